Source: an optimization exercise on an open RTL-to-GDS flow (aim: small area, a short achievable clock period and few clock cycles). Production flows keep margins and buffers that such runs may drop.
At most, simulation tests tie the RTL to the original design; equivalence was not proved.
Runs are listed by start time; runs that overlapped did not see each other's results, and the first one shown may already differ from the original design.
Some runs may be left out. An edit can pass the tests and still lose a function that they never use.
Only the layout flow was run in runs 5, 8 and 11 to 15; the RTL was not checked for function there.

### config.mk
export PLATFORM = sky130hd
export DESIGN_NAME = binimg_cq
export DESIGN_NICKNAME = binimg_cq
export VERILOG_FILES = /design/flow/design.v
export SDC_FILE = /design/flow/constraint.sdc
export NUM_CORES = 4
export LEC_CHECK = 0
export CAP_MARGIN = 20
export CORE_MARGIN = 2
export CORE_UTILIZATION = 40
export SLEW_MARGIN = 20
### run.sh
#!/bin/bash
# synth_recipe.tcl (not shown) runs the flow's synth.tcl, then flattens the netlist and writes it again
# the make line also repeats each setting of config.mk as NAME=value (left out here)
make -C /OpenROAD-flow-scripts/flow DESIGN_CONFIG=/design/flow/config.mk WORK_HOME=/design/flow/orfs CLKGATE_MAP_FILE= SYNTH_SCRIPT=/design/flow/synth_recipe.tcl finish
### design.v
module cq_lut (
    input  wire [3:0] idx,
    output reg  [8:0] deg
);
    always @(*) begin
        case (idx)
            4'd0:  deg = 9'd0;
            4'd1:  deg = 9'd21;
            4'd2:  deg = 9'd41;
            4'd3:  deg = 9'd62;
            4'd4:  deg = 9'd83;
            4'd5:  deg = 9'd103;
            4'd6:  deg = 9'd124;
            4'd7:  deg = 9'd145;
            4'd8:  deg = 9'd165;
            4'd9:  deg = 9'd186;
            4'd10: deg = 9'd207;
            4'd11: deg = 9'd227;
            4'd12: deg = 9'd248;
            4'd13: deg = 9'd269;
            4'd14: deg = 9'd289;
            default: deg = 9'd310;
        endcase
    end
endmodule
module cq_dec (
    input  wire [7:0]  pix,
    output wire [15:0] q,
    output wire        gray
);
    wire [3:0] h4 = pix[7:4];
    wire [3:0] l4 = pix[3:0];
    wire [8:0] hue;
    cq_lut u_lut (.idx(h4), .deg(hue));
    assign gray = (l4 == 4'd0);
    assign q = gray ? {1'b0, 1'b0, 1'b0, h4, 9'd0}
                    : {1'b1, 1'b1, 1'b0, l4, hue};
endmodule
module cq_enc (
    input  wire [15:0] q,
    output reg  [7:0]  pix,
    output wire        range_err,
    output wire        gray,
    output reg         nomatch,
    output wire        lz
);
    wire       s  = q[15];
    wire       ls = q[14];
    wire [4:0] ln = q[13:9];
    wire [8:0] hue = q[8:0];
    assign range_err = ls ? (ln > 5'd17) : (ln > 5'd15);
    assign gray = ~s;
    wire [10:0] lo_15  = (11'd34 * ln + 11'd15) / 11'd30;
    wire [3:0]  lo     = ls ? ln[3:0] : lo_15[3:0];
    wire [8:0]  hi_17  = (9'd15 * ln) / 9'd17;
    wire [3:0]  hi_g   = ls ? hi_17[3:0] : ln[3:0];
    reg [3:0] idx;
    reg       found;
    reg [8:0] ent;
    integer   i;
    always @(*) begin
        idx   = 4'd0;
        found = 1'b0;
        for (i = 0; i < 16; i = i + 1) begin
            ent = lut_val(i[3:0]);
            if (!found && ent == hue) begin
                idx   = i[3:0];
                found = 1'b1;
            end
        end
    end
    always @(*) begin
        if (s) begin
            pix     = {idx, lo};
            nomatch = ~found;
        end else begin
            pix     = {hi_g, 4'd0};
            nomatch = 1'b0;
        end
    end
    assign lz = s & (lo == 4'd0);
    function [8:0] lut_val(input [3:0] k);
        case (k)
            4'd0:  lut_val = 9'd0;
            4'd1:  lut_val = 9'd21;
            4'd2:  lut_val = 9'd41;
            4'd3:  lut_val = 9'd62;
            4'd4:  lut_val = 9'd83;
            4'd5:  lut_val = 9'd103;
            4'd6:  lut_val = 9'd124;
            4'd7:  lut_val = 9'd145;
            4'd8:  lut_val = 9'd165;
            4'd9:  lut_val = 9'd186;
            4'd10: lut_val = 9'd207;
            4'd11: lut_val = 9'd227;
            4'd12: lut_val = 9'd248;
            4'd13: lut_val = 9'd269;
            4'd14: lut_val = 9'd289;
            default: lut_val = 9'd310;
        endcase
    endfunction
endmodule
module cq_rgb2q (
    input  wire [7:0]  r,
    input  wire [7:0]  g,
    input  wire [7:0]  b,
    output wire [15:0] q,
    output wire        gray
);
    wire [7:0] cmax = (r >= g) ? ((r >= b) ? r : b) : ((g >= b) ? g : b);
    wire [7:0] cmin = (r <= g) ? ((r <= b) ? r : b) : ((g <= b) ? g : b);
    wire [7:0] d    = cmax - cmin;
    wire [8:0] sm   = cmax + cmin;
    assign gray = (d == 8'd0);
    reg [4:0]  k;
    reg [9:0]  kbest_d, kd;
    integer    j;
    always @(*) begin
        k       = 5'd1;
        kbest_d = (sm >= 9'd30) ? (sm - 10'd30) : (10'd30 - sm);
        for (j = 2; j <= 16; j = j + 1) begin
            kd = (sm >= 30 * j) ? (sm - 30 * j) : (30 * j - sm);
            if (kd < kbest_d) begin
                k       = j[4:0];
                kbest_d = kd;
            end
        end
    end
    reg signed [19:0] n;
    always @(*) begin
        if (cmax == r) begin
            n = 20'sd60 * ($signed({12'd0, g}) - $signed({12'd0, b}));
            if (n < 0)
                n = n + 20'sd360 * $signed({12'd0, d});
        end else if (cmax == g) begin
            n = 20'sd60 * ($signed({12'd0, b}) - $signed({12'd0, r})) + 20'sd120 * $signed({12'd0, d});
        end else begin
            n = 20'sd60 * ($signed({12'd0, r}) - $signed({12'd0, g})) + 20'sd240 * $signed({12'd0, d});
        end
    end
    reg [3:0]         hidx;
    reg signed [19:0] hbest_d, hd, t;
    integer           i;
    always @(*) begin
        hidx    = 4'd0;
        hbest_d = (n < 0) ? -n : n;
        for (i = 1; i < 16; i = i + 1) begin
            t  = n - $signed({11'd0, lut_val(i[3:0])}) * $signed({12'd0, d});
            hd = (t < 0) ? -t : t;
            if (hd < hbest_d) begin
                hidx    = i[3:0];
                hbest_d = hd;
            end
        end
    end
    assign q = gray ? {1'b0, 1'b1, k, 9'd0}
                    : {1'b1, 1'b1, k, lut_val(hidx)};
    function [8:0] lut_val(input [3:0] kk);
        case (kk)
            4'd0:  lut_val = 9'd0;
            4'd1:  lut_val = 9'd21;
            4'd2:  lut_val = 9'd41;
            4'd3:  lut_val = 9'd62;
            4'd4:  lut_val = 9'd83;
            4'd5:  lut_val = 9'd103;
            4'd6:  lut_val = 9'd124;
            4'd7:  lut_val = 9'd145;
            4'd8:  lut_val = 9'd165;
            4'd9:  lut_val = 9'd186;
            4'd10: lut_val = 9'd207;
            4'd11: lut_val = 9'd227;
            4'd12: lut_val = 9'd248;
            4'd13: lut_val = 9'd269;
            4'd14: lut_val = 9'd289;
            default: lut_val = 9'd310;
        endcase
    endfunction
endmodule
module cq_q2rgb (
    input  wire [15:0] q,
    output reg  [23:0] rgb,
    output wire        range_err,
    output wire        gray
);
    wire       s   = q[15];
    wire       ls  = q[14];
    wire [4:0] ln  = q[13:9];
    wire [8:0] hue = q[8:0];
    assign range_err = ls ? (ln > 5'd17) : (ln > 5'd15);
    assign gray = ~s;
    wire [4:0] den = ls ? 5'd17 : 5'd15;    
    wire [4:0] u   = ls ? 5'd15 : 5'd17;    
    wire [5:0] two_ln = {ln, 1'b0};
    wire [5:0] dev    = (two_ln >= {1'b0, den}) ? (two_ln - {1'b0, den}) : ({1'b0, den} - two_ln);
    wire [5:0] a_raw  = {1'b0, den} - dev;
    wire [5:0] a      = s ? a_raw : 6'd0;
    wire [4:0] half_a = a[5:1];
    wire [9:0] hi = u * (ln + half_a);      
    wire [9:0] lo = u * (ln - half_a);      
    wire [8:0] hmod = hue % 9'd120;
    wire [6:0] tt   = (hmod >= 9'd60) ? (9'd120 - hmod) : hmod;
    wire [17:0] num = 18'd60 * lo + a * u * tt;
    wire [17:0] mid = num / 18'd60;
    always @(*) begin
        if (hue < 9'd60)       rgb = {hi[7:0],  mid[7:0], lo[7:0]};
        else if (hue < 9'd120) rgb = {mid[7:0], hi[7:0],  lo[7:0]};
        else if (hue < 9'd180) rgb = {lo[7:0],  hi[7:0],  mid[7:0]};
        else if (hue < 9'd240) rgb = {lo[7:0],  mid[7:0], hi[7:0]};
        else if (hue < 9'd300) rgb = {mid[7:0], lo[7:0],  hi[7:0]};
        else                   rgb = {hi[7:0],  lo[7:0],  mid[7:0]};
    end
endmodule
module cq_exec (
    input  wire [31:0] cmd,
    output reg  [31:0] rsp,
    output reg  [63:0] rgba
);
    localparam [3:0] OP_DEC = 4'h1, OP_ENC = 4'h2, OP_RGB2Q = 4'h3, OP_Q2RGB = 4'h4,
                     OP_PACK = 4'h5, OP_UNPACK = 4'h6, OP_LUTRD = 4'h7;
    localparam [3:0] ST_OK = 4'd0, ST_ILLEGAL = 4'd1, ST_QRANGE = 4'd2;
    wire [3:0]  opc = cmd[31:28];
    wire [3:0]  mbz = cmd[27:24];
    wire [23:0] op  = cmd[23:0];
    wire [15:0] dec_q;
    wire        dec_gray;
    cq_dec u_dec (.pix(op[7:0]), .q(dec_q), .gray(dec_gray));
    wire [15:0] r2q_q;
    wire        r2q_gray;
    cq_rgb2q u_rgb2q (.r(op[23:16]), .g(op[15:8]), .b(op[7:0]), .q(r2q_q), .gray(r2q_gray));
    wire [15:0] enc_in = (opc == OP_PACK) ? r2q_q : op[15:0];
    wire [7:0]  enc_pix;
    wire        enc_err, enc_gray, enc_nomatch, enc_lz;
    cq_enc u_enc (.q(enc_in), .pix(enc_pix), .range_err(enc_err), .gray(enc_gray),
                  .nomatch(enc_nomatch), .lz(enc_lz));
    wire [15:0] q2r_in = (opc == OP_UNPACK) ? dec_q : op[15:0];
    wire [23:0] q2r_rgb;
    wire        q2r_err, q2r_gray;
    cq_q2rgb u_q2rgb (.q(q2r_in), .rgb(q2r_rgb), .range_err(q2r_err), .gray(q2r_gray));
    wire [8:0] lut_deg;
    cq_lut u_lut (.idx(op[3:0]), .deg(lut_deg));
    reg illegal;
    always @(*) begin
        case (opc)
            OP_DEC, OP_UNPACK: illegal = (op[23:8] != 16'd0);
            OP_ENC, OP_Q2RGB:  illegal = (op[23:16] != 8'd0);
            OP_RGB2Q, OP_PACK: illegal = 1'b0;
            OP_LUTRD:          illegal = (op[23:4] != 20'd0);
            default:           illegal = 1'b1;
        endcase
        if (mbz != 4'd0)
            illegal = 1'b1;
    end
    always @(*) begin
        rsp  = 32'd0;
        rgba = 64'd0;
        if (illegal) begin
            rsp = {ST_ILLEGAL, 28'd0};
        end else begin
            case (opc)
                OP_DEC:
                    rsp = {ST_OK, 1'b0, 1'b0, 1'b0, dec_gray, 8'd0, dec_q};
                OP_ENC, OP_PACK:
                    if (enc_err)
                        rsp = {ST_QRANGE, 28'd0};
                    else
                        rsp = {ST_OK, 1'b0, enc_lz, enc_nomatch, enc_gray, 16'd0, enc_pix};
                OP_RGB2Q:
                    rsp = {ST_OK, 1'b0, 1'b0, 1'b0, r2q_gray, 8'd0, r2q_q};
                OP_Q2RGB, OP_UNPACK:
                    if (q2r_err) begin
                        rsp = {ST_QRANGE, 28'd0};
                    end else begin
                        rsp  = {ST_OK, 1'b0, 1'b0, 1'b0, q2r_gray, q2r_rgb};
                        rgba = {q2r_rgb[23:16], q2r_rgb[23:16], q2r_rgb[15:8], q2r_rgb[15:8],
                                q2r_rgb[7:0], q2r_rgb[7:0], 16'hFFFF};
                    end
                default:   
                    rsp = {ST_OK, 4'd0, 15'd0, lut_deg};
            endcase
        end
    end
endmodule
module binimg_cq (
    input  wire        clk,
    input  wire        rst,
    input  wire        cmd_valid,
    output wire        cmd_ready,
    input  wire [31:0] cmd_word,
    output wire        rsp_valid,
    input  wire        rsp_ready,
    output wire [31:0] rsp_word,
    output wire [63:0] rsp_rgba16
);
    reg        pend_full;
    reg [31:0] pend_word;
    reg [63:0] pend_rgba;
    wire [31:0] exec_rsp;
    wire [63:0] exec_rgba;
    cq_exec u_exec (.cmd(cmd_word), .rsp(exec_rsp), .rgba(exec_rgba));
    assign cmd_ready  = ~pend_full;
    assign rsp_valid  = pend_full;
    assign rsp_word   = pend_word;
    assign rsp_rgba16 = pend_rgba;
    always @(posedge clk) begin
        if (rst) begin
            pend_full <= 1'b0;
        end else if (cmd_valid && cmd_ready) begin
            pend_full <= 1'b1;
            pend_word <= exec_rsp;
            pend_rgba <= exec_rgba;
        end else if (rsp_valid && rsp_ready) begin
            pend_full <= 1'b0;
        end
    end
endmodule
### constraint.sdc
create_clock -name core_clock -period 60.0 [get_ports {clk}]
set_input_delay 12.0000 -clock core_clock [delete_from_list [all_inputs] [get_ports {clk}]]
set_output_delay 12.0000 -clock core_clock [all_outputs]
set_load 0.01 [all_outputs]
==> run summary, run 1 <==
synthesized cell area=68,900 µm²; crit-path max cell delay=670 ps; Detailed Place HPWL=247,000 µm; final clock skew=11.7 ps; crit path DAT=58,100 ps; Warnings, synthesis=6; final hold vios=0; Hold Path Depth=1; Slew HR=0.211; Hold Buf Count CTS=0; DR WL met2=127,000 µm; DR WL/cell=22.9 µm; Clock Root Buffer=clkbuf_16; I/O Pins=134; worst-margin pin slew=1180 ps; status=complete, no violations; Crit. End Element=flip-flop; Fmax=17.2 MHz; critical path type=in -> reg; gr usage total=0.318; top_reg_cell synth=edfxtp_1; cell taking the most area after synthesis=ha_1; sequential element share of the synthesized area=0.0238; full die area=176,000 µm²; initial antenna violation count=15; Critical Path Fanout Max=16; Iter 0 DRT Violations=6,814; r2r setup slk=58,440 ps; top layer in use=met5; core area=171,000 µm²; via count=74,615; clock sinks=55; Worst-Skew Late Latency=320 ps; final slew viol count=0; Compound-Gate Fraction of Synth Area=0.263; routed vias/inst=5.85; PortBufs=130; xor and xnor area share after synthesis=0.118; Max-Cap Viols=0; minimum clock period=58,050 ps; post-synth top area share=0.226; GP Congestion=1.04; Syn-to-layout area delta=20.3%; post-synthesis mux area share=0.0287; row count=152; synth unique cells=138; CTS buffer count=5; simple-gate share of the synthesized area=0.185; Chip Height=419 µm; asr flop ratio synth=0; Yosys reg bits=55; htree depth=2; Critical-path top delay cell=a2111oi_0; FILL cells=17,173; average size of a mapped cell=7.30 µm²; Worst-path clk slew=80 ps; top post-synthesis cells by area=ha_1 (23%), xnor2_1 (8.4%), fa_1 (7.7%), a21oi_1 (5.8%), inv_1 (5.4%); Post-DRT Antenna Nets=0; GRT overflow=0; initial core utilization=0.402; final setup violation count=0; NumNets Final=11,985; Pre-Repair DR Iteration Count=9; final core occ=0.483; DRC=0; first-pass GRT wire length=431,000 µm; Most common cell on crit path=a21o_1; Die X=419 µm; EDFF count, synth=54; reg2reg path depth=2; Tcrit/Tclk final=0.967; Synth Instances=9,441; largest net degree at the start of global routing=55; routed wl met3=23,800 µm; HP Class=reg -> reg; fraction of layout instances using a drive strength above 1=0.165; CTS max path bufs=2; endpoint required time on the critical path=60,050 ps; adder-cell share of the synthesized area=0.304; Met1 Wirelength=126,000 µm; vias in the first global route=70,222; main combinational cell family by area after synthesis=adder cells; clock tree from TritonCTS=done; critical path launch point type=input pin; Detailed Route WL=293,000 µm
-- per-layer routing --
| layer | track usage | up-vias |
|---|---|---|
| li1 | - | 35453 |
| met1 | 0.427 | 35451 |
| met2 | 0.510 | 3033 |
| met3 | 0.0452 | 666 |
| met4 | 0.125 | 12 |
| met5 | 0 | - |
-- through the flow --
stage	setup WS, ps	setup TNS, ps	hold slack, ps	std cells	instance area (µm²)
2_1_floorplan	3.70	0	542	9472	69200
3_3_place_gp	-236	-236	526	12676	80400
3_5_place_dp	-744	-1830	567	12676	80400
4_1_cts	10.6	0	580	12686	80700
5_1_grt	-612	-3630	609	12753	82800
6_report	1950	0	575	12758	82800
-- synth_stat cells, types with 25 or more instances --
master    count
a21boi_0     36
o21a_1      159
clkbuf_1    237
nor3_1      180
a21oi_1     795
xnor2_1     660
nor3b_1      25
o22ai_1      40
a211oi_1     75
xor2_1      269
nor2_1      819
o21bai_1    126
and3_1       56
a21o_1      275
nand4_1      83
a31oi_1     107
mux2i_1     133
o31ai_1      51
o221ai_1     29
or2_2        57
nand2b_1    125
inv_1       982
nand3b_1     27
a22oi_1      27
a221oi_1     28
nor4_1       50
nor2b_1     105
a211o_1      32
nand2_1     682
fa_1        265
and2_1       86
buf_4        53
o21ai_0     510
o211ai_1     90
o21ai_1      34
or3_1        97
mux2_2       48
buf_1        30
edfxtp_1     54
ha_1       1242
nand3_1     161
-- final timing paths --
path | start | endpoint
setup / recovery | cmd_word[1] | pend_word[6]$_SDFFCE_PP0P_
hold / removal | pend_full$_SDFFE_PP0P_ | pend_full$_SDFFE_PP0P_
setup reg to reg | pend_full$_SDFFE_PP0P_ | pend_word[24]$_SDFFCE_PP0P_
hold reg to reg | pend_full$_SDFFE_PP0P_ | pend_full$_SDFFE_PP0P_
-- cell type report --
class,count,area [µm²],share of cell area
clock buffer,6,129,0.00156
inverter,1003,3780,0.0457
sequential,55,1640,0.0198
tap,2310,2890,0.0349
timing repair buffer,1309,10400,0.125
clock inverter,2,60.1,0.000725
multi-input combinational,8068,63900,0.772
antenna,5,12.5,0.000151
-- critical path, delay by kind of cell --
family / cells / cell delay [ps]
buf+inv: 45 / 6330
fa+ha+maj: 23 / 6600
simple gates: 60 / 8730
mux: 5 / 1060
xor+xnor: 4 / 820
compound gates: 127 / 22500
-- flip-flops by register name, summed over array words and instances, names as in the netlist --
register,count
pend_rgba,25
pend_word,29
pend_full,1
-- logic make-up (layout without fill, tap and decap cells) --
family,Yosys count,after routing
AOI/OAI and AO/OA,2752,2752
xor gates and xnor gates,930,930
adders and majority gates,1514,1514
buffers and inverters,1349,2320
DFF,55,55
muxes,188,188
other,2,38
and+or+nand+nor,2651,2651
-- cell usage in the layout, fill, tap and decap left out, types with 159 or more instances in the layout --
cell type and n:
a21o_1 274, nand2_1 674, fa_1 263, a21oi_1 742
o21ai_0 462, xor2_1 262, buf_4 1148, nor2_1 796
nand3_1 159, ha_1 1216, inv_1 969, xnor2_1 638
nor3_1 168
-- timing repair --
action	4_1_cts	5_1_grt
pin swaps	2	160
hold endpoints to repair	0	0
resized for setup	10	377
endpoints found under the setup margin	5	11
setup buffers	2	69
Testbench counts, summed over its fixed seeds: cycles 160,000.
Power of run 1 is left out: the tool's default activity adds up to more than one toggle a clock period on the data nets, which glitch-free logic cannot reach.
==> run 2, diff against run 1 <==
==> design.v (replaced) <==
module bq_lut (
    input  wire [3:0] i,
    output wire [8:0] deg
);
    localparam [143:0] LUTV = {9'd310, 9'd289, 9'd269, 9'd248, 9'd227, 9'd207, 9'd186, 9'd165,
                               9'd145, 9'd124, 9'd103, 9'd83, 9'd62, 9'd41, 9'd21, 9'd0};
    assign deg = LUTV[i*9 +: 9];
endmodule
module bq_g17 (
    input  wire [4:0] x,
    output wire [3:0] y
);
    localparam [127:0] G17V = {56'd0, 4'd15, 4'd14, 4'd13, 4'd12, 4'd11, 4'd10, 4'd9, 4'd8,
                               4'd7, 4'd7, 4'd6, 4'd5, 4'd4, 4'd3, 4'd2, 4'd1, 4'd0, 4'd0};
    assign y = G17V[x*4 +: 4];
endmodule
module bq_r2q (
    input  wire [7:0] r,
    input  wire [7:0] g,
    input  wire [7:0] b,
    output wire       gray,
    output reg  [4:0] k,
    output reg  [3:0] idx
);
    wire rg = (r >= g), rb = (r >= b), gb = (g >= b);
    wire secR = rg & rb;             
    wire secG = ~rg & gb;            
    wire [7:0] cmax = rg ? (rb ? r : b) : (gb ? g : b);
    wire [7:0] cmin = rg ? (gb ? b : g) : (rb ? b : r);
    wire [7:0] cmed = secR ? (gb ? g : b) : secG ? (rb ? r : b) : (rg ? r : g);
    wire [7:0] dd = cmax - cmin;
    wire [7:0] ff = cmed - cmin;     
    wire [8:0] sm = cmax + cmin;
    assign gray = (dd == 8'd0);
    wire       neg = secR ? ~gb : secG ? rb : ~rg;
    wire [2:0] m = secR ? 3'd2 : secG ? (neg ? 3'd1 : 3'd3) : (neg ? 3'd0 : 3'd4);
    wire signed [17:0] vv = $signed({1'b0, ff, 7'd0}) - $signed({1'b0, ff, 3'd0})
                          - $signed({1'b0, dd, 2'd0}) - $signed({1'b0, dd})
                          - $signed({1'b0, dd, 3'd0}) * $signed({1'b0, m})
                          - $signed({17'd0, ~neg});
    wire [14:0] d41 = {dd, 5'd0} + {dd, 3'd0} + dd;
    wire t0 = vv < 0;
    wire t1 = vv < $signed({3'd0, d41});
    wire t2 = vv < $signed({2'd0, d41, 1'b0});
    wire [1:0] cnt = t0 ? 2'd3 : t1 ? 2'd2 : t2 ? 2'd1 : 2'd0;
    always @(*) begin
        if (secR) idx = neg ? 4'd15 : 4'd3 - cnt;
        else if (secG) idx = neg ? 4'd3 + cnt : 4'd9 - cnt;
        else idx = neg ? 4'd9 + cnt : 4'd15 - cnt;
    end
    always @(*) begin
        if (sm <= 9'd45) k = 5'd1;
        else if (sm <= 9'd75) k = 5'd2;
        else if (sm <= 9'd105) k = 5'd3;
        else if (sm <= 9'd135) k = 5'd4;
        else if (sm <= 9'd165) k = 5'd5;
        else if (sm <= 9'd195) k = 5'd6;
        else if (sm <= 9'd225) k = 5'd7;
        else if (sm <= 9'd255) k = 5'd8;
        else if (sm <= 9'd285) k = 5'd9;
        else if (sm <= 9'd315) k = 5'd10;
        else if (sm <= 9'd345) k = 5'd11;
        else if (sm <= 9'd375) k = 5'd12;
        else if (sm <= 9'd405) k = 5'd13;
        else if (sm <= 9'd435) k = 5'd14;
        else if (sm <= 9'd465) k = 5'd15;
        else k = 5'd16;
    end
endmodule
module bq_q2r (
    input  wire        s,
    input  wire        ls,
    input  wire [4:0]  ln,
    input  wire [8:0]  hue,
    output reg  [23:0] rgb
);
    wire [4:0] d     = ls ? 5'd17 : 5'd15;
    wire       lwr = ({ln, 1'b0} < {1'b0, d});
    wire [4:0] x_hi  = s ? (lwr ? {ln[3:0], 1'b0} : d) : ln;
    wire [4:0] x_lo  = s ? (lwr ? 5'd0 : ({ln[3:0], 1'b0} - d)) : ln;
    wire [3:0] h     = s ? (lwr ? ln[3:0] : d[3:0] - ln[3:0]) : 4'd0;    
    wire [7:0] v_hi = ls ? ({x_hi[3:0], 4'd0} - {4'd0, x_hi[3:0]}) + (x_hi[4] ? 8'd240 : 8'd0)
                         : {x_hi[3:0], x_hi[3:0]};
    wire [7:0] v_lo = ls ? ({x_lo[3:0], 4'd0} - {4'd0, x_lo[3:0]}) + (x_lo[4] ? 8'd240 : 8'd0)
                         : {x_lo[3:0], x_lo[3:0]};
    wire a60  = hue >= 9'd60,  a120 = hue >= 9'd120, a180 = hue >= 9'd180, a240 = hue >= 9'd240,
         a300 = hue >= 9'd300, a360 = hue >= 9'd360, a420 = hue >= 9'd420, a480 = hue >= 9'd480;
    wire [5:0] mlow = a420 ? 6'd32 : a300 ? 6'd40 : a180 ? 6'd48 : a60 ? 6'd56 : 6'd0;  
    wire       above = a480 | (a360 & ~a420) | (a240 & ~a300) | (a120 & ~a180) | ~a60;
    wire [5:0] df = hue[5:0] - mlow;
    wire [5:0] tt = above ? df : (6'd0 - df);
    wire [9:0]  pp  = h * tt;
    wire [20:0] p17 = {pp, 11'd0} + {pp, 8'd0} + {pp, 4'd0} + pp + 21'd64;
    wire [7:0]  dm  = ls ? pp[8:1] : p17[19:12];
    wire [7:0]  v_md = v_lo + dm;
    always @(*) begin
        if (~a60)       rgb = {v_hi, v_md, v_lo};
        else if (~a120) rgb = {v_md, v_hi, v_lo};
        else if (~a180) rgb = {v_lo, v_hi, v_md};
        else if (~a240) rgb = {v_lo, v_md, v_hi};
        else if (~a300) rgb = {v_md, v_lo, v_hi};
        else            rgb = {v_hi, v_lo, v_md};
    end
endmodule
module bq_enc (
    input  wire [15:0] q,
    output wire [7:0]  pix,
    output wire        lz,
    output wire        nomatch
);
    wire       s  = q[15];
    wire       ls = q[14];
    wire [4:0] ln = q[13:9];
    wire [8:0] hue = q[8:0];
    localparam [63:0] LO15V = {4'd1, 4'd0, 4'd15, 4'd14, 4'd12, 4'd11, 4'd10, 4'd9,
                               4'd8, 4'd7, 4'd6, 4'd5, 4'd3, 4'd2, 4'd1, 4'd0};
    wire [3:0] lo15 = LO15V[ln[3:0]*4 +: 4];            
    wire [3:0] lo = ls ? ln[3:0] : lo15;
    wire [3:0] g17;
    bq_g17 u_g17 (.x(ln), .y(g17));
    wire [3:0] hg = ls ? g17 : ln[3:0];
    reg  [3:0] idx;
    reg        found;
    integer    i;
    localparam [143:0] LUTV = {9'd310, 9'd289, 9'd269, 9'd248, 9'd227, 9'd207, 9'd186, 9'd165,
                               9'd145, 9'd124, 9'd103, 9'd83, 9'd62, 9'd41, 9'd21, 9'd0};
    always @(*) begin
        idx = 4'd0;
        found = 1'b0;
        for (i = 0; i < 16; i = i + 1)
            if (hue == LUTV[i*9 +: 9]) begin
                idx = idx | i[3:0];
                found = 1'b1;
            end
    end
    assign pix = s ? {idx, lo} : {hg, 4'd0};
    assign lz = s & (lo == 4'd0);
    assign nomatch = s & ~found;
endmodule
module bq_core (
    input  wire [31:0] cmd,
    output wire        st_ill,      
    output wire        st_qr,       
    output wire        f_lz,
    output wire        f_nm,
    output wire        f_gray,
    output wire [23:0] res,
    output wire        rgba_en      
);
    wire [3:0]  opc = cmd[31:28];
    wire [23:0] op  = cmd[23:0];
    wire op_dec = (opc == 4'd1), op_enc = (opc == 4'd2), op_r2q = (opc == 4'd3),
         op_q2r = (opc == 4'd4), op_pck = (opc == 4'd5), op_upk = (opc == 4'd6),
         op_lut = (opc == 4'd7);
    assign st_ill = (cmd[27:24] != 4'd0) | (opc == 4'd0) | opc[3]
                  | ((op_dec | op_upk) & (op[23:8] != 16'd0))
                  | ((op_enc | op_q2r) & (op[23:16] != 8'd0))
                  | (op_lut & (op[23:4] != 20'd0));
    wire [3:0] h4 = op[7:4];
    wire [3:0] l4 = op[3:0];
    wire       dgray = (l4 == 4'd0);
    wire [8:0] lut_h4, lut_lo;
    bq_lut u_lut_h4 (.i(h4), .deg(lut_h4));
    bq_lut u_lut_lo (.i(l4), .deg(lut_lo));
    wire [7:0] e_pix;
    wire       e_lz, e_nm;
    bq_enc u_enc (.q(op[15:0]), .pix(e_pix), .lz(e_lz), .nomatch(e_nm));
    wire       e_rerr = op[13] & (~op[14] | (op[12:10] != 3'd0));
    wire       r_gray;
    wire [4:0] kk;
    wire [3:0] ridx;
    bq_r2q u_r2q (.r(op[23:16]), .g(op[15:8]), .b(op[7:0]), .gray(r_gray), .k(kk), .idx(ridx));
    wire [8:0] r_lut;
    bq_lut u_lut_r (.i(ridx), .deg(r_lut));
    wire [3:0] k_g17;
    bq_g17 u_g17 (.x(kk), .y(k_g17));
    wire [8:0] r_hue = r_gray ? 9'd0 : r_lut;
    wire [7:0] p_byte = r_gray ? {k_g17, 4'd0} : {ridx, kk[3:0]};
    wire       q_s   = op_upk ? ~dgray : op[15];
    wire       q_ls  = op_upk ? ~dgray : op[14];
    wire [4:0] q_ln  = op_upk ? {1'b0, dgray ? h4 : l4} : op[13:9];
    wire [8:0] q_hue = op_upk ? (dgray ? 9'd0 : lut_h4) : op[8:0];
    wire       q_rerr = op[13] & (~op[14] | (op[12:10] != 3'd0));
    wire [23:0] q_rgb;
    bq_q2r u_q2r (.s(q_s), .ls(q_ls), .ln(q_ln), .hue(q_hue), .rgb(q_rgb));
    assign st_qr = ~st_ill & ((op_enc & e_rerr) | (op_q2r & q_rerr));
    wire ok = ~st_ill & ~st_qr;
    assign f_gray = ok & ((op_dec & dgray) | (op_enc & ~op[15]) | ((op_r2q | op_pck) & r_gray)
                        | ((op_q2r | op_upk) & ~q_s));
    assign f_lz = ok & ((op_enc & e_lz) | (op_pck & ~r_gray & kk[4]));
    assign f_nm = ok & op_enc & e_nm;
    assign rgba_en = ok & (op_q2r | op_upk);
    assign res = {24{ok}} & (
          ({24{op_dec}} & {8'd0, ~dgray, ~dgray, 1'b0, dgray ? h4 : l4, dgray ? 9'd0 : lut_h4})
        | ({24{op_enc}} & {16'd0, e_pix})
        | ({24{op_r2q}} & {8'd0, ~r_gray, 1'b1, kk, r_hue})
        | ({24{op_pck}} & {16'd0, p_byte})
        | ({24{op_q2r | op_upk}} & q_rgb)
        | ({24{op_lut}} & {15'd0, lut_lo}));
endmodule
module binimg_cq (
    input  wire        clk,
    input  wire        rst,
    input  wire        cmd_valid,
    output wire        cmd_ready,
    input  wire [31:0] cmd_word,
    output wire        rsp_valid,
    input  wire        rsp_ready,
    output wire [31:0] rsp_word,
    output wire [63:0] rsp_rgba16
);
    reg        vi, vo, vo2;
    reg [31:0] ireg;
    reg [29:0] oreg, oreg2;    
    wire        c_ill, c_qr, c_lz, c_nm, c_gray, c_rgba;
    wire [23:0] c_res;
    bq_core u_core (.cmd(ireg), .st_ill(c_ill), .st_qr(c_qr), .f_lz(c_lz), .f_nm(c_nm),
                    .f_gray(c_gray), .res(c_res), .rgba_en(c_rgba));
    wire [29:0] c_word = {c_rgba, c_ill, c_qr, c_lz, c_nm, c_gray, c_res};
    assign cmd_ready  = ~(vi & vo2);
    assign rsp_valid  = vo;
    assign rsp_word   = {2'b00, oreg[27], oreg[28], 1'b0, oreg[26:0]};
    assign rsp_rgba16 = {{2{oreg[23:16]}}, {2{oreg[15:8]}}, {2{oreg[7:0]}}, 16'hFFFF} & {64{oreg[29]}};
    wire o_free  = ~vo | rsp_ready;        
    wire acc     = cmd_valid & cmd_ready;
    wire i_to_o  = vi & o_free & ~vo2;
    wire i_to_o2 = vi & (vo2 ? o_free : ~o_free);
    wire i_move  = i_to_o | i_to_o2;
    always @(posedge clk) begin
        if (acc) ireg <= cmd_word;
        if (o_free) oreg <= vo2 ? oreg2 : c_word;
        if (i_to_o2) oreg2 <= c_word;
        if (rst) begin
            vi <= 1'b0; vo <= 1'b0; vo2 <= 1'b0;
        end else begin
            vi  <= acc | (vi & ~i_move);
            vo  <= o_free ? (vo2 | vi) : 1'b1;
            vo2 <= vo2 ? (~o_free | vi) : (vi & ~o_free);
        end
    end
endmodule
==> run 2 against run 1 <==
Net effect:
- synthesized area fell by 77%
- highest routed layer unchanged
- critical path depth fell by 262
- worst setup slack improved by 44000 ps
- critical endpoint is now rsp_rgba16[31]
- first-iteration DRC count fell by 81%
- cell area fell by 79%
- sequential share of layout area rose by 14 points
==> run summary, run 2 <==
Warnings, synthesis=4 (was 6); Syn-to-layout area delta=11.5% (was 20.3%); count leader, synth=ha_1 (unchanged); crit-path cells=and2_1 -> clkdlybuf4s50_1; synthesized cell area=16,000 µm² (was 68,900 µm²); top post-synthesis cells by area=ha_1 (18%), edfxtp_1 (17%), fa_1 (5.5%), a21oi_1 (4.5%), inv_1 (4.0%) (was ha_1 (23%), xnor2_1 (8.4%), fa_1 (7.7%), a21oi_1 (5.8%), inv_1 (5.4%)); clock sinks=95 (was 55); PortBufs=130 (unchanged); average size of a mapped cell=8.27 µm² (was 7.30 µm²); DRC=0 (unchanged); WHS=523 ps (was 575 ps); max reg flops=32 (was 29); # diodes=0 (was 5); NumNets Final=2,297 (was 11,985); most common cell after layout, fill and taps aside=ha_1 (unchanged); initial antenna violation count=2 (was 15); first-pass GRT wire length=79,000 µm (was 431,000 µm); EDFF count, synth=92 (was 54); xor and xnor area share after synthesis=0.0491 (was 0.118); GRT overflow=0 (unchanged); adder-cell share of the synthesized area=0.236 (was 0.304); final slew viol count=0 (unchanged); Max-Cap Viols=0 (unchanged); Die X=204 µm (was 419 µm); critical path launch point type=flip-flop (was input pin); Compound-Gate Fraction of Synth Area=0.257 (was 0.263); post-synthesis mux area share=0.0309 (was 0.0287); CTS buffer count=9 (was 5); Pre-Repair DR Iteration Count=5 (was 9); pre-CTS WS=46,140 ps (was -744 ps); status=complete, no violations (unchanged); Synth Instances=1,930 (was 9,441); final clock skew=20.9 ps (was 11.7 ps); routed vias/inst=5.87 (was 5.85); I/O Pins=134 (unchanged); Tcrit/Tclk final=0.236 (was 0.967); Multi-input gate area=11,900 µm² (was 63,900 µm²); via count=14,780 (was 74,615); Crit. End Element=output pin (was flip-flop); Critical Path Fanout Max=40 (was 16); setup bufs post-CTS=0 (was 2); core area=39,500 µm² (was 171,000 µm²); asr flop ratio synth=0 (unchanged); CTS max path bufs=2 (unchanged); largest registers=ireg: 32 flops, oreg2: 30 flops, oreg: 30 flops (was pend_word: 29 flops, pend_rgba: 25 flops, pend_full: 1 flops); final hold vios=0 (unchanged); crit-path max cell delay=940 ps (was 670 ps); Yosys reg bits=95 (was 55); Clock Root Buffer=clkbuf_16 (unchanged); setup_tns=0 ps (unchanged); crit path DAT=2160 ps (was 58,100 ps); Register Area=2820 µm² (was 1640 µm²); Top reg by flops=ireg (was pend_word); synth unique cells=116 (was 138); HP Class=reg -> reg (unchanged); minimum clock period=14,160 ps (was 58,050 ps); DR WL/cell=19.9 µm (was 22.9 µm); initial core utilization=0.404 (was 0.402); Worst-path clk slew=80 ps (about the same); FILL cells=3,911 (was 17,173); Fmax=70.6 MHz (was 17.2 MHz); Slew HR=0.303 (was 0.211); row count=73 (was 152); most frequent cells in the layout=ha_1 (231), inv_1 (167), nor2_1 (152) (was ha_1 (1,216), buf_4 (1,148), inv_1 (969)); critical path type=reg -> out (was in -> reg); Detailed Route WL=50,100 µm (was 293,000 µm); Detailed Place HPWL=40,100 µm (was 247,000 µm); full die area=41,500 µm² (was 176,000 µm²); Worst-Skew Late Latency=380 ps (was 320 ps); largest net degree at the start of global routing=44 (was 55); main combinational cell family by area after synthesis=compound AO/OA/AOI/OAI gates (was adder cells); Iter 0 DRT Violations=1,316 (was 6,814); post-synth top area share=0.181 (was 0.226); Critical-path top delay cell=edfxtp_1 (was a2111oi_0); gr usage total=0.240 (was 0.318); sequential element share of the synthesized area=0.177 (was 0.0238); endpoint required time on the critical path=48,000 ps (was 60,050 ps); htree depth=3 (was 2); clock tree from TritonCTS=done (unchanged); top cells by count, synth=ha_1 (231), inv_1 (168), nor2_1 (152), nand2_1 (149), a21oi_1 (142) (was ha_1 (1,242), inv_1 (982), nor2_1 (819), a21oi_1 (795), nand2_1 (682)); # resized after CTS=0 (was 10); simple-gate share of the synthesized area=0.170 (was 0.185); final core occ=0.450 (was 0.483); RSZ-0062 raised after global routing=no; Post-DRT Antenna Nets=0 (unchanged); final setup violation count=0 (unchanged); fraction of layout instances using a drive strength above 1=0.0618 (was 0.165); slack of the critical path=45,840 ps (was 1950 ps); cell taking the most area after synthesis=ha_1 (unchanged); GP Congestion=0.953 (was 1.04); Hold Buf Count CTS=0 (unchanged); vias in the first global route=14,122 (was 70,222); Chip Height=204 µm (was 419 µm); worst-margin pin slew=1040 ps (was 1180 ps); top_reg_cell synth=edfxtp_1 (unchanged)
run 2: cell count changes after synthesis, moves of 221 or more:
cell,change
ha_1,-1011
inv_1,-814
nor2_1,-667
a21oi_1,-653
xnor2_1,-595
nand2_1,-533
o21ai_0,-398
xor2_1,-249
a21o_1,-243
fa_1,-221
run 2: through the flow:
stage	std cells	instance area [µm²]
6_report	2516	17800
4_1_cts	2516	17800
2_1_floorplan	1932	16000
3_3_place_gp	2500	17500
5_1_grt	2516	17800
3_5_place_dp	2500	17500
run 2: path summary, 6_finish.rpt:
path                                          from                 to  slack (ps)  depth (start not counted)
worst max register to register   ireg[6]$_DFFE_PP_  oreg[2]$_DFFE_PN_       45970                         50
worst min-delay path                 vi$_SDFF_PP0_     vo2$_SDFF_PP0_         520                          2
worst max-delay path            oreg[29]$_DFFE_PN_     rsp_rgba16[31]       45840                          2
worst min register to register       vi$_SDFF_PP0_     vo2$_SDFF_PP0_         520                          2
run 2: layout make-up:
cell class,instances,share of cell area
Clock inverter,7,0.00576
Multi-Input combinational cell,1556,0.668
Inverter,175,0.0372
Sequential cell,95,0.159
Tap cell,525,0.0369
Clock buffer,9,0.0127
Timing Repair Buffer,149,0.0811
run 2: layer usage:
layer	vias up	routed length, µm	track usage
met5	-	26	0
met4	4	691	0.0428
met3	63	4270	0.0551
met2	592	21000	0.361
met1	6998	24000	0.352
li1	7123	-	-
run 2: worst max-delay path: cells and delay by family (launching register included):
kind | cells | cell delay, ps
AND/OR/NAND/NOR | 1 | 300
flip-flops | 1 | 940
buffers and inverters | 1 | 560
run 2: logic make-up (layout without fill, tap and decap cells):
logic type | Yosys count | after routing
flip-flops | 95 | 95
buffers and inverters | 281 | 340
other | 1 | 3
AO/OA/AOI/OAI | 596 | 596
AND/OR/NAND/NOR | 551 | 551
adder cells (fa/ha/maj) | 275 | 275
XOR/XNOR | 87 | 87
multiplexers | 44 | 44
Testbench counts for the RTL of run 2, summed over its fixed seeds: cycles 80,016.
Power of run 2 is left out for the same reason.
==> run 3, diff against run 2 <==
--- a/design.v
+++ b/design.v
@@ -1 +1,19 @@
+module bq_rca #(parameter W = 8) (
+    input  wire [W-1:0] a,
+    input  wire [W-1:0] b,
+    input  wire         ci,
+    output wire [W-1:0] s,
+    output wire         co
+);
+    wire [W:0] c;
+    assign c[0] = ci;
+    genvar i;
+    generate
+        for (i = 0; i < W; i = i + 1) begin : g_bit
+            assign s[i]   = a[i] ^ b[i] ^ c[i];
+            assign c[i+1] = (a[i] & b[i]) | (c[i] & (a[i] ^ b[i]));
+        end
+    endgenerate
+    assign co = c[W];
+endmodule
 module bq_lut (
@@ -6,3 +24,10 @@
                                9'd145, 9'd124, 9'd103, 9'd83, 9'd62, 9'd41, 9'd21, 9'd0};
-    assign deg = LUTV[i*9 +: 9];
+    reg [8:0] d;
+    integer   j;
+    always @(*) begin
+        d = 9'd0;
+        for (j = 0; j < 16; j = j + 1)
+            if (i == j) d = d | LUTV[j*9 +: 9];
+    end
+    assign deg = d;
 endmodule
@@ -14,3 +39,10 @@
                                4'd7, 4'd7, 4'd6, 4'd5, 4'd4, 4'd3, 4'd2, 4'd1, 4'd0, 4'd0};
-    assign y = G17V[x*4 +: 4];
+    reg [3:0] t;
+    integer   j;
+    always @(*) begin
+        t = 4'd0;
+        for (j = 0; j < 18; j = j + 1)
+            if (x == j) t = t | G17V[j*4 +: 4];
+    end
+    assign y = t;
 endmodule
@@ -24,3 +56,7 @@
 );
-    wire rg = (r >= g), rb = (r >= b), gb = (g >= b);
+    wire [7:0] unused0, unused1, unused2;
+    wire rg, rb, gb;                 
+    bq_rca #(8) u_rg (.a(r), .b(~g), .ci(1'b1), .s(unused0), .co(rg));
+    bq_rca #(8) u_rb (.a(r), .b(~b), .ci(1'b1), .s(unused1), .co(rb));
+    bq_rca #(8) u_gb (.a(g), .b(~b), .ci(1'b1), .s(unused2), .co(gb));
     wire secR = rg & rb;             
@@ -30,5 +66,8 @@
     wire [7:0] cmed = secR ? (gb ? g : b) : secG ? (rb ? r : b) : (rg ? r : g);
-    wire [7:0] dd = cmax - cmin;
-    wire [7:0] ff = cmed - cmin;     
-    wire [8:0] sm = cmax + cmin;
+    wire [7:0] dd, ff;
+    wire [8:0] sm;
+    wire       c0, c1;
+    bq_rca #(8) u_dd (.a(cmax), .b(~cmin), .ci(1'b1), .s(dd), .co(c0));
+    bq_rca #(8) u_ff (.a(cmed), .b(~cmin), .ci(1'b1), .s(ff), .co(c1));
+    bq_rca #(8) u_sm (.a(cmax), .b(cmin), .ci(1'b0), .s(sm[7:0]), .co(sm[8]));
     assign gray = (dd == 8'd0);
@@ -36,10 +75,31 @@
     wire [2:0] m = secR ? 3'd2 : secG ? (neg ? 3'd1 : 3'd3) : (neg ? 3'd0 : 3'd4);
-    wire signed [17:0] vv = $signed({1'b0, ff, 7'd0}) - $signed({1'b0, ff, 3'd0})
-                          - $signed({1'b0, dd, 2'd0}) - $signed({1'b0, dd})
-                          - $signed({1'b0, dd, 3'd0}) * $signed({1'b0, m})
-                          - $signed({17'd0, ~neg});
-    wire [14:0] d41 = {dd, 5'd0} + {dd, 3'd0} + dd;
-    wire t0 = vv < 0;
-    wire t1 = vv < $signed({3'd0, d41});
-    wire t2 = vv < $signed({2'd0, d41, 1'b0});
+    wire [9:0] md_a;
+    wire       md_c;
+    bq_rca #(9) u_md (.a(m[1] ? {dd, 1'b0} : 9'd0), .b(m[0] ? {1'b0, dd} : 9'd0), .ci(1'b0),
+                      .s(md_a[8:0]), .co(md_c));
+    wire [9:0] md = m[2] ? {dd, 2'd0} : {md_c, md_a[8:0]};
+    wire [11:0] f15;
+    wire        c2;
+    bq_rca #(12) u_f15 (.a({ff, 4'd0}), .b(~{4'd0, ff}), .ci(1'b1), .s(f15), .co(c2));
+    wire [12:0] u1;
+    wire        c3;
+    bq_rca #(13) u_u1 (.a({1'b0, f15}), .b(~{3'd0, md}), .ci(1'b1), .s(u1), .co(c3));
+    wire [10:0] d5;
+    wire        c4;
+    bq_rca #(10) u_d5 (.a({dd, 2'd0}), .b({2'd0, dd}), .ci(1'b0), .s(d5[9:0]), .co(d5[10]));
+    wire [15:0] vv;
+    wire        c5;
+    bq_rca #(16) u_vv (.a({u1, 3'd0}), .b(~{5'd0, d5}), .ci(neg), .s(vv), .co(c5));
+    wire [13:0] d41;
+    wire [11:0] d9;
+    wire        c7;
+    bq_rca #(11) u_d9 (.a({dd, 3'd0}), .b({3'd0, dd}), .ci(1'b0), .s(d9[10:0]), .co(d9[11]));
+    bq_rca #(14) u_d41 (.a({1'b0, dd, 5'd0}), .b({2'd0, d9}), .ci(1'b0), .s(d41), .co(c7));
+    wire [14:0] w1, w2;
+    wire        ge1, ge2;           
+    bq_rca #(15) u_t1 (.a(vv[14:0]), .b(~{1'b0, d41}), .ci(1'b1), .s(w1), .co(ge1));
+    bq_rca #(15) u_t2 (.a(vv[14:0]), .b(~{d41, 1'b0}), .ci(1'b1), .s(w2), .co(ge2));
+    wire t0 = vv[15];
+    wire t1 = ~ge1;
+    wire t2 = ~ge2;
     wire [1:0] cnt = t0 ? 2'd3 : t1 ? 2'd2 : t2 ? 2'd1 : 2'd0;
@@ -76,11 +136,12 @@
 );
-    wire [4:0] d     = ls ? 5'd17 : 5'd15;
-    wire       lwr = ({ln, 1'b0} < {1'b0, d});
-    wire [4:0] x_hi  = s ? (lwr ? {ln[3:0], 1'b0} : d) : ln;
-    wire [4:0] x_lo  = s ? (lwr ? 5'd0 : ({ln[3:0], 1'b0} - d)) : ln;
-    wire [3:0] h     = s ? (lwr ? ln[3:0] : d[3:0] - ln[3:0]) : 4'd0;    
-    wire [7:0] v_hi = ls ? ({x_hi[3:0], 4'd0} - {4'd0, x_hi[3:0]}) + (x_hi[4] ? 8'd240 : 8'd0)
-                         : {x_hi[3:0], x_hi[3:0]};
-    wire [7:0] v_lo = ls ? ({x_lo[3:0], 4'd0} - {4'd0, x_lo[3:0]}) + (x_lo[4] ? 8'd240 : 8'd0)
-                         : {x_lo[3:0], x_lo[3:0]};
+    wire       lwr = ls ? (ln[4:3] == 2'd0 || ln == 5'd8) : (ln[4:3] == 2'd0);    
+    wire [4:0] ln2d = {ln[3:0], 1'b0} + (ls ? 5'd15 : 5'd17);                     
+    wire [4:0] y  = s ? (lwr ? {ln[3:0], 1'b0} : ln2d) : ln;
+    wire [7:0] uy;
+    wire       c0;
+    bq_rca #(8) u_uy (.a({y[3:0], 4'd0}), .b(ls ? ~{4'd0, y[3:0]} : {4'd0, y[3:0]}), .ci(ls), .s(uy), .co(c0));
+    wire [7:0] uy2 = {uy[7:4] - {3'd0, y[4]}, uy[3:0]};    
+    wire [7:0] v_hi = (s & ~lwr) ? 8'd255 : uy2;
+    wire [7:0] v_lo = (s & lwr) ? 8'd0 : uy2;
+    wire [3:0] h = s ? (lwr ? ln[3:0] : (ls ? 4'd1 : 4'd15) - ln[3:0]) : 4'd0;    
     wire a60  = hue >= 9'd60,  a120 = hue >= 9'd120, a180 = hue >= 9'd180, a240 = hue >= 9'd240,
@@ -89,8 +150,12 @@
     wire       above = a480 | (a360 & ~a420) | (a240 & ~a300) | (a120 & ~a180) | ~a60;
-    wire [5:0] df = hue[5:0] - mlow;
-    wire [5:0] tt = above ? df : (6'd0 - df);
-    wire [9:0]  pp  = h * tt;
-    wire [20:0] p17 = {pp, 11'd0} + {pp, 8'd0} + {pp, 4'd0} + pp + 21'd64;
-    wire [7:0]  dm  = ls ? pp[8:1] : p17[19:12];
-    wire [7:0]  v_md = v_lo + dm;
+    wire [5:0] df, tt;
+    wire       c1, c2;
+    bq_rca #(6) u_df (.a(hue[5:0]), .b(~mlow), .ci(1'b1), .s(df), .co(c1));
+    bq_rca #(6) u_tt (.a(above ? df : ~df), .b(6'd0), .ci(~above), .s(tt), .co(c2));
+    wire [8:0] pa = (h[0] ? {3'd0, tt} : 9'd0) + (h[1] ? {2'd0, tt, 1'b0} : 9'd0)
+                  + (h[2] ? {1'd0, tt, 2'b0} : 9'd0);
+    wire [9:0] pp = h[3] ? {1'b0, tt, 3'd0} : {1'b0, pa};
+    wire [9:0] yy = {pp[8:0], 1'b0} + (pp[0] ? 10'd15 : 10'd0);
+    wire [7:0] dm = pp[8:1] + (ls ? 5'd0 : yy / 10'd30);
+    wire [7:0] v_md = v_lo + dm;
     always @(*) begin
@@ -116,3 +181,9 @@
                                4'd8, 4'd7, 4'd6, 4'd5, 4'd3, 4'd2, 4'd1, 4'd0};
-    wire [3:0] lo15 = LO15V[ln[3:0]*4 +: 4];            
+    reg  [3:0] lo15;                                    
+    integer    j;
+    always @(*) begin
+        lo15 = 4'd0;
+        for (j = 0; j < 16; j = j + 1)
+            if (ln[3:0] == j) lo15 = lo15 | LO15V[j*4 +: 4];
+    end
     wire [3:0] lo = ls ? ln[3:0] : lo15;
==> run 3 against run 2 <==
Net effect:
- clock skew down 8.6 ps
- maximum frequency down 6.6%
- synthesized cell count down 14%
- worst setup slack worse by 1000 ps
- synthesized area down 14%
- critical path type is now reg -> reg
- highest routed layer is now met4
==> run summary, run 3 <==
Multi-input gate area=9740 µm² (was 11,900 µm²); PortBufs=130 (unchanged); max reg flops=32 (unchanged); Worst-Skew Late Latency=370 ps (was 380 ps); htree depth=3 (unchanged); largest net degree at the start of global routing=53 (was 44); synth unique cells=105 (was 116); most frequent cells in the layout=nand2_1 (175), nor2_1 (145), inv_1 (133) (was ha_1 (231), inv_1 (167), nor2_1 (152)); largest registers=ireg: 32 flops, oreg2: 30 flops, oreg: 30 flops (unchanged); # diodes=0 (unchanged); worst setup path start=ireg[1]$_DFFE_PP_ (was oreg[29]$_DFFE_PN_); clock sinks=95 (unchanged); Post-DRT Antenna Nets=0 (unchanged); Worst-path clk slew=80 ps (about the same); Chip Height=190 µm (was 204 µm); sequential element share of the synthesized area=0.205 (was 0.177); crit path DAT=15,260 ps (was 2160 ps); Max-Cap Viols=0 (unchanged); GP Congestion=0.944 (was 0.953); Critical-path top delay cell=a2111oi_0 (was edfxtp_1); top_reg_cell synth=edfxtp_1 (unchanged); setup_tns=0 ps (unchanged); final slew viol count=0 (unchanged); worst r2r src=ireg[1]$_DFFE_PP_ (was ireg[6]$_DFFE_PP_); DR WL/cell=19.7 µm (was 19.9 µm); critical path launch point type=flip-flop (unchanged); vias in the first global route=11,794 (was 14,122); synthesized cell area=13,800 µm² (was 16,000 µm²); Slew HR=0.273 (was 0.303); Pre-Repair DR Iteration Count=6 (was 5); GRT overflow=0 (unchanged); Most common cell on crit path=fa_1; row count=67 (was 73); Critical Path Fanout Max=20 (was 40); cell taking the most area after synthesis=edfxtp_1 (was ha_1); Detailed Place HPWL=33,200 µm (was 40,100 µm); critical path type=reg -> reg (was reg -> out); core area=33,700 µm² (was 39,500 µm²); initial core utilization=0.409 (was 0.404); most common cell after layout, fill and taps aside=nand2_1 (was ha_1); Syn-to-layout area delta=12.1% (was 11.5%); RR Endpoint=oreg[6]$_DFFE_PN_ (was oreg[2]$_DFFE_PN_); final setup violation count=0 (unchanged); via count=12,772 (was 14,780); CTS buffer count=9 (unchanged); routed vias/inst=5.95 (was 5.87); HP Class=reg -> reg (unchanged); gr usage total=0.234 (was 0.240); DRC=0 (unchanged); setup bufs post-CTS=0 (unchanged); RSZ-0062 raised after global routing=no (unchanged); top cells by count, synth=nand2_1 (175), nor2_1 (145), inv_1 (134), ha_1 (117), edfxtp_1 (92) (was ha_1 (231), inv_1 (168), nor2_1 (152), nand2_1 (149), a21oi_1 (142)); Warnings, synthesis=6 (was 4); Crit. End Element=flip-flop (was output pin); clock tree from TritonCTS=done (unchanged); worst-margin pin slew=1060 ps (was 1040 ps); Die X=190 µm (was 204 µm); top post-synthesis cells by area=edfxtp_1 (20%), fa_1 (12%), ha_1 (11%), nand2_1 (4.8%), nor2_1 (4.0%) (was ha_1 (18%), edfxtp_1 (17%), fa_1 (5.5%), a21oi_1 (4.5%), inv_1 (4.0%)); endpoint required time on the critical path=60,090 ps (was 48,000 ps); crit-path max cell delay=940 ps (about the same); first-pass GRT wire length=66,700 µm (was 79,000 µm); full die area=35,900 µm² (was 41,500 µm²); minimum clock period=15,170 ps (was 14,160 ps); NumNets Final=1,927 (was 2,297); CTS max path bufs=2 (unchanged); Clock Root Buffer=clkbuf_16 (unchanged); Register Area=2820 µm² (about the same); Top reg by flops=ireg (unchanged); asr flop ratio synth=0 (unchanged); I/O Pins=134 (unchanged); Synth Instances=1,652 (was 1,930); final clock skew=12.3 ps (was 20.9 ps); reg2reg path depth=45 (was 50); Hold Buf Count CTS=0 (unchanged); Fmax=65.9 MHz (was 70.6 MHz); Hold Path Depth=2 (unchanged); count leader, synth=nand2_1 (was ha_1); status=complete, no violations (unchanged); Min-Delay Endpoint=vo2$_SDFF_PP0_ (unchanged); final hold vios=0 (unchanged); Yosys reg bits=95 (unchanged); HP Start=vi$_SDFF_PP0_ (unchanged); r2r setup slk=44,830 ps (was 45,970 ps); post-synth top area share=0.201 (was 0.181); Iter 0 DRT Violations=1,465 (was 1,316); average size of a mapped cell=8.34 µm² (was 8.27 µm²); Detailed Route WL=42,200 µm (was 50,100 µm); EDFF count, synth=92 (unchanged); fraction of layout instances using a drive strength above 1=0.0600 (was 0.0618); # resized after CTS=0 (unchanged); Tcrit/Tclk final=0.253 (was 0.236); initial antenna violation count=0 (was 2); FILL cells=3,321 (was 3,911)
run 3: cell types whose count changed in the layout (fill, tap and decap cells not counted), moves of 14 or more:
cell / delta
o21bai_1: -14
o21ai_0: -31
xnor2_1: -34
fa_1: +36
a21oi_1: -56
ha_1: -114
nand2_1: +26
inv_1: -34
run 3: layer usage:
layer / GRT usage / vias up / routed length (µm)
li1: - / 6024 / -
met1: 0.352 / 6061 / 20200
met2: 0.351 / 634 / 17700
met3: 0.0424 / 53 / 3550
met4: 0.0477 / 0 / 720
met5: 0 / - / 0
run 3: area by class of cell:
cell class | count | area share
clock buffers | 9 | 0.0146
clock inverters | 7 | 0.00422
inverters | 137 | 0.0333
multi-input cells | 1294 | 0.631
flip-flops and latches | 95 | 0.183
well taps | 448 | 0.0363
repair buffers | 157 | 0.0973
run 3: worst max-delay path: cells and delay by family (launching register included):
| kind | cells | cell delay, ps |
|---|---|---|
| AOI/OAI and AO/OA | 15 | 4820 |
| adders and majority gates | 17 | 6210 |
| and+or+nand+nor | 6 | 2110 |
| DFF | 1 | 800 |
| buffers and inverters | 7 | 930 |
run 3: worst max path at each step:
stage          slack [ps]  cells after the start                 end
5_1_grt             43700                     45   oreg[6]$_DFFE_PN_
4_1_cts             44990                     45   oreg[6]$_DFFE_PN_
3_3_place_gp        45390                     46   oreg[2]$_DFFE_PN_
2_1_floorplan       46420                      3  oreg2[0]$_DFFE_PP_
3_5_place_dp        45020                     45   oreg[6]$_DFFE_PN_
6_report            44830                     45   oreg[6]$_DFFE_PN_
run 3: per-stage QoR:
step	setup slack, ps	instance area, µm²	cells	utilization	hold slack, ps
2_1_floorplan	46420	13800	1654	-	469
3_3_place_gp	45390	15100	2130	0.449	489
3_5_place_dp	45020	15100	2131	0.449	513
4_1_cts	44990	15400	2147	0.458	527
5_1_grt	43700	15400	2147	0.458	548
6_report	44830	15400	2147	0.458	523
run 3: cell families (layout without fill, tap and decap cells):
family / Yosys count / after routing / share of synthesized area
DFF: 95 / 95 / 0.205
xor gates and xnor gates: 51 / 51 / 0.0338
and+or+nand+nor: 556 / 556 / 0.195
muxes: 34 / 34 / 0.0279
buffers and inverters: 265 / 310 / 0.0881
other: 1 / 3 / 0.000272
adders and majority gates: 199 / 199 / 0.224
AOI/OAI and AO/OA: 451 / 451 / 0.226
Testbench counts for the RTL of run 3, summed over its fixed seeds: cycles 80,016.
Power of run 3 is left out for the same reason.
==> run 4, diff against run 3 <==
--- a/config.mk
+++ b/config.mk
@@ -7,2 +7,3 @@
 export LEC_CHECK = 0
+export ABC_AREA = 1
 export CAP_MARGIN = 20
==> run 4 against run 3 <==
Net effect:
- first-iteration DRC count down 21%
- hold slack worse by 1.9 ps
- cell area down 1.1%
- sequential share of layout area up 0.20 points
- sequential cell count unchanged
- still clean on timing, DRC and antenna
- wire length down 7.1%
- synthesized area down 2.0%
- utilization down 0.068 points
==> run summary, run 4 <==
status=complete, no violations (unchanged); Chip Height=188 µm (was 190 µm); setup_tns=0 ps (unchanged); top cells by count, synth=nand2_1 (439), inv_1 (312), nor2_1 (169), ha_1 (117), o21ai_0 (115) (was nand2_1 (175), nor2_1 (145), inv_1 (134), ha_1 (117), edfxtp_1 (92)); DR WL/cell=16.3 µm (was 19.7 µm); RSZ-0062 raised after global routing=no (unchanged); htree depth=3 (unchanged); Critical-path top delay cell=edfxtp_1 (was a2111oi_0); Die X=188 µm (was 190 µm); Hold Buf Count CTS=0 (unchanged); DRC=0 (unchanged); RR Endpoint=oreg[7]$_DFFE_PN_ (was oreg[6]$_DFFE_PN_); Slew HR=0.210 (was 0.273); Synth Instances=1,881 (was 1,652); final core occ=0.457 (was 0.458); via count=12,697 (was 12,772); clock sinks=95 (unchanged); EDFF count, synth=92 (unchanged); critical path launch point type=flip-flop (unchanged); row count=67 (unchanged); Critical Path Fanout Max=23 (was 20); minimum clock period=14,000 ps (was 15,170 ps); Tcrit/Tclk final=0.233 (was 0.253); core area=33,400 µm² (was 33,700 µm²); Yosys reg bits=95 (unchanged); crit path DAT=2000 ps (was 15,260 ps); clock tree from TritonCTS=done (unchanged); Detailed Place HPWL=31,600 µm (was 33,200 µm); cell taking the most area after synthesis=edfxtp_1 (unchanged); Hold Path Depth=2 (unchanged); Pre-Repair DR Iteration Count=6 (unchanged); I/O Pins=134 (unchanged); setup bufs post-CTS=0 (unchanged); critical path type=reg -> out (was reg -> reg); top_reg_cell synth=edfxtp_1 (unchanged); average size of a mapped cell=7.18 µm² (was 8.34 µm²); CTS buffer count=9 (unchanged); most frequent cells in the layout=nand2_1 (439), inv_1 (312), nor2_1 (168) (was nand2_1 (175), nor2_1 (145), inv_1 (133)); # resized after CTS=0 (unchanged); Max-Cap Viols=0 (unchanged); Warnings, synthesis=6 (unchanged); Fmax=71.4 MHz (was 65.9 MHz); GP Congestion=0.987 (was 0.944); fraction of layout instances using a drive strength above 1=0.0573 (was 0.0600); # diodes=0 (unchanged); Post-DRT Antenna Nets=0 (unchanged); PortBufs=130 (unchanged); Worst-path clk slew=80 ps (about the same); top post-synthesis cells by area=edfxtp_1 (20%), nand2_1 (12%), fa_1 (12%), ha_1 (11%), inv_1 (8.7%) (was edfxtp_1 (20%), fa_1 (12%), ha_1 (11%), nand2_1 (4.8%), nor2_1 (4.0%)); Crit. End Element=output pin (was flip-flop); vias in the first global route=11,980 (was 11,794); sequential element share of the synthesized area=0.209 (was 0.205); first-pass GRT wire length=63,800 µm (was 66,700 µm); gr usage total=0.225 (was 0.234); Detailed Route WL=39,200 µm (was 42,200 µm); FILL cells=3,463 (was 3,321); asr flop ratio synth=0 (unchanged); CTS max path bufs=2 (unchanged); initial antenna violation count=0 (unchanged); largest net degree at the start of global routing=41 (was 53); post-synth top area share=0.205 (was 0.201); final hold vios=0 (unchanged); final slew viol count=0 (unchanged); reg2reg path depth=68 (was 45); final clock skew=19.6 ps (was 12.3 ps); synthesized cell area=13,500 µm² (was 13,800 µm²); crit-path cells=buf_8 -> nand2_1 -> inv_1 -> clkdlybuf4s50_1; synth unique cells=75 (was 105); final setup violation count=0 (unchanged); Syn-to-layout area delta=13.0% (was 12.1%); worst r2r src=ireg[7]$_DFFE_PP_ (was ireg[1]$_DFFE_PP_); largest registers=ireg: 32 flops, oreg2: 30 flops, oreg: 30 flops (unchanged); HP Start=oreg2[26]$_DFFE_PP_ (was vi$_SDFF_PP0_); most common cell after layout, fill and taps aside=nand2_1 (unchanged); GRT overflow=0 (unchanged); r2r setup slk=47,220 ps (was 44,830 ps); initial core utilization=0.405 (was 0.409); HP Class=reg -> reg (unchanged); endpoint required time on the critical path=48,000 ps (was 60,090 ps); routed vias/inst=5.29 (was 5.95); crit-path max cell delay=700 ps (was 940 ps); Top reg by flops=ireg (unchanged); full die area=35,200 µm² (was 35,900 µm²); worst-margin pin slew=1160 ps (was 1060 ps); max reg flops=32 (unchanged); count leader, synth=nand2_1 (unchanged); Worst-Skew Late Latency=380 ps (was 370 ps); Min-Delay Endpoint=oreg[26]$_DFFE_PN_ (was vo2$_SDFF_PP0_); Iter 0 DRT Violations=1,156 (was 1,465); Clock Root Buffer=clkbuf_16 (unchanged); NumNets Final=2,181 (was 1,927)
-- run 4: area by class of cell --
type / count / area, µm² / area share
Clock buffer: 9 / 225 / 0.0148
Sequential cell: 95 / 2820 / 0.185
Timing Repair Buffer: 141 / 1390 / 0.0912
Multi-Input combinational cell: 1353 / 8850 / 0.580
Clock inverter: 7 / 97.6 / 0.00640
Tap cell: 448 / 561 / 0.0367
Inverter: 348 / 1310 / 0.0858
-- run 4: how the worst max path moves through the flow --
stage	start	slack, ps	cells after the start	to
floorplan	rsp_ready	45460	4	oreg2[0]$_DFFE_PP_
global placement	rsp_ready	46110	7	oreg2[6]$_DFFE_PP_
detailed placement	oreg[29]$_DFFE_PN_	46060	3	rsp_rgba16[26]
CTS	oreg[29]$_DFFE_PN_	45650	3	rsp_rgba16[26]
global route	oreg[29]$_DFFE_PN_	45830	4	rsp_rgba16[26]
finish	oreg[29]$_DFFE_PN_	46000	4	rsp_rgba16[26]
-- run 4: metal layers --
| metal | wire length (µm) | track usage |
|---|---|---|
| met1 | 18600 | 0.329 |
| met2 | 16800 | 0.345 |
| met3 | 2930 | 0.0341 |
| met4 | 850 | 0.0609 |
| met5 | 0 | 0 |
-- run 4: logic make-up (layout without fill, tap and decap cells) --
group | count (synthesis) | after routing | share of synthesized area
fa+ha+maj | 197 | 197 | 0.227
compound gates | 340 | 340 | 0.155
xor+xnor | 39 | 39 | 0.0284
flops | 95 | 95 | 0.209
simple gates | 772 | 772 | 0.243
buf+inv | 435 | 505 | 0.136
mux | 2 | 2 | 0.00148
other cells | 1 | 3 | 0.000278
-- run 4: per-stage QoR --
stage	worst slack (ps)	area, µm²	hold WS, ps	std cells
global route	45830	15300	547	2401
floorplan	45460	13500	489	1883
finish	46000	15300	521	2401
global placement	46110	14900	501	2384
CTS	45650	15200	524	2400
detailed placement	46060	14900	507	2384
-- run 4: worst max-delay path, delay by kind of cell (launching register included) --
| family | cells | cell delay, ps |
|---|---|---|
| buffers and inverters | 3 | 850 |
| flip-flops | 1 | 700 |
| AND/OR/NAND/NOR | 1 | 70 |
Power of run 4 is left out for the same reason.
==> run 5, diff against run 4 <==
--- a/design.v
+++ b/design.v
@@ -171,2 +171,3 @@
     input  wire [15:0] q,
+    input  wire [3:0]  g17,         
     output wire [7:0]  pix,
@@ -189,4 +190,2 @@
     wire [3:0] lo = ls ? ln[3:0] : lo15;
-    wire [3:0] g17;
-    bq_g17 u_g17 (.x(ln), .y(g17));
     wire [3:0] hg = ls ? g17 : ln[3:0];
@@ -210,4 +209,17 @@
 endmodule
-module bq_core (
+module bq_pre (
     input  wire [31:0] cmd,
+    output wire [2:0]  op3
+);
+    wire [3:0]  opc = cmd[31:28];
+    wire [23:0] opd = cmd[23:0];
+    wire        ill = (cmd[27:24] != 4'd0) | (opc == 4'd0) | opc[3]
+                    | (((opc == 4'd1) | (opc == 4'd6)) & (opd[23:8] != 16'd0))
+                    | (((opc == 4'd2) | (opc == 4'd4)) & (opd[23:16] != 8'd0))
+                    | ((opc == 4'd7) & (opd[23:4] != 20'd0));
+    assign op3 = ill ? 3'd0 : opc[2:0];
+endmodule
+module bq_core (
+    input  wire [2:0]  op3,
+    input  wire [23:0] op,
     output wire        st_ill,      
@@ -218,13 +230,13 @@
     output wire [23:0] res,
-    output wire        rgba_en      
+    output wire        rgba_en,     
+    output wire        gb_en        
 );
-    wire [3:0]  opc = cmd[31:28];
-    wire [23:0] op  = cmd[23:0];
-    wire op_dec = (opc == 4'd1), op_enc = (opc == 4'd2), op_r2q = (opc == 4'd3),
-         op_q2r = (opc == 4'd4), op_pck = (opc == 4'd5), op_upk = (opc == 4'd6),
-         op_lut = (opc == 4'd7);
-    assign st_ill = (cmd[27:24] != 4'd0) | (opc == 4'd0) | opc[3]
-                  | ((op_dec | op_upk) & (op[23:8] != 16'd0))
-                  | ((op_enc | op_q2r) & (op[23:16] != 8'd0))
-                  | (op_lut & (op[23:4] != 20'd0));
+    wire op_dec = (op3 == 3'd1), op_enc = (op3 == 3'd2), op_r2q = (op3 == 3'd3),
+         op_q2r = (op3 == 3'd4), op_pck = (op3 == 3'd5), op_upk = (op3 == 3'd6),
+         op_lut = (op3 == 3'd7);
+    assign st_ill = (op3 == 3'd0);
+    wire       r_gray;
+    wire [4:0] kk;
+    wire [3:0] ridx;
+    bq_r2q u_r2q (.r(op[23:16]), .g(op[15:8]), .b(op[7:0]), .gray(r_gray), .k(kk), .idx(ridx));
     wire [3:0] h4 = op[7:4];
@@ -232,29 +244,25 @@
     wire       dgray = (l4 == 4'd0);
-    wire [8:0] lut_h4, lut_lo;
-    bq_lut u_lut_h4 (.i(h4), .deg(lut_h4));
-    bq_lut u_lut_lo (.i(l4), .deg(lut_lo));
+    wire [3:0] lut_i = op_lut ? l4 : op_r2q ? ridx : h4;
+    wire [8:0] lut_o;
+    bq_lut u_lut (.i(lut_i), .deg(lut_o));
+    wire [8:0] hue_f = lut_o & ~{9{op_r2q ? r_gray : (dgray & ~op_lut)}};
+    wire       e_s  = op[15];
+    wire       e_ls = op[14];
+    wire [4:0] e_ln = op[13:9];
+    wire [3:0] g17;
+    bq_g17 u_g17 (.x(op_pck ? kk : e_ln), .y(g17));
     wire [7:0] e_pix;
     wire       e_lz, e_nm;
-    bq_enc u_enc (.q(op[15:0]), .pix(e_pix), .lz(e_lz), .nomatch(e_nm));
-    wire       e_rerr = op[13] & (~op[14] | (op[12:10] != 3'd0));
-    wire       r_gray;
-    wire [4:0] kk;
-    wire [3:0] ridx;
-    bq_r2q u_r2q (.r(op[23:16]), .g(op[15:8]), .b(op[7:0]), .gray(r_gray), .k(kk), .idx(ridx));
-    wire [8:0] r_lut;
-    bq_lut u_lut_r (.i(ridx), .deg(r_lut));
-    wire [3:0] k_g17;
-    bq_g17 u_g17 (.x(kk), .y(k_g17));
-    wire [8:0] r_hue = r_gray ? 9'd0 : r_lut;
-    wire [7:0] p_byte = r_gray ? {k_g17, 4'd0} : {ridx, kk[3:0]};
-    wire       q_s   = op_upk ? ~dgray : op[15];
-    wire       q_ls  = op_upk ? ~dgray : op[14];
-    wire [4:0] q_ln  = op_upk ? {1'b0, dgray ? h4 : l4} : op[13:9];
-    wire [8:0] q_hue = op_upk ? (dgray ? 9'd0 : lut_h4) : op[8:0];
-    wire       q_rerr = op[13] & (~op[14] | (op[12:10] != 3'd0));
+    bq_enc u_enc (.q(op[15:0]), .g17(g17), .pix(e_pix), .lz(e_lz), .nomatch(e_nm));
+    wire       rerr = e_ln[4] & (~e_ls | (e_ln[3:1] != 3'd0));     
+    wire [7:0] p_byte = r_gray ? {g17, 4'd0} : {ridx, kk[3:0]};
+    wire       q_s   = op_upk ? ~dgray : e_s;
+    wire       q_ls  = op_upk ? ~dgray : e_ls;
+    wire [4:0] q_ln  = op_upk ? {1'b0, dgray ? h4 : l4} : e_ln;
+    wire [8:0] q_hue = op_upk ? hue_f : op[8:0];
     wire [23:0] q_rgb;
     bq_q2r u_q2r (.s(q_s), .ls(q_ls), .ln(q_ln), .hue(q_hue), .rgb(q_rgb));
-    assign st_qr = ~st_ill & ((op_enc & e_rerr) | (op_q2r & q_rerr));
+    assign st_qr = (op_enc | op_q2r) & rerr;
     wire ok = ~st_ill & ~st_qr;
-    assign f_gray = ok & ((op_dec & dgray) | (op_enc & ~op[15]) | ((op_r2q | op_pck) & r_gray)
+    assign f_gray = ok & ((op_dec & dgray) | (op_enc & ~e_s) | ((op_r2q | op_pck) & r_gray)
                         | ((op_q2r | op_upk) & ~q_s));
@@ -263,9 +271,10 @@
     assign rgba_en = ok & (op_q2r | op_upk);
+    assign gb_en = op_q2r | op_upk;
+    wire [6:0] q16_hi = op_r2q ? {~r_gray, 1'b1, kk} : {~dgray, ~dgray, 1'b0, dgray ? h4 : l4};
     assign res = {24{ok}} & (
-          ({24{op_dec}} & {8'd0, ~dgray, ~dgray, 1'b0, dgray ? h4 : l4, dgray ? 9'd0 : lut_h4})
+          ({24{op_dec | op_r2q}} & {8'd0, q16_hi, hue_f})
+        | ({24{op_lut}} & {15'd0, hue_f})
         | ({24{op_enc}} & {16'd0, e_pix})
-        | ({24{op_r2q}} & {8'd0, ~r_gray, 1'b1, kk, r_hue})
         | ({24{op_pck}} & {16'd0, p_byte})
-        | ({24{op_q2r | op_upk}} & q_rgb)
-        | ({24{op_lut}} & {15'd0, lut_lo}));
+        | ({24{op_q2r | op_upk}} & q_rgb));
 endmodule
@@ -283,9 +292,12 @@
     reg        vi, vo, vo2;
-    reg [31:0] ireg;
-    reg [29:0] oreg, oreg2;    
-    wire        c_ill, c_qr, c_lz, c_nm, c_gray, c_rgba;
+    reg [26:0] ireg;           
+    reg [30:0] oreg, oreg2;    
+    wire [2:0] pre_op3;
+    bq_pre u_pre (.cmd(cmd_word), .op3(pre_op3));
+    wire        c_ill, c_qr, c_lz, c_nm, c_gray, c_rgba, c_gb;
     wire [23:0] c_res;
-    bq_core u_core (.cmd(ireg), .st_ill(c_ill), .st_qr(c_qr), .f_lz(c_lz), .f_nm(c_nm),
-                    .f_gray(c_gray), .res(c_res), .rgba_en(c_rgba));
-    wire [29:0] c_word = {c_rgba, c_ill, c_qr, c_lz, c_nm, c_gray, c_res};
+    bq_core u_core (.op3(ireg[26:24]), .op(ireg[23:0]), .st_ill(c_ill), .st_qr(c_qr),
+                    .f_lz(c_lz), .f_nm(c_nm), .f_gray(c_gray), .res(c_res),
+                    .rgba_en(c_rgba), .gb_en(c_gb));
+    wire [30:0] c_word = {c_gb, c_rgba, c_ill, c_qr, c_lz, c_nm, c_gray, c_res};
     assign cmd_ready  = ~(vi & vo2);
@@ -293,12 +305,10 @@
     assign rsp_word   = {2'b00, oreg[27], oreg[28], 1'b0, oreg[26:0]};
-    assign rsp_rgba16 = {{2{oreg[23:16]}}, {2{oreg[15:8]}}, {2{oreg[7:0]}}, 16'hFFFF} & {64{oreg[29]}};
-    wire o_free  = ~vo | rsp_ready;        
-    wire acc     = cmd_valid & cmd_ready;
-    wire i_to_o  = vi & o_free & ~vo2;
-    wire i_to_o2 = vi & (vo2 ? o_free : ~o_free);
-    wire i_move  = i_to_o | i_to_o2;
+    assign rsp_rgba16 = {oreg[23:16], oreg[23:16], {2{oreg[15:8] & {8{oreg[30]}}}},
+                         {2{oreg[7:0] & {8{oreg[30]}}}}, {16{oreg[29]}}};
+    wire o_free = ~vo | rsp_ready;        
+    wire acc    = cmd_valid & cmd_ready;
     always @(posedge clk) begin
-        if (acc) ireg <= cmd_word;
+        if (acc) ireg <= {pre_op3, cmd_word[23:0]};
         if (o_free) oreg <= vo2 ? oreg2 : c_word;
-        if (i_to_o2) oreg2 <= c_word;
+        if (~vo2 | o_free) oreg2 <= c_word;
         if (rst) begin
@@ -306,5 +316,5 @@
         end else begin
-            vi  <= acc | (vi & ~i_move);
-            vo  <= o_free ? (vo2 | vi) : 1'b1;
-            vo2 <= vo2 ? (~o_free | vi) : (vi & ~o_free);
+            vi  <= acc | (vi & vo2 & ~o_free);
+            vo  <= ~o_free | vo2 | vi;
+            vo2 <= (~o_free & (vo2 | vi)) | (vo2 & vi);
         end
==> run 5 against run 4 <==
Net effect:
- cell area grew 0.61%
- first-iteration DRC count down 6.4%
- synthesized area increased by 2.4%
- wire length up 4.9%
- cell count is 2.2% higher
- clock skew decreased by 0.75 ps
- hold slack worse by 27 ps
- clock-buffer cell count grew 2
- worst setup slack lost 7800 ps
- die area is 2.4% higher
- via count is 1.4% higher
- largest cell class unchanged
- critical path depth increased by 110
==> run summary, run 5 <==
setup bufs post-CTS=0 (unchanged); Slew HR=0.294 (was 0.210); status=complete, no violations (unchanged); largest net degree at the start of global routing=37 (was 41); clock tree from TritonCTS=done (unchanged); worst r2r src=ireg[1]$_DFFE_PP_ (was ireg[7]$_DFFE_PP_); fraction of layout instances using a drive strength above 1=0.0601 (was 0.0573); Fmax=46.0 MHz (was 71.4 MHz); worst-margin pin slew=1060 ps (was 1160 ps); final clock skew=18.8 ps (was 19.6 ps); core area=34,300 µm² (was 33,400 µm²); count leader, synth=nand2_1 (unchanged); Die X=190 µm (was 188 µm); Yosys reg bits=92 (was 95); Detailed Place HPWL=33,200 µm (was 31,600 µm); crit path DAT=21,890 ps (was 2000 ps); PortBufs=130 (unchanged); Placed Cells=2,436 (was 2,384); initial antenna violation count=0 (unchanged); Tcrit/Tclk final=0.363 (was 0.233); Worst-path clk slew=80 ps (about the same); synthesized cell area=13,800 µm² (was 13,500 µm²); Synth Instances=1,963 (was 1,881); critical path launch point type=flip-flop (unchanged); critical path type=reg -> reg (was reg -> out); final core occ=0.448 (was 0.457); most common cell after layout, fill and taps aside=nand2_1 (unchanged); GRT overflow=0 (unchanged); Post-DRT Antenna Nets=0 (unchanged); routed vias/inst=5.25 (was 5.29); largest registers=oreg2: 31 flops, oreg: 31 flops, ireg: 27 flops (was ireg: 32 flops, oreg2: 30 flops, oreg: 30 flops); # diodes=0 (unchanged); final slew viol count=0 (unchanged); synth unique cells=65 (was 75); Critical Path Fanout Max=27 (was 23); pre-CTS WS=38,320 ps (was 46,060 ps); I/O Pins=134 (unchanged); gr usage total=0.229 (was 0.225); Min-Delay Endpoint=vo$_SDFF_PP0_ (was oreg[26]$_DFFE_PN_); CTS buffer count=9 (unchanged); HP Class=reg -> reg (unchanged); Chip Height=190 µm (was 188 µm); # resized after CTS=0 (unchanged); slack of the critical path=38,240 ps (was 46,000 ps); htree depth=3 (unchanged); Hold Path Depth=2 (unchanged); vias in the first global route=12,183 (was 11,980); Crit. End Element=flip-flop (was output pin); Critical-path top delay cell=o21ai_1 (was edfxtp_1); crit-path max cell delay=730 ps (was 700 ps); reg2reg path depth=114 (was 68); sequential element share of the synthesized area=0.198 (was 0.209); DRC=0 (unchanged); setup_tns=0 ps (unchanged); initial core utilization=0.403 (was 0.405); Clock Root Buffer=clkbuf_16 (unchanged); minimum clock period=21,760 ps (was 14,000 ps); CTS max path bufs=2 (unchanged); HP Start=vi$_SDFF_PP0_ (was oreg2[26]$_DFFE_PP_); most frequent cells in the layout=nand2_1 (490), inv_1 (321), nor2_1 (152) (was nand2_1 (439), inv_1 (312), nor2_1 (168)); final setup violation count=0 (unchanged); average size of a mapped cell=7.04 µm² (was 7.18 µm²); asr flop ratio synth=0 (unchanged); DR WL/cell=16.8 µm (was 16.3 µm); r2r setup slk=38,240 ps (was 47,220 ps); Hold Buf Count CTS=0 (unchanged); via count=12,869 (was 12,697); top post-synthesis cells by area=edfxtp_1 (19%), nand2_1 (13%), fa_1 (12%), ha_1 (10%), inv_1 (8.7%) (was edfxtp_1 (20%), nand2_1 (12%), fa_1 (12%), ha_1 (11%), inv_1 (8.7%)); cell taking the most area after synthesis=edfxtp_1 (unchanged); GP Congestion=0.955 (was 0.987); first-pass GRT wire length=65,400 µm (was 63,800 µm); Warnings, synthesis=6 (unchanged); NumNets Final=2,225 (was 2,181); RSZ-0062 raised after global routing=no (unchanged); post-synth top area share=0.193 (was 0.205); RR Endpoint=oreg[7]$_DFFE_PN_ (unchanged); Worst-Skew Late Latency=380 ps (about the same); Syn-to-layout area delta=11.0% (was 13.0%); FILL cells=3,574 (was 3,463); Iter 0 DRT Violations=1,082 (was 1,156); top cells by count, synth=nand2_1 (490), inv_1 (322), nor2_1 (152), ha_1 (116), o21ai_0 (102) (was nand2_1 (439), inv_1 (312), nor2_1 (169), ha_1 (117), o21ai_0 (115)); Final Instance Count excl. Fillers=2,453 (was 2,401); full die area=36,100 µm² (was 35,200 µm²); clock sinks=92 (was 95); row count=68 (was 67); final hold vios=0 (unchanged); top_reg_cell synth=edfxtp_1 (unchanged); Most common cell on crit path=nand2_1; Pre-Repair DR Iteration Count=5 (was 6); Max-Cap Viols=0 (unchanged); endpoint required time on the critical path=60,130 ps (was 48,000 ps); EDFF count, synth=89 (was 92); Detailed Route WL=41,100 µm (was 39,200 µm)
## run 5: area by class of cell
type                       instances  area, µm²  share of cell area
timing repair buffer             142       1410              0.0919
clock inverter                     5       68.8             0.00448
tap                              455        569              0.0371
sequential                        92       2730               0.178
inverter                         349       1310              0.0855
multi-input combinational       1399       9010               0.587
clock buffer                      11        243              0.0158
## run 5: critical path, delay by kind of cell, from the launching register on
family | cells | cell delay (ps)
adders and majority gates | 29 | 9660
and+or+nand+nor | 54 | 5470
AOI/OAI and AO/OA | 11 | 2730
buffers and inverters | 15 | 1740
xor gates and xnor gates | 5 | 1260
DFF | 1 | 600
## run 5: kinds of logic (layout without fill, tap and decap cells)
group,after synthesis,count (layout),synth area share
buffers and inverters,474,507,0.151
multiplexers,2,2,0.00145
adder cells (fa/ha/maj),196,196,0.221
AO/OA/AOI/OAI,301,301,0.132
XOR/XNOR,34,34,0.0215
AND/OR/NAND/NOR,863,863,0.276
flip-flops,92,92,0.198
other,1,3,0.000271
## run 5: worst max-delay path by stage
stage | startpoint | end | slack [ps]
3_5_place_dp | ireg[1]$_DFFE_PP_ | oreg[7]$_DFFE_PN_ | 38320
6_report | ireg[1]$_DFFE_PP_ | oreg[7]$_DFFE_PN_ | 38240
3_3_place_gp | ireg[1]$_DFFE_PP_ | oreg[7]$_DFFE_PN_ | 38890
5_1_grt | ireg[1]$_DFFE_PP_ | oreg[7]$_DFFE_PN_ | 36450
2_1_floorplan | ireg[1]$_DFFE_PP_ | oreg[7]$_DFFE_PN_ | 41280
4_1_cts | ireg[1]$_DFFE_PP_ | oreg[7]$_DFFE_PN_ | 38250
## run 5: metal layers
metal	part of all wire	wire, µm	track usage	vias up
met1	0.48	19900	0.337	6020
li1	-	-	-	6339
met3	0.062	2550	0.0310	59
met5	0	0	0	-
met4	0.024	974	0.0674	0
met2	0.43	17700	0.350	451
## run 5: per-stage QoR
step | cell area [µm²] | hold WS, ps
floorplan | 13800 | 460
global placement | 15000 | 485
detailed placement | 15000 | 490
CTS | 15300 | 501
global route | 15400 | 536
finish | 15400 | 494
Power of run 5 is not shown: the default activity estimate is doubtful for this run.
==> run 6, diff against run 5 <==
--- a/design.v
+++ b/design.v
@@ -244,6 +244,7 @@
     wire       dgray = (l4 == 4'd0);
-    wire [3:0] lut_i = op_lut ? l4 : op_r2q ? ridx : h4;
-    wire [8:0] lut_o;
-    bq_lut u_lut (.i(lut_i), .deg(lut_o));
-    wire [8:0] hue_f = lut_o & ~{9{op_r2q ? r_gray : (dgray & ~op_lut)}};
+    wire [8:0] lut_h4, lut_b;
+    bq_lut u_lut_h4 (.i(h4), .deg(lut_h4));
+    bq_lut u_lut_b (.i(op_lut ? l4 : ridx), .deg(lut_b));
+    wire [8:0] hue_d = lut_h4 & ~{9{dgray}};           
+    wire [8:0] hue_b = lut_b & ~{9{~op_lut & r_gray}};   
     wire       e_s  = op[15];
@@ -261,3 +262,3 @@
     wire [4:0] q_ln  = op_upk ? {1'b0, dgray ? h4 : l4} : e_ln;
-    wire [8:0] q_hue = op_upk ? hue_f : op[8:0];
+    wire [8:0] q_hue = op_upk ? hue_d : op[8:0];
     wire [23:0] q_rgb;
@@ -274,4 +275,5 @@
     assign res = {24{ok}} & (
-          ({24{op_dec | op_r2q}} & {8'd0, q16_hi, hue_f})
-        | ({24{op_lut}} & {15'd0, hue_f})
+          ({24{op_dec}} & {8'd0, q16_hi, hue_d})
+        | ({24{op_r2q}} & {8'd0, q16_hi, hue_b})
+        | ({24{op_lut}} & {15'd0, hue_b})
         | ({24{op_enc}} & {16'd0, e_pix})
==> flow/run.sh (new file) <==
#!/bin/bash
# Standard ORFS layout with two changes to how it is made (the constraint file is unchanged):
#  - ports are buffered with the plain sky130 buffer instead of the delay buffer ORFS picks;
#  - the timing repair steps aim for a shorter clock period than the constraint's.
set -euo pipefail
bash standard.sh "BUFFER_PORTS_ARGS=-buffer_cell sky130_fd_sc_hd__buf_1" SETUP_SLACK_MARGIN=46.5 TNS_END_PERCENT=0 finish > standard_flow.log 2>&1
==> standard.sh (new file) <==
#!/bin/bash
# synth_recipe.tcl (not shown) runs the flow's synth.tcl, then flattens the netlist and writes it again
# the make line also repeats each setting of config.mk as NAME=value (left out here)
make -C /OpenROAD-flow-scripts/flow DESIGN_CONFIG=/design/flow/config.mk WORK_HOME=/design/flow/orfs CLKGATE_MAP_FILE= SYNTH_SCRIPT=/design/flow/synth_recipe.tcl "${@:-finish}"
--- a/config.mk
+++ b/config.mk
@@ -7,3 +7,2 @@
 export LEC_CHECK = 0
-export ABC_AREA = 1
 export CAP_MARGIN = 20
removed: run.sh
==> run 6 against run 5 <==
Net effect:
- clock-buffer cell count fell by 2
- sequential cell count did not move
- register-to-register slack improved by 8800 ps
- first-iteration DRC count rose by 11%
==> run summary, run 6 <==
status=complete, no violations (unchanged); top cells by count, synth=nand2_1 (154), inv_1 (140), nor2_1 (123), ha_1 (117), o21ai_0 (95) (was nand2_1 (490), inv_1 (322), nor2_1 (152), ha_1 (116), o21ai_0 (102)); gr usage total=0.223 (was 0.229); asr flop ratio synth=0 (unchanged); RSZ-0062 raised after global routing=yes (was no); final setup violation count=0 (unchanged); CP Depth=3 (was 114); vias in the first global route=11,818 (was 12,183); minimum clock period=13,370 ps (was 21,760 ps); DR WL/cell=19.2 µm (was 16.8 µm); Syn-to-layout area delta=5.86% (was 11.0%); reg2reg path depth=47 (was 114); setup_tns=0 ps (unchanged); HP Class=reg -> reg (unchanged); r2r setup slk=47,060 ps (was 38,240 ps); Tcrit/Tclk final=0.223 (was 0.363); Register Area=2730 µm² (unchanged); # diodes=0 (unchanged); endpoint required time on the critical path=48,000 ps (was 60,130 ps); Critical-path top delay cell=buf_4 (was o21ai_1); Max-Cap Viols=0 (unchanged); HP Start=vi$_SDFF_PP0_ (unchanged); full die area=37,000 µm² (was 36,100 µm²); largest registers=oreg2: 31 flops, oreg: 31 flops, ireg: 27 flops (unchanged); clock tree from TritonCTS=done (unchanged); post-synth top area share=0.188 (was 0.193); Warnings, synthesis=6 (unchanged); clock sinks=92 (unchanged); Largest delay share family, worst path=buffers and inverters (was adder cells); I/O Pins=134 (unchanged); EDFF count, synth=89 (unchanged); Worst-Skew Late Latency=360 ps (was 380 ps); GRT overflow=0 (unchanged); Critical Path Fanout Max=47 (was 27); Clock Root Buffer=clkbuf_16 (unchanged); synthesized cell area=14,200 µm² (was 13,800 µm²); Pre-Repair DR Iteration Count=5 (unchanged); Hold Path Depth=2 (unchanged); post-synthesis mux area share=0.0313 (was 0.00145); fraction of layout instances using a drive strength above 1=0.0876 (was 0.0601); Hold Buf Count CTS=0 (unchanged); worst-margin pin slew=1080 ps (was 1060 ps); Synth Instances=1,675 (was 1,963); critical path launch point type=flip-flop (unchanged); CTS max path bufs=2 (unchanged); Detailed Place HPWL=32,500 µm (was 33,200 µm); cell taking the most area after synthesis=edfxtp_1 (unchanged); adder-cell share of the synthesized area=0.219 (was 0.221); largest net degree at the start of global routing=48 (was 37); routed vias/inst=5.97 (was 5.25); htree depth=3 (unchanged); Crit. End Element=output pin (was flip-flop); RR Endpoint=oreg[1]$_DFFE_PN_ (was oreg[7]$_DFFE_PN_); via count=12,866 (was 12,869); Compound-Gate Fraction of Synth Area=0.233 (was 0.132); CP bufs+invs=2 (was 15); final clock skew=15.0 ps (was 18.8 ps); count leader, synth=nand2_1 (unchanged); Iter 0 DRT Violations=1,206 (was 1,082); CTS buffer count=9 (unchanged); crit-path cells=buf_4 -> nand2_1 -> buf_1; crit-path max cell delay=420 ps (was 730 ps); simple-gate share of the synthesized area=0.184 (was 0.276); final hold vios=0 (unchanged); Multi-input gate area=10,100 µm² (was 9010 µm²); PortBufs=130 (unchanged); Yosys reg bits=92 (unchanged); initial antenna violation count=0 (unchanged); row count=68 (unchanged); Slew HR=0.277 (was 0.294); DRC=0 (unchanged); Fmax=74.8 MHz (was 46.0 MHz); worst r2r src=ireg[1]$_DFFE_PP_ (unchanged); final slew viol count=0 (unchanged); core area=34,700 µm² (was 34,300 µm²); Die X=192 µm (was 190 µm); most common cell after layout, fill and taps aside=nand2_1 (unchanged); GP Congestion=0.935 (was 0.955); xor and xnor area share after synthesis=0.0321 (was 0.0215); first-pass GRT wire length=65,400 µm (unchanged); initial core utilization=0.409 (was 0.403); sequential element share of the synthesized area=0.193 (was 0.198); most frequent cells in the layout=nand2_1 (154), inv_1 (139), buf_1 (130) (was nand2_1 (490), inv_1 (321), nor2_1 (152)); average size of a mapped cell=8.47 µm² (was 7.04 µm²); top_reg_cell synth=edfxtp_1 (unchanged); top post-synthesis cells by area=edfxtp_1 (19%), fa_1 (11%), ha_1 (10%), buf_4 (5.0%), nand2_1 (4.1%) (was edfxtp_1 (19%), nand2_1 (13%), fa_1 (12%), ha_1 (10%), inv_1 (8.7%)); Chip Height=192 µm (was 190 µm); synth unique cells=110 (was 65); Min-Delay Endpoint=vo2$_SDFF_PP0_ (was vo$_SDFF_PP0_); Post-DRT Antenna Nets=0 (unchanged); critical path type=reg -> out (was reg -> reg); Worst-path clk slew=70 ps (was 80 ps); main combinational cell family by area after synthesis=compound AO/OA/AOI/OAI gates (was simple AND/OR/NAND/NOR gates); Detailed Route WL=41,400 µm (was 41,100 µm); crit path DAT=1370 ps (was 21,890 ps); FILL cells=3,473 (was 3,574); NumNets Final=1,929 (was 2,225)
run 6: cell types whose count changed after synthesis, moves of 26 or more:
cell,before,now
nor2_1,152,123
nand2_2,28,2
nand2_1,490,154
and2_1,1,34
nand3_1,78,28
a21o_1,1,33
inv_1,322,140
run 6: worst max path at each step:
stage / from / to / slack (ps)
2_1_floorplan: rsp_ready / oreg2[0]$_DFFE_PP_ / 46690
3_3_place_gp: cmd_word[21] / ireg[26]$_SDFFCE_PP0P_ / 46530
3_5_place_dp: cmd_word[21] / ireg[26]$_SDFFCE_PP0P_ / 46460
4_1_cts: ireg[4]$_DFFE_PP_ / oreg[8]$_DFFE_PN_ / 46490
5_1_grt: ireg[1]$_DFFE_PP_ / oreg[1]$_DFFE_PN_ / 46390
6_report: vo2$_SDFF_PP0_ / cmd_ready / 46630
run 6: through the flow:
step	instances	setup slack, ps	hold slack, ps	area (µm²)	utilization
2_1_floorplan	1677	46690	462	14200	-
3_3_place_gp	2129	46530	496	14500	0.416
3_5_place_dp	2129	46460	505	14500	0.416
4_1_cts	2145	46490	516	14800	0.426
5_1_grt	2156	46390	538	15000	0.433
6_report	2156	46630	519	15000	0.433
run 6: what timing repair did:
action / CTS / global route
pin swaps: 0 / 1
cloned: 0 / 1
setup buffers: 0 / 10
gates resized for setup: 1 / 29
setup endpoints to repair: 2 / 26
run 6: routing by layer:
layer | part of all wire | vias up | track usage
met5 | 0 | - | 0
met4 | 0.017 | 0 | 0.0435
met3 | 0.083 | 73 | 0.0369
met2 | 0.42 | 655 | 0.339
met1 | 0.48 | 6113 | 0.332
li1 | - | 6025 | -
run 6: final cells by class:
| cell class | instances | share of cell area |
|---|---|---|
| well taps | 455 | 0.0379 |
| clock buffers | 9 | 0.0150 |
| clock inverters | 7 | 0.00766 |
| inverters | 143 | 0.0360 |
| repair buffers | 164 | 0.0508 |
| flip-flops and latches | 92 | 0.182 |
| multi-input cells | 1286 | 0.671 |
run 6: cells by family (layout without fill, tap and decap cells):
| kind of cell | Yosys count | in the layout |
|---|---|---|
| mux | 41 | 41 |
| fa+ha+maj | 201 | 201 |
| xor+xnor | 52 | 52 |
| other cells | 1 | 3 |
| buf+inv | 300 | 323 |
| compound gates | 467 | 467 |
| flops | 92 | 92 |
| simple gates | 521 | 522 |
run 6: worst min-delay path: cells and delay by family, from the launching register on:
kind,cells,cell delay [ps]
flip-flops,1,350
AND/OR/NAND/NOR,1,70
AO/OA/AOI/OAI,1,50
Testbench counts for the RTL of run 6, summed over its fixed seeds: cycles 80,016.
Power of run 6 is not shown: default switching activity piles up to over one toggle a cycle in this logic, so the estimate is an artifact.
==> run 7, diff against run 6 <==
==> run.sh (new file) <==
#!/bin/bash
# synth_recipe.tcl (not shown) runs the flow's synth.tcl, then flattens the netlist and writes it again
# the make line also repeats each setting of config.mk as NAME=value (left out here)
make -C /OpenROAD-flow-scripts/flow DESIGN_CONFIG=/design/flow/config.mk WORK_HOME=/design/flow/orfs CLKGATE_MAP_FILE= SYNTH_SCRIPT=/design/flow/synth_recipe.tcl finish
--- a/config.mk
+++ b/config.mk
@@ -7,2 +7,3 @@
 export LEC_CHECK = 0
+export ABC_AREA = 1
 export CAP_MARGIN = 20
removed: flow/run.sh
removed: standard.sh
==> run 7 against run 6 <==
Net effect:
- first-iteration DRC count is 13% lower
- sequential share of layout area is 0.061 points higher
- worst setup slack worse by 360 ps
- cell area is 0.33% lower
- register-to-register slack better by 70 ps
- synthesized cell count is 13% higher
- cell count is 10% higher
- via count is 4.9% lower
- utilization is 1.5 points higher
- still clean on timing, DRC and antenna
- clock skew is 2.9 ps lower
- die area is 4.4% lower
==> run summary, run 7 <==
status=complete, no violations (unchanged); clock sinks=92 (unchanged); average size of a mapped cell=7.16 µm² (was 8.47 µm²); GP Congestion=0.959 (was 0.935); htree depth=3 (unchanged); r2r setup slk=47,130 ps (was 47,060 ps); post-synth top area share=0.197 (was 0.188); DRC=0 (unchanged); WHS=516 ps (was 519 ps); minimum clock period=13,730 ps (was 13,370 ps); HP Class=reg -> reg (unchanged); GRT overflow=0 (unchanged); # diodes=0 (unchanged); Chip Height=188 µm (was 192 µm); CTS max path bufs=2 (unchanged); asr flop ratio synth=0 (unchanged); Post-DRT Antenna Nets=0 (unchanged); top_reg_cell synth=edfxtp_1 (unchanged); Max-Cap Viols=0 (unchanged); HP Start=oreg2[13]$_DFFE_PP_ (was vi$_SDFF_PP0_); Crit. End Element=output pin (unchanged); Fmax=72.8 MHz (was 74.8 MHz); CTS buffer count=9 (unchanged); I/O Pins=134 (unchanged); vias in the first global route=11,696 (was 11,818); routed vias/inst=5.16 (was 5.97); count leader, synth=nand2_1 (unchanged); core area=33,400 µm² (was 34,700 µm²); Pre-Repair DR Iteration Count=6 (was 5); final slew viol count=0 (unchanged); gr usage total=0.215 (was 0.223); final hold vios=0 (unchanged); Iter 0 DRT Violations=1,044 (was 1,206); DR WL/cell=16.0 µm (was 19.2 µm); post-synthesis mux area share=0 (was 0.0313); Detailed Route WL=37,900 µm (was 41,400 µm); Placed Cells=2,356 (was 2,129); setup bufs post-CTS=0 (unchanged); fraction of layout instances using a drive strength above 1=0.0473 (was 0.0876); final setup violation count=0 (unchanged); row count=67 (was 68); Die X=188 µm (was 192 µm); EDFF count, synth=89 (unchanged); worst setup path start=oreg[30]$_DFFE_PN_ (was vo2$_SDFF_PP0_); initial antenna violation count=0 (unchanged); via count=12,238 (was 12,866); endpoint required time on the critical path=48,000 ps (about the same); most common cell after layout, fill and taps aside=nand2_1 (unchanged); simple-gate share of the synthesized area=0.235 (was 0.184); largest registers=oreg2: 31 flops, oreg: 31 flops, ireg: 27 flops (unchanged); cell taking the most area after synthesis=edfxtp_1 (unchanged); Synth Instances=1,894 (was 1,675); full die area=35,400 µm² (was 37,000 µm²); crit path DAT=1730 ps (was 1370 ps); Critical Path Fanout Max=16 (was 47); # resized after CTS=0 (was 1); top cells by count, synth=nand2_1 (469), inv_1 (332), nor2_1 (134), ha_1 (117), o21ai_0 (110) (was nand2_1 (154), inv_1 (140), nor2_1 (123), ha_1 (117), o21ai_0 (95)); grt met2 use=0.340 (was 0.339); Final Cell Area=15,000 µm² (about the same); final clock skew=12.1 ps (was 15.0 ps); Warnings, synthesis=6 (unchanged); Worst-Skew Late Latency=360 ps (about the same); Slew HR=0.361 (was 0.277); Tcrit/Tclk final=0.229 (was 0.223); initial core utilization=0.405 (was 0.409); Worst-path clk slew=80 ps (was 70 ps); largest net degree at the start of global routing=38 (was 48); synthesized cell area=13,600 µm² (was 14,200 µm²); Final Instance Count excl. Fillers=2,372 (was 2,156); PortBufs=130 (unchanged); Compound-Gate Fraction of Synth Area=0.151 (was 0.233); main combinational cell family by area after synthesis=simple AND/OR/NAND/NOR gates (was compound AO/OA/AOI/OAI gates); Hold Buf Count CTS=0 (unchanged); setup_tns=0 ps (unchanged); RSZ-0062 raised after global routing=no (was yes); DP Area=14,700 µm² (was 14,500 µm²); first-pass GRT wire length=61,400 µm (was 65,400 µm); top post-synthesis cells by area=edfxtp_1 (20%), nand2_1 (13%), fa_1 (12%), ha_1 (11%), inv_1 (9.2%) (was edfxtp_1 (19%), fa_1 (11%), ha_1 (10%), buf_4 (5.0%), nand2_1 (4.1%)); xor and xnor area share after synthesis=0.0275 (was 0.0321); met3 usage=0.0232 (was 0.0369); NumNets Final=2,152 (was 1,929); most used routing layer=met2 (unchanged); most frequent cells in the layout=nand2_1 (469), inv_1 (332), nor2_1 (134) (was nand2_1 (154), inv_1 (139), buf_1 (130)); Syn-to-layout area delta=10.5% (was 5.86%); Yosys reg bits=92 (unchanged); adder-cell share of the synthesized area=0.226 (was 0.219); worst-margin pin slew=957 ps (was 1080 ps); Detailed Place HPWL=30,800 µm (was 32,500 µm); sequential element share of the synthesized area=0.202 (was 0.193); critical path type=reg -> out (unchanged); clock tree from TritonCTS=done (unchanged); worst r2r src=ireg[1]$_DFFE_PP_ (unchanged); synth unique cells=68 (was 110); Clock Root Buffer=clkbuf_16 (unchanged); met1 usage=0.310 (was 0.332); critical path launch point type=flip-flop (unchanged)
==> run 7: changes by cell type after synthesis, moves of 17 or more <==
cell | previous run | this run
nand2b_1 | 19 | 0
a21o_1 | 33 | 1
mux2_2 | 23 | 0
and2_1 | 34 | 2
clkbuf_1 | 50 | 33
nand3_1 | 28 | 64
nor3_1 | 48 | 22
nand2_1 | 154 | 469
inv_2 | 0 | 17
inv_1 | 140 | 332
==> run 7: cell type report <==
| type | count | area (µm²) |
|---|---|---|
| well taps | 448 | 561 |
| flip-flops and latches | 92 | 2730 |
| clock inverters | 7 | 80.1 |
| inverters | 359 | 1350 |
| fillers | 3415 | 18500 |
| repair buffers | 135 | 1350 |
| clock buffers | 9 | 225 |
| multi-input cells | 1322 | 8680 |
==> run 7: stage by stage <==
step / worst slack (ps) / utilization
2_1_floorplan: 46800 / -
3_3_place_gp: 46200 / 0.438
3_5_place_dp: 46180 / 0.439
4_1_cts: 46230 / 0.448
5_1_grt: 46150 / 0.448
6_report: 46270 / 0.448
==> run 7: kinds of logic (layout without fill, tap and decap cells) <==
logic type | count (synthesis) | count (layout)
AO/OA/AOI/OAI | 330 | 330
adder cells (fa/ha/maj) | 197 | 197
buffers and inverters | 482 | 510
flip-flops | 92 | 92
AND/OR/NAND/NOR | 752 | 752
other | 1 | 3
XOR/XNOR | 40 | 40
==> run 7: path summary, 6_finish.rpt <==
kind / end / depth (start not counted)
min reg2reg: oreg[13]$_DFFE_PN_ / 2
min: oreg[13]$_DFFE_PN_ / 2
max: rsp_rgba16[43] / 3
max reg2reg: oreg[4]$_DFFE_PN_ / 60
==> run 7: worst max-delay path, stage by stage (launching register included) <==
cell	delay, ps
edfxtp_1	650
nand2_1	100
inv_1	90
clkdlybuf4s50_1	540
==> run 7: metal layers <==
metal | vias up | wire length [µm] | part of all wire
met5 | - | 0 | 0
met4 | 0 | 884 | 0.023
met3 | 71 | 2340 | 0.062
met2 | 426 | 16500 | 0.44
met1 | 5631 | 18200 | 0.48
li1 | 6110 | - | -
Power of run 7 is left out for the same reason.
==> run 8, diff against run 7 <==
--- a/design.v
+++ b/design.v
@@ -312,3 +312,3 @@
     always @(posedge clk) begin
-        if (acc) ireg <= {pre_op3, cmd_word[23:0]};
+        if (cmd_ready) ireg <= {pre_op3, cmd_word[23:0]};    
         if (o_free) oreg <= vo2 ? oreg2 : c_word;
==> flow/run.sh (new file) <==
#!/bin/bash
# Standard ORFS layout with two changes to how it is made (the constraint file is unchanged):
#  - ports are buffered with the plain sky130 buffer instead of the delay buffer ORFS picks;
#  - the timing repair steps aim for a shorter clock period than the constraint's.
set -euo pipefail
bash standard.sh "BUFFER_PORTS_ARGS=-buffer_cell sky130_fd_sc_hd__buf_1" SETUP_SLACK_MARGIN=47 TNS_END_PERCENT=0 finish > standard_flow.log 2>&1
==> standard.sh (new file) <==
#!/bin/bash
# synth_recipe.tcl (not shown) runs the flow's synth.tcl, then flattens the netlist and writes it again
# the make line also repeats each setting of config.mk as NAME=value (left out here)
make -C /OpenROAD-flow-scripts/flow DESIGN_CONFIG=/design/flow/config.mk WORK_HOME=/design/flow/orfs CLKGATE_MAP_FILE= SYNTH_SCRIPT=/design/flow/synth_recipe.tcl "${@:-finish}"
removed: run.sh
==> run 8 against run 7 <==
Net effect:
- wire length up 2.8%
- cell area fell by 3.1%
- critical path depth is 1 higher
- register-to-register slack gained 530 ps
- global-route usage rose by 0.56 points
- die area up 0.39%
- clock skew up 2.9 ps
- synthesized area up 0.40%
==> run summary, run 8 <==
status=complete, no violations (unchanged); DRC=0 (unchanged); minimum clock period=13,160 ps (was 13,730 ps); count leader, synth=nand2_1 (unchanged); GRT overflow=0 (unchanged); DR WL/cell=16.2 µm (was 16.0 µm); I/O Pins=134 (unchanged); Min-Delay Endpoint=oreg[11]$_DFFE_PN_ (was oreg[13]$_DFFE_PN_); slack of the critical path=46,840 ps (was 46,270 ps); asr flop ratio synth=0 (unchanged); clock tree from TritonCTS=done (unchanged); largest registers=oreg2: 31 flops, oreg: 31 flops, ireg: 27 flops (unchanged); critical path launch point type=flip-flop (unchanged); final setup violation count=0 (unchanged); most frequent cells in the layout=nand2_1 (464), inv_1 (326), nor2_1 (135) (was nand2_1 (469), inv_1 (332), nor2_1 (134)); via count=12,588 (was 12,238); EDFF count, synth=89 (unchanged); worst r2r src=ireg[9]$_DFFE_PN_ (was ireg[1]$_DFFE_PP_); CTS max path bufs=2 (unchanged); Critical Path Fanout Max=7 (was 16); r2r setup slk=47,660 ps (was 47,130 ps); Synth Instances=1,915 (was 1,894); Detailed Place HPWL=31,100 µm (was 30,800 µm); critical path type=reg -> out (unchanged); HP Start=oreg2[11]$_DFFE_PP_ (was oreg2[13]$_DFFE_PP_); CTS buffer count=9 (unchanged); final clock skew=15.0 ps (was 12.1 ps); Warnings, synthesis=6 (unchanged); HP Class=reg -> reg (unchanged); Yosys reg bits=92 (unchanged); row count=67 (unchanged); Clock Root Buffer=clkbuf_16 (unchanged); sequential element share of the synthesized area=0.201 (was 0.202); initial core utilization=0.406 (was 0.405); top cells by count, synth=nand2_1 (471), inv_1 (329), nor2_1 (135), o21ai_0 (128), ha_1 (117) (was nand2_1 (469), inv_1 (332), nor2_1 (134), ha_1 (117), o21ai_0 (110)); pre-CTS WS=46,620 ps (was 46,180 ps); CP Depth=4 (was 3); crit path DAT=1160 ps (was 1730 ps); final hold vios=0 (unchanged); initial antenna violation count=1 (was 0); Fmax=76.0 MHz (was 72.8 MHz); crit-path max cell delay=420 ps (was 650 ps); fraction of layout instances using a drive strength above 1=0.0638 (was 0.0473); final slew viol count=0 (unchanged); cell taking the most area after synthesis=edfxtp_1 (unchanged); Die X=188 µm (about the same); RSZ-0062 raised after global routing=yes (was no); largest net degree at the start of global routing=34 (was 38); first-pass GRT wire length=62,700 µm (was 61,400 µm); Hold Buf Count CTS=0 (unchanged); Worst-path clk slew=70 ps (was 80 ps); synthesized cell area=13,600 µm² (about the same); gr usage total=0.221 (was 0.215); Syn-to-layout area delta=6.59% (was 10.5%); synth unique cells=66 (was 68); worst setup path start=oreg[30]$_DFFE_PN_ (unchanged); Post-DRT Antenna Nets=0 (unchanged); setup_tns=0 ps (unchanged); most common cell after layout, fill and taps aside=nand2_1 (unchanged); endpoint required time on the critical path=48,000 ps (about the same); Iter 0 DRT Violations=1,300 (was 1,044); routed vias/inst=5.23 (was 5.16); average size of a mapped cell=7.11 µm² (was 7.16 µm²); Largest delay share family, worst path=flip-flops (unchanged); crit-path cells=buf_6 -> nand2_2 -> inv_1 -> buf_2 (was nand2_1 -> inv_1 -> clkdlybuf4s50_1); post-synth top area share=0.196 (was 0.197); worst-margin pin slew=995 ps (was 957 ps); clock sinks=92 (unchanged); top post-synthesis cells by area=edfxtp_1 (20%), nand2_1 (13%), fa_1 (12%), ha_1 (11%), inv_1 (9.1%) (was edfxtp_1 (20%), nand2_1 (13%), fa_1 (12%), ha_1 (11%), inv_1 (9.2%)); Chip Height=188 µm (about the same); Pre-Repair DR Iteration Count=6 (unchanged); Worst-Skew Late Latency=370 ps (was 360 ps); core area=33,500 µm² (was 33,400 µm²); Crit. End Element=output pin (unchanged); CP bufs+invs=3 (was 2); Detailed Route WL=39,000 µm (was 37,900 µm); Critical-path top delay cell=edfxtp_1 (unchanged); Max-Cap Viols=0 (unchanged); GP Congestion=0.959 (about the same); Hold Path Depth=2 (unchanged); htree depth=3 (unchanged); PortBufs=130 (unchanged); NumNets Final=2,188 (was 2,152); full die area=35,500 µm² (was 35,400 µm²); RR Endpoint=oreg[1]$_DFFE_PN_ (was oreg[4]$_DFFE_PN_); Tcrit/Tclk final=0.219 (was 0.229); reg2reg path depth=58 (was 60); vias in the first global route=11,662 (was 11,696); Slew HR=0.331 (was 0.361); top_reg_cell synth=edfxtp_1 (unchanged)
-- run 8: worst max path at each step --
stage	end	slack, ps
3_3_place_gp	oreg[4]$_DFFE_PN_	46570
6_report	rsp_rgba16[37]	46840
2_1_floorplan	oreg[0]$_DFFE_PN_	46910
4_1_cts	rsp_rgba16[30]	46850
3_5_place_dp	ireg[25]$_SDFFCE_PP0N_	46620
5_1_grt	rsp_rgba16[30]	46770
-- run 8: per-stage QoR --
step | std cells | instance area (µm²) | hold WS, ps | util
5_1_grt | 2408 | 14500 | 543 | 0.433
3_3_place_gp | 2377 | 13900 | 493 | 0.415
4_1_cts | 2404 | 14400 | 521 | 0.429
6_report | 2409 | 14500 | 517 | 0.433
3_5_place_dp | 2377 | 13900 | 498 | 0.415
2_1_floorplan | 1917 | 13600 | 460 | -
-- run 8: metal layers --
layer	track usage	up-vias	share of wire
met4	0.0574	0	0.021
met5	0	-	0
li1	-	6202	-
met1	0.321	5868	0.47
met2	0.348	462	0.44
met3	0.0274	56	0.065
-- run 8: kinds of logic (layout without fill, tap and decap cells) --
group,after synthesis,in the layout,share of synthesized area
adders and majority gates,197,197,0.225
buffers and inverters,478,521,0.157
AOI/OAI and AO/OA,329,329,0.144
other,1,4,0.000276
DFF,92,92,0.201
xor gates and xnor gates,40,40,0.0268
and+or+nand+nor,778,778,0.245
-- run 8: worst min-delay path: cells and delay by family, from the launching register on --
family	cells	cell delay [ps]
flip-flops	1	320
AND/OR/NAND/NOR	2	100
-- run 8: what timing repair did --
item,in CTS,in global routing
cloned,3,0
setup buffers,8,4
endpoints found under the setup margin,49,75
gates resized for setup,14,32
-- run 8: final cells by class --
| class | count | area [µm²] |
|---|---|---|
| inverters | 355 | 1340 |
| diodes | 1 | 2.50 |
| well taps | 448 | 561 |
| multi-input cells | 1347 | 8810 |
| clock buffers | 10 | 229 |
| fillers | 3521 | 19000 |
| clock inverters | 6 | 60.1 |
| flip-flops and latches | 92 | 2740 |
| repair buffers | 150 | 766 |
Power of run 8 is left out for the same reason.
==> run 9, diff against run 8 <==
--- a/design.v
+++ b/design.v
@@ -213,9 +213,4 @@
 );
-    wire [3:0]  opc = cmd[31:28];
-    wire [23:0] opd = cmd[23:0];
-    wire        ill = (cmd[27:24] != 4'd0) | (opc == 4'd0) | opc[3]
-                    | (((opc == 4'd1) | (opc == 4'd6)) & (opd[23:8] != 16'd0))
-                    | (((opc == 4'd2) | (opc == 4'd4)) & (opd[23:16] != 8'd0))
-                    | ((opc == 4'd7) & (opd[23:4] != 20'd0));
-    assign op3 = ill ? 3'd0 : opc[2:0];
+    wire bad = (cmd[27:24] != 4'd0) | cmd[31];
+    assign op3 = bad ? 3'd0 : cmd[30:28];
 endmodule
@@ -236,3 +231,6 @@
          op_lut = (op3 == 3'd7);
-    assign st_ill = (op3 == 3'd0);
+    assign st_ill = (op3 == 3'd0)
+                  | ((op3 == 3'd1 | op3 == 3'd6) & (op[23:8] != 16'd0))
+                  | ((op3 == 3'd2 | op3 == 3'd4) & (op[23:16] != 8'd0))
+                  | ((op3 == 3'd7) & (op[23:4] != 20'd0));
     wire       r_gray;
@@ -265,3 +263,3 @@
     bq_q2r u_q2r (.s(q_s), .ls(q_ls), .ln(q_ln), .hue(q_hue), .rgb(q_rgb));
-    assign st_qr = (op_enc | op_q2r) & rerr;
+    assign st_qr = ~st_ill & (op_enc | op_q2r) & rerr;
     wire ok = ~st_ill & ~st_qr;
@@ -272,3 +270,3 @@
     assign rgba_en = ok & (op_q2r | op_upk);
-    assign gb_en = op_q2r | op_upk;
+    assign gb_en = op_q2r | op_upk;                     
     wire [6:0] q16_hi = op_r2q ? {~r_gray, 1'b1, kk} : {~dgray, ~dgray, 1'b0, dgray ? h4 : l4};
@@ -293,14 +291,14 @@
 );
-    reg        vi, vo, vo2;
-    reg [26:0] ireg;           
-    reg [30:0] oreg, oreg2;    
+    reg        vi, vs, vo, rdy;
+    reg [26:0] ireg, sreg;     
+    reg [30:0] oreg;           
     wire [2:0] pre_op3;
     bq_pre u_pre (.cmd(cmd_word), .op3(pre_op3));
+    wire [26:0] cur = vs ? sreg : ireg;
     wire        c_ill, c_qr, c_lz, c_nm, c_gray, c_rgba, c_gb;
     wire [23:0] c_res;
-    bq_core u_core (.op3(ireg[26:24]), .op(ireg[23:0]), .st_ill(c_ill), .st_qr(c_qr),
+    bq_core u_core (.op3(cur[26:24]), .op(cur[23:0]), .st_ill(c_ill), .st_qr(c_qr),
                     .f_lz(c_lz), .f_nm(c_nm), .f_gray(c_gray), .res(c_res),
                     .rgba_en(c_rgba), .gb_en(c_gb));
-    wire [30:0] c_word = {c_gb, c_rgba, c_ill, c_qr, c_lz, c_nm, c_gray, c_res};
-    assign cmd_ready  = ~(vi & vo2);
+    assign cmd_ready  = rdy;
     assign rsp_valid  = vo;
@@ -310,13 +308,17 @@
     wire o_free = ~vo | rsp_ready;        
-    wire acc    = cmd_valid & cmd_ready;
+    wire acc    = cmd_valid & rdy;
+    wire vs_n = (~o_free & (vs | vi)) | (vs & vi);    
+    wire vi_n = acc | (vi & vs & ~o_free);
+    wire vo_n = ~o_free | vs | vi;
     always @(posedge clk) begin
-        if (cmd_ready) ireg <= {pre_op3, cmd_word[23:0]};    
-        if (o_free) oreg <= vo2 ? oreg2 : c_word;
-        if (~vo2 | o_free) oreg2 <= c_word;
+        if (rdy) ireg <= {pre_op3, cmd_word[23:0]};
+        if (~vs | o_free) sreg <= ireg;
+        if (o_free) oreg <= {c_gb, c_rgba, c_ill, c_qr, c_lz, c_nm, c_gray, c_res};
         if (rst) begin
-            vi <= 1'b0; vo <= 1'b0; vo2 <= 1'b0;
+            vi <= 1'b0; vs <= 1'b0; vo <= 1'b0; rdy <= 1'b1;
         end else begin
-            vi  <= acc | (vi & vo2 & ~o_free);
-            vo  <= ~o_free | vo2 | vi;
-            vo2 <= (~o_free & (vo2 | vi)) | (vo2 & vi);
+            vi  <= vi_n;
+            vs  <= vs_n;
+            vo  <= vo_n;
+            rdy <= ~(vi_n & vs_n);
         end
--- a/config.mk
+++ b/config.mk
@@ -11,2 +11,3 @@
 export CORE_UTILIZATION = 40
+export CTS_BUF_LIST = sky130_fd_sc_hd__clkbuf_4 sky130_fd_sc_hd__clkbuf_8
 export SLEW_MARGIN = 20
==> run 9 against run 8 <==
Net effect:
- hold slack got worse by 59 ps
- die area fell by 0.64%
- utilization fell by 0.75 points
- global-route usage fell by 1.1 points
- sequential share of layout area fell by 0.36 points
- critical path type unchanged
- synthesized area fell by 0.65%
- wire length fell by 5.1%
- worst setup slack got worse by 82 ps
- non-clock buffer count fell by 2
- cell count fell by 1.9%
==> run summary, run 9 <==
Slew HR=0.392 (was 0.331); initial antenna violation count=0 (was 1); first-pass GRT wire length=59,700 µm (was 62,700 µm); vias in the first global route=11,393 (was 11,662); r2r setup slk=47,700 ps (was 47,660 ps); post-synth top area share=0.189 (was 0.196); Tcrit/Tclk final=0.221 (was 0.219); Clock Root Buffer=clkbuf_8 (was clkbuf_16); cell taking the most area after synthesis=edfxtp_1 (unchanged); GRT overflow=0 (unchanged); PortBufs=130 (unchanged); fraction of layout instances using a drive strength above 1=0.0825 (was 0.0638); Fmax=75.5 MHz (was 76.0 MHz); Die X=188 µm (about the same); final hold vios=0 (unchanged); reg2reg path depth=52 (was 58); minimum clock period=13,240 ps (was 13,160 ps); via count=12,292 (was 12,588); top post-synthesis cells by area=edfxtp_1 (19%), fa_1 (12%), nand2_1 (11%), ha_1 (11%), inv_1 (8.6%) (was edfxtp_1 (20%), nand2_1 (13%), fa_1 (12%), ha_1 (11%), inv_1 (9.1%)); HP Start=ireg[10]$_DFFE_PP_ (was oreg2[11]$_DFFE_PP_); htree depth=3 (unchanged); worst-margin pin slew=904 ps (was 995 ps); simple-gate share of the synthesized area=0.236 (was 0.245); setup_tns=0 ps (unchanged); routed vias/inst=5.20 (was 5.23); crit path DAT=1240 ps (was 1160 ps); synth unique cells=68 (was 66); core area=33,400 µm² (was 33,500 µm²); Largest delay share family, worst path=flip-flops (unchanged); Warnings, synthesis=6 (unchanged); post-synthesis mux area share=0 (unchanged); final setup violation count=0 (unchanged); status=complete, no violations (unchanged); worst r2r src=vs$_SDFF_PP0_ (was ireg[9]$_DFFE_PN_); Yosys reg bits=89 (was 92); Critical Path Fanout Max=16 (was 7); top cells by count, synth=nand2_1 (397), inv_1 (310), nor2_1 (146), o21ai_0 (131), ha_1 (117) (was nand2_1 (471), inv_1 (329), nor2_1 (135), o21ai_0 (128), ha_1 (117)); FILL cells=3,443 (was 3,521); crit-path cells=buf_12 -> nand2_1 -> inv_1 -> buf_1 (was buf_6 -> nand2_2 -> inv_1 -> buf_2); CP bufs+invs=3 (unchanged); Chip Height=188 µm (about the same); gr usage total=0.210 (was 0.221); clock sinks=89 (was 92); max reg flops=31; Min-Delay Endpoint=sreg[10]$_DFFE_PP_ (was oreg[11]$_DFFE_PN_); RR Endpoint=oreg[7]$_DFFE_PN_ (was oreg[1]$_DFFE_PN_); Detailed Place HPWL=29,700 µm (was 31,100 µm); Multi-input gate area=8880 µm² (was 8810 µm²); main combinational cell family by area after synthesis=simple AND/OR/NAND/NOR gates (unchanged); Max-Cap Viols=0 (unchanged); crit-path max cell delay=430 ps (was 420 ps); largest registers=oreg: 31 flops, ireg: 27 flops, sreg: 27 flops (was oreg2: 31 flops, oreg: 31 flops, ireg: 27 flops); worst setup path start=oreg[30]$_DFFE_PN_ (unchanged); NumNets Final=2,143 (was 2,188); count leader, synth=nand2_1 (unchanged); Synth Instances=1,867 (was 1,915); Register Area=2630 µm² (was 2740 µm²); # diodes=0 (was 1); EDFF count, synth=85 (was 89); clock tree from TritonCTS=done (unchanged); Crit. End Element=output pin (unchanged); xor and xnor area share after synthesis=0.0244 (was 0.0268); final slew viol count=0 (unchanged); CTS max path bufs=2 (unchanged); sequential element share of the synthesized area=0.195 (was 0.201); Worst-path clk slew=100 ps (was 70 ps); Top reg by flops=oreg; DRC=0 (unchanged); Critical-path top delay cell=edfxtp_1 (unchanged); asr flop ratio synth=0 (unchanged); top_reg_cell synth=edfxtp_1 (unchanged); average size of a mapped cell=7.24 µm² (was 7.11 µm²); GP Congestion=0.979 (was 0.959); Compound-Gate Fraction of Synth Area=0.166 (was 0.144); Detailed Route WL=37,000 µm (was 39,000 µm); RSZ-0062 raised after global routing=yes (unchanged); final clock skew=17.8 ps (was 15.0 ps); row count=67 (unchanged); Pre-Repair DR Iteration Count=6 (unchanged); Hold Path Depth=0 (was 2); synthesized cell area=13,500 µm² (was 13,600 µm²); full die area=35,300 µm² (was 35,500 µm²); Worst-Skew Late Latency=430 ps (was 370 ps); HP Class=reg -> reg (unchanged); initial core utilization=0.404 (was 0.406); endpoint required time on the critical path=48,000 ps (about the same); largest net degree at the start of global routing=33 (was 34); DR WL/cell=15.6 µm (was 16.2 µm); I/O Pins=134 (unchanged); most common cell after layout, fill and taps aside=nand2_1 (unchanged); Syn-to-layout area delta=5.16% (was 6.59%); Post-DRT Antenna Nets=0 (unchanged); final core occ=0.425 (was 0.433); adder-cell share of the synthesized area=0.227 (was 0.225); Iter 0 DRT Violations=1,113 (was 1,300); CTS buffer count=9 (unchanged); critical path type=reg -> out (unchanged); most frequent cells in the layout=nand2_1 (393), inv_1 (307), nor2_1 (144) (was nand2_1 (464), inv_1 (326), nor2_1 (135)); critical path launch point type=flip-flop (unchanged)
-- run 9: cell count changes in the layout (fill, tap and decap cells not counted), sizes merged, moves of 5 or more --
cell    previous run  this run
nand3             89        81
nor3              25        20
o221ai             3         9
a21oi             79        85
o211ai            21         7
nand2            484       418
clkbuf            16        10
or2                4        21
o21ai            146       168
buf              141       147
nor2             144       158
inv              349       335
-- run 9: area by class of cell --
cell class / count / share of cell area
multi-input combinational: 1323 / 0.624
sequential: 89 / 0.185
inverter: 336 / 0.0904
timing repair buffer: 148 / 0.0451
tap: 448 / 0.0394
clock buffer: 9 / 0.00871
clock inverter: 7 / 0.00572
timing repair inverter: 3 / 0.00123
-- run 9: cell families (layout without fill, tap and decap cells) --
family,after synthesis,in the layout
AND/OR/NAND/NOR,727,727
buffers and inverters,457,503
AO/OA/AOI/OAI,360,360
adder cells (fa/ha/maj),197,197
flip-flops,89,89
XOR/XNOR,36,36
other,1,3
-- run 9: per-stage QoR --
step	setup WS [ps]	hold slack [ps]	std cells	instance area (µm²)
finish	46760	458	2363	14200
global route	46670	476	2363	14200
CTS	46720	466	2355	14100
detailed placement	45730	443	2336	13900
global placement	45790	434	2336	13900
floorplan	46380	421	1869	13600
-- run 9: metal layers --
| layer | part of all wire | routed length, µm | track usage |
|---|---|---|---|
| met5 | 0 | 0 | 0 |
| met4 | 0.021 | 770 | 0.0591 |
| met3 | 0.073 | 2710 | 0.0260 |
| met2 | 0.42 | 15500 | 0.315 |
| met1 | 0.49 | 18000 | 0.317 |
-- run 9: worst reg2reg max path, delay by kind of cell, from the launching register on --
family,cells,cell delay [ps]
adder cells (fa/ha/maj),19,6760
AND/OR/NAND/NOR,20,2120
buffers and inverters,9,1480
AO/OA/AOI/OAI,4,1400
flip-flops,1,340
-- run 9: what timing repair did --
item	CTS	global route
setup endpoints to repair	111	144
setup buffers	2	6
cloned	1	2
resized for setup	1	16
pin swaps	0	2
hold buffers	0	0
-- run 9: worst max-delay path by stage --
stage,to,slack (ps),cells after the start
after CTS,rsp_rgba16[45],46720,4
after detailed placement,rdy$_SDFF_PP1_,45730,7
after global placement,rdy$_SDFF_PP1_,45790,7
final,rsp_rgba16[45],46760,4
after global routing,rsp_rgba16[26],46670,4
after floorplan,rdy$_SDFF_PP1_,46380,6
Testbench counts for the RTL of run 9, summed over its fixed seeds: cycles 80,016.
Power of run 9 is left out for the same reason.
==> run 10, diff against run 9 <==
--- a/config.mk
+++ b/config.mk
@@ -11,3 +11,2 @@
 export CORE_UTILIZATION = 40
-export CTS_BUF_LIST = sky130_fd_sc_hd__clkbuf_4 sky130_fd_sc_hd__clkbuf_8
 export SLEW_MARGIN = 20
==> run 10 against run 9 <==
Net effect:
- maximum frequency grew 0.41%
- global-route usage grew 0.063 points
- hold slack lost 5.8 ps
- largest cell class unchanged
- clock skew down 6.9 ps
- cell area grew 0.92%
- utilization up 0.39 points
- sequential cell count unchanged
- wire length about the same
- sequential share of layout area fell by 0.17 points
- still clean
- worst setup slack gained 54 ps
- critical path type unchanged
- clock-buffer cell count unchanged
==> run summary, run 10 <==
critical path type=reg -> out (unchanged); clock sinks=89 (unchanged); max reg flops=31 (unchanged); final setup violation count=0 (unchanged); Slew HR=0.390 (was 0.392); Worst-path clk slew=70 ps (was 100 ps); Yosys reg bits=89 (unchanged); count leader, synth=nand2_1 (unchanged); Critical Path Fanout Max=16 (unchanged); row count=67 (unchanged); critical path launch point type=flip-flop (unchanged); fraction of layout instances using a drive strength above 1=0.0829 (was 0.0825); asr flop ratio synth=0 (unchanged); largest net degree at the start of global routing=33 (unchanged); Chip Height=188 µm (unchanged); GRT overflow=0 (unchanged); CTS max path bufs=2 (unchanged); Clock Root Buffer=clkbuf_16 (was clkbuf_8); status=complete, no violations (unchanged); FILL cells=3,434 (was 3,443); Synth Instances=1,867 (unchanged); Detailed Route WL=37,000 µm (about the same); endpoint required time on the critical path=48,000 ps (about the same); gr usage total=0.211 (was 0.210); via count=12,295 (was 12,292); worst r2r src=vs$_SDFF_PP0_ (unchanged); Pre-Repair DR Iteration Count=5 (was 6); # diodes=0 (unchanged); NumNets Final=2,145 (was 2,143); initial core utilization=0.404 (unchanged); Fmax=75.8 MHz (was 75.5 MHz); RSZ-0062 raised after global routing=yes (unchanged); largest registers=oreg: 31 flops, ireg: 27 flops, sreg: 27 flops (unchanged); synthesized cell area=13,500 µm² (unchanged); Crit. End Element=output pin (unchanged); I/O Pins=134 (unchanged); Iter 0 DRT Violations=967 (was 1,113); GP Congestion=0.979 (unchanged); first-pass GRT wire length=59,900 µm (was 59,700 µm); met1 usage=0.318 (was 0.317); DR WL/cell=15.6 µm (about the same); Max-Cap Viols=0 (unchanged); most frequent cells in the layout=nand2_1 (393), inv_1 (307), nor2_1 (144) (unchanged); r2r setup slk=47,670 ps (was 47,700 ps); vias in the first global route=11,408 (was 11,393); Die X=188 µm (unchanged); met3 usage=0.0262 (was 0.0260); clock tree from TritonCTS=done (unchanged); top cells by count, synth=nand2_1 (397), inv_1 (310), nor2_1 (146), o21ai_0 (131), ha_1 (117) (unchanged); CTS buffer count=9 (unchanged); WHS=452 ps (was 458 ps); top_reg_cell synth=edfxtp_1 (unchanged); initial antenna violation count=0 (unchanged); grt met2 use=0.318 (was 0.315); cell taking the most area after synthesis=edfxtp_1 (unchanged); worst-margin pin slew=907 ps (was 904 ps); synth unique cells=68 (unchanged); most used routing layer=met1 (unchanged); DRC=0 (unchanged); Post-DRT Antenna Nets=0 (unchanged); minimum clock period=13,190 ps (was 13,240 ps); final hold vios=0 (unchanged); RR Endpoint=oreg[7]$_DFFE_PN_ (unchanged); full die area=35,300 µm² (unchanged); Tcrit/Tclk final=0.220 (was 0.221); Syn-to-layout area delta=6.14% (was 5.16%); most common cell after layout, fill and taps aside=nand2_1 (unchanged); top post-synthesis cells by area=edfxtp_1 (19%), fa_1 (12%), nand2_1 (11%), ha_1 (11%), inv_1 (8.6%) (unchanged); HP Class=reg -> reg (unchanged); routed vias/inst=5.20 (about the same); core area=33,400 µm² (unchanged); Top reg by flops=oreg (unchanged); Detailed Place HPWL=29,700 µm (unchanged); Hold Path Depth=0 (unchanged); average size of a mapped cell=7.24 µm² (unchanged); final clock skew=10.9 ps (was 17.8 ps); sequential element share of the synthesized area=0.195 (unchanged); Worst-Skew Late Latency=380 ps (was 430 ps); crit path DAT=1190 ps (was 1240 ps); htree depth=3 (unchanged); Warnings, synthesis=6 (unchanged); setup_tns=0 ps (unchanged); reg2reg path depth=68 (was 52); HP Start=ireg[10]$_DFFE_PP_ (unchanged); final slew viol count=0 (unchanged); post-synth top area share=0.189 (unchanged); Hold Buf Count CTS=0 (unchanged); EDFF count, synth=85 (unchanged); PortBufs=130 (unchanged); Min-Delay Endpoint=sreg[10]$_DFFE_PP_ (unchanged)
-- run 10: cell counts after synthesis --
Identical to the previous run, type by type.
-- run 10: per-stage QoR --
step,worst slack (ps),utilization,cells,area (µm²)
after CTS,46760,0.426,2356,14200
after detailed placement,45730,0.415,2336,13900
after global routing,46740,0.429,2365,14300
final,46810,0.429,2365,14300
after floorplan,46380,-,1869,13600
after global placement,45790,0.415,2336,13900
-- run 10: how the worst max path moves through the flow --
stage	startpoint	endpoint	slack, ps
floorplan	rsp_ready	rdy$_SDFF_PP1_	46380
global placement	rsp_ready	rdy$_SDFF_PP1_	45790
detailed placement	rsp_ready	rdy$_SDFF_PP1_	45730
CTS	rdy$_SDFF_PP1_	cmd_ready	46760
global route	oreg[30]$_DFFE_PN_	rsp_rgba16[26]	46740
finish	oreg[30]$_DFFE_PN_	rsp_rgba16[45]	46810
-- run 10: layout make-up --
| type | count | area [µm²] | share of cell area |
|---|---|---|---|
| Clock buffer | 9 | 225 | 0.0157 |
| Clock inverter | 7 | 81.3 | 0.00567 |
| Inverter | 336 | 1290 | 0.0897 |
| Multi-Input combinational cell | 1323 | 8880 | 0.619 |
| Sequential cell | 89 | 2630 | 0.183 |
| Tap cell | 448 | 561 | 0.0391 |
| Timing Repair Buffer | 150 | 658 | 0.0459 |
| Timing Repair inverter | 3 | 20.0 | 0.00140 |
-- run 10: kinds of logic after synthesis --
| logic type | after synthesis | synth area share |
|---|---|---|
| AND/OR/NAND/NOR | 727 | 0.236 |
| buffers and inverters | 457 | 0.152 |
| AO/OA/AOI/OAI | 360 | 0.166 |
| adder cells (fa/ha/maj) | 197 | 0.227 |
| flip-flops | 89 | 0.195 |
| XOR/XNOR | 36 | 0.0244 |
| other | 1 | 0.000277 |
-- run 10: critical path, stage by stage, from the launching register on --
cell	delay [ps]
edfxtp_1	410
buf_12	170
nand2_1	70
inv_1	50
buf_1	120
-- run 10: timing repair --
action / in CTS / in global routing
resized for setup: 2 / 18
setup buffers: 2 / 8
setup endpoints to repair: 110 / 89
pin swaps: 0 / 2
cloned: 2 / 1
-- run 10: metal layers --
layer	vias to the layer above	share of wire	routed length, µm
li1	6113	-	-
met1	5688	0.50	18400
met2	452	0.42	15600
met3	42	0.063	2330
met4	0	0.018	668
met5	-	0	0
Power of run 10 is left out for the same reason.
==> run 11, diff against run 10 <==
--- a/design.v
+++ b/design.v
@@ -291,4 +291,4 @@
 );
-    reg        vi, vs, vo, rdy;
-    reg [26:0] ireg, sreg;     
+    reg        va, vb, h, vo, rdy;
+    reg [26:0] areg, breg;     
     reg [30:0] oreg;           
@@ -296,3 +296,3 @@
     bq_pre u_pre (.cmd(cmd_word), .op3(pre_op3));
-    wire [26:0] cur = vs ? sreg : ireg;
+    wire [26:0] cur = h ? breg : areg;
     wire        c_ill, c_qr, c_lz, c_nm, c_gray, c_rgba, c_gb;
@@ -307,18 +307,21 @@
                          {2{oreg[7:0] & {8{oreg[30]}}}}, {16{oreg[29]}}};
-    wire o_free = ~vo | rsp_ready;        
+    wire any    = va | vb;
+    wire tgt    = any ? ~h : h;               
+    wire o_free = ~vo | rsp_ready;            
     wire acc    = cmd_valid & rdy;
-    wire vs_n = (~o_free & (vs | vi)) | (vs & vi);    
-    wire vi_n = acc | (vi & vs & ~o_free);
-    wire vo_n = ~o_free | vs | vi;
+    wire take   = o_free & any;               
+    wire va_n   = (va & ~(take & ~h)) | (acc & ~tgt);
+    wire vb_n   = (vb & ~(take & h)) | (acc & tgt);
     always @(posedge clk) begin
-        if (rdy) ireg <= {pre_op3, cmd_word[23:0]};
-        if (~vs | o_free) sreg <= ireg;
+        if (rdy & ~tgt) areg <= {pre_op3, cmd_word[23:0]};
+        if (rdy & tgt)  breg <= {pre_op3, cmd_word[23:0]};
         if (o_free) oreg <= {c_gb, c_rgba, c_ill, c_qr, c_lz, c_nm, c_gray, c_res};
         if (rst) begin
-            vi <= 1'b0; vs <= 1'b0; vo <= 1'b0; rdy <= 1'b1;
+            va <= 1'b0; vb <= 1'b0; h <= 1'b0; vo <= 1'b0; rdy <= 1'b1;
         end else begin
-            vi  <= vi_n;
-            vs  <= vs_n;
-            vo  <= vo_n;
-            rdy <= ~(vi_n & vs_n);
+            va  <= va_n;
+            vb  <= vb_n;
+            h   <= h ^ take;
+            vo  <= ~o_free | any;
+            rdy <= ~(va_n & vb_n);
         end
==> run 11 against run 10 <==
Net effect:
- synthesized cell count is 1.5% higher
- clock skew is 5.2 ps higher
- first-iteration DRC count is 25% higher
- sequential share of layout area hardly changed
- register-to-register slack worse by 30 ps
- cell count is 0.93% higher
- utilization is 0.18 points higher
- synthesized area is 0.80% higher
- sequential cell count is 1 higher
- worst setup slack better by 32 ps
- critical path depth stayed put
- die area is 0.78% higher
==> run summary, run 11 <==
synthesized cell area=13,600 µm² (was 13,500 µm²); # diodes=0 (unchanged); Final Instance Count excl. Fillers=2,387 (was 2,365); GP Congestion=0.934 (was 0.979); endpoint required time on the critical path=48,000 ps (about the same); most common cell after layout, fill and taps aside=nand2_1 (unchanged); Detailed Place HPWL=31,000 µm (was 29,700 µm); Chip Height=189 µm (was 188 µm); Top reg by flops=oreg (unchanged); first-pass GRT wire length=61,700 µm (was 59,900 µm); top layer in use=met4 (unchanged); cell taking the most area after synthesis=edfxtp_1 (unchanged); DRC=0 (unchanged); RR Endpoint=oreg[1]$_DFFE_PN_ (was oreg[7]$_DFFE_PN_); Syn-to-layout area delta=6.00% (was 6.14%); average size of a mapped cell=7.19 µm² (was 7.24 µm²); synth unique cells=71 (was 68); initial antenna violation count=0 (unchanged); r2r setup slk=47,640 ps (was 47,670 ps); routed vias/inst=5.20 (about the same); core area=33,500 µm² (was 33,400 µm²); gr usage total=0.216 (was 0.211); setup_tns=0 ps (unchanged); EDFF count, synth=85 (unchanged); Warnings, synthesis=6 (unchanged); Min-Delay Endpoint=rdy$_SDFF_PP1_ (was sreg[10]$_DFFE_PP_); critical path type=reg -> out (unchanged); clock tree from TritonCTS=done (unchanged); fraction of layout instances using a drive strength above 1=0.0820 (was 0.0829); critical path launch point type=flip-flop (unchanged); Iter 0 DRT Violations=1,211 (was 967); CTS max path bufs=2 (unchanged); final setup violation count=0 (unchanged); largest registers=oreg: 31 flops, areg: 27 flops, breg: 27 flops (was oreg: 31 flops, ireg: 27 flops, sreg: 27 flops); routed wl met3=2230 µm (was 2330 µm); reg2reg path depth=62 (was 68); Fmax=76.0 MHz (was 75.8 MHz); RSZ-0062 raised after global routing=yes (unchanged); via count=12,423 (was 12,295); sequential element share of the synthesized area=0.195 (about the same); Yosys reg bits=90 (was 89); Placed Cells=2,368 (was 2,336); PortBufs=130 (unchanged); I/O Pins=134 (unchanged); top post-synthesis cells by area=edfxtp_1 (19%), fa_1 (12%), nand2_1 (11%), ha_1 (11%), inv_1 (8.8%) (was edfxtp_1 (19%), fa_1 (12%), nand2_1 (11%), ha_1 (11%), inv_1 (8.6%)); post-synth top area share=0.187 (was 0.189); final clock skew=16.1 ps (was 10.9 ps); top cells by count, synth=nand2_1 (412), inv_1 (320), nor2_1 (155), ha_1 (118), o21ai_0 (115) (was nand2_1 (397), inv_1 (310), nor2_1 (146), o21ai_0 (131), ha_1 (117)); top_reg_cell synth=edfxtp_1 (unchanged); Clock Root Buffer=clkbuf_16 (unchanged); HP Start=vb$_SDFF_PP0_ (was ireg[10]$_DFFE_PP_); largest net degree at the start of global routing=33 (unchanged); Detailed Route WL=38,700 µm (was 37,000 µm); worst-margin pin slew=1070 ps (was 907 ps); Hold Buf Count CTS=0 (unchanged); asr flop ratio synth=0 (unchanged); worst r2r src=h$_SDFF_PP0_ (was vs$_SDFF_PP0_); final hold vios=0 (unchanged); minimum clock period=13,160 ps (was 13,190 ps); Max-Cap Viols=0 (unchanged); Pre-Repair DR Iteration Count=6 (was 5); NumNets Final=2,168 (was 2,145); CTS buffer count=9 (unchanged); DR WL met2=17,700 µm (was 15,600 µm); Synth Instances=1,895 (was 1,867); max reg flops=31 (unchanged); initial core utilization=0.406 (was 0.404); HP Class=reg -> reg (unchanged); Worst-path clk slew=70 ps (about the same); most frequent cells in the layout=nand2_1 (405), inv_1 (319), nor2_1 (153) (was nand2_1 (393), inv_1 (307), nor2_1 (144)); full die area=35,600 µm² (was 35,300 µm²); Slew HR=0.271 (was 0.390); status=complete, no violations (unchanged); crit path DAT=1160 ps (was 1190 ps); Tcrit/Tclk final=0.219 (was 0.220); Post-DRT Antenna Nets=0 (unchanged); final slew viol count=0 (unchanged); Die X=189 µm (was 188 µm); DR WL/cell=16.2 µm (was 15.6 µm); Hold Path Depth=3 (was 0); vias in the first global route=11,611 (was 11,408); FILL cells=3,517 (was 3,434); htree depth=3 (unchanged); count leader, synth=nand2_1 (unchanged); Met1 Wirelength=18,100 µm (was 18,400 µm); clock sinks=90 (was 89); Worst-Skew Late Latency=370 ps (was 380 ps); row count=67 (unchanged); Critical Path Fanout Max=9 (was 16); GRT overflow=0 (unchanged); Crit. End Element=output pin (unchanged)
-- run 11: through the flow --
step                      setup WS, ps  hold WS (ps)  instance area (µm²)   util
after detailed placement         46820           520                14000  0.417
final                            46840           533                14400  0.431
after CTS                        46840           540                14300  0.427
after floorplan                  46910           498                13600      -
after global routing             46770           594                14400  0.431
after global placement           46810           528                14000  0.417
-- run 11: per-layer routing --
| metal | track usage | up-vias |
|---|---|---|
| met5 | 0 | - |
| met3 | 0.0210 | 48 |
| met1 | 0.313 | 5749 |
| met4 | 0.0544 | 0 |
| met2 | 0.345 | 470 |
| li1 | - | 6156 |
-- run 11: cell type report --
type                            instances  area [µm²]  share of cell area
Multi-Input combinational cell       1336        8940               0.619
Sequential cell                        90        2650               0.184
Inverter                              353        1350              0.0935
Timing Repair Buffer                  143         612              0.0424
Tap cell                              448         561              0.0388
Clock buffer                           10         239              0.0165
Clock inverter                          6        81.3             0.00563
Timing Repair inverter                  1        5.00            0.000346
-- run 11: logic make-up after synthesis --
kind of cell / after synthesis / synth area share
simple gates: 746 / 0.237
buf+inv: 471 / 0.156
compound gates: 348 / 0.159
flops: 90 / 0.195
fa+ha+maj: 198 / 0.226
other cells: 1 / 0.000275
xor+xnor: 39 / 0.0267
mux: 2 / 0.00147
-- run 11: worst max-delay path by stage --
stage	from	endpoint	cells after the start
floorplan	oreg[30]$_DFFE_PN_	rsp_rgba16[28]	5
global placement	rsp_ready	oreg[16]$_DFFE_PN_	3
detailed placement	rsp_ready	oreg[26]$_DFFE_PN_	3
CTS	oreg[30]$_DFFE_PN_	rsp_rgba16[22]	4
global route	oreg[30]$_DFFE_PN_	rsp_rgba16[31]	4
finish	oreg[30]$_DFFE_PN_	rsp_rgba16[31]	4
-- run 11: worst max-delay path: stages (launching register included) --
cell	delay, ps
edfxtp_1	410
buf_6	160
nand2_1	50
inv_1	50
clkbuf_2	120
-- run 11: repair_timing --
| item | CTS | global route |
|---|---|---|
| gates cloned | 0 | 1 |
| setup buffers | 2 | 0 |
| pin swaps | 0 | 0 |
| endpoints found under the setup margin | 49 | 61 |
| resized for setup | 0 | 42 |
Power of run 11 is left out for the same reason.
==> run 12, diff against run 11 <==
--- a/flow/run.sh
+++ b/flow/run.sh
@@ -5,2 +5,2 @@
 set -euo pipefail
-bash standard.sh "BUFFER_PORTS_ARGS=-buffer_cell sky130_fd_sc_hd__buf_1" SETUP_SLACK_MARGIN=47 TNS_END_PERCENT=0 finish > standard_flow.log 2>&1
+bash standard.sh "BUFFER_PORTS_ARGS=-buffer_cell sky130_fd_sc_hd__buf_1" SETUP_SLACK_MARGIN=47 TNS_END_PERCENT=0 RECOVER_POWER=100 finish > standard_flow.log 2>&1
==> run 12 against run 11 <==
Net effect:
- now fails the layout checks on capacitance limit, slew limit
- die area is the same
- global-route usage is the same
- critical path depth grew 69
- clock-buffer cell count is the same
- worst setup slack lost 3800 ps
- first-iteration DRC count shrank 1.2%
- utilization shrank 0.47 points
- cell area shrank 1.1%
- via count shrank 0.35%
- sequential share of layout area grew 0.20 points
==> run summary, run 12 <==
status=finished with violations (was complete, no violations); Layout Check Fails=capacitance limit, slew limit; routed vias/inst=5.19 (was 5.20); most common cell after layout, fill and taps aside=nand2_1 (unchanged); top post-synthesis cells by area=edfxtp_1 (19%), fa_1 (12%), nand2_1 (11%), ha_1 (11%), inv_1 (8.8%) (unchanged); top_reg_cell synth=edfxtp_1 (unchanged); count leader, synth=nand2_1 (unchanged); r2r setup slk=43,060 ps (was 47,640 ps); Post-DRT Antenna Nets=0 (unchanged); Yosys reg bits=90 (unchanged); NumNets Final=2,168 (unchanged); DR WL/cell=16.2 µm (about the same); Max-Cap Viols=4 (was 0); final slew viol count=121 (was 0); Top reg by flops=oreg (unchanged); Multi-input gate area=8840 µm² (was 8940 µm²); clock sinks=90 (unchanged); Critical-path top delay cell=clkbuf_1 (was edfxtp_1); critical path launch point type=flip-flop (unchanged); Worst-Skew Late Latency=370 ps (about the same); endpoint required time on the critical path=60,080 ps (was 48,000 ps); htree depth=3 (unchanged); Most common cell on crit path=nand2_1; Detailed Place HPWL=31,000 µm (unchanged); average size of a mapped cell=7.19 µm² (unchanged); full die area=35,600 µm² (unchanged); Fmax=59.0 MHz (was 76.0 MHz); final hold vios=0 (unchanged); first-pass GRT wire length=61,700 µm (unchanged); GP Congestion=0.934 (unchanged); Slew HR=-0.211 (was 0.271); max reg flops=31 (unchanged); I/O Pins=134 (unchanged); most frequent cells in the layout=nand2_1 (413), inv_1 (323), nor2_1 (154) (was nand2_1 (405), inv_1 (319), nor2_1 (153)); Register Area=2650 µm² (unchanged); critical path type=reg -> reg (was reg -> out); Clock Root Buffer=clkbuf_16 (unchanged); PortBufs=130 (unchanged); EDFF count, synth=85 (unchanged); DRC=0 (unchanged); Pre-Repair DR Iteration Count=6 (unchanged); post-synth top area share=0.187 (unchanged); Hold Buf Count CTS=0 (unchanged); Die X=189 µm (unchanged); core area=33,500 µm² (unchanged); via count=12,379 (was 12,423); RSZ-0062 raised after global routing=yes (unchanged); Tcrit/Tclk final=0.282 (was 0.219); Worst-path clk slew=70 ps (about the same); CTS max path bufs=2 (unchanged); Warnings, synthesis=6 (unchanged); fraction of layout instances using a drive strength above 1=0.0619 (was 0.0820); Critical Path Fanout Max=31 (was 9); largest registers=oreg: 31 flops, areg: 27 flops, breg: 27 flops (unchanged); asr flop ratio synth=0 (unchanged); slack of the critical path=43,060 ps (was 46,840 ps); Synth Instances=1,895 (unchanged); final setup violation count=0 (unchanged); initial core utilization=0.406 (unchanged); final clock skew=14.6 ps (was 16.1 ps); largest net degree at the start of global routing=33 (unchanged); synth unique cells=71 (unchanged); cell taking the most area after synthesis=edfxtp_1 (unchanged); setup_tns=0 ps (unchanged); CTS buffer count=9 (unchanged); clock tree from TritonCTS=done (unchanged); minimum clock period=16,940 ps (was 13,160 ps); row count=67 (unchanged); HP Class=reg -> reg (unchanged); worst-margin pin slew=1820 ps (was 1070 ps); crit path DAT=17,020 ps (was 1160 ps); # diodes=0 (unchanged); synthesized cell area=13,600 µm² (unchanged); Iter 0 DRT Violations=1,197 (was 1,211); top cells by count, synth=nand2_1 (412), inv_1 (320), nor2_1 (155), ha_1 (118), o21ai_0 (115) (unchanged); Detailed Route WL=38,600 µm (was 38,700 µm); Chip Height=189 µm (unchanged); GRT overflow=0 (unchanged); pre-CTS WS=46,820 ps (unchanged); Crit. End Element=flip-flop (was output pin); vias in the first global route=11,611 (unchanged); initial antenna violation count=0 (unchanged); FILL cells=3,544 (was 3,517); gr usage total=0.216 (unchanged); crit-path max cell delay=1330 ps (was 410 ps); Syn-to-layout area delta=4.85% (was 6.00%); sequential element share of the synthesized area=0.195 (unchanged)
-- run 12: cell types whose count changed in the layout (fill, tap and decap cells not counted), sizes merged --
cell    change
clkinv      +2
buf         -7
inv         -2
clkbuf      +7
-- run 12: cell families (layout without fill, tap and decap cells) --
logic type	after synthesis	after routing	share of synthesized area
simple gates	746	746	0.237
flops	90	90	0.195
buf+inv	471	513	0.156
fa+ha+maj	198	198	0.226
compound gates	348	348	0.159
xor+xnor	39	39	0.0267
mux	2	2	0.00147
other cells	1	3	0.000275
-- run 12: per-stage QoR --
| stage | util | cells | area, µm² | hold slack, ps |
|---|---|---|---|---|
| after floorplan | - | 1897 | 13600 | 498 |
| after global placement | 0.417 | 2368 | 14000 | 528 |
| after detailed placement | 0.417 | 2368 | 14000 | 520 |
| after CTS | 0.427 | 2386 | 14300 | 540 |
| after global routing | 0.426 | 2387 | 14300 | 594 |
| final | 0.426 | 2387 | 14300 | 533 |
-- run 12: what timing repair did --
item,4_1_cts,5_1_grt
gates cloned,0,1
setup buffers,2,0
resized for setup,0,42
setup endpoints to repair,49,61
-- run 12: metal layers --
metal | up-vias | share of wire | track usage
met2 | 447 | 0.45 | 0.345
met5 | - | 0 | 0
met4 | 0 | 0.020 | 0.0544
li1 | 6150 | - | -
met1 | 5733 | 0.47 | 0.313
met3 | 49 | 0.056 | 0.0210
-- run 12: cell type report --
type / instances / area share
Multi-Input combinational cell: 1336 / 0.619
Sequential cell: 90 / 0.186
Inverter: 353 / 0.0945
Tap cell: 448 / 0.0392
Timing Repair Buffer: 143 / 0.0391
Clock buffer: 10 / 0.0167
Clock inverter: 6 / 0.00569
Timing Repair inverter: 1 / 0.000350
-- run 12: worst max-delay path, delay by kind of cell (launching register included) --
family | cells | cell delay [ps]
compound gates | 14 | 3190
xor+xnor | 8 | 1920
fa+ha+maj | 9 | 2820
buf+inv | 15 | 3810
flops | 1 | 370
simple gates | 27 | 4510
-- run 12: final timing paths --
check | start | to | cells past startpoint
min reg2reg | vb$_SDFF_PP0_ | rdy$_SDFF_PP1_ | 3
max reg2reg | h$_SDFF_PP0_ | oreg[7]$_DFFE_PN_ | 73
min | vb$_SDFF_PP0_ | rdy$_SDFF_PP1_ | 3
max | h$_SDFF_PP0_ | oreg[7]$_DFFE_PN_ | 73
Power of run 12 is left out for the same reason.
==> run 13, diff against run 12 <==
--- a/flow/run.sh
+++ b/flow/run.sh
@@ -5,2 +5,2 @@
 set -euo pipefail
-bash standard.sh "BUFFER_PORTS_ARGS=-buffer_cell sky130_fd_sc_hd__buf_1" SETUP_SLACK_MARGIN=47 TNS_END_PERCENT=0 RECOVER_POWER=100 finish > standard_flow.log 2>&1
+bash standard.sh "BUFFER_PORTS_ARGS=-buffer_cell sky130_fd_sc_hd__buf_1" SETUP_SLACK_MARGIN=47 TNS_END_PERCENT=0 finish > standard_flow.log 2>&1
--- a/config.mk
+++ b/config.mk
@@ -10,3 +10,3 @@
 export CORE_MARGIN = 2
-export CORE_UTILIZATION = 40
+export CORE_UTILIZATION = 60
 export SLEW_MARGIN = 20
==> run 13 against run 12 <==
Net effect:
- the run now finishes clean
- cell count shrank 6.6%
- sequential share of layout area is essentially flat
- maximum frequency grew 29%
- cell area shrank 0.17%
- non-clock buffer count grew 6
- die area shrank 33%
- register-to-register slack gained 4700 ps
- sequential cell count is the same
- utilization grew 21 points
- clock skew shrank 4.6 ps
- wire length shrank 4.6%
- clock-buffer cell count shrank 1
- critical path type is now reg -> out
==> run summary, run 13 <==
status=complete, no violations (was finished with violations); final hold vios=0 (unchanged); Yosys reg bits=90 (unchanged); post-synth top area share=0.187 (unchanged); setup_tns=0 ps (unchanged); NumNets Final=2,174 (was 2,168); Tcrit/Tclk final=0.220 (was 0.282); critical path launch point type=flip-flop (unchanged); Clock Root Buffer=clkbuf_16 (unchanged); clock sinks=90 (unchanged); top cells by count, synth=nand2_1 (412), inv_1 (320), nor2_1 (155), ha_1 (118), o21ai_0 (115) (unchanged); endpoint required time on the critical path=48,000 ps (was 60,080 ps); critical path type=reg -> out (was reg -> reg); Worst-path clk slew=80 ps (was 70 ps); Detailed Route WL=36,800 µm (was 38,600 µm); count leader, synth=nand2_1 (unchanged); Iter 0 DRT Violations=1,188 (was 1,197); sequential element share of the synthesized area=0.195 (unchanged); Worst-Skew Late Latency=360 ps (was 370 ps); initial core utilization=0.607 (was 0.406); htree depth=3 (unchanged); largest net degree at the start of global routing=33 (unchanged); largest registers=oreg: 31 flops, areg: 27 flops, breg: 27 flops (unchanged); first-pass GRT wire length=59,200 µm (was 61,700 µm); Post-DRT Antenna Nets=0 (unchanged); Top reg by flops=oreg (unchanged); GP Congestion=1.02 (was 0.934); Syn-to-layout area delta=4.67% (was 4.85%); initial antenna violation count=0 (unchanged); GRT overflow=0 (unchanged); vias in the first global route=11,719 (was 11,611); final clock skew=10.0 ps (was 14.6 ps); Critical Path Fanout Max=16 (was 31); most frequent cells in the layout=nand2_1 (407), inv_1 (317), nor2_1 (153) (was nand2_1 (413), inv_1 (323), nor2_1 (154)); Pre-Repair DR Iteration Count=6 (unchanged); Synth Instances=1,895 (unchanged); final slew viol count=0 (was 121); HP Class=reg -> reg (unchanged); minimum clock period=13,170 ps (was 16,940 ps); cell taking the most area after synthesis=edfxtp_1 (unchanged); crit path DAT=1170 ps (was 17,020 ps); most common cell after layout, fill and taps aside=nand2_1 (unchanged); DRC=0 (unchanged); average size of a mapped cell=7.19 µm² (unchanged); full die area=23,900 µm² (was 35,600 µm²); I/O Pins=134 (unchanged); FILL cells=2,056 (was 3,544); via count=12,518 (was 12,379); synthesized cell area=13,600 µm² (unchanged); Detailed Place HPWL=29,600 µm (was 31,000 µm); CTS max path bufs=2 (unchanged); DR WL/cell=16.5 µm (was 16.2 µm); RSZ-0062 raised after global routing=yes (unchanged); routed vias/inst=5.61 (was 5.19); Die X=155 µm (was 189 µm); Fmax=75.9 MHz (was 59.0 MHz); CTS buffer count=9 (unchanged); gr usage total=0.310 (was 0.216); Slew HR=0.357 (was -0.211); Hold Buf Count CTS=0 (unchanged); max reg flops=31 (unchanged); Chip Height=155 µm (was 189 µm); clock tree from TritonCTS=done (unchanged); worst-margin pin slew=962 ps (was 1820 ps); fraction of layout instances using a drive strength above 1=0.0833 (was 0.0619); # diodes=0 (unchanged); Max-Cap Viols=0 (was 4); r2r setup slk=47,740 ps (was 43,060 ps); EDFF count, synth=85 (unchanged); top post-synthesis cells by area=edfxtp_1 (19%), fa_1 (12%), nand2_1 (11%), ha_1 (11%), inv_1 (8.8%) (unchanged); Warnings, synthesis=6 (unchanged); PortBufs=130 (unchanged); top_reg_cell synth=edfxtp_1 (unchanged); core area=22,400 µm² (was 33,500 µm²); row count=55 (was 67); Crit. End Element=output pin (was flip-flop); asr flop ratio synth=0 (unchanged); synth unique cells=71 (unchanged); final setup violation count=0 (unchanged)
-- run 13: per-layer routing --
| metal | GRT usage | up-vias | share of wire |
|---|---|---|---|
| met2 | 0.477 | 578 | 0.43 |
| met5 | 0 | - | 0 |
| met4 | 0.105 | 0 | 0.031 |
| li1 | - | 6173 | - |
| met1 | 0.443 | 5671 | 0.45 |
| met3 | 0.0563 | 96 | 0.090 |
-- run 13: path summary, 6_finish.rpt --
kind                            from                end  cells past startpoint
setup reg to reg        h$_SDFF_PP0_  oreg[1]$_DFFE_PN_                     60
hold / removal         vb$_SDFF_PP0_     rdy$_SDFF_PP1_                      3
hold reg to reg        vb$_SDFF_PP0_     rdy$_SDFF_PP1_                      3
setup / recovery  oreg[30]$_DFFE_PN_     rsp_rgba16[33]                      4
-- run 13: kinds of logic (layout without fill, tap and decap cells) --
kind of cell | count (synthesis) | after routing | share of synthesized area
muxes | 2 | 2 | 0.00147
DFF | 90 | 90 | 0.195
other | 1 | 3 | 0.000275
and+or+nand+nor | 746 | 746 | 0.237
xor gates and xnor gates | 39 | 39 | 0.0267
buffers and inverters | 471 | 519 | 0.156
adders and majority gates | 198 | 198 | 0.226
AOI/OAI and AO/OA | 348 | 348 | 0.159
-- run 13: area by class of cell --
| cell class | instances | area [µm²] | area share |
|---|---|---|---|
| sequential | 90 | 2650 | 0.186 |
| timing repair buffer | 149 | 658 | 0.0461 |
| tap | 285 | 357 | 0.0250 |
| multi-input combinational | 1336 | 8920 | 0.625 |
| clock inverter | 7 | 96.3 | 0.00675 |
| timing repair inverter | 1 | 5.00 | 0.000351 |
| clock buffer | 9 | 225 | 0.0158 |
| inverter | 353 | 1350 | 0.0948 |
-- run 13: stage by stage --
step	util	std cells	hold WS, ps	area, µm²	setup slack [ps]
after global routing	0.636	2230	579	14300	46770
final	0.636	2230	548	14300	46830
after CTS	0.629	2221	551	14100	46810
after global placement	0.614	2204	532	13800	46840
after detailed placement	0.614	2204	532	13800	46830
after floorplan	-	1897	498	13600	46910
-- run 13: what timing repair did --
item,4_1_cts,5_1_grt
gates resized for setup,1,32
pin swaps,0,1
setup endpoints to repair,49,68
setup buffers,1,8
cloned,0,1
-- run 13: critical path, stage by stage, from the launching register on --
cell      delay [ps]
edfxtp_1         420
buf_12           170
nand2_1           50
inv_1             50
clkbuf_2         130
Power of run 13 is left out for the same reason.
==> run 14, diff against run 13 <==
--- a/flow/run.sh
+++ b/flow/run.sh
@@ -5,2 +5,2 @@
 set -euo pipefail
-bash standard.sh "BUFFER_PORTS_ARGS=-buffer_cell sky130_fd_sc_hd__buf_1" SETUP_SLACK_MARGIN=47 TNS_END_PERCENT=0 finish > standard_flow.log 2>&1
+bash standard.sh "BUFFER_PORTS_ARGS=-buffer_cell sky130_fd_sc_hd__buf_1" SETUP_SLACK_MARGIN=47.5 TNS_END_PERCENT=0 finish > standard_flow.log 2>&1
--- a/config.mk
+++ b/config.mk
@@ -10,3 +10,3 @@
 export CORE_MARGIN = 2
-export CORE_UTILIZATION = 60
+export CORE_UTILIZATION = 40
 export SLEW_MARGIN = 20
==> run 14 against run 13 <==
Net effect:
- still clean
- non-clock buffer count is 2 higher
- first-iteration DRC count is 17% lower
- critical path type unchanged
- global-route usage is 9.8 points lower
- critical endpoint unchanged
- worst setup slack worse by 11 ps
==> run summary, run 14 <==
Chip Height=189 µm (was 155 µm); Pre-Repair DR Iteration Count=6 (unchanged); Clock Root Buffer=clkbuf_16 (unchanged); DR WL/cell=15.7 µm (was 16.5 µm); HP Class=reg -> reg (unchanged); full die area=35,600 µm² (was 23,900 µm²); clock tree from TritonCTS=done (unchanged); simple-gate share of the synthesized area=0.237 (unchanged); max reg flops=31 (unchanged); Fmax=75.8 MHz (was 75.9 MHz); top post-synthesis cells by area=edfxtp_1 (19%), fa_1 (12%), nand2_1 (11%), ha_1 (11%), inv_1 (8.8%) (unchanged); main combinational cell family by area after synthesis=simple AND/OR/NAND/NOR gates (unchanged); Hold Buf Count CTS=0 (unchanged); Detailed Route WL=37,600 µm (was 36,800 µm); post-synth top area share=0.187 (unchanged); GRT overflow=0 (unchanged); Placed Cells=2,370 (was 2,204); top_reg_cell synth=edfxtp_1 (unchanged); initial antenna violation count=0 (unchanged); CTS max path bufs=2 (unchanged); final clock skew=16.8 ps (was 10.0 ps); Max-Cap Viols=0 (unchanged); Slew HR=0.288 (was 0.357); r2r setup slk=47,650 ps (was 47,740 ps); I/O Pins=134 (unchanged); fraction of layout instances using a drive strength above 1=0.0863 (was 0.0833); RR Endpoint=oreg[1]$_DFFE_PN_ (unchanged); average size of a mapped cell=7.19 µm² (unchanged); most common cell after layout, fill and taps aside=nand2_1 (unchanged); status=complete, no violations (unchanged); DP Area=14,000 µm² (was 13,800 µm²); GP Congestion=0.990 (was 1.02); xor and xnor area share after synthesis=0.0267 (unchanged); top cells by count, synth=nand2_1 (412), inv_1 (320), nor2_1 (155), ha_1 (118), o21ai_0 (115) (unchanged); PortBufs=130 (unchanged); Synth Instances=1,895 (unchanged); vias in the first global route=11,601 (was 11,719); clock sinks=90 (unchanged); crit path DAT=1190 ps (was 1170 ps); most frequent cells in the layout=nand2_1 (405), inv_1 (309), nor2_1 (153) (was nand2_1 (407), inv_1 (317), nor2_1 (153)); cell taking the most area after synthesis=edfxtp_1 (unchanged); endpoint required time on the critical path=48,000 ps (about the same); Final Cell Area=14,500 µm² (was 14,300 µm²); Top reg by flops=oreg (unchanged); final slew viol count=0 (unchanged); worst-margin pin slew=1040 ps (was 962 ps); Warnings, synthesis=6 (unchanged); Syn-to-layout area delta=6.17% (was 4.67%); RSZ-0062 raised after global routing=yes (unchanged); final hold vios=0 (unchanged); Compound-Gate Fraction of Synth Area=0.159 (unchanged); Yosys reg bits=90 (unchanged); Critical Path Fanout Max=7 (was 16); Final Instance Count excl. Fillers=2,394 (was 2,230); synthesized cell area=13,600 µm² (unchanged); Worst-path clk slew=60 ps (was 80 ps); Tcrit/Tclk final=0.220 (about the same); Die X=189 µm (was 155 µm); asr flop ratio synth=0 (unchanged); reg2reg path depth=62 (was 60); Worst-Skew Late Latency=370 ps (was 360 ps); EDFF count, synth=85 (unchanged); setup_tns=0 ps (unchanged); count leader, synth=nand2_1 (unchanged); Worst Setup EP=rsp_rgba16[33] (unchanged); # diodes=0 (unchanged); minimum clock period=13,190 ps (was 13,170 ps); gr usage total=0.212 (was 0.310); adder-cell share of the synthesized area=0.226 (unchanged); core area=33,500 µm² (was 22,400 µm²); routed vias/inst=5.17 (was 5.61); htree depth=3 (unchanged); synth unique cells=71 (unchanged); worst setup path start=oreg[30]$_DFFE_PN_ (unchanged); final setup violation count=0 (unchanged); sequential element share of the synthesized area=0.195 (unchanged); critical path type=reg -> out (unchanged); first-pass GRT wire length=60,600 µm (was 59,200 µm); initial core utilization=0.406 (was 0.607); via count=12,386 (was 12,518); largest net degree at the start of global routing=33 (unchanged); largest registers=oreg: 31 flops, areg: 27 flops, breg: 27 flops (unchanged); Iter 0 DRT Violations=989 (was 1,188); CTS buffer count=9 (unchanged); Crit. End Element=output pin (unchanged); NumNets Final=2,175 (was 2,174); row count=67 (was 55); post-synthesis mux area share=0.00147 (unchanged); worst r2r src=h$_SDFF_PP0_ (unchanged); Detailed Place HPWL=30,400 µm (was 29,600 µm); critical path launch point type=flip-flop (unchanged); Post-DRT Antenna Nets=0 (unchanged); DRC=0 (unchanged)
-- run 14: cell count changes in the layout (fill, tap and decap cells not counted), sizes merged --
cell      before  now
clkinvlp       5    4
inv          347  346
clkbuf        11   14
buf          147  148
clkinv         8    7
-- run 14: layer usage --
metal	track usage	routed length [µm]
met1	0.300	17400
met3	0.0240	2220
met2	0.337	16800
met4	0.0730	1130
met5	0	0
-- run 14: logic make-up (layout without fill, tap and decap cells) --
| logic type | Yosys count | in the layout |
|---|---|---|
| buffers and inverters | 471 | 520 |
| multiplexers | 2 | 2 |
| AND/OR/NAND/NOR | 746 | 746 |
| other | 1 | 3 |
| adder cells (fa/ha/maj) | 198 | 198 |
| AO/OA/AOI/OAI | 348 | 348 |
| XOR/XNOR | 39 | 39 |
| flip-flops | 90 | 90 |
-- run 14: what timing repair did --
action | in CTS | in global routing
setup buffers | 3 | 5
endpoints found under the setup margin | 137 | 151
resized for setup | 0 | 34
-- run 14: stage by stage --
step,setup WS (ps),util,hold slack (ps)
global route,46760,0.431,581
detailed placement,46810,0.418,518
finish,46810,0.431,535
floorplan,47110,-,498
CTS,46830,0.427,535
global placement,46830,0.418,518
-- run 14: worst min-delay path by stage --
stage | depth (start not counted) | startpoint | slack, ps | to
floorplan | 3 | vb$_SDFF_PP0_ | 500 | rdy$_SDFF_PP1_
global placement | 3 | vb$_SDFF_PP0_ | 520 | rdy$_SDFF_PP1_
detailed placement | 3 | vb$_SDFF_PP0_ | 520 | rdy$_SDFF_PP1_
CTS | 3 | vb$_SDFF_PP0_ | 540 | rdy$_SDFF_PP1_
global route | 3 | vb$_SDFF_PP0_ | 580 | rdy$_SDFF_PP1_
finish | 3 | vb$_SDFF_PP0_ | 530 | rdy$_SDFF_PP1_
-- run 14: area by class of cell --
cell class / count / area (µm²)
inverter: 353 / 1350
tap: 448 / 561
sequential: 90 / 2650
clock inverter: 5 / 65.1
fill: 3485 / 19100
clock buffer: 11 / 233
timing repair buffer: 151 / 678
multi-input combinational: 1336 / 8930
-- run 14: worst max-delay path: stages, from the launching register on --
cell and delay, ps:
edfxtp_1 410, buf_4 180, nand2_1 70, inv_2 50
buf_1 130
Power of run 14 is left out for the same reason.
==> run 15, diff against run 14 <==
--- a/design.v
+++ b/design.v
@@ -93,6 +93,4 @@
     wire [13:0] d41;
-    wire [11:0] d9;
     wire        c7;
-    bq_rca #(11) u_d9 (.a({dd, 3'd0}), .b({3'd0, dd}), .ci(1'b0), .s(d9[10:0]), .co(d9[11]));
-    bq_rca #(14) u_d41 (.a({1'b0, dd, 5'd0}), .b({2'd0, d9}), .ci(1'b0), .s(d41), .co(c7));
+    bq_rca #(14) u_d41 (.a({d5, 3'd0}), .b({6'd0, dd}), .ci(1'b0), .s(d41), .co(c7));
     wire [14:0] w1, w2;
@@ -154,8 +152,13 @@
     bq_rca #(6) u_tt (.a(above ? df : ~df), .b(6'd0), .ci(~above), .s(tt), .co(c2));
-    wire [8:0] pa = (h[0] ? {3'd0, tt} : 9'd0) + (h[1] ? {2'd0, tt, 1'b0} : 9'd0)
-                  + (h[2] ? {1'd0, tt, 2'b0} : 9'd0);
-    wire [9:0] pp = h[3] ? {1'b0, tt, 3'd0} : {1'b0, pa};
+    wire [8:0] pa, pb;
+    wire       cp2, cp3, cp4, cp5;
+    bq_rca #(9) u_pa (.a(h[0] ? {3'd0, tt} : 9'd0), .b(h[1] ? {2'd0, tt, 1'b0} : 9'd0), .ci(1'b0),
+                      .s(pa), .co(cp2));
+    bq_rca #(9) u_pb (.a(pa), .b(h[2] ? {1'd0, tt, 2'b0} : 9'd0), .ci(1'b0), .s(pb), .co(cp3));
+    wire [9:0] pp = h[3] ? {1'b0, tt, 3'd0} : {1'b0, pb};
     wire [9:0] yy = {pp[8:0], 1'b0} + (pp[0] ? 10'd15 : 10'd0);
-    wire [7:0] dm = pp[8:1] + (ls ? 5'd0 : yy / 10'd30);
-    wire [7:0] v_md = v_lo + dm;
+    wire [4:0] corr = ls ? 5'd0 : yy / 10'd30;
+    wire [7:0] dm, v_md;
+    bq_rca #(8) u_dm (.a(pp[8:1]), .b({3'd0, corr}), .ci(1'b0), .s(dm), .co(cp4));
+    bq_rca #(8) u_md (.a(v_lo), .b(dm), .ci(1'b0), .s(v_md), .co(cp5));
     always @(*) begin
--- a/flow/run.sh
+++ b/flow/run.sh
@@ -5,2 +5,2 @@
 set -euo pipefail
-bash standard.sh "BUFFER_PORTS_ARGS=-buffer_cell sky130_fd_sc_hd__buf_1" SETUP_SLACK_MARGIN=47.5 TNS_END_PERCENT=0 finish > standard_flow.log 2>&1
+bash standard.sh "BUFFER_PORTS_ARGS=-buffer_cell sky130_fd_sc_hd__buf_1" SETUP_SLACK_MARGIN=47 TNS_END_PERCENT=0 finish > standard_flow.log 2>&1
==> run 15 against run 14 <==
Net effect:
- wire length is 6.9% higher
- cell count rose by 0.33%
- sequential cell count is the same
- clock-buffer cell count decreased by 2
- global-route usage up 1.6 points
- utilization increased by 3.4 points
- register-to-register slack got worse by 440 ps
- first-iteration DRC count down 5.5%
- clock skew is 5.6 ps higher
- maximum frequency is 0.16% higher
- cell area is 5.0% higher
- critical endpoint is now rsp_rgba16[24]
- largest cell class unchanged
==> run summary, run 15 <==
status=complete, no violations (unchanged); max reg flops=31 (unchanged); DR WL/cell=16.7 µm (was 15.7 µm); NumNets Final=2,183 (was 2,175); synthesized cell area=13,300 µm² (was 13,600 µm²); cell taking the most area after synthesis=edfxtp_1 (unchanged); met1 usage=0.331 (was 0.300); DP Area=13,600 µm² (was 14,000 µm²); Top reg by flops=oreg (unchanged); largest net degree at the start of global routing=33 (unchanged); Critical-path top delay cell=edfxtp_1 (unchanged); clock sinks=90 (unchanged); Fmax=76.0 MHz (was 75.8 MHz); DRC=0 (unchanged); htree depth=3 (unchanged); Warnings, synthesis=6 (unchanged); Yosys reg bits=90 (unchanged); Worst-Skew Late Latency=370 ps (about the same); Syn-to-layout area delta=14.6% (was 6.17%); endpoint required time on the critical path=48,000 ps (about the same); asr flop ratio synth=0 (unchanged); crit-path max cell delay=410 ps (about the same); row count=66 (was 67); top post-synthesis cells by area=edfxtp_1 (19%), fa_1 (12%), nand2_1 (11%), ha_1 (10%), inv_1 (8.4%) (was edfxtp_1 (19%), fa_1 (12%), nand2_1 (11%), ha_1 (11%), inv_1 (8.8%)); fraction of layout instances using a drive strength above 1=0.161 (was 0.0863); CTS max path bufs=2 (unchanged); # diodes=0 (unchanged); most common cell after layout, fill and taps aside=nand2_1 (unchanged); final setup violation count=0 (unchanged); GRT overflow=0 (unchanged); count leader, synth=nand2_1 (unchanged); HP Class=reg -> reg (unchanged); Pre-Repair DR Iteration Count=5 (was 6); largest registers=oreg: 31 flops, areg: 27 flops, breg: 27 flops (unchanged); sequential element share of the synthesized area=0.200 (was 0.195); Worst-path clk slew=80 ps (was 60 ps); crit-path cells=buf_12 -> nand2_1 -> inv_1 -> buf_1 (was buf_4 -> nand2_1 -> inv_2 -> buf_1); WHS=557 ps (was 535 ps); top cells by count, synth=nand2_1 (376), inv_1 (298), nor2_1 (167), ha_1 (110), o21ai_0 (110) (was nand2_1 (412), inv_1 (320), nor2_1 (155), ha_1 (118), o21ai_0 (115)); Critical Path Fanout Max=16 (was 7); average size of a mapped cell=7.28 µm² (was 7.19 µm²); Tcrit/Tclk final=0.219 (was 0.220); I/O Pins=134 (unchanged); Detailed Place HPWL=31,100 µm (was 30,400 µm); most frequent cells in the layout=nand2_1 (356), inv_1 (289), nor2_1 (154) (was nand2_1 (405), inv_1 (309), nor2_1 (153)); GP Congestion=0.945 (was 0.990); CTS buffer count=9 (unchanged); most used routing layer=met2 (unchanged); worst-margin pin slew=992 ps (was 1040 ps); routed vias/inst=5.23 (was 5.17); PortBufs=130 (unchanged); Detailed Route WL=40,100 µm (was 37,600 µm); slack of the critical path=46,840 ps (was 46,810 ps); final slew viol count=0 (unchanged); critical path launch point type=flip-flop (unchanged); via count=12,553 (was 12,386); Slew HR=0.339 (was 0.288); minimum clock period=13,160 ps (was 13,190 ps); initial core utilization=0.407 (was 0.406); gr usage total=0.228 (was 0.212); FILL cells=3,259 (was 3,485); initial antenna violation count=0 (unchanged); post-synth top area share=0.192 (was 0.187); clock tree from TritonCTS=done (unchanged); Clock Root Buffer=clkbuf_16 (unchanged); met3 usage=0.0409 (was 0.0240); final hold vios=0 (unchanged); Max-Cap Viols=0 (unchanged); full die area=34,600 µm² (was 35,600 µm²); final clock skew=22.4 ps (was 16.8 ps); top_reg_cell synth=edfxtp_1 (unchanged); crit path DAT=1160 ps (was 1190 ps); Chip Height=186 µm (was 189 µm); grt met2 use=0.351 (was 0.337); vias in the first global route=11,541 (was 11,601); RSZ-0062 raised after global routing=yes (unchanged); first-pass GRT wire length=61,100 µm (was 60,600 µm); synth unique cells=64 (was 71); Final Cell Area=15,200 µm² (was 14,500 µm²); reg2reg path depth=69 (was 62); core area=32,600 µm² (was 33,500 µm²); Crit. End Element=output pin (unchanged); Post-DRT Antenna Nets=0 (unchanged); Die X=186 µm (was 189 µm); critical path type=reg -> out (unchanged); Iter 0 DRT Violations=935 (was 989); Hold Path Depth=4 (was 3); pre-CTS WS=45,300 ps (was 46,810 ps); Synth Instances=1,822 (was 1,895); setup_tns=0 ps (unchanged); EDFF count, synth=85 (unchanged)
[run 15: cell count changes after synthesis, sizes merged, moves of 7 or more]
cell / previous run / this run
nand3: 71 / 54
ha: 118 / 110
nor2: 164 / 177
nand2: 430 / 392
nor4: 6 / 14
inv: 345 / 334
or2: 29 / 22
a22oi: 11 / 3
[run 15: cell type report]
cell class,count,area (µm²),area share
flip-flops and latches,90,2660,0.175
well taps,442,553,0.0364
repair inverters,1,8.76,0.000577
clock inverters,7,72.6,0.00478
clock buffers,9,225,0.0148
inverters,342,1340,0.0879
repair buffers,233,1320,0.0869
multi-input cells,1278,9020,0.594
[run 15: timing repair]
| action | CTS | global route |
|---|---|---|
| gates resized for setup | 53 | 95 |
| gates cloned | 1 | 2 |
| pin swaps | 20 | 57 |
| endpoints found under the setup margin | 67 | 63 |
| setup buffers | 30 | 58 |
| hold buffers | 0 | 0 |
[run 15: worst paths after layout]
kind | from | slack (ps) | to
worst max-delay path | oreg[30]$_DFFE_PN_ | 46840 | rsp_rgba16[24]
worst min-delay path | va$_SDFF_PP0_ | 560 | va$_SDFF_PP0_
worst max register to register | h$_SDFF_PP0_ | 47210 | oreg[23]$_DFFE_PN_
worst min register to register | va$_SDFF_PP0_ | 560 | va$_SDFF_PP0_
[run 15: kinds of logic (layout without fill, tap and decap cells)]
logic type      after synthesis  in the layout  share of synthesized area
xor+xnor                     36             36                     0.0260
compound gates              338            338                      0.158
buf+inv                     456            592                      0.155
flops                        90             90                      0.200
fa+ha+maj                   192            192                      0.228
mux                           4              4                    0.00302
other cells                   1              3                   0.000283
simple gates                705            705                      0.230
[run 15: stage by stage]
step	util	instances
final	0.466	2402
after global routing	0.466	2402
after CTS	0.441	2342
after detailed placement	0.418	2295
after global placement	0.418	2295
after floorplan	-	1824
[run 15: critical path: cells and delay by family, from the launching register on]
family | cells | cell delay [ps]
flip-flops | 1 | 410
buffers and inverters | 3 | 350
AND/OR/NAND/NOR | 1 | 50
[run 15: metal layers]
metal	up-vias	wire (µm)
met2	495	17400
met4	0	928
li1	6124	-
met5	-	0
met1	5858	19000
met3	76	2840
Power of run 15 is left out for the same reason.
==> run 16, diff against run 15 <==
--- a/design.v
+++ b/design.v
@@ -152,13 +152,8 @@
     bq_rca #(6) u_tt (.a(above ? df : ~df), .b(6'd0), .ci(~above), .s(tt), .co(c2));
-    wire [8:0] pa, pb;
-    wire       cp2, cp3, cp4, cp5;
-    bq_rca #(9) u_pa (.a(h[0] ? {3'd0, tt} : 9'd0), .b(h[1] ? {2'd0, tt, 1'b0} : 9'd0), .ci(1'b0),
-                      .s(pa), .co(cp2));
-    bq_rca #(9) u_pb (.a(pa), .b(h[2] ? {1'd0, tt, 2'b0} : 9'd0), .ci(1'b0), .s(pb), .co(cp3));
-    wire [9:0] pp = h[3] ? {1'b0, tt, 3'd0} : {1'b0, pb};
+    wire [8:0] pa = (h[0] ? {3'd0, tt} : 9'd0) + (h[1] ? {2'd0, tt, 1'b0} : 9'd0)
+                  + (h[2] ? {1'd0, tt, 2'b0} : 9'd0);
+    wire [9:0] pp = h[3] ? {1'b0, tt, 3'd0} : {1'b0, pa};
     wire [9:0] yy = {pp[8:0], 1'b0} + (pp[0] ? 10'd15 : 10'd0);
-    wire [4:0] corr = ls ? 5'd0 : yy / 10'd30;
-    wire [7:0] dm, v_md;
-    bq_rca #(8) u_dm (.a(pp[8:1]), .b({3'd0, corr}), .ci(1'b0), .s(dm), .co(cp4));
-    bq_rca #(8) u_md (.a(v_lo), .b(dm), .ci(1'b0), .s(v_md), .co(cp5));
+    wire [7:0] dm = pp[8:1] + (ls ? 5'd0 : yy / 10'd30);
+    wire [7:0] v_md = v_lo + dm;
     always @(*) begin
--- a/config.mk
+++ b/config.mk
@@ -11,2 +11,3 @@
 export CORE_UTILIZATION = 40
+export CTS_BUF_LIST = sky130_fd_sc_hd__clkbuf_4 sky130_fd_sc_hd__clkbuf_8
 export SLEW_MARGIN = 20
==> run 16 against run 15 <==
Net effect:
- still clean
- die area rose by 1.3%
- sequential share of layout area rose by 1.3 points
- cell area fell by 7.2%
- via count fell by 2.2%
- cell count fell by 1.2%
- sequential cell count did not move
- synthesized area rose by 1.3%
- worst setup slack got worse by 78 ps
- global-route usage fell by 1.5 points
- critical path depth did not move
- clock skew rose by 5.1 ps
- wire length fell by 6.7%
==> run summary, run 16 <==
RSZ-0062 raised after global routing=yes (unchanged); HP Class=reg -> reg (unchanged); Worst-Skew Late Latency=410 ps (was 370 ps); Warnings, synthesis=6 (unchanged); NumNets Final=2,150 (was 2,183); Crit. End Element=output pin (unchanged); RR Endpoint=oreg[7]$_DFFE_PN_ (was oreg[23]$_DFFE_PN_); GP Congestion=0.994 (was 0.945); crit-path max cell delay=430 ps (was 410 ps); Worst-path clk slew=120 ps (was 80 ps); Slew HR=0.418 (was 0.339); clock sinks=90 (unchanged); met3 usage=0.0197 (was 0.0409); Chip Height=187 µm (was 186 µm); final slew viol count=0 (unchanged); vias in the first global route=11,427 (was 11,541); most used routing layer=met2 (unchanged); Compound-Gate Fraction of Synth Area=0.159 (was 0.158); average size of a mapped cell=7.16 µm² (was 7.28 µm²); Min-Delay Endpoint=rdy$_SDFF_PP1_ (was va$_SDFF_PP0_); worst-margin pin slew=851 ps (was 992 ps); initial antenna violation count=0 (unchanged); GRT overflow=0 (unchanged); # diodes=0 (unchanged); setup_tns=0 ps (unchanged); Hold Path Depth=3 (was 4); CTS max path bufs=2 (unchanged); full die area=35,100 µm² (was 34,600 µm²); cell taking the most area after synthesis=edfxtp_1 (unchanged); gr usage total=0.213 (was 0.228); r2r setup slk=47,620 ps (was 47,210 ps); top post-synthesis cells by area=edfxtp_1 (19%), fa_1 (11%), nand2_1 (11%), ha_1 (11%), inv_1 (9.0%) (was edfxtp_1 (19%), fa_1 (12%), nand2_1 (11%), ha_1 (10%), inv_1 (8.4%)); via count=12,278 (was 12,553); status=complete, no violations (unchanged); Largest delay share family, worst path=flip-flops (unchanged); initial core utilization=0.404 (was 0.407); fraction of layout instances using a drive strength above 1=0.0701 (was 0.161); row count=67 (was 66); PortBufs=130 (unchanged); Tcrit/Tclk final=0.221 (was 0.219); endpoint required time on the critical path=48,000 ps (about the same); Max-Cap Viols=0 (unchanged); critical path type=reg -> out (unchanged); sequential element share of the synthesized area=0.198 (was 0.200); met1 usage=0.318 (was 0.331); Critical Path Fanout Max=16 (unchanged); most common cell after layout, fill and taps aside=nand2_1 (unchanged); crit path DAT=1240 ps (was 1160 ps); minimum clock period=13,240 ps (was 13,160 ps); final setup violation count=0 (unchanged); grt met2 use=0.332 (was 0.351); post-synth top area share=0.190 (was 0.192); Final Instance Count excl. Fillers=2,374 (was 2,402); Iter 0 DRT Violations=1,063 (was 935); Top reg by flops=oreg (unchanged); top_reg_cell synth=edfxtp_1 (unchanged); synth unique cells=73 (was 64); DR WL/cell=15.8 µm (was 16.7 µm); htree depth=3 (unchanged); synthesized cell area=13,400 µm² (was 13,300 µm²); final clock skew=27.5 ps (was 22.4 ps); post-synthesis mux area share=0.00298 (was 0.00302); Detailed Place HPWL=30,200 µm (was 31,100 µm); FILL cells=3,491 (was 3,259); simple-gate share of the synthesized area=0.236 (was 0.230); max reg flops=31 (unchanged); Detailed Route WL=37,400 µm (was 40,100 µm); clock tree from TritonCTS=done (unchanged); core area=33,300 µm² (was 32,600 µm²); HP Start=vb$_SDFF_PP0_ (was va$_SDFF_PP0_); Pre-Repair DR Iteration Count=8 (was 5); Post-DRT Antenna Nets=0 (unchanged); Critical-path top delay cell=edfxtp_1 (unchanged); CTS buffer count=9 (unchanged); Die X=187 µm (was 186 µm); largest registers=oreg: 31 flops, areg: 27 flops, breg: 27 flops (unchanged); routed vias/inst=5.17 (was 5.23); Yosys reg bits=90 (unchanged); Final Cell Area=14,100 µm² (was 15,200 µm²); Synth Instances=1,875 (was 1,822); DP Area=13,900 µm² (was 13,600 µm²); CP bufs+invs=3 (unchanged); Hold Buf Count CTS=0 (unchanged); main combinational cell family by area after synthesis=simple AND/OR/NAND/NOR gates (unchanged); Clock Root Buffer=clkbuf_8 (was clkbuf_16); final hold vios=0 (unchanged); worst r2r src=h$_SDFF_PP0_ (unchanged); Placed Cells=2,356 (was 2,295); adder-cell share of the synthesized area=0.222 (was 0.228); crit-path cells=buf_12 -> nand2_1 -> inv_1 -> clkbuf_2 (was buf_12 -> nand2_1 -> inv_1 -> buf_1); EDFF count, synth=85 (unchanged); most frequent cells in the layout=nand2_1 (392), inv_1 (323), nor2_1 (151) (was nand2_1 (356), inv_1 (289), nor2_1 (154)); count leader, synth=nand2_1 (unchanged); reg2reg path depth=67 (was 69); xor and xnor area share after synthesis=0.0279 (was 0.0260); Fmax=75.5 MHz (was 76.0 MHz); first-pass GRT wire length=60,700 µm (was 61,100 µm); Syn-to-layout area delta=4.93% (was 14.6%); I/O Pins=134 (unchanged); largest net degree at the start of global routing=34 (was 33); critical path launch point type=flip-flop (unchanged); top cells by count, synth=nand2_1 (394), inv_1 (323), nor2_1 (153), o21ai_0 (119), ha_1 (118) (was nand2_1 (376), inv_1 (298), nor2_1 (167), ha_1 (110), o21ai_0 (110)); asr flop ratio synth=0 (unchanged); DRC=0 (unchanged)
[run 16: cell types whose count changed in the layout (fill, tap and decap cells not counted), moves of 14 or more]
| cell | delta |
|---|---|
| fa_2 | -14 |
| nand2_1 | +36 |
| a21oi_1 | +16 |
| buf_4 | -77 |
| inv_2 | -16 |
| nand3_1 | +17 |
| inv_1 | +34 |
[run 16: what timing repair did]
item,4_1_cts,5_1_grt
resized for setup,0,9
setup endpoints to repair,52,77
setup buffers,1,1
pin swaps,0,1
[run 16: kinds of logic (layout without fill, tap and decap cells)]
| kind of cell | after synthesis | after routing |
|---|---|---|
| multiplexers | 4 | 4 |
| adder cells (fa/ha/maj) | 193 | 193 |
| other | 1 | 3 |
| XOR/XNOR | 41 | 41 |
| buffers and inverters | 465 | 514 |
| flip-flops | 90 | 90 |
| AND/OR/NAND/NOR | 727 | 727 |
| AO/OA/AOI/OAI | 354 | 354 |
[run 16: metrics by stage]
step,hold slack [ps],setup slack (ps),util
global route,625,46680,0.423
global placement,522,46850,0.417
detailed placement,538,46800,0.417
floorplan,498,46910,-
finish,559,46760,0.423
CTS,552,46740,0.423
[run 16: final cells by class]
| cell class | instances | area, µm² | share of cell area |
|---|---|---|---|
| clock inverters | 6 | 47.5 | 0.00337 |
| flip-flops and latches | 90 | 2650 | 0.188 |
| clock buffers | 10 | 131 | 0.00932 |
| multi-input cells | 1322 | 8730 | 0.620 |
| repair buffers | 149 | 651 | 0.0462 |
| well taps | 448 | 561 | 0.0398 |
| inverters | 349 | 1310 | 0.0932 |
[run 16: worst max-delay path by stage]
stage                  startpoint                 end  depth (start not counted)
6_report       oreg[30]$_DFFE_PN_      rsp_rgba16[37]                          4
5_1_grt        oreg[30]$_DFFE_PN_      rsp_rgba16[37]                          4
4_1_cts        oreg[30]$_DFFE_PN_      rsp_rgba16[37]                          4
3_5_place_dp            rsp_ready  oreg[18]$_DFFE_PN_                          3
3_3_place_gp            rsp_ready  oreg[18]$_DFFE_PN_                          3
2_1_floorplan  oreg[30]$_DFFE_PN_      rsp_rgba16[28]                          5
[run 16: worst min-delay path: cells and delay by family, from the launching register on]
family / cells / cell delay [ps]
AND/OR/NAND/NOR: 1 / 70
flip-flops: 1 / 330
AO/OA/AOI/OAI: 1 / 100
buffers and inverters: 1 / 50
[run 16: layer usage]
| metal | share of wire | up-vias |
|---|---|---|
| li1 | - | 6119 |
| met4 | 0.017 | 0 |
| met3 | 0.064 | 41 |
| met5 | 0 | - |
| met1 | 0.48 | 5672 |
| met2 | 0.44 | 446 |
Testbench counts for the RTL of run 16, summed over its fixed seeds: cycles 80,016.
Power of run 16 is left out for the same reason.
==> run 17, diff against run 16 <==
--- a/config.mk
+++ b/config.mk
@@ -11,3 +11,2 @@
 export CORE_UTILIZATION = 40
-export CTS_BUF_LIST = sky130_fd_sc_hd__clkbuf_4 sky130_fd_sc_hd__clkbuf_8
 export SLEW_MARGIN = 20
==> run 17 against run 16 <==
Net effect:
- still clean
- worst setup slack improved by 52 ps
- maximum frequency increased by 0.39%
- non-clock buffer count increased by 6
- clock skew decreased by 9.3 ps
- first-iteration DRC count decreased by 3.0%
- clock-buffer cell count unchanged
- via count increased by 0.46%
- critical endpoint unchanged
==> run summary, run 17 <==
post-synthesis mux area share=0.00298 (unchanged); post-synth top area share=0.190 (unchanged); pre-CTS WS=46,800 ps (unchanged); status=complete, no violations (unchanged); Synth Instances=1,875 (unchanged); clock tree from TritonCTS=done (unchanged); via count=12,335 (was 12,278); CTS buffer count=9 (unchanged); row count=67 (unchanged); routed vias/inst=5.18 (was 5.17); synth unique cells=73 (unchanged); Max-Cap Viols=0 (unchanged); crit-path cells=buf_12 -> nand2_1 -> inv_1 -> clkbuf_2 (unchanged); critical path launch point type=flip-flop (unchanged); Detailed Route WL=37,500 µm (was 37,400 µm); Largest delay share family, worst path=flip-flops (unchanged); DR WL/cell=15.8 µm (about the same); CP bufs+invs=3 (unchanged); RR Endpoint=oreg[7]$_DFFE_PN_ (unchanged); max reg flops=31 (unchanged); full die area=35,100 µm² (unchanged); crit-path max cell delay=420 ps (was 430 ps); Clock Root Buffer=clkbuf_16 (was clkbuf_8); Die X=187 µm (unchanged); Pre-Repair DR Iteration Count=8 (unchanged); synthesized cell area=13,400 µm² (unchanged); setup_tns=0 ps (unchanged); simple-gate share of the synthesized area=0.236 (unchanged); asr flop ratio synth=0 (unchanged); Worst Setup EP=rsp_rgba16[37] (unchanged); Iter 0 DRT Violations=1,031 (was 1,063); average size of a mapped cell=7.16 µm² (unchanged); top_reg_cell synth=edfxtp_1 (unchanged); I/O Pins=134 (unchanged); PortBufs=130 (unchanged); Worst-Skew Late Latency=370 ps (was 410 ps); minimum clock period=13,190 ps (was 13,240 ps); final setup violation count=0 (unchanged); DRC=0 (unchanged); vias in the first global route=11,465 (was 11,427); HP Class=reg -> reg (unchanged); Compound-Gate Fraction of Synth Area=0.159 (unchanged); first-pass GRT wire length=60,600 µm (was 60,700 µm); initial antenna violation count=0 (unchanged); clock sinks=90 (unchanged); Critical Path Fanout Max=16 (unchanged); most common cell after layout, fill and taps aside=nand2_1 (unchanged); NumNets Final=2,156 (was 2,150); Syn-to-layout area delta=6.02% (was 4.93%); Post-DRT Antenna Nets=0 (unchanged); RSZ-0062 raised after global routing=yes (unchanged); Crit. End Element=output pin (unchanged); Chip Height=187 µm (unchanged); worst setup path start=oreg[30]$_DFFE_PN_ (unchanged); Fmax=75.8 MHz (was 75.5 MHz); endpoint required time on the critical path=48,000 ps (about the same); Warnings, synthesis=6 (unchanged); adder-cell share of the synthesized area=0.222 (unchanged); fraction of layout instances using a drive strength above 1=0.0730 (was 0.0701); Tcrit/Tclk final=0.220 (was 0.221); Slew HR=0.357 (was 0.418); GRT overflow=0 (unchanged); reg2reg path depth=67 (unchanged); Detailed Place HPWL=30,200 µm (unchanged); worst r2r src=h$_SDFF_PP0_ (unchanged); main combinational cell family by area after synthesis=simple AND/OR/NAND/NOR gates (unchanged); # diodes=0 (unchanged); EDFF count, synth=85 (unchanged); CP Depth=4 (unchanged); initial core utilization=0.404 (unchanged); final slew viol count=0 (unchanged); Critical-path top delay cell=edfxtp_1 (unchanged); sequential element share of the synthesized area=0.198 (unchanged); largest registers=oreg: 31 flops, areg: 27 flops, breg: 27 flops (unchanged); Top reg by flops=oreg (unchanged); Hold Buf Count CTS=0 (unchanged); r2r setup slk=47,640 ps (was 47,620 ps); most frequent cells in the layout=nand2_1 (392), inv_1 (323), nor2_1 (151) (unchanged); top post-synthesis cells by area=edfxtp_1 (19%), fa_1 (11%), nand2_1 (11%), ha_1 (11%), inv_1 (9.0%) (unchanged); final clock skew=18.3 ps (was 27.5 ps); top cells by count, synth=nand2_1 (394), inv_1 (323), nor2_1 (153), o21ai_0 (119), ha_1 (118) (unchanged); htree depth=3 (unchanged); xor and xnor area share after synthesis=0.0279 (unchanged); crit path DAT=1190 ps (was 1240 ps); final hold vios=0 (unchanged); core area=33,300 µm² (unchanged); cell taking the most area after synthesis=edfxtp_1 (unchanged); gr usage total=0.213 (about the same); CTS max path bufs=2 (unchanged); Yosys reg bits=90 (unchanged); slack of the critical path=46,810 ps (was 46,760 ps); worst-margin pin slew=940 ps (was 851 ps); Worst-path clk slew=80 ps (was 120 ps); count leader, synth=nand2_1 (unchanged); largest net degree at the start of global routing=34 (unchanged); critical path type=reg -> out (unchanged); GP Congestion=0.994 (unchanged)
## run 17: worst reg2reg max path, delay by kind of cell (launching register included)
kind	cells	cell delay, ps
simple gates	26	3580
buf+inv	11	1610
compound gates	14	2210
xor+xnor	8	1570
flops	1	360
fa+ha+maj	8	2790
## run 17: metrics by stage
step                hold slack (ps)  instances  cell area [µm²]   util
finish                          554       2380            14200  0.428
global route                    622       2380            14200  0.428
CTS                             550       2373            14200  0.425
detailed placement              538       2356            13900  0.417
global placement                522       2356            13900  0.417
floorplan                       498       1877            13400      -
## run 17: worst min path at each step
| stage | from | end | depth (start not counted) |
|---|---|---|---|
| after floorplan | vb$_SDFF_PP0_ | rdy$_SDFF_PP1_ | 3 |
| after global routing | vb$_SDFF_PP0_ | rdy$_SDFF_PP1_ | 3 |
| final | vb$_SDFF_PP0_ | rdy$_SDFF_PP1_ | 3 |
| after detailed placement | vb$_SDFF_PP0_ | rdy$_SDFF_PP1_ | 3 |
| after global placement | vb$_SDFF_PP0_ | rdy$_SDFF_PP1_ | 3 |
| after CTS | vb$_SDFF_PP0_ | rdy$_SDFF_PP1_ | 3 |
## run 17: cells by family after synthesis
family	count (synthesis)
and+or+nand+nor	727
buffers and inverters	465
AOI/OAI and AO/OA	354
adders and majority gates	193
DFF	90
xor gates and xnor gates	41
muxes	4
other	1
## run 17: layout make-up
class                      instances  area (µm²)
timing repair buffer             155         696
tap                              448         561
fill                            3473       19000
inverter                         349        1320
multi-input combinational       1322        8730
clock inverter                     6        47.5
clock buffer                      10         229
sequential                        90        2650
## run 17: metal layers
layer / routed length (µm) / GRT usage / vias to the layer above / share of wire
li1: - / - / 6134 / -
met4: 746 / 0.0571 / 0 / 0.020
met3: 2530 / 0.0214 / 51 / 0.067
met5: 0 / 0 / - / 0
met2: 16200 / 0.329 / 463 / 0.43
met1: 18000 / 0.318 / 5687 / 0.48
## run 17: repair_timing
item	in CTS	in global routing
resized for setup	0	10
cloned	0	0
setup endpoints to repair	49	60
pin swaps	0	1
setup buffers	1	7
Power of run 17 is left out for the same reason.
==> run 18, diff against run 17 <==
--- a/design.v
+++ b/design.v
@@ -292,2 +292,3 @@
     reg [30:0] oreg;           
+    reg        gb_b;           
     wire [2:0] pre_op3;
@@ -304,3 +305,3 @@
     assign rsp_rgba16 = {oreg[23:16], oreg[23:16], {2{oreg[15:8] & {8{oreg[30]}}}},
-                         {2{oreg[7:0] & {8{oreg[30]}}}}, {16{oreg[29]}}};
+                         {2{oreg[7:0] & {8{gb_b}}}}, {16{oreg[29]}}};
     wire any    = va | vb;
@@ -316,2 +317,3 @@
         if (o_free) oreg <= {c_gb, c_rgba, c_ill, c_qr, c_lz, c_nm, c_gray, c_res};
+        if (o_free) gb_b <= c_gb & ~c_ill;
         if (rst) begin
--- a/config.mk
+++ b/config.mk
@@ -11,2 +11,3 @@
 export CORE_UTILIZATION = 40
+export CTS_BUF_LIST = sky130_fd_sc_hd__clkbuf_4 sky130_fd_sc_hd__clkbuf_8
 export SLEW_MARGIN = 20
==> run 18 against run 17 <==
Net effect:
- synthesized area hardly changed
- non-clock buffer count decreased by 10
- sequential cell count grew 1
- cell area down 0.86%
- largest cell class unchanged
- die area about the same
- sequential share of layout area increased by 0.37 points
==> run summary, run 18 <==
final clock skew=32.4 ps (was 18.3 ps); Detailed Place HPWL=30,100 µm (was 30,200 µm); count leader, synth=nand2_1 (unchanged); vias in the first global route=11,710 (was 11,465); status=complete, no violations (unchanged); DRC=0 (unchanged); endpoint required time on the critical path=48,000 ps (about the same); top_reg_cell synth=edfxtp_1 (unchanged); cell taking the most area after synthesis=edfxtp_1 (unchanged); FILL cells=3,514 (was 3,473); top cells by count, synth=nand2_1 (400), inv_1 (327), nor2_1 (154), o21ai_0 (132), ha_1 (118) (was nand2_1 (394), inv_1 (323), nor2_1 (153), o21ai_0 (119), ha_1 (118)); GRT overflow=0 (unchanged); Iter 0 DRT Violations=1,293 (was 1,031); critical path type=reg -> out (unchanged); row count=67 (unchanged); r2r setup slk=47,670 ps (was 47,640 ps); synth unique cells=71 (was 73); DR WL/cell=15.6 µm (was 15.8 µm); # diodes=0 (unchanged); routed vias/inst=5.18 (about the same); via count=12,262 (was 12,335); Max-Cap Viols=0 (unchanged); Hold Buf Count CTS=0 (unchanged); Tcrit/Tclk final=0.220 (about the same); largest net degree at the start of global routing=34 (unchanged); Clock Root Buffer=clkbuf_8 (was clkbuf_16); gr usage total=0.213 (about the same); post-synth top area share=0.192 (was 0.190); HP Class=reg -> reg (unchanged); Warnings, synthesis=6 (unchanged); Detailed Route WL=37,000 µm (was 37,500 µm); Worst-Skew Late Latency=430 ps (was 370 ps); NumNets Final=2,145 (was 2,156); Slew HR=0.332 (was 0.357); crit path DAT=1180 ps (was 1190 ps); asr flop ratio synth=0 (unchanged); most frequent cells in the layout=nand2_1 (395), inv_1 (327), nor2_1 (152) (was nand2_1 (392), inv_1 (323), nor2_1 (151)); Post-DRT Antenna Nets=0 (unchanged); Yosys reg bits=91 (was 90); PortBufs=130 (unchanged); clock tree from TritonCTS=done (unchanged); critical path launch point type=flip-flop (unchanged); final setup violation count=0 (unchanged); initial core utilization=0.403 (was 0.404); Pre-Repair DR Iteration Count=6 (was 8); max reg flops=31 (unchanged); Final Cell Area=14,100 µm² (was 14,200 µm²); Crit. End Element=output pin (unchanged); final hold vios=0 (unchanged); CTS max path bufs=2 (unchanged); Multi-input gate area=8730 µm² (about the same); setup_tns=0 ps (unchanged); Worst-path clk slew=100 ps (was 80 ps); EDFF count, synth=86 (was 85); Syn-to-layout area delta=5.14% (was 6.02%); sequential element share of the synthesized area=0.200 (was 0.198); top post-synthesis cells by area=edfxtp_1 (19%), fa_1 (11%), nand2_1 (11%), ha_1 (11%), inv_1 (9.1%) (was edfxtp_1 (19%), fa_1 (11%), nand2_1 (11%), ha_1 (11%), inv_1 (9.0%)); Synth Instances=1,870 (was 1,875); GP Congestion=0.941 (was 0.994); minimum clock period=13,180 ps (was 13,190 ps); clock sinks=91 (was 90); core area=33,300 µm² (unchanged); WHS=554 ps (about the same); worst-margin pin slew=1000 ps (was 940 ps); fraction of layout instances using a drive strength above 1=0.0755 (was 0.0730); final slew viol count=0 (unchanged); Register Area=2680 µm² (was 2650 µm²); DP Area=13,800 µm² (was 13,900 µm²); I/O Pins=134 (unchanged); CTS buffer count=9 (unchanged); average size of a mapped cell=7.18 µm² (was 7.16 µm²); Die X=187 µm (about the same); first-pass GRT wire length=60,400 µm (was 60,600 µm); Critical Path Fanout Max=8 (was 16); htree depth=3 (unchanged); RSZ-0062 raised after global routing=yes (unchanged); Hold Path Depth=3 (unchanged); Chip Height=187 µm (about the same); synthesized cell area=13,400 µm² (about the same); most common cell after layout, fill and taps aside=nand2_1 (unchanged); largest registers=oreg: 31 flops, areg: 27 flops, breg: 27 flops (unchanged); reg2reg path depth=68 (was 67); Top reg by flops=oreg (unchanged); Fmax=75.9 MHz (was 75.8 MHz); initial antenna violation count=0 (unchanged); full die area=35,000 µm² (was 35,100 µm²)
## run 18: cell count changes in the layout (fill, tap and decap cells not counted), moves of 6 or more
cell and change:
clkbuf_2 +7, o22ai_1 +10, buf_4 -10, clkbuf_8 +9, o211ai_1 -9, buf_1 -8
clkbuf_16 -9, a21oi_1 -13, o21ai_0 +13, nand3_1 +6
## run 18: cell families (layout without fill, tap and decap cells)
kind of cell	count (synthesis)	count (layout)	synth area share
xor gates and xnor gates	40	40	0.0272
muxes	2	2	0.00149
other	1	3	0.000279
buffers and inverters	461	510	0.153
and+or+nand+nor	735	735	0.238
adders and majority gates	193	193	0.222
AOI/OAI and AO/OA	347	347	0.158
DFF	91	91	0.200
## run 18: timing repair
| item | CTS | global route |
|---|---|---|
| setup endpoints to repair | 66 | 100 |
| setup buffers | 3 | 0 |
| gates resized for setup | 1 | 26 |
| pin swaps | 0 | 1 |
## run 18: worst paths after layout
path	end	from
worst max-delay path	rsp_rgba16[24]	gb_b$_DFFE_PN_
worst min-delay path	rdy$_SDFF_PP1_	vb$_SDFF_PP0_
worst max register to register	oreg[7]$_DFFE_PN_	h$_SDFF_PP0_
worst min register to register	rdy$_SDFF_PP1_	vb$_SDFF_PP0_
## run 18: per-stage QoR
stage               utilization  setup slack (ps)  cells
global route              0.424             46710   2369
global placement          0.416             46820   2350
floorplan                     -             47170   1872
detailed placement        0.416             46800   2350
finish                    0.424             46820   2369
CTS                       0.422             46770   2369
## run 18: layout make-up
class                           count  share of cell area
Clock buffer                        9             0.00878
Sequential cell                    91               0.190
Clock inverter                      7             0.00443
Timing Repair Buffer              145              0.0453
Tap cell                          448              0.0397
Multi-Input combinational cell   1320               0.619
Inverter                          349              0.0932
## run 18: metal layers
metal  routed length, µm  track usage
met5                   0            0
met4                 856       0.0644
met3                2310       0.0343
met2               16500        0.337
met1               17300        0.299
## run 18: critical path: stages, from the launching register on
cell	delay [ps]
edfxtp_1	500
nand2_1	100
inv_1	50
buf_2	130
Testbench counts for the RTL of run 18, summed over its fixed seeds: cycles 80,016.
Power of run 18 is left out for the same reason.
==> run 19, diff against run 18 <==
--- a/config.mk
+++ b/config.mk
@@ -11,3 +11,2 @@
 export CORE_UTILIZATION = 40
-export CTS_BUF_LIST = sky130_fd_sc_hd__clkbuf_4 sky130_fd_sc_hd__clkbuf_8
 export SLEW_MARGIN = 20
==> run 19 against run 18 <==
Net effect:
- hold slack lost 3.4 ps
- critical endpoint unchanged
- critical path depth is the same
- sequential cell count is the same
- cell count is the same
- worst setup slack gained 54 ps
- still clean on timing, DRC and antenna
- synthesized cell count is the same
- clock skew shrank 14 ps
- wire length is essentially flat
==> run summary, run 19 <==
I/O Pins=134 (unchanged); synthesized cell area=13,400 µm² (unchanged); cell taking the most area after synthesis=edfxtp_1 (unchanged); Critical Path Fanout Max=8 (unchanged); HP Class=reg -> reg (unchanged); Detailed Place HPWL=30,100 µm (unchanged); first-pass GRT wire length=60,300 µm (was 60,400 µm); Max-Cap Viols=0 (unchanged); Detailed Route WL=37,000 µm (about the same); row count=67 (unchanged); critical path type=reg -> out (unchanged); crit path DAT=1130 ps (was 1180 ps); top cells by count, synth=nand2_1 (400), inv_1 (327), nor2_1 (154), o21ai_0 (132), ha_1 (118) (unchanged); sequential element share of the synthesized area=0.200 (unchanged); final setup violation count=0 (unchanged); Syn-to-layout area delta=5.89% (was 5.14%); synth unique cells=71 (unchanged); reg2reg path depth=59 (was 68); critical path launch point type=flip-flop (unchanged); Largest delay share family, worst path=flip-flops (unchanged); Yosys reg bits=91 (unchanged); Fmax=76.2 MHz (was 75.9 MHz); Crit. End Element=output pin (unchanged); minimum clock period=13,130 ps (was 13,180 ps); average size of a mapped cell=7.18 µm² (unchanged); HP Start=vb$_SDFF_PP0_ (unchanged); Hold Path Depth=3 (unchanged); Hold Buf Count CTS=0 (unchanged); Synth Instances=1,870 (unchanged); most common cell after layout, fill and taps aside=nand2_1 (unchanged); top post-synthesis cells by area=edfxtp_1 (19%), fa_1 (11%), nand2_1 (11%), ha_1 (11%), inv_1 (9.1%) (unchanged); largest net degree at the start of global routing=34 (unchanged); RSZ-0062 raised after global routing=yes (unchanged); Worst-Skew Late Latency=370 ps (was 430 ps); htree depth=3 (unchanged); largest registers=oreg: 31 flops, areg: 27 flops, breg: 27 flops (unchanged); Worst-path clk slew=70 ps (was 100 ps); most frequent cells in the layout=nand2_1 (395), inv_1 (327), nor2_1 (152) (unchanged); vias in the first global route=11,724 (was 11,710); Pre-Repair DR Iteration Count=6 (unchanged); max reg flops=31 (unchanged); core area=33,300 µm² (unchanged); worst-margin pin slew=1150 ps (was 1000 ps); EDFF count, synth=86 (unchanged); worst r2r src=h$_SDFF_PP0_ (unchanged); Top reg by flops=oreg (unchanged); post-synth top area share=0.192 (unchanged); Post-DRT Antenna Nets=0 (unchanged); full die area=35,000 µm² (unchanged); fraction of layout instances using a drive strength above 1=0.0755 (unchanged); Clock Root Buffer=clkbuf_16 (was clkbuf_8); final hold vios=0 (unchanged); Die X=187 µm (unchanged); FILL cells=3,509 (was 3,514); asr flop ratio synth=0 (unchanged); crit-path cells=nand2_1 -> inv_1 -> buf_2 (unchanged); DR WL/cell=15.6 µm (about the same); CP bufs+invs=2 (unchanged); CTS max path bufs=2 (unchanged); final slew viol count=0 (unchanged); slack of the critical path=46,870 ps (was 46,820 ps); r2r setup slk=47,730 ps (was 47,670 ps); via count=12,300 (was 12,262); Final Instance Count excl. Fillers=2,369 (unchanged); status=complete, no violations (unchanged); CTS buffer count=9 (unchanged); DRC=0 (unchanged); clock tree from TritonCTS=done (unchanged); Chip Height=187 µm (unchanged); RR Endpoint=oreg[5]$_DFFE_PN_ (was oreg[7]$_DFFE_PN_); crit-path max cell delay=490 ps (was 500 ps); pre-CTS WS=46,800 ps (unchanged); count leader, synth=nand2_1 (unchanged); Final Cell Area=14,200 µm² (was 14,100 µm²); setup_tns=0 ps (unchanged); Iter 0 DRT Violations=1,228 (was 1,293); endpoint required time on the critical path=48,000 ps (about the same); GRT overflow=0 (unchanged); final clock skew=18.5 ps (was 32.4 ps); initial antenna violation count=0 (unchanged); routed vias/inst=5.19 (was 5.18); Warnings, synthesis=6 (unchanged); GP Congestion=0.941 (unchanged); clock sinks=91 (unchanged); Tcrit/Tclk final=0.219 (was 0.220); top_reg_cell synth=edfxtp_1 (unchanged); Min-Delay Endpoint=rdy$_SDFF_PP1_ (unchanged); gr usage total=0.212 (was 0.213); NumNets Final=2,145 (unchanged); Slew HR=0.232 (was 0.332); Placed Cells=2,350 (unchanged); Critical-path top delay cell=edfxtp_1 (unchanged); PortBufs=130 (unchanged); initial core utilization=0.403 (unchanged); # diodes=0 (unchanged); DP Area=13,800 µm² (unchanged)
[run 19: worst max path at each step]
stage                        start  cells past startpoint                 end
finish              gb_b$_DFFE_PN_                      3      rsp_rgba16[24]
detailed placement       rsp_ready                      3  oreg[17]$_DFFE_PN_
CTS                 gb_b$_DFFE_PN_                      3      rsp_rgba16[24]
floorplan                rsp_ready                      2      gb_b$_DFFE_PN_
global placement         rsp_ready                      3  oreg[17]$_DFFE_PN_
global route        gb_b$_DFFE_PN_                      3      rsp_rgba16[27]
[run 19: cell families (layout without fill, tap and decap cells)]
logic type | Yosys count | in the layout | synth area share
AO/OA/AOI/OAI | 347 | 347 | 0.158
XOR/XNOR | 40 | 40 | 0.0272
adder cells (fa/ha/maj) | 193 | 193 | 0.222
buffers and inverters | 461 | 510 | 0.153
flip-flops | 91 | 91 | 0.200
multiplexers | 2 | 2 | 0.00149
other | 1 | 3 | 0.000279
AND/OR/NAND/NOR | 735 | 735 | 0.238
[run 19: cell type report]
type / count / area (µm²) / area share
timing repair buffer: 145 / 639 / 0.0450
clock buffer: 9 / 225 / 0.0158
multi-input combinational: 1320 / 8730 / 0.614
sequential: 91 / 2680 / 0.189
inverter: 349 / 1320 / 0.0925
clock inverter: 7 / 62.6 / 0.00440
tap: 448 / 561 / 0.0394
[run 19: timing repair]
action	4_1_cts	5_1_grt
gates resized for setup	1	27
cloned	0	0
hold endpoints to repair	0	0
setup endpoints to repair	51	62
pin swaps	0	1
setup buffers	3	0
[run 19: worst min-delay path: stages (launching register included)]
cell and delay, ps:
dfxtp_1 310, inv_1 50, o22ai_1 100, nand2_1 70
[run 19: metrics by stage]
step | util | hold WS, ps
2_1_floorplan | - | 498
3_3_place_gp | 0.416 | 519
3_5_place_dp | 0.416 | 533
4_1_cts | 0.425 | 542
5_1_grt | 0.427 | 577
6_report | 0.427 | 550
[run 19: routing by layer]
metal / vias to the layer above / routed length (µm) / track usage
met5: - / 0 / 0
met4: 0 / 846 / 0.0644
met3: 62 / 2360 / 0.0310
met2: 449 / 16500 / 0.337
met1: 5699 / 17300 / 0.299
li1: 6090 / - / -
Power of run 19 is left out for the same reason.

afterwards: timing with drivers on the ports:
In the flow no input, the clock included, has a driving cell. The finished layouts below were timed again as built, in two steps.
Step 1: set_driving_cell puts a clkbuf_16 on clk and a buf_2 on each other input, an assumption about the parent block.
Step 2 times the ports against the registers' clock, not the clock port: input delays grow and output delays shrink by t, the midpoint of the rising clock arrivals with the driver on.
Slacks: ideal ports / drivers / drivers and shift; pairs: ideal ports / drivers.
run	t (ns)	setup slack, ns	worst data-port slew with drivers (ns)
run 1	0.353	1.951 / 1.903 / 1.550	0.15
run 2	0.417	45.836 / 45.787 / 45.968	0.05
run 3	0.408	44.829 / 44.829 / 44.829	0.04
run 4	0.422	45.995 / 45.944 / 46.123	0.03
run 5	0.416	38.241 / 38.241 / 38.241	0.04
run 6	0.400	46.626 / 46.578 / 46.485	0.03
run 7	0.395	46.269 / 46.226 / 46.206	0.04
run 8	0.412	46.840 / 46.791 / 46.673	0.03
run 9	0.461	46.758 / 46.715 / 46.333	0.04
run 10	0.416	46.812 / 46.765 / 46.510	0.04
run 11	0.405	46.844 / 46.802 / 46.822	0.04
run 12	0.404	43.059 / 43.059 / 43.059	0.04
run 13	0.408	46.826 / 46.775 / 46.848	0.03
run 14	0.409	46.814 / 46.768 / 46.829	0.04
run 15	0.409	46.835 / 46.786 / 46.767	0.04
run 16	0.438	46.757 / 46.715 / 46.805	0.04
run 17	0.403	46.809 / 46.768 / 46.820	0.04
run 18	0.452	46.817 / 46.779 / 46.801	0.04
run 19	0.407	46.871 / 46.826 / 46.804	0.04
The setup slack of run 9, which loses most, moves by -0.043 ns with the drivers and by -0.425 ns with both steps.
